This design comes from an exercise in tuning for small area on the open sky130 flow, not from production work. RTL that was checked went through simulation tests only; none was proved equivalent to the original. The runs stand in the order in which they began. Some may have run side by side, so a run need not build on the results above it, and the first need not be the original design. Not every run is shown, and edits may drop behaviour that the tests do not exercise. No functional check of the RTL was part of runs 2, 6 to 9, 12, 13 and 15 to 17. The clock cells of runs 7 to 19 come from the design's own scripts or RTL, not from TritonCTS. The clock input has no modelled driver; a real chip could not lean on it and would need a root buffer or a full tree.

==> design.v <==
module magicgen (
    input  wire         clk,
    input  wire         rst,
    input  wire         cmd_valid,
    output wire         cmd_ready,
    input  wire [129:0] cmd_word,
    output wire         rsp_valid,
    input  wire         rsp_ready,
    output wire [40:0]  rsp_word
);
    localparam [3:0] PH_INIT = 4'd0;
    localparam [3:0] PH_P1   = 4'd1;
    localparam [3:0] PH_X0   = 4'd2;
    localparam [3:0] PH_P2   = 4'd3;
    localparam [3:0] PH_P3   = 4'd4;
    localparam [3:0] PH_FL   = 4'd5;
    localparam [3:0] PH_MUL  = 4'd6;
    localparam [3:0] PH_HEN  = 4'd7;
    localparam [3:0] PH_DONE = 4'd8;
    reg        rv;
    reg  [3:0] ph;
    reg  [6:0] cnt;
    reg [31:0] r1;
    reg [32:0] r2;
    reg [31:0] r3;
    reg        qs;
    reg  [1:0] st;
    reg  [1:0] opr;
    wire [1:0]  op = cmd_word[129:128];
    wire [31:0] bw = cmd_word[95:64];
    wire [63:0] a  = cmd_word[63:0];
    wire [31:0] D  = a[31:0];
    wire isMul = (op == 2'd0);
    wire isS   = (op == 2'd1);
    wire isU   = (op == 2'd2);
    wire isInv = (op == 2'd3);
    wire neg   = isS & D[31];
    wire done = (ph == PH_DONE);
    assign cmd_ready = ~rv & (~cmd_valid | done);
    assign rsp_valid = rv;
    wire oU = (opr == 2'd2);
    wire oM = opr[0] ^ opr[1];
    assign rsp_word  = {st, r2[32] & oU, {r3[6], r3[4:0]} & {6{oM}}, r2[31:0]};
    wire in_range = (a[63:32] == 32'h0) || (a[63:31] == {33{1'b1}});
    wire d_zero   = (D[31:1] == 31'h0);
    wire d_ones   = (D == 32'hFFFFFFFF);
    reg  [1:0] err;
    always @(*) begin
        err = 2'd0;
        if (!isMul && !in_range)            err = 2'd1;
        else if (isS && (d_zero || d_ones)) err = 2'd2;
        else if (isU && d_zero)             err = 2'd2;
        else if (isInv && !D[0])            err = 2'd3;
    end
    wire p_P1  = (ph == PH_P1);
    wire p_X0  = (ph == PH_X0);
    wire p_P2  = (ph == PH_P2);
    wire p_P3  = (ph == PH_P3);
    wire p_FL  = (ph == PH_FL);
    wire p_MUL = (ph == PH_MUL);
    wire p_HEN = (ph == PH_HEN);
    wire p_INI = (ph == PH_INIT);
    wire cnt_end = (cnt == r3[6:0]);
    wire c1 = p_P1 ? (((cnt == 7'd0) & isU) | ((cnt == 7'd1) & isS) | ((cnt == 7'd32) & neg))
                   : (isU | (isInv & cnt_end));
    wire inv = ~neg;
    wire [32:0] a1 = p_HEN ? {1'b0, r1} : {r1, c1};
    wire [32:0] b1 = p_HEN ? {1'b0, D & {32{r1[0]}}} : {1'b1, D ^ {32{inv}}};
    wire [33:0] s1 = {1'b0, a1} + {1'b0, b1} + {33'h0, inv & ~p_HEN};
    wire        ge = s1[33];
    wire [31:0] r1_div = (ge & ~p_MUL) ? s1[31:0] : a1[31:0];
    wire [31:0] r1_nxt = p_HEN ? s1[32:1] : r1_div;
    wire g2  = (p_P2 & ~qs) | (p_MUL & r1[31]) | p_X0;
    wire c2  = (p_P1 | p_X0) ? qs : ((p_P3 | p_FL) ? (qs ^ neg) : 1'b0);
    wire ci2 = p_X0 ? ~neg : (p_P2 ? (~qs & neg) : (p_FL & (isS | isU) & ~neg));
    wire [32:0] b2 = ({1'b0, r3} & {33{g2}}) ^ {33{p_X0}};
    wire [32:0] s2 = {r2[31:0], c2} + b2 + {32'h0, ci2};
    wire x_pos  = ~s2[32] & (s2 != 33'h0);
    wire p2_stop = p_P2 & (cnt != 7'd0) & (x_pos | (isU & cnt[6]));
    wire [6:0] pfin = (cnt[6:5] == 2'b00) ? 7'd32 : cnt;
    always @(posedge clk) begin
        if (p_INI)
            r1 <= {D[31:1] & {31{~isS & ~isU}}, D[0] & isMul};
        else if (p_X0 || p2_stop)
            r1 <= {31'h0, isS};
        else
            r1 <= r1_nxt;
        if (rst) begin
            rv <= 1'b0;
            ph <= PH_INIT;
        end else if (rv) begin
            if (rsp_ready) rv <= 1'b0;
        end else if (!cmd_valid) begin
            ph <= PH_INIT;
        end else begin
            cnt <= cnt + 7'd1;
            case (ph)
            PH_INIT: begin
                st  <= err;
                opr <= (err != 2'd0) ? 2'd0 : op;
                r2  <= 33'h0;
                r3  <= isMul ? bw : 32'd32;
                qs  <= 1'b0;
                cnt <= 7'd0;
                if (err != 2'd0) ph <= PH_DONE;
                else if (isMul)  ph <= PH_MUL;
                else if (isInv)  ph <= PH_HEN;
                else             ph <= PH_P1;
            end
            PH_P1: begin
                qs <= ge;
                r2 <= s2;
                if (cnt == 7'd32) begin
                    r3 <= isU ? ~r1_nxt : {1'b0, ~r1_nxt[30:0]};
                    ph <= PH_X0;
                end
            end
            PH_X0: begin
                r2  <= s2;
                qs  <= 1'b0;
                cnt <= 7'd0;
                ph  <= PH_P2;
            end
            PH_P2: begin
                qs <= ge;
                if (p2_stop) begin
                    r2     <= {33{neg}};
                    r3[6:0] <= pfin;
                    qs     <= 1'b0;
                    cnt    <= 7'd1;
                    ph     <= PH_P3;
                end else if (cnt != 7'd0) begin
                    r2 <= s2;
                end
            end
            PH_P3: begin
                qs <= ge;
                r2 <= s2;
                if (cnt_end) ph <= PH_FL;
            end
            PH_FL: begin
                r2 <= s2;
                ph <= PH_DONE;
            end
            PH_MUL: begin
                r2 <= s2;
                if (cnt == 7'd31) ph <= PH_DONE;
            end
            PH_HEN: begin
                if (cnt == 7'd31) begin
                    cnt <= 7'd1;
                    ph  <= PH_P3;
                end
            end
            PH_DONE: begin
                if (cmd_ready) begin
                    rv <= 1'b1;
                    ph <= PH_INIT;
                end
            end
            default: ph <= PH_INIT;
            endcase
        end
    end
endmodule
==> run.sh <==
#!/bin/bash
# synth_recipe.tcl (not shown) runs the flow's synth.tcl, then flattens the netlist and writes it again
# the make line also repeats each setting of config.mk as NAME=value (left out here)
make -C /OpenROAD-flow-scripts/flow DESIGN_CONFIG=/design/flow/config.mk WORK_HOME=/design/flow/orfs CLKGATE_MAP_FILE= SYNTH_SCRIPT=/design/flow/synth_recipe.tcl finish
==> config.mk <==
export PLATFORM = sky130hd
export DESIGN_NAME = magicgen
export DESIGN_NICKNAME = magicgen
export VERILOG_FILES = /design/flow/design.v
export SDC_FILE = /design/flow/constraint.sdc
export NUM_CORES = 4
export LEC_CHECK = 0
export CAP_MARGIN = 20
export CORE_MARGIN = 2
export CORE_UTILIZATION = 40
export PLACE_DENSITY = 0.6
export SLEW_MARGIN = 20
==> constraint.sdc <==
create_clock -name core_clock -period 20.0 [get_ports {clk}]
set_input_delay 4.0000 -clock core_clock [delete_from_list [all_inputs] [get_ports {clk}]]
set_output_delay 4.0000 -clock core_clock [all_outputs]
set_load 0.01 [all_outputs]
==> impl_metrics.csv, run 1 <==
group,metric,value,unit
global_route,grt_pass1_wl,60.35,mm
cts,post_cts_resized,0,
synthesis,synth_cell_types,78,
synthesis,synth_top_area_frac,0.1952,
die,start_util,0.4093,
min_path,hold-path-endpoint,"r1[27]$_DFF_P_",
cts,cts_buffers,17,
synthesis,synth_area_leaders,"edfxtp_1 20%, ha_1 7.5%, nand2_1 6.8%",
finish,syn2layout_area_growth,17.59,%
drt,remaining_drc_errors,0,
setup_path,critPathRequiredTime,20.15,ns
timing,min_period_over_period,0.5558,
finish,nets,1821,
setup_path,cp_cell_sequence,"clkdlybuf4s50_1, inv_1, ha_1, nand2_1, inv_1, ha_1, nand2b_1, a21oi_1, a31oi_1, nor2_1, fa_1, inv_1, fa_1, nand2b_1, a21oi_1, o21ai_0, a2111oi_0, a31oi_1, mux2i_1, or4_1, or4_4, nand3_1, buf_4, a21oi_1",
setup_path,regToRegSetupSlack,12.20,ns
synthesis,syn-num-nets,1759,
timing,setup_viol,0,
timing,slew_violations,0,
cts,cts_hold_buf,0,
die,die_h,176.1,microns
drt,via_per_inst,5.843,
place,dp_hpwl,29.24,mm
synthesis,async_flop_share,0,
min_path,whs_path_depth,4,
synthesis,ys_warn_count,1,
cts,clk_pin_slew,0.06,ns
global_route,grt_util_all_layers,0.2451,
cts,cts-root-buf,"clkbuf_16",
setup_path,worst-path-buf-inv,5,
timing,tightestPinTransition,1.030,ns
synthesis,synth_flop_cell,"edfxtp_1",
die,coreArea,28940,sq um
die,io-pin-count,177,
setup_path,rr_worst_depth,17,
die,die_w,176.1,microns
timing,rsz0062_at_grt,"false",
drt,dr.pass1.iters,5,
finish,final_common_cell,"nand2_1",
setup_path,worst_setup_path_end_kind,"flop",
drt,drtIter0Drc,1092,
timing,slew_headroom,0.2953,
timing,setup_tns,0,ns
drt,vias,11739,
setup_path,critical_path_class,"in -> reg",
setup_path,worstReg2RegEnd,"r2[2]$_DFFE_PP_",
setup_path,worstPathArrival,11.27,ns
finish,drive_above_1_share,0.05108,
flow_run,maxCapViolations,0,
cts,h-tree-depth,4,
setup_path,crit_slowest_cell,"a2111oi_0",
cts,clk_latency,0.43,ns
setup_path,crit_fanout,17,
synthesis,seq_area_frac_synth,0.2578,
setup_path,rr_startpoint,"ph[0]$_SDFFE_PP0P_",
finish,final_cell_mix,"214 x nand2_1, 158 x nor2_1, 144 x clkdlybuf4s50_1, 130 x a21oi_1, 97 x o21ai_0",
finish,num_antenna_cells,0,
cts,postCtsSetupRepairBufs,0,
global_route,antenna_found_initial,0,
timing,hold_viol,0,
timing,fmax,0.08997,GHz
min_path,hold_class,"reg -> reg",
die,dieArea,31000,sq um
min_path,min_from,"r1[26]$_DFF_P_",
synthesis,synth-edff-count,77,
timing,fin_crit,11.12,ns
global_route,grt_pass1_vias,11095,
drt,ant_nets,0,
die,rows,62,
cts,cts_buffer_depth,2,
synthesis,postSynthAreaPerCell,7.640,sq um
place,globalplace.congestion,0.9402,
synthesis,synth_area,11840,sq um
cts,clock-sinks,114,
drt,avgRoutedWirePerCell,18.89,microns
timing,fin_skew,0.02066,ns
run_status,status,"timing/DRC/antenna clean",
setup_path,cp_top_family,"simple AND/OR/NAND/NOR gates",
finish,n_fill_cell,2823,
synthesis,syn_inst,1550,
cts,cts_tree,"built",
synthesis,synth_seq_cells,114,
global_route,grt_remaining_overflow,0,
setup_path,worst_setup_path_start_kind,"primary input",
setup_path,cpPeakStageDelay,0.97,ns
place,portBuffers,144,
synthesis,yosys.area.top_type,"edfxtp_1",
global_route,grt_max_degree,62,
drt,drt-total-wl,37.96,mm
-- state kept, by name, summed over array words and instances (netlist names) --
register and cells:
cnt 7, opr 2, qs 1, r1 32, st 2, rv 1
r3 32, r2 33, ph 4
-- area by class of cell --
| class | count | area, sq um | share of cell area |
|---|---|---|---|
| clock buffers | 17 | 425.4 | 0.03055 |
| repair buffers | 160 | 1562 | 0.1121 |
| inverters | 43 | 161.4 | 0.01159 |
| multi-input cells | 1276 | 8070 | 0.5795 |
| flip-flops and latches | 114 | 3053 | 0.2192 |
| clock inverters | 15 | 173.9 | 0.01249 |
| well taps | 384 | 480.5 | 0.03450 |
-- stage by stage --
step           hold WS, ns  area [sq um]  utilization  std cells  setup slack [ns]
5_1_grt             0.7439         13930       0.4813       2009             8.360
6_report            0.6932         13930       0.4813       2009             8.885
4_1_cts             0.6946         13920       0.4812       2009             8.951
2_1_floorplan       0.6174         11840            -       1550             10.77
3_3_place_gp        0.6744         13320       0.4605       1977             8.666
3_5_place_dp        0.6771         13320       0.4605       1977             8.542
-- Yosys cell counts (all sizes together) (5+ instances only) --
cell and instances:
a211o 7, a211oi 7, a21boi 5, a21o 43
a21oi 132, a22o 20, a22oi 5, a31oi 16
and2 8, and3 17, buf 55, clkbuf 62
dfxtp 37, edfxtp 77, ha 71, inv 43
mux2 5, mux2i 19, nand2 214, nand2b 13
nand3 50, nand4 29, nor2 161, nor2b 17
nor3 29, nor4 27, o2111ai 5, o211ai 12
o21a 13, o21ai 110, o21bai 10, o22ai 6
o31a 6, o31ai 12, o41ai 7, or2 7
or3 12, xnor2 65, xor2 56
-- worst max path at each step --
stage,startpoint,to,slack (ns),depth (start not counted)
2_1_floorplan,cmd_word[129],r2[10]$_DFFE_PP_,10.77,25
3_5_place_dp,cmd_word[129],r2[2]$_DFFE_PP_,8.54,24
4_1_cts,cmd_word[129],r2[2]$_DFFE_PP_,8.95,24
3_3_place_gp,cmd_word[129],r2[13]$_DFFE_PP_,8.67,24
5_1_grt,cmd_word[129],r2[32]$_DFFE_PP_,8.36,24
6_report,cmd_word[129],r2[2]$_DFFE_PP_,8.89,24
-- logic make-up (layout without fill, tap and decap cells) --
kind of cell               after synthesis  after routing  share of synthesized area
and+or+nand+nor                        606            606                     0.2403
muxes                                   24             24                    0.02081
xor gates and xnor gates               121            121                    0.08949
adders and majority gates               75             75                    0.08178
AOI/OAI and AO/OA                      450            450                     0.2446
buffers and inverters                  160            235                    0.06529
DFF                                    114            114                     0.2578
-- routing by layer --
metal | track usage | part of all wire | up-vias
li1 | - | - | 5752
met1 | 0.3357 | 0.45 | 5561
met5 | 0 | 0 | -
met4 | 0.08092 | 0.026 | 0
met2 | 0.4041 | 0.47 | 365
met3 | 0.02606 | 0.047 | 61
-- worst min-delay path, cell delays in order, from the launching register on --
cell and delay [ns]:
dfxtp_1 0.34, nand2_1 0.05, o21ai_0 0.07, mux2i_1 0.09
o21ai_1 0.11
Power of run 1 is not shown: the default activity estimate is doubtful for this run.
==> inputs of run 2 (changes only) <==
--- a/design.v
+++ b/design.v
@@ -62,4 +62,7 @@
     wire p_INI = (ph == PH_INIT);
     wire cnt_end = (cnt == r3[6:0]);
+    wire [6:0] cnt_inc;
+    wire       cnt_co;
+    rca #(.W(7)) u_inc (.a(cnt), .b(7'd0), .ci(1'b1), .s(cnt_inc), .co(cnt_co));
     wire c1 = p_P1 ? (((cnt == 7'd0) & isU) | ((cnt == 7'd1) & isS) | ((cnt == 7'd32) & neg))
                    : (isU | (isInv & cnt_end));
@@ -67,5 +70,6 @@
     wire [32:0] a1 = p_HEN ? {1'b0, r1} : {r1, c1};
     wire [32:0] b1 = p_HEN ? {1'b0, D & {32{r1[0]}}} : {1'b1, D ^ {32{inv}}};
-    wire [33:0] s1 = {1'b0, a1} + {1'b0, b1} + {33'h0, inv & ~p_HEN};
+    wire [33:0] s1;
+    rca #(.W(33)) u_add1 (.a(a1), .b(b1), .ci(inv & ~p_HEN), .s(s1[32:0]), .co(s1[33]));
     wire        ge = s1[33];
     wire [31:0] r1_div = (ge & ~p_MUL) ? s1[31:0] : a1[31:0];
@@ -75,5 +79,7 @@
     wire ci2 = p_X0 ? ~neg : (p_P2 ? (~qs & neg) : (p_FL & (isS | isU) & ~neg));
     wire [32:0] b2 = ({1'b0, r3} & {33{g2}}) ^ {33{p_X0}};
-    wire [32:0] s2 = {r2[31:0], c2} + b2 + {32'h0, ci2};
+    wire [32:0] s2;
+    wire        s2_co;
+    rca #(.W(33)) u_add2 (.a({r2[31:0], c2}), .b(b2), .ci(ci2), .s(s2), .co(s2_co));
     wire x_pos  = ~s2[32] & (s2 != 33'h0);
     wire p2_stop = p_P2 & (cnt != 7'd0) & (x_pos | (isU & cnt[6]));
@@ -94,5 +100,5 @@
             ph <= PH_INIT;
         end else begin
-            cnt <= cnt + 7'd1;
+            cnt <= cnt_inc;
             case (ph)
             PH_INIT: begin
@@ -164,2 +170,20 @@
     end
 endmodule
+module rca #(parameter W = 8) (
+    input  wire [W-1:0] a,
+    input  wire [W-1:0] b,
+    input  wire         ci,
+    output wire [W-1:0] s,
+    output wire         co
+);
+    wire [W:0] c;
+    assign c[0] = ci;
+    genvar i;
+    generate
+        for (i = 0; i < W; i = i + 1) begin : g_bit
+            assign s[i]   = a[i] ^ b[i] ^ c[i];
+            assign c[i+1] = (a[i] & b[i]) | (c[i] & (a[i] ^ b[i]));
+        end
+    endgenerate
+    assign co = c[W];
+endmodule
==> flow/run.sh (new file) <==
#!/bin/bash
# Standard synthesis and layout; the ports are buffered with the smallest
# buffer (buf_1) instead of the default pick.
set -euo pipefail
bash standard.sh synth > synth.log 2>&1
bash standard.sh "BUFFER_PORTS_ARGS=-buffer_cell sky130_fd_sc_hd__buf_1" finish > layout.log 2>&1
==> standard.sh (new file) <==
#!/bin/bash
# synth_recipe.tcl (not shown) runs the flow's synth.tcl, then flattens the netlist and writes it again
# the make line also repeats each setting of config.mk as NAME=value (left out here)
make -C /OpenROAD-flow-scripts/flow DESIGN_CONFIG=/design/flow/config.mk WORK_HOME=/design/flow/orfs CLKGATE_MAP_FILE= SYNTH_SCRIPT=/design/flow/synth_recipe.tcl "${@:-finish}"
--- a/config.mk
+++ b/config.mk
@@ -9,4 +9,5 @@
 export CORE_MARGIN = 2
 export CORE_UTILIZATION = 40
+export CTS_BUF_LIST = sky130_fd_sc_hd__clkbuf_4 sky130_fd_sc_hd__clkbuf_2
 export PLACE_DENSITY = 0.6
 export SLEW_MARGIN = 20
removed: run.sh
==> run 2 against run 1 <==
Still clean; die area decreased by 25%; clock skew rose by 0.0014 ns; core utilization shrank 0.083 points; hold slack lost 0.098 ns; sequential cell count stayed put; cell count down 34%; wire length fell by 38%; critical endpoint is now ph[1]$_SDFFE_PP0P_; global-route usage decreased by 4.3 points; synthesized cell count down 42%.
==> impl_metrics.csv, run 2 <==
group,metric,value,unit
synthesis,seq_area_frac_synth,0.3470,
setup_path,crit_slowest_cell,"fa_1",
synthesis,ys_warn_count,1,
cts,cts-root-buf,"clkbuf_4",
finish,largest-register,"r2",
global_route,grt_pass1_vias,6916,
die,io-pin-count,177,
setup_path,crit_fanout,4,
setup_path,worst_setup_path_start_kind,"primary input",
finish,nets,1248,
timing,setup_viol,0,
global_route,grt_remaining_overflow,0,
setup_path,crit_top_cell,"fa_1",
drt,vias,7254,
finish,drive_above_1_share,0.1710,
flow_run,maxCapViolations,0,
drt,dr.pass1.iters,7,
timing,fin_skew,0.02204,ns
cts,clock-sinks,114,
timing,slew_violations,0,
setup_path,critPathRequiredTime,20.45,ns
synthesis,syn-num-nets,1106,
cts,cts_buffers,17,
synthesis,synth_seq_cells,114,
finish,final_common_cell,"buf_1",
synthesis,synth_area,8798,sq um
synthesis,postSynthAreaPerCell,9.842,sq um
cts,clk_pin_slew,0.10,ns
timing,fin_crit,19.48,ns
drt,via_per_inst,5.458,
drt,drt-total-wl,23.66,mm
synthesis,synth_top_area_frac,0.2628,
synthesis,synth-edff-count,77,
global_route,use_met3,0.04152,
synthesis,synth_area_leaders,"edfxtp_1 26%, fa_1 15%, dfxtp_1 8.4%",
setup_path,worstPathArrival,19.93,ns
synthesis,synth_flop_cell,"edfxtp_1",
die,coreArea,21690,sq um
synthesis,synthTopCellsByCount,"93 x nor2_1, 77 x edfxtp_1, 65 x xnor2_1",
finish,final_cell_mix,"143 x buf_1, 89 x nor2_1, 77 x edfxtp_1, 65 x xnor2_1",
run_status,status,"timing/DRC/antenna clean",
timing,tightestPinTransition,0.9490,ns
cts,h-tree-depth,4,
drt,drtIter0Drc,471,
synthesis,synthMostInstantiatedCell,"nor2_1",
cts,clk_latency,0.57,ns
min_path,hold_class,"reg -> reg",
finish,reg_top3,"r2 (33), r1 (32), r3 (32)",
drt,remaining_drc_errors,0,
synthesis,syn_inst,894,
synthesis,async_flop_share,0,
place,dp_hpwl,17.85,mm
timing,min_period_over_period,0.9738,
timing,hold_viol,0,
timing,fin_ws,0.5240,ns
global_route,grt_pass1_wl,36.89,mm
place,portBuffers,144,
cts,cts_buffer_depth,2,
global_route,grt_use_met1,0.2878,
timing,fmax,0.05135,GHz
setup_path,critical_path_class,"in -> reg",
synthesis,synth_cell_types,59,
die,rows,54,
global_route,grtUsageMet2,0.3134,
place,globalplace.congestion,0.8766,
place,dp_worst_setup_slack,-1.013,ns
timing,slew_headroom,0.3665,
timing,hold-worst-slack,0.5947,ns
setup_path,cpPeakStageDelay,0.54,ns
drt,ant_nets,0,
drt,avgRoutedWirePerCell,17.80,microns
die,die_w,152.3,microns
setup_path,worst_setup_path_end_kind,"flop",
finish,largest_register_ffs,33,
global_route,antenna_found_initial,1,
cts,cts_tree,"built",
finish,syn2layout_area_growth,18.43,%
die,die_h,152.3,microns
global_route,grt_util_all_layers,0.2017,
die,start_util,0.4057,
synthesis,yosys.area.top_type,"edfxtp_1",
die,dieArea,23200,sq um
global_route,grt_max_degree,69,
global_route,busiest_layer,"met2",
## run 2: cell count changes after synthesis, sizes merged, moves of 18 or more
cell | before | now
nand2 | 214 | 59
nand3 | 50 | 32
fa | 4 | 64
a21oi | 132 | 37
a211oi | 7 | 28
inv | 43 | 18
xor2 | 56 | 9
clkbuf | 62 | 42
nor2 | 161 | 93
o21ai | 110 | 41
ha | 71 | 14
## run 2: routing by layer
metal,share of wire,vias to the layer above
li1,-,3503
met1,0.47,3477
met2,0.45,244
met3,0.054,30
met4,0.017,0
met5,0,-
## run 2: path summary, 6_finish.rpt
kind | start | end | slack, ns | cells after the start
setup / recovery | cmd_word[129] | ph[1]$_SDFFE_PP0P_ | 0.52 | 49
hold / removal | rv$_SDFF_PP0_ | rv$_SDFF_PP0_ | 0.59 | 2
setup reg to reg | ph[0]$_SDFFE_PP0P_ | r1[26]$_DFF_P_ | 3.01 | 47
hold reg to reg | rv$_SDFF_PP0_ | rv$_SDFF_PP0_ | 0.59 | 2
## run 2: through the flow
step	instance area [sq um]	instances	util	setup TNS, ns
after floorplan	8852	894	-	0
after global placement	9808	1289	0.4522	-92.77
after detailed placement	9823	1290	0.4529	-97.94
after CTS	10190	1321	0.4699	0
after global routing	10420	1329	0.4804	-0.1169
final	10420	1329	0.4804	0
## run 2: cells by family after synthesis
logic type / synth area share
AO/OA/AOI/OAI: 0.1648
XOR/XNOR: 0.07366
adder cells (fa/ha/maj): 0.1655
buffers and inverters: 0.06143
flip-flops: 0.3470
multiplexers: 0.03541
AND/OR/NAND/NOR: 0.1522
## run 2: final cells by class
| type | count | area, sq um |
|---|---|---|
| clock buffer | 18 | 135.1 |
| timing repair buffer | 213 | 1176 |
| fill | 2032 | 11270 |
| inverter | 18 | 67.56 |
| multi-input combinational | 672 | 5514 |
| antenna | 2 | 5.005 |
| sequential | 114 | 3053 |
| clock inverter | 12 | 118.9 |
| tap | 280 | 350.3 |
## run 2: repair_timing
action / CTS / global route
pin swaps: 4 / 5
endpoints found under the setup margin: 115 / 116
hold buffers: 0 / 0
setup buffers: 1 / 3
resized for setup: 31 / 40
gates cloned: 0 / 3
## run 2: worst max-delay path: cells and delay by family
| kind | cells | cell delay [ns] |
|---|---|---|
| buffers and inverters | 5 | 0.55 |
| adder cells (fa/ha/maj) | 34 | 13.75 |
| AO/OA/AOI/OAI | 6 | 1.17 |
| AND/OR/NAND/NOR | 4 | 0.42 |
Power of run 2 is not shown: the default activity estimate is doubtful for this run.
==> inputs of run 3 (changes only) <==
--- a/design.v
+++ b/design.v
@@ -21,5 +21,5 @@
     reg  [3:0] ph;
     reg  [6:0] cnt;
-    reg [31:0] r1;
+    reg [32:0] r1;
     reg [32:0] r2;
     reg [31:0] r3;
@@ -31,9 +31,14 @@
     wire [63:0] a  = cmd_word[63:0];
     wire [31:0] D  = a[31:0];
-    wire isMul = (op == 2'd0);
-    wire isS   = (op == 2'd1);
-    wire isU   = (op == 2'd2);
-    wire isInv = (op == 2'd3);
-    wire neg   = isS & D[31];
+    wire cMul = (op == 2'd0);
+    wire cS   = (op == 2'd1);
+    wire cU   = (op == 2'd2);
+    wire cInv = (op == 2'd3);
+    reg  nr;
+    wire isMul = (opr == 2'd0);
+    wire isS   = (opr == 2'd1);
+    wire isU   = (opr == 2'd2);
+    wire isInv = (opr == 2'd3);
+    wire neg   = nr;
     wire done = (ph == PH_DONE);
     assign cmd_ready = ~rv & (~cmd_valid | done);
@@ -48,8 +53,8 @@
     always @(*) begin
         err = 2'd0;
-        if (!isMul && !in_range)            err = 2'd1;
-        else if (isS && (d_zero || d_ones)) err = 2'd2;
-        else if (isU && d_zero)             err = 2'd2;
-        else if (isInv && !D[0])            err = 2'd3;
+        if (!cMul && !in_range)            err = 2'd1;
+        else if (cS && (d_zero || d_ones)) err = 2'd2;
+        else if (cU && d_zero)             err = 2'd2;
+        else if (cInv && !D[0])            err = 2'd3;
     end
     wire p_P1  = (ph == PH_P1);
@@ -65,14 +70,14 @@
     wire       cnt_co;
     rca #(.W(7)) u_inc (.a(cnt), .b(7'd0), .ci(1'b1), .s(cnt_inc), .co(cnt_co));
-    wire c1 = p_P1 ? (((cnt == 7'd0) & isU) | ((cnt == 7'd1) & isS) | ((cnt == 7'd32) & neg))
-                   : (isU | (isInv & cnt_end));
-    wire inv = ~neg;
-    wire [32:0] a1 = p_HEN ? {1'b0, r1} : {r1, c1};
-    wire [32:0] b1 = p_HEN ? {1'b0, D & {32{r1[0]}}} : {1'b1, D ^ {32{inv}}};
-    wire [33:0] s1;
-    rca #(.W(33)) u_add1 (.a(a1), .b(b1), .ci(inv & ~p_HEN), .s(s1[32:0]), .co(s1[33]));
-    wire        ge = s1[33];
-    wire [31:0] r1_div = (ge & ~p_MUL) ? s1[31:0] : a1[31:0];
-    wire [31:0] r1_nxt = p_HEN ? s1[32:1] : r1_div;
+    wire inv1 = ~neg & ~p_HEN;
+    wire [32:0] b1 = {~p_HEN, D ^ {32{inv1}}};
+    wire [32:0] s1;
+    wire        ge;
+    rca #(.W(33)) u_add1 (.a(r1), .b(b1), .ci(inv1), .s(s1), .co(ge));
+    wire c_nx = p_P1 ? (((cnt == 7'd0) & isS) | ((cnt == 7'd31) & neg))
+                     : (isU | (isInv & (cnt == 7'd32)));
+    wire        take = p_HEN ? r1[0] : (ge & ~p_MUL);
+    wire [32:0] sel  = take ? s1 : r1;
+    wire [32:0] r1_nxt = p_HEN ? {1'b0, sel[32:1]} : {sel[31:0], c_nx};
     wire g2  = (p_P2 & ~qs) | (p_MUL & r1[31]) | p_X0;
     wire c2  = (p_P1 | p_X0) ? qs : ((p_P3 | p_FL) ? (qs ^ neg) : 1'b0);
@@ -87,7 +92,7 @@
     always @(posedge clk) begin
         if (p_INI)
-            r1 <= {D[31:1] & {31{~isS & ~isU}}, D[0] & isMul};
+            r1 <= {1'b0, D[31:1] & {31{~cS & ~cU}}, (D[0] & cMul) | cU};
         else if (p_X0 || p2_stop)
-            r1 <= {31'h0, isS};
+            r1 <= {31'h0, isS, isU};
         else
             r1 <= r1_nxt;
@@ -106,10 +111,11 @@
                 opr <= (err != 2'd0) ? 2'd0 : op;
                 r2  <= 33'h0;
-                r3  <= isMul ? bw : 32'd32;
+                r3  <= cMul ? bw : 32'd33;
+                nr  <= cS & D[31];
                 qs  <= 1'b0;
                 cnt <= 7'd0;
                 if (err != 2'd0) ph <= PH_DONE;
-                else if (isMul)  ph <= PH_MUL;
-                else if (isInv)  ph <= PH_HEN;
+                else if (cMul)   ph <= PH_MUL;
+                else if (cInv)   ph <= PH_HEN;
                 else             ph <= PH_P1;
             end
@@ -118,5 +124,5 @@
                 r2 <= s2;
                 if (cnt == 7'd32) begin
-                    r3 <= isU ? ~r1_nxt : {1'b0, ~r1_nxt[30:0]};
+                    r3 <= isU ? ~sel[31:0] : {1'b0, ~sel[30:0]};
                     ph <= PH_X0;
                 end
==> flow/run.sh (replaced) <==
#!/bin/bash
# Standard synthesis, then the standard layout with: ports buffered with
# buf_1; a clock tree of a few clkbuf_8 clusters, without dummy loads.
set -euo pipefail
bash standard.sh synth > synth.log 2>&1
bash standard.sh "BUFFER_PORTS_ARGS=-buffer_cell sky130_fd_sc_hd__buf_1" \
  "CTS_ARGS=-sink_clustering_enable -repair_clock_nets -dont_use_dummy_load -buf_list sky130_fd_sc_hd__clkbuf_8 -sink_clustering_size 30 -sink_clustering_max_diameter 100" \
  finish > layout.log 2>&1
--- a/config.mk
+++ b/config.mk
@@ -9,5 +9,4 @@
 export CORE_MARGIN = 2
 export CORE_UTILIZATION = 40
-export CTS_BUF_LIST = sky130_fd_sc_hd__clkbuf_4 sky130_fd_sc_hd__clkbuf_2
 export PLACE_DENSITY = 0.6
 export SLEW_MARGIN = 20
==> run 3 against run 2 <==
Core utilization fell by 3.6 points; count of clock-buffer cells in the layout down 1; sequential cell count up 2; cell area down 11%; critical endpoint is now r1[30]$_DFF_P_.
==> impl_metrics.csv, run 3 <==
group,metric,value,unit
setup_path,critical_path_class,"in -> reg",
timing,slew_headroom,0.3093,
synthesis,synth_flop_cell,"edfxtp_1",
setup_path,rr_worst_depth,47,
setup_path,crit_slowest_cell,"fa_1",
finish,n_fill_cell,2091,
finish,final_cell_mix,"144 x buf_1, 95 x nand2_1, 78 x edfxtp_1, 64 x fa_1, 54 x nor2_1",
drt,drt-total-wl,21.92,mm
global_route,use_met3,0.03750,
global_route,grt_max_degree,36,
synthesis,synthTopCellsByCount,"95 x nand2_1, 78 x edfxtp_1, 64 x fa_1",
synthesis,synth_area_leaders,"edfxtp_1 28%, fa_1 15%, dfxtp_1 9.0%",
place,dp_hpwl,16.77,mm
drt,ant_nets,0,
cts,clk_latency,0.45,ns
synthesis,syn_inst,828,
setup_path,cp_top_family,"adder cells",
timing,fmax,0.05386,GHz
synthesis,postSynthAreaPerCell,10.26,sq um
run_status,status,"timing/DRC/antenna clean",
setup_path,worst_setup_path_start_kind,"primary input",
synthesis,async_flop_share,0,
finish,syn2layout_area_growth,9.569,%
global_route,busiest_layer,"met2",
timing,slew_violations,0,
drt,drtIter0Drc,362,
timing,setup_viol,0,
setup_path,worst-path-buf-inv,6,
setup_path,crit_top_cell,"fa_1",
cts,cts_buffer_depth,2,
place,portBuffers,144,
drt,dr.pass1.iters,5,
setup_path,worstReg2RegEnd,"cnt[2]$_DFFE_PP_",
finish,reg_top3,"r1 (33), r2 (33), r3 (32)",
die,die_h,149.8,microns
timing,hold_viol,0,
cts,h-tree-depth,4,
timing,tightestPinTransition,1.036,ns
setup_path,worst_setup_path_end_kind,"flop",
setup_path,worstPathArrival,18.88,ns
min_path,hold_class,"reg -> reg",
synthesis,syn-num-nets,1040,
place,globalplace.congestion,0.8912,
global_route,grt_pass1_vias,6352,
global_route,grt_use_met1,0.2936,
synthesis,synth_top_area_frac,0.2756,
setup_path,rr_startpoint,"ph[0]$_SDFFE_PP0P_",
synthesis,synth_cell_types,62,
die,coreArea,20960,sq um
min_path,hold-path-endpoint,"r1[31]$_DFF_P_",
cts,cts_tree,"built",
finish,num_antenna_cells,0,
setup_path,crit_fanout,22,
global_route,grt_pass1_wl,34.99,mm
timing,setup_tns,0,ns
setup_path,critPathRequiredTime,20.32,ns
cts,clk_pin_slew,0.05,ns
cts,cts_buffers,17,
synthesis,synthMostInstantiatedCell,"nand2_1",
timing,rsz0062_at_grt,"false",
finish,nets,1138,
synthesis,synth_area,8499,sq um
die,dieArea,22430,sq um
cts,postCtsSetupRepairBufs,0,
min_path,whs_path_depth,2,
cts,clock-sinks,116,
global_route,grtUsageMet2,0.3106,
global_route,antenna_found_initial,0,
flow_run,maxCapViolations,0,
synthesis,synth-edff-count,78,
drt,vias,6477,
setup_path,setup.worst_path.start,"cmd_word[0]",
global_route,grt_util_all_layers,0.2032,
global_route,grt_remaining_overflow,0,
drt,remaining_drc_errors,0,
synthesis,ys_warn_count,1,
timing,fin_crit,18.57,ns
drt,via_per_inst,5.402,
timing,hold-worst-slack,0.5998,ns
timing,min_period_over_period,0.9283,
synthesis,yosys.area.top_type,"edfxtp_1",
cts,cts_hold_buf,0,
finish,drive_above_1_share,0.05411,
cts,post_cts_resized,0,
setup_path,cpPeakStageDelay,0.45,ns
timing,fin_skew,0.03064,ns
die,start_util,0.4056,
finish,final_common_cell,"buf_1",
setup_path,cp.depth,43,
cts,cts-root-buf,"clkbuf_8",
die,rows,53,
die,die_w,149.8,microns
synthesis,synth_seq_cells,116,
die,io-pin-count,177,
setup_path,regToRegSetupSlack,2.77,ns
drt,avgRoutedWirePerCell,18.28,microns
synthesis,seq_area_frac_synth,0.3651,
min_path,min_from,"r1[30]$_DFF_P_",
[run 3: final cells by class]
cell class | instances | area (sq um) | area share
Clock buffer | 17 | 234.0 | 0.02512
Inverter | 34 | 127.6 | 0.01370
Tap cell | 275 | 344.1 | 0.03695
Sequential cell | 116 | 3103 | 0.3332
Timing Repair Buffer | 157 | 638.1 | 0.06852
Multi-Input combinational cell | 600 | 4866 | 0.5225
[run 3: worst max path at each step]
stage,slack [ns],to
6_report,1.43,r1[30]$_DFF_P_
5_1_grt,0.85,r1[30]$_DFF_P_
4_1_cts,1.33,r1[30]$_DFF_P_
3_5_place_dp,0.92,r1[30]$_DFF_P_
3_3_place_gp,0.95,r1[30]$_DFF_P_
2_1_floorplan,1.94,r3[5]$_DFFE_PP_
[run 3: metal layers]
metal	vias up	share of wire
met5	-	0
met4	0	0.017
met3	27	0.062
met2	244	0.45
met1	3103	0.47
li1	3103	-
[run 3: cell families after synthesis]
family,Yosys count,share of synthesized area
simple gates,286,0.1666
compound gates,131,0.1166
flops,116,0.3651
buf+inv,112,0.06757
fa+ha+maj,78,0.1714
xor+xnor,75,0.07729
mux,30,0.03548
[run 3: tightest hold or removal path, delay by kind of cell, from the launching register on]
family,cells,cell delay (ns)
flip-flops,1,0.33
AO/OA/AOI/OAI,2,0.23
[run 3: stage by stage]
stage	std cells	setup WS [ns]	area [sq um]	util
2_1_floorplan	828	1.938	8499	-
3_3_place_gp	1182	0.9533	9079	0.4332
3_5_place_dp	1182	0.9175	9079	0.4332
4_1_cts	1199	1.327	9313	0.4444
5_1_grt	1199	0.8463	9313	0.4444
6_report	1199	1.434	9313	0.4444
Power of run 3 is not shown: the default activity estimate is doubtful for this run.
==> inputs of run 4 (changes only) <==
==> flow/run.sh (replaced) <==
#!/bin/bash
# Standard synthesis, then the standard layout with: ports buffered with
# buf_1; a clock tree of a few clkbuf_8 clusters, without dummy loads.
set -euo pipefail
bash standard.sh synth > synth.log 2>&1
bash standard.sh "BUFFER_PORTS_ARGS=-buffer_cell sky130_fd_sc_hd__buf_1" \
  "CTS_ARGS=-sink_clustering_enable -repair_clock_nets -dont_use_dummy_load -buf_list sky130_fd_sc_hd__clkbuf_8 -sink_clustering_size 80 -sink_clustering_max_diameter 300" \
  finish > layout.log 2>&1
==> run 4 against run 3 <==
Still clean; non-clock buffer count unchanged; critical path depth is the same; clock skew stayed put; wire length unchanged; register-to-register slack barely moved; sequential cell count did not move; cell area is the same; sequential share of layout area unchanged.
==> impl_metrics.csv, run 4 <==
group,metric,value,unit
finish,fin_area,9313,sq um
die,io-pin-count,177,
timing,fin_skew,0.03064,ns
drt,vias,6477,
timing,setup_viol,0,
drt,dr.pass1.iters,5,
cts,clk_pin_slew,0.05,ns
synthesis,synth_seq_cells,116,
cts,cts_buffers,17,
synthesis,synth_flop_cell,"edfxtp_1",
drt,drtIter0Drc,362,
timing,fmax,0.05386,GHz
die,coreArea,20960,sq um
global_route,grt_max_degree,36,
timing,slew_violations,0,
global_route,grt_util_all_layers,0.2032,
drt,ant_nets,0,
die,start_util,0.4056,
place,dp_worst_setup_slack,0.9175,ns
cts,cts_hold_buf,0,
timing,rsz0062_at_grt,"false",
global_route,antenna_found_initial,0,
setup_path,crit_slowest_cell,"fa_1",
finish,layout.cells.non_filler,1199,
cts,cts_tree,"built",
timing,tightestPinTransition,1.036,ns
setup_path,crit_fanout,22,
global_route,grt_pass1_wl,34.99,mm
finish,num_antenna_cells,0,
synthesis,syn_inst,828,
synthesis,async_flop_share,0,
drt,via_per_inst,5.402,
cts,postCtsSetupRepairBufs,0,
setup_path,crit_top_cell,"fa_1",
timing,min_period_over_period,0.9283,
timing,fin_ws,1.434,ns
setup_path,worstPathArrival,18.88,ns
setup_path,critical_path_class,"in -> reg",
finish,final_common_cell,"buf_1",
place,placed_cell_area,9079,sq um
finish,ff_latch_area,3103,sq um
synthesis,yosys.area.top_type,"edfxtp_1",
cts,clock-sinks,116,
timing,slew_headroom,0.3093,
run_status,status,"timing/DRC/antenna clean",
place,portBuffers,144,
finish,syn2layout_area_growth,9.569,%
finish,final_cell_mix,"144 x buf_1, 95 x nand2_1, 78 x edfxtp_1, 64 x fa_1, 54 x nor2_1",
synthesis,postSynthAreaPerCell,10.26,sq um
finish,n_fill_cell,2091,
place,globalplace.congestion,0.8912,
global_route,grt_pass1_vias,6352,
die,die_w,149.8,microns
die,rows,53,
synthesis,synth_top_area_frac,0.2756,
cts,h-tree-depth,4,
setup_path,critPathRequiredTime,20.32,ns
synthesis,synth_area_leaders,"edfxtp_1 28%, fa_1 15%, dfxtp_1 9.0%",
cts,cts-root-buf,"clkbuf_8",
finish,nets,1138,
drt,remaining_drc_errors,0,
synthesis,syn-num-nets,1040,
finish,drive_above_1_share,0.05411,
synthesis,synth-edff-count,78,
synthesis,synthTopCellsByCount,"95 x nand2_1, 78 x edfxtp_1, 64 x fa_1",
finish,multi_input_area,4866,sq um
finish,reg_top3,"r1 (33), r2 (33), r3 (32)",
flow_run,maxCapViolations,0,
setup_path,worst_setup_path_start_kind,"primary input",
die,dieArea,22430,sq um
timing,hold_viol,0,
timing,fin_crit,18.57,ns
min_path,hold_class,"reg -> reg",
synthesis,ys_warn_count,1,
synthesis,synth_cell_types,62,
place,dp_hpwl,16.77,mm
global_route,grt_remaining_overflow,0,
die,die_h,149.8,microns
drt,avgRoutedWirePerCell,18.28,microns
synthesis,synth_area,8499,sq um
cts,clk_latency,0.45,ns
cts,post_cts_resized,0,
setup_path,cpPeakStageDelay,0.45,ns
setup_path,worst_setup_path_end_kind,"flop",
synthesis,synthMostInstantiatedCell,"nand2_1",
synthesis,seq_area_frac_synth,0.3651,
cts,cts_buffer_depth,2,
drt,drt-total-wl,21.92,mm
timing,setup_tns,0,ns
place,dp_cells,1182,
==> run 4: final timing paths <==
kind                      startpoint               end  slack [ns]  cells past startpoint
setup reg to reg  ph[0]$_SDFFE_PP0P_  cnt[2]$_DFFE_PP_        2.77                     47
hold reg to reg       r1[30]$_DFF_P_    r1[31]$_DFF_P_        0.60                      2
setup / recovery         cmd_word[0]    r1[30]$_DFF_P_        1.43                     43
hold / removal        r1[30]$_DFF_P_    r1[31]$_DFF_P_        0.60                      2
==> run 4: per-stage QoR <==
step / util / hold slack, ns
2_1_floorplan: - / 0.5321
3_3_place_gp: 0.4332 / 0.5806
3_5_place_dp: 0.4332 / 0.5985
4_1_cts: 0.4444 / 0.6056
5_1_grt: 0.4444 / 0.6527
6_report: 0.4444 / 0.5998
==> run 4: layer usage <==
metal / wire [microns] / track usage / vias to the layer above
met3: 1368 / 0.03750 / 27
met5: 0 / 0 / -
li1: - / - / 3103
met2: 9844 / 0.3106 / 244
met4: 365 / 0.06274 / 0
met1: 10340 / 0.2936 / 3103
==> run 4: cell families after synthesis <==
family          share of synthesized area
buf+inv                           0.06757
fa+ha+maj                          0.1714
mux                               0.03548
compound gates                     0.1166
flops                              0.3651
simple gates                       0.1666
xor+xnor                          0.07729
==> run 4: final cells by class <==
cell class / count / share of cell area
Clock buffer: 17 / 0.02512
Inverter: 34 / 0.01370
Multi-Input combinational cell: 600 / 0.5225
Sequential cell: 116 / 0.3332
Tap cell: 275 / 0.03695
Timing Repair Buffer: 157 / 0.06852
==> run 4: critical path: cells and delay by family <==
| family | cells | cell delay (ns) |
|---|---|---|
| fa+ha+maj | 32 | 12.86 |
| buf+inv | 6 | 0.76 |
| compound gates | 3 | 0.63 |
| mux | 2 | 0.60 |
Power of run 4 is not shown: the default activity estimate is doubtful for this run.
==> inputs of run 5 (changes only) <==
==> flow/run.sh (replaced) <==
#!/bin/bash
# The standard flow's synthesis with an area-oriented ABC mapping script, then the
# standard layout with: ports buffered with buf_1; a clock tree of a few
# clkbuf_8 clusters, without dummy loads.
set -euo pipefail
export OWN_WORK=$PWD
export OWN_ABC_SCRIPT=$PWD/flow/abc_area.script
bash standard.sh "SYNTH_SCRIPT=$PWD/flow/own_synth.tcl" synth > synth.log 2>&1
bash standard.sh "BUFFER_PORTS_ARGS=-buffer_cell sky130_fd_sc_hd__buf_1" \
  "CTS_ARGS=-sink_clustering_enable -repair_clock_nets -dont_use_dummy_load -buf_list sky130_fd_sc_hd__clkbuf_8 -sink_clustering_size 80 -sink_clustering_max_diameter 300" \
  finish > layout.log 2>&1
==> flow/abc_area.script (new file) <==
&get -n
&st
&dch
&nf
&put
==> flow/own_synth.tcl (new file) <==
# The standard flow's synthesis script (synth_recipe.tcl), with the final ABC mapping run
# with an area-oriented script (no buffering or gate upsizing). Registers are
# mapped before this step, so they are the same as in the standard synthesis.
proc abc {args} {
  set i [lsearch -exact $args -script]
  if { $i >= 0 } {
    set args [lreplace $args $i [expr {$i + 1}] -script $::env(OWN_ABC_SCRIPT)]
  }
  yosys abc {*}$args
}
source $::env(OWN_WORK)/synth_recipe.tcl
==> run 5 against run 4 <==
Still clean; sequential share of layout area is 0.88 points higher; critical path type unchanged; highest routed layer unchanged; count of clock-buffer cells in the layout did not move; wire length shrank 2.0%; global-route usage up 0.64 points; register-to-register slack got worse by 0.44 ns.
==> impl_metrics.csv, run 5 <==
group,metric,value,unit
global_route,grt_remaining_overflow,0,
finish,ff_latch_area,3103,sq um
setup_path,worstPathArrival,19.22,ns
place,globalplace.congestion,0.8421,
die,dieArea,21260,sq um
global_route,grt_pass1_wl,34.96,mm
finish,multi_input_area,4634,sq um
setup_path,crit_fanout,24,
global_route,grt_max_degree,68,
die,start_util,0.4106,
finish,nets,1113,
die,coreArea,19590,sq um
timing,setup_tns,0,ns
finish,reg_top3,"r1 (33), r2 (33), r3 (32)",
global_route,grt_util_all_layers,0.2096,
synthesis,syn-num-nets,971,
synthesis,synth_top_area_frac,0.2912,
finish,num_antenna_cells,0,
drt,vias,6407,
min_path,whs_path_depth,2,
synthesis,postSynthAreaPerCell,10.60,sq um
synthesis,synth_seq_cells,116,
synthesis,syn_inst,759,
timing,fmax,0.05290,GHz
timing,slew_violations,0,
drt,ant_nets,0,
drt,avgRoutedWirePerCell,18.45,microns
timing,tightestPinTransition,0.9641,ns
cts,clk_pin_slew,0.06,ns
global_route,antenna_found_initial,0,
synthesis,synth_flop_cell,"edfxtp_1",
drt,drt-total-wl,21.48,mm
cts,postCtsSetupRepairBufs,0,
finish,n_fill_cell,1889,
cts,h-tree-depth,4,
synthesis,synthTopCellsByCount,"95 x a21oi_1, 78 x edfxtp_1, 64 x fa_1",
drt,remaining_drc_errors,0,
timing,setup_viol,0,
die,die_w,145.8,microns
timing,fin_skew,0.03133,ns
setup_path,rr_worst_depth,49,
flow_run,maxCapViolations,0,
min_path,hold-path-endpoint,"rv$_SDFF_PP0_",
place,dp_hpwl,16.08,mm
cts,cts_hold_buf,0,
min_path,hold_class,"reg -> reg",
synthesis,synth_cell_types,48,
die,io-pin-count,177,
finish,drive_above_1_share,0.03893,
setup_path,cpPeakStageDelay,0.61,ns
run_status,status,"timing/DRC/antenna clean",
drt,dr.pass1.iters,5,
timing,rsz0062_at_grt,"false",
setup_path,regToRegSetupSlack,2.33,ns
cts,cts_buffer_depth,2,
setup_path,setup.worst_path.start,"cmd_word[0]",
finish,final_common_cell,"buf_1",
cts,cts_buffers,17,
cts,cts-root-buf,"clkbuf_8",
synthesis,synthMostInstantiatedCell,"a21oi_1",
synthesis,synth_area_leaders,"edfxtp_1 29%, fa_1 16%, dfxtp_1 9.5%",
drt,drtIter0Drc,311,
place,portBuffers,144,
synthesis,synth-edff-count,78,
cts,cts_tree,"built",
setup_path,critPathRequiredTime,20.32,ns
synthesis,ys_warn_count,1,
cts,post_cts_resized,0,
setup_path,worstReg2RegEnd,"cnt[3]$_DFFE_PP_",
finish,syn2layout_area_growth,12.80,%
synthesis,yosys.area.top_type,"edfxtp_1",
cts,clock-sinks,116,
synthesis,seq_area_frac_synth,0.3858,
timing,min_period_over_period,0.9453,
finish,final_cell_mix,"144 x buf_1, 94 x a21oi_1, 78 x edfxtp_1, 64 x fa_1, 48 x o21ai_0",
setup_path,worst_setup_path_start_kind,"primary input",
setup_path,crit_slowest_cell,"o21ai_0",
synthesis,async_flop_share,0,
setup_path,crit_top_cell,"fa_1",
setup_path,critical_path_class,"in -> reg",
min_path,min_from,"rv$_SDFF_PP0_",
cts,clk_latency,0.46,ns
timing,hold_viol,0,
setup_path,worst_setup_path_end_kind,"flop",
die,rows,51,
timing,fin_crit,18.91,ns
timing,slew_headroom,0.3557,
die,die_h,145.8,microns
setup_path,rr_startpoint,"ph[3]$_SDFFE_PP0P_",
global_route,grt_pass1_vias,6349,
drt,via_per_inst,5.504,
synthesis,synth_area,8044,sq um
[run 5: worst max path at each step]
stage                           to  slack, ns  cells after the start
finish               r1[1]$_DFF_P_       1.09                     44
global route         r1[1]$_DFF_P_       0.21                     44
CTS                 r1[30]$_DFF_P_       1.02                     44
detailed placement  r1[30]$_DFF_P_       0.65                     44
global placement     r1[1]$_DFF_P_       0.70                     44
floorplan           r1[29]$_DFF_P_       1.30                     42
[run 5: logic make-up (layout without fill, tap and decap cells)]
family          Yosys count  in the layout  share of synthesized area
compound gates          236            236                     0.1811
simple gates            190            190                     0.1226
flops                   116            116                     0.3858
fa+ha+maj                78             78                     0.1811
buf+inv                  66            206                    0.04573
xor+xnor                 45             45                    0.04900
mux                      28             28                    0.03484
[run 5: area by class of cell]
cell class	count	share of cell area
Tap cell	265	0.03654
Inverter	34	0.01407
Clock buffer	17	0.02579
Timing Repair Buffer	155	0.07088
Multi-Input combinational cell	577	0.5108
Sequential cell	116	0.3420
[run 5: worst max-delay path, delay by kind of cell]
kind,cells,cell delay [ns]
buffers and inverters,5,0.64
adders and majority gates,32,13.00
and+or+nand+nor,3,0.36
AOI/OAI and AO/OA,4,1.18
[run 5: layer usage]
layer | vias up | global-route usage | routed length [microns]
met4 | 0 | 0.06569 | 421
met5 | - | 0 | 0
li1 | 3096 | - | -
met1 | 3045 | 0.3053 | 10130
met3 | 29 | 0.04232 | 1324
met2 | 237 | 0.3144 | 9602
[run 5: metrics by stage]
step / setup WS (ns) / util / hold WS (ns) / instance area [sq um] / instances
6_report: 1.095 / 0.4632 / 0.5215 / 9074 / 1164
3_5_place_dp: 0.6478 / 0.4495 / 0.5182 / 8806 / 1146
5_1_grt: 0.2112 / 0.4632 / 0.5448 / 9074 / 1164
2_1_floorplan: 1.302 / - / 0.5229 / 8050 / 759
3_3_place_gp: 0.6951 / 0.4495 / 0.5049 / 8806 / 1146
4_1_cts: 1.019 / 0.4615 / 0.5244 / 9040 / 1163
Power of run 5 is not shown: the default activity estimate is doubtful for this run.
==> inputs of run 6 (changes only) <==
--- a/design.v
+++ b/design.v
@@ -10,21 +10,23 @@
 );
     localparam [3:0] PH_INIT = 4'd0;
-    localparam [3:0] PH_P1   = 4'd1;
-    localparam [3:0] PH_X0   = 4'd2;
-    localparam [3:0] PH_P2   = 4'd3;
-    localparam [3:0] PH_P3   = 4'd4;
-    localparam [3:0] PH_FL   = 4'd5;
-    localparam [3:0] PH_MUL  = 4'd6;
-    localparam [3:0] PH_HEN  = 4'd7;
-    localparam [3:0] PH_DONE = 4'd8;
-    reg        rv;
-    reg  [3:0] ph;
-    reg  [6:0] cnt;
-    reg [32:0] r1;
-    reg [32:0] r2;
-    reg [31:0] r3;
-    reg        qs;
-    reg  [1:0] st;
-    reg  [1:0] opr;
+    localparam [3:0] PH_P1   = 4'd1;    
+    localparam [3:0] PH_X0   = 4'd2;    
+    localparam [3:0] PH_CL2  = 4'd3;    
+    localparam [3:0] PH_P2   = 4'd4;    
+    localparam [3:0] PH_CL3  = 4'd5;    
+    localparam [3:0] PH_P3   = 4'd6;    
+    localparam [3:0] PH_FL   = 4'd7;    
+    localparam [3:0] PH_MUL  = 4'd8;
+    localparam [3:0] PH_HEN  = 4'd9;    
+    localparam [3:0] PH_DONE = 4'd10;
+    reg        rv;          
+    reg  [3:0] ph;          
+    reg  [6:0] cnt;         
+    reg [32:0] r1;          
+    reg [32:0] r2;          
+    reg [31:0] r3;          
+    reg        qs;          
+    reg  [2:0] md;          
+    reg        nr;          
     wire [1:0]  op = cmd_word[129:128];
     wire [31:0] bw = cmd_word[95:64];
@@ -35,16 +37,15 @@
     wire cU   = (op == 2'd2);
     wire cInv = (op == 2'd3);
-    reg  nr;
-    wire isMul = (opr == 2'd0);
-    wire isS   = (opr == 2'd1);
-    wire isU   = (opr == 2'd2);
-    wire isInv = (opr == 2'd3);
+    wire isS   = (md[1:0] == 2'd1);
+    wire isU   = (md[1:0] == 2'd2);
+    wire isInv = (md[1:0] == 2'd3);
     wire neg   = nr;
     wire done = (ph == PH_DONE);
     assign cmd_ready = ~rv & (~cmd_valid | done);
     assign rsp_valid = rv;
-    wire oU = (opr == 2'd2);
-    wire oM = opr[0] ^ opr[1];
-    assign rsp_word  = {st, r2[32] & oU, {r3[6], r3[4:0]} & {6{oM}}, r2[31:0]};
+    wire oU = ~md[2] & isU;
+    wire oM = ~md[2] & (md[0] ^ md[1]);
+    assign rsp_word = {md[1:0] & {2{md[2]}}, r2[32] & oU,
+                       {r3[6], r3[4:0]} & {6{oM}}, r2[31:0]};
     wire in_range = (a[63:32] == 32'h0) || (a[63:31] == {33{1'b1}});
     wire d_zero   = (D[31:1] == 31'h0);
@@ -58,6 +59,8 @@
         else if (cInv && !D[0])            err = 2'd3;
     end
+    wire p_INI = (ph == PH_INIT);
     wire p_P1  = (ph == PH_P1);
     wire p_X0  = (ph == PH_X0);
+    wire p_CL  = (ph == PH_CL2) | (ph == PH_CL3);
     wire p_P2  = (ph == PH_P2);
     wire p_P3  = (ph == PH_P3);
@@ -65,9 +68,8 @@
     wire p_MUL = (ph == PH_MUL);
     wire p_HEN = (ph == PH_HEN);
-    wire p_INI = (ph == PH_INIT);
-    wire cnt_end = (cnt == r3[6:0]);
     wire [6:0] cnt_inc;
     wire       cnt_co;
     rca #(.W(7)) u_inc (.a(cnt), .b(7'd0), .ci(1'b1), .s(cnt_inc), .co(cnt_co));
+    wire cnt_end = (cnt == r3[6:0]);
     wire inv1 = ~neg & ~p_HEN;
     wire [32:0] b1 = {~p_HEN, D ^ {32{inv1}}};
@@ -76,9 +78,10 @@
     rca #(.W(33)) u_add1 (.a(r1), .b(b1), .ci(inv1), .s(s1), .co(ge));
     wire c_nx = p_P1 ? (((cnt == 7'd0) & isS) | ((cnt == 7'd31) & neg))
+              : p_CL ? (((cnt == 7'd31) & isS) | ((cnt == 7'd32) & isU))
                      : (isU | (isInv & (cnt == 7'd32)));
-    wire        take = p_HEN ? r1[0] : (ge & ~p_MUL);
+    wire        take = p_HEN ? r1[0] : (ge & ~p_MUL & ~p_CL);
     wire [32:0] sel  = take ? s1 : r1;
     wire [32:0] r1_nxt = p_HEN ? {1'b0, sel[32:1]} : {sel[31:0], c_nx};
-    wire g2  = (p_P2 & ~qs) | (p_MUL & r1[31]) | p_X0;
+    wire g2  = (p_P2 & ~qs) | (p_MUL & r1[31] & ~md[2]) | p_X0;
     wire c2  = (p_P1 | p_X0) ? qs : ((p_P3 | p_FL) ? (qs ^ neg) : 1'b0);
     wire ci2 = p_X0 ? ~neg : (p_P2 ? (~qs & neg) : (p_FL & (isS | isU) & ~neg));
@@ -93,6 +96,4 @@
         if (p_INI)
             r1 <= {1'b0, D[31:1] & {31{~cS & ~cU}}, (D[0] & cMul) | cU};
-        else if (p_X0 || p2_stop)
-            r1 <= {31'h0, isS, isU};
         else
             r1 <= r1_nxt;
@@ -108,15 +109,12 @@
             case (ph)
             PH_INIT: begin
-                st  <= err;
-                opr <= (err != 2'd0) ? 2'd0 : op;
-                r2  <= 33'h0;
-                r3  <= cMul ? bw : 32'd33;
-                nr  <= cS & D[31];
-                qs  <= 1'b0;
-                cnt <= 7'd0;
-                if (err != 2'd0) ph <= PH_DONE;
-                else if (cMul)   ph <= PH_MUL;
-                else if (cInv)   ph <= PH_HEN;
-                else             ph <= PH_P1;
+                md       <= (err != 2'd0) ? {1'b1, err} : {1'b0, op};
+                nr       <= cS & D[31];
+                r3[31:7] <= bw[31:7];
+                r3[6:0]  <= cInv ? 7'd33 : bw[6:0];
+                cnt      <= 7'd0;
+                if (cMul || (err != 2'd0)) ph <= PH_MUL;
+                else if (cInv)             ph <= PH_HEN;
+                else                       ph <= PH_P1;
             end
             PH_P1: begin
@@ -130,16 +128,20 @@
             PH_X0: begin
                 r2  <= s2;
-                qs  <= 1'b0;
                 cnt <= 7'd0;
-                ph  <= PH_P2;
+                ph  <= PH_CL2;
+            end
+            PH_CL2, PH_CL3: begin
+                qs <= 1'b0;
+                if (cnt == 7'd32) begin
+                    cnt <= (ph == PH_CL2) ? 7'd0 : 7'd1;
+                    ph  <= (ph == PH_CL2) ? PH_P2 : PH_P3;
+                end
             end
             PH_P2: begin
                 qs <= ge;
                 if (p2_stop) begin
-                    r2     <= {33{neg}};
                     r3[6:0] <= pfin;
-                    qs     <= 1'b0;
-                    cnt    <= 7'd1;
-                    ph     <= PH_P3;
+                    cnt     <= 7'd0;
+                    ph      <= PH_CL3;
                 end else if (cnt != 7'd0) begin
                     r2 <= s2;
@@ -160,4 +162,5 @@
             end
             PH_HEN: begin
+                qs <= 1'b0;
                 if (cnt == 7'd31) begin
                     cnt <= 7'd1;
@@ -166,8 +169,6 @@
             end
             PH_DONE: begin
-                if (cmd_ready) begin
-                    rv <= 1'b1;
-                    ph <= PH_INIT;
-                end
+                rv <= 1'b1;
+                ph <= PH_INIT;
             end
             default: ph <= PH_INIT;
==> flow/run.sh (replaced) <==
#!/bin/bash
# Standard synthesis, then the standard layout with: ports buffered with
# buf_1; a clock tree of a few clkbuf_8 clusters, without dummy loads.
set -euo pipefail
bash standard.sh synth > synth.log 2>&1
bash standard.sh "BUFFER_PORTS_ARGS=-buffer_cell sky130_fd_sc_hd__buf_1" \
  "CTS_ARGS=-sink_clustering_enable -repair_clock_nets -dont_use_dummy_load -buf_list sky130_fd_sc_hd__clkbuf_8 -sink_clustering_size 80 -sink_clustering_max_diameter 300" \
  finish > layout.log 2>&1
removed: flow/abc_area.script
removed: flow/own_synth.tcl
==> run 6 against run 5 <==
Still clean; clock skew barely moved; non-clock buffer count rose by 23; register-to-register slack got worse by 0.17 ns; sequential cell count fell by 1; critical path depth fell by 4; first-iteration DRC count rose by 50%.
==> impl_metrics.csv, run 6 <==
group,metric,value,unit
synthesis,synth_seq_cells,115,
die,die_w,148.7,microns
finish,nets,1191,
finish,drive_above_1_share,0.09928,
global_route,grt_pass1_vias,6223,
timing,fin_skew,0.03108,ns
synthesis,synth-edff-count,77,
setup_path,critical_path_class,"in -> reg",
synthesis,yosys.area.top_type,"edfxtp_1",
setup_path,critPathRequiredTime,20.19,ns
setup_path,crit_fanout,37,
cts,cts_buffer_depth,2,
setup_path,worst_setup_path_start_kind,"primary input",
global_route,grt_util_all_layers,0.1955,
synthesis,synth_top_area_frac,0.2762,
synthesis,synth_area,8373,sq um
finish,fin_util,0.4613,
cts,cts-root-buf,"clkbuf_8",
timing,fin_crit,19.40,ns
setup_path,worst_setup_path_end_kind,"flop",
synthesis,synthMostInstantiatedCell,"inv_1",
drt,remaining_drc_errors,0,
timing,tightestPinTransition,0.9392,ns
min_path,hold_class,"reg -> reg",
global_route,grt_pass1_wl,33.15,mm
global_route,antenna_found_initial,0,
cts,clk_latency,0.45,ns
timing,min_period_over_period,0.9701,
place,portBuffers,144,
die,io-pin-count,177,
setup_path,crit_top_cell,"fa_1",
synthesis,syn-num-nets,1065,
setup_path,cpPeakStageDelay,0.45,ns
finish,num_antenna_cells,0,
cts,post_cts_resized,0,
timing,rsz0062_at_grt,"false",
finish,reg_top3,"r1 (33), r2 (33), r3 (32)",
timing,fmax,0.05154,GHz
global_route,grt_remaining_overflow,0,
finish,n_fill_cell,1976,
run_status,status,"timing/DRC/antenna clean",
timing,setup_tns,0,ns
drt,dr.pass1.iters,5,
timing,slew_violations,0,
cts,cts_tree,"built",
finish,final_common_cell,"buf_1",
drt,wl_met3,1.212,mm
cts,cts_buffers,17,
place,globalplace.congestion,0.9017,
drt,ant_nets,0,
synthesis,postSynthAreaPerCell,9.816,sq um
cts,cts_hold_buf,0,
finish,final_cell_mix,"144 x buf_1, 109 x inv_1, 84 x nand2_1, 77 x edfxtp_1, 64 x fa_1",
synthesis,synth_cell_types,64,
synthesis,synth_flop_cell,"edfxtp_1",
drt,drt-total-wl,21.23,mm
drt,via_per_inst,5.190,
finish,syn2layout_area_growth,12.19,%
die,dieArea,22110,sq um
die,coreArea,20360,sq um
die,start_util,0.4112,
synthesis,synth_area_leaders,"edfxtp_1 28%, fa_1 15%, dfxtp_1 9.1%",
setup_path,regToRegSetupSlack,2.16,ns
flow_run,maxCapViolations,0,
timing,hold_viol,0,
synthesis,async_flop_share,0,
drt,avgRoutedWirePerCell,17.02,microns
drt,vias,6472,
timing,slew_headroom,0.3725,
setup_path,worstPathArrival,19.59,ns
drt,top_layer_used,"met4",
cts,h-tree-depth,4,
timing,setup_viol,0,
synthesis,synthTopCellsByCount,"109 x inv_1, 84 x nand2_1, 77 x edfxtp_1",
global_route,grt_max_degree,38,
drt,drtIter0Drc,468,
cts,postCtsSetupRepairBufs,0,
setup_path,crit_slowest_cell,"fa_1",
drt,wl_met2,9.495,mm
synthesis,seq_area_frac_synth,0.3670,
cts,clk_pin_slew,0.06,ns
synthesis,ys_warn_count,1,
cts,clock-sinks,115,
die,rows,52,
drt,met1_length,10.05,mm
synthesis,syn_inst,853,
place,dp_hpwl,16.37,mm
die,die_h,148.7,microns
run 6: critical path, delay by kind of cell:
kind / cells / cell delay (ns)
adder cells (fa/ha/maj): 32 / 13.67
AO/OA/AOI/OAI: 5 / 1.48
buffers and inverters: 3 / 0.41
run 6: cell type report:
type / instances / area [sq um] / share of cell area
clock buffer: 17 / 234.0 / 0.02491
tap: 270 / 337.8 / 0.03596
inverter: 110 / 412.9 / 0.04395
sequential: 115 / 3073 / 0.3271
multi-input combinational: 557 / 4516 / 0.4807
timing repair buffer: 178 / 820.8 / 0.08737
run 6: layer usage:
metal	vias up	track usage
met1	3023	0.2837
met3	31	0.03190
met5	-	0
li1	3189	-
met2	229	0.2991
met4	0	0.06381
run 6: stage by stage:
stage,cell area (sq um),setup WS [ns],cells,hold slack [ns]
2_1_floorplan,8373,1.101,853,0.5063
3_3_place_gp,9151,0.04149,1230,0.5267
3_5_place_dp,9151,-0.001153,1230,0.5357
4_1_cts,9385,0.3906,1247,0.5475
5_1_grt,9394,0.04618,1247,0.6132
6_report,9394,0.5970,1247,0.5539
run 6: worst paths after layout:
| kind | startpoint | to | cells after the start |
|---|---|---|---|
| max | cmd_word[0] | r3[5]$_DFFE_PP_ | 40 |
| min | r1[32]$_SDFF_PP0_ | r1[31]$_DFF_P_ | 2 |
| max reg2reg | ph[1]$_SDFFE_PP0P_ | r3[5]$_DFFE_PP_ | 45 |
| min reg2reg | r1[32]$_SDFF_PP0_ | r1[31]$_DFF_P_ | 2 |
run 6: cell families (layout without fill, tap and decap cells):
logic type	after synthesis	in the layout	synth area share
mux	27	27	0.03601
flops	115	115	0.3670
compound gates	169	169	0.1370
simple gates	239	239	0.1403
buf+inv	181	305	0.09877
fa+ha+maj	78	78	0.1739
xor+xnor	44	44	0.04692
Power of run 6 is not shown: the default activity estimate is doubtful for this run.
==> inputs of run 7 (changes only) <==
==> flow/run.sh (replaced) <==
#!/bin/bash
# The standard flow's synthesis with an area-oriented ABC mapping script; the standard
# floorplan and placement with the ports buffered with buf_1; a clock tree
# built by hand (flow/my_cts.tcl: one root buffer, eight leaf buffers, one
# per eighth of the flip-flops); then the standard routing and finish.
set -euo pipefail
export OWN_WORK=$PWD
export OWN_ABC_SCRIPT=$PWD/flow/abc_area.script
PORTS="BUFFER_PORTS_ARGS=-buffer_cell sky130_fd_sc_hd__buf_1"
R=$PWD/orfs/results/sky130hd/magicgen/base
bash standard.sh "SYNTH_SCRIPT=$PWD/flow/own_synth.tcl" synth > synth.log 2>&1
bash standard.sh "$PORTS" place > place.log 2>&1
PLAT_DIR=$FLOW_HOME/platforms/sky130hd IN_ODB=$R/3_place.odb IN_SDC=$R/3_place.sdc \
  OUT_ODB=$R/4_1_cts.odb OUT_SDC=$R/4_cts.sdc \
  LEAF_BUF=sky130_fd_sc_hd__clkbuf_8 ROOT_BUF=sky130_fd_sc_hd__clkbuf_4 LEVELS=3 \
  openroad -no_init -exit flow/my_cts.tcl > cts.log 2>&1
cp $R/4_1_cts.odb $R/4_cts.odb
bash standard.sh "$PORTS" finish > layout.log 2>&1
==> flow/abc_area.script (new file) <==
&get -n
&st
&dch
&nf
&put
==> flow/my_cts.tcl (new file) <==
# Clock tree built by hand: the clock port drives one root buffer, which
# drives one leaf buffer per quadrant of the flip-flops; each leaf buffer
# drives the flip-flops of its quadrant.
set P $::env(PLAT_DIR)
read_liberty $P/lib/sky130_fd_sc_hd__tt_025C_1v80.lib
read_db $::env(IN_ODB)
read_sdc $::env(IN_SDC)
source $P/setRC.tcl

set db    [ord::get_db]
set block [ord::get_db_block]
set clk   [$block findNet clk]
set leafm [$db findMaster $::env(LEAF_BUF)]
set rootm [$db findMaster $::env(ROOT_BUF)]

set sinks {}
foreach it [$clk getITerms] {
  set inst [$it getInst]
  lassign [$inst getLocation] x y
  lappend sinks [list $it $x $y]
}
puts "clock sinks: [llength $sinks]"

proc median {l} {
  set s [lsort -integer $l]
  return [lindex $s [expr {[llength $s] / 2}]]
}
# split the sinks in halves, alternately by x and by y, LEVELS times
proc split_sinks {g axis} {
  set vs {}; foreach s $g { lappend vs [lindex $s $axis] }
  set m [median $vs]
  set lo {}; set hi {}
  foreach s $g { if {[lindex $s $axis] < $m} { lappend lo $s } else { lappend hi $s } }
  set out {}
  if {[llength $lo]} { lappend out $lo }
  if {[llength $hi]} { lappend out $hi }
  return $out
}
set quads [list $sinks]
for {set l 0} {$l < $::env(LEVELS)} {incr l} {
  set next {}
  foreach g $quads { lappend next {*}[split_sinks $g [expr {1 + $l % 2}]] }
  set quads $next
}

set root [odb::dbInst_create $block $rootm clkbuf_root]
set rnet [odb::dbNet_create $block clknet_root]
$rnet setSigType CLOCK
[$root findITerm A] connect $clk
[$root findITerm X] connect $rnet

set i 0
set rx 0; set ry 0; set n 0
foreach q $quads {
  set leaf [odb::dbInst_create $block $leafm clkbuf_leaf_$i]
  set lnet [odb::dbNet_create $block clknet_leaf_$i]
  $lnet setSigType CLOCK
  set sx 0; set sy 0
  foreach s $q {
    set it [lindex $s 0]
    $it disconnect
    $it connect $lnet
    incr sx [lindex $s 1]; incr sy [lindex $s 2]
  }
  set cx [expr {$sx / [llength $q]}]; set cy [expr {$sy / [llength $q]}]
  $leaf setLocation $cx $cy
  $leaf setPlacementStatus PLACED
  [$leaf findITerm A] connect $rnet
  [$leaf findITerm X] connect $lnet
  incr rx $cx; incr ry $cy; incr n
  puts "leaf $i: [llength $q] flip-flops at $cx $cy"
  incr i
}
$root setLocation [expr {$rx / $n}] [expr {$ry / $n}]
$root setPlacementStatus PLACED

detailed_placement
check_placement
set_propagated_clock [all_clocks]
estimate_parasitics -placement
report_clock_skew
report_check_types -max_slew -max_capacitance -violators
set worst 0.0
foreach pin [get_pins -of_objects [get_nets clknet_leaf_*]] {
  foreach rf {rise fall} {
    set s [get_property $pin slew_max_$rf]
    if {$s > $worst} { set worst $s }
  }
}
puts "worst clock slew: $worst"
report_worst_slack -max
report_worst_slack -min
if {[info exists ::env(OUT_ODB)]} {
  write_db $::env(OUT_ODB)
  write_sdc $::env(OUT_SDC)
}
==> flow/own_synth.tcl (new file) <==
# The standard flow's synthesis script (synth_recipe.tcl), with the final ABC mapping run
# with an area-oriented script (no buffering or gate upsizing). Registers are
# mapped before this step, so they are the same as in the standard synthesis.
proc abc {args} {
  set i [lsearch -exact $args -script]
  if { $i >= 0 } {
    set args [lreplace $args $i [expr {$i + 1}] -script $::env(OWN_ABC_SCRIPT)]
  }
  yosys abc {*}$args
}
source $::env(OWN_WORK)/synth_recipe.tcl
==> run 7 against run 6 <==
Wire length down 4.7%; cell count is 1.9% higher; largest cell class unchanged; via count is 0.12% higher; sequential cell count unchanged; register-to-register slack gained 0.27 ns; still clean on timing, DRC and antenna; sequential share of layout area grew 1.0 points; synthesized cell count is 0.59% lower; first-iteration DRC count shrank 33%; critical path depth unchanged.
==> impl_metrics.csv, run 7 <==
group,metric,value,unit
synthesis,async_flop_share,0,
die,die_h,145.5,microns
flow_run,maxCapViolations,0,
die,start_util,0.4102,
timing,setup_tns,0,ns
die,die_w,145.5,microns
timing,fmax,0.05180,GHz
place,globalplace.congestion,0.8631,
global_route,grt_remaining_overflow,0,
synthesis,synthMostInstantiatedCell,"nand2_1",
die,io-pin-count,177,
synthesis,syn_inst,848,
synthesis,synth_top_area_frac,0.2887,
finish,fin_area,9104,sq um
timing,tightestPinTransition,0.8066,ns
setup_path,critical_path_class,"in -> reg",
place,dp_worst_setup_slack,0.2187,ns
synthesis,synth-edff-count,77,
min_path,hold_class,"reg -> reg",
drt,drtIter0Drc,313,
timing,slew_violations,0,
synthesis,postSynthAreaPerCell,9.446,sq um
timing,hold_viol,0,
synthesis,synth_area_leaders,"edfxtp_1 29%, fa_1 16%, dfxtp_1 9.5%",
synthesis,synth_area,8010,sq um
run_status,status,"timing/DRC/antenna clean",
setup_path,worst_setup_path_end_kind,"flop",
setup_path,critPathRequiredTime,20.23,ns
global_route,grtUsageMet2,0.2846,
setup_path,crit_slowest_cell,"fa_1",
timing,slew_headroom,0.4547,
global_route,grt_pass1_vias,6303,
synthesis,yosys.area.top_type,"edfxtp_1",
setup_path,cpPeakStageDelay,0.45,ns
global_route,grt_util_all_layers,0.1899,
synthesis,ys_warn_count,1,
drt,ant_nets,0,
synthesis,synth_flop_cell,"edfxtp_1",
synthesis,syn-num-nets,1060,
timing,fin_skew,0.01711,ns
die,coreArea,19530,sq um
drt,via_per_inst,5.098,
drt,remaining_drc_errors,0,
timing,setup_viol,0,
finish,reg_top3,"r1 (33), r2 (33), r3 (32)",
global_route,busiest_layer,"met1",
synthesis,synthTopCellsByCount,"111 x nand2_1, 108 x clkinv_1, 77 x edfxtp_1, 77 x nor2_1, 75 x a21oi_1",
synthesis,seq_area_frac_synth,0.3836,
global_route,use_met3,0.02445,
timing,fin_ws,0.6963,ns
finish,final_cell_mix,"144 x buf_1, 111 x nand2_1, 108 x clkinv_1, 77 x edfxtp_1",
finish,drive_above_1_share,0.05174,
global_route,grt_max_degree,57,
drt,drt-total-wl,20.22,mm
die,rows,51,
setup_path,worst-path-buf-inv,3,
drt,vias,6480,
synthesis,synth_cell_types,48,
global_route,antenna_found_initial,1,
setup_path,crit_top_cell,"fa_1",
setup_path,worstPathArrival,19.53,ns
setup_path,worst_setup_path_start_kind,"primary input",
place,placed_cell_area,8984,sq um
drt,dr.pass1.iters,4,
setup_path,crit_fanout,43,
timing,fin_crit,19.30,ns
cts,clk_latency,0.50,ns
die,dieArea,21170,sq um
synthesis,synth_seq_cells,115,
finish,final_common_cell,"buf_1",
place,dp_hpwl,15.65,mm
setup_path,cp_top_family,"adder cells",
cts,clk_pin_slew,0.10,ns
timing,min_period_over_period,0.9652,
global_route,grt_use_met1,0.2922,
timing,rsz0062_at_grt,"false",
finish,syn2layout_area_growth,13.65,%
global_route,grt_pass1_wl,33.15,mm
drt,avgRoutedWirePerCell,15.91,microns
place,portBuffers,144,
finish,nets,1219,
-- run 7: routing by layer --
metal  part of all wire  wire, microns
met3              0.054           1085
met2               0.44           8857
met5                  0              0
met4              0.028            557
met1               0.48           9723
-- run 7: through the flow --
stage | cells | util | hold WS [ns]
final | 1271 | 0.4662 | 0.5234
after global routing | 1271 | 0.4662 | 0.5645
after detailed placement | 1261 | 0.4601 | 0.5100
after global placement | 1261 | 0.4601 | 0.5058
after floorplan | 848 | - | 0.5191
-- run 7: area by class of cell --
| cell class | count | area, sq um |
|---|---|---|
| Fill cell | 1978 | 10420 |
| Sequential cell | 115 | 3073 |
| Buffer | 9 | 117.6 |
| Antenna cell | 1 | 2.502 |
| Tap cell | 265 | 331.6 |
| Timing Repair Buffer | 180 | 835.8 |
| Multi-Input combinational cell | 593 | 4338 |
| Inverter | 108 | 405.4 |
-- run 7: final timing paths --
path	startpoint	end	cells past startpoint	slack, ns
min reg2reg	rv$_SDFF_PP0_	rv$_SDFF_PP0_	2	0.52
max	cmd_word[0]	r3[11]$_DFFE_PP_	40	0.70
max reg2reg	ph[3]$_SDFFE_PP0P_	ph[2]$_SDFFE_PP0P_	49	2.43
min	rv$_SDFF_PP0_	rv$_SDFF_PP0_	2	0.52
-- run 7: cells by family after synthesis --
group	count (synthesis)	synth area share
compound gates	187	0.1398
xor+xnor	42	0.04592
fa+ha+maj	78	0.1818
buf+inv	140	0.08060
flops	115	0.3836
mux	2	0.002499
simple gates	284	0.1657
-- run 7: worst register-to-register path, delay by kind of cell (launching register included) --
family	cells	cell delay [ns]
adder cells (fa/ha/maj)	32	13.37
AND/OR/NAND/NOR	7	1.52
flip-flops	1	0.59
buffers and inverters	4	0.57
AO/OA/AOI/OAI	6	1.43
Power of run 7 is not shown: the default activity estimate is doubtful for this run.
==> inputs of run 8 (changes only) <==
--- a/design.v
+++ b/design.v
@@ -23,6 +23,8 @@
     reg  [3:0] ph;          
     reg  [6:0] cnt;         
-    reg [32:0] r1;          
-    reg [32:0] r2;          
+    reg [32:0] r1n;         
+    wire [32:0] r1 = ~r1n;
+    reg [32:0] r2n;         
+    wire [32:0] r2 = ~r2n;
     reg [31:0] r3;          
     reg        qs;          
@@ -33,17 +35,17 @@
     wire [63:0] a  = cmd_word[63:0];
     wire [31:0] D  = a[31:0];
-    wire cMul = (op == 2'd0);
-    wire cS   = (op == 2'd1);
-    wire cU   = (op == 2'd2);
-    wire cInv = (op == 2'd3);
-    wire isS   = (md[1:0] == 2'd1);
-    wire isU   = (md[1:0] == 2'd2);
-    wire isInv = (md[1:0] == 2'd3);
+    wire cMul = ~op[1] & ~op[0];
+    wire cS   = ~op[1] &  op[0];
+    wire cU   =  op[1] & ~op[0];
+    wire cInv =  op[1] &  op[0];
+    wire isS   = ~md[1] &  md[0];
+    wire isU   =  md[1] & ~md[0];
+    wire isInv =  md[1] &  md[0];
     wire neg   = nr;
-    wire done = (ph == PH_DONE);
+    wire done = ph[3] & ph[1];
     assign cmd_ready = ~rv & (~cmd_valid | done);
     assign rsp_valid = rv;
     wire oU = ~md[2] & isU;
-    wire oM = ~md[2] & (md[0] ^ md[1]);
+    wire oM = ~md[2] & (isS | isU);
     assign rsp_word = {md[1:0] & {2{md[2]}}, r2[32] & oU,
                        {r3[6], r3[4:0]} & {6{oM}}, r2[31:0]};
@@ -59,13 +61,16 @@
         else if (cInv && !D[0])            err = 2'd3;
     end
-    wire p_INI = (ph == PH_INIT);
-    wire p_P1  = (ph == PH_P1);
-    wire p_X0  = (ph == PH_X0);
-    wire p_CL  = (ph == PH_CL2) | (ph == PH_CL3);
-    wire p_P2  = (ph == PH_P2);
-    wire p_P3  = (ph == PH_P3);
-    wire p_FL  = (ph == PH_FL);
-    wire p_MUL = (ph == PH_MUL);
-    wire p_HEN = (ph == PH_HEN);
+    wire p_INI = ~ph[3] & ~ph[2] & ~ph[1] & ~ph[0];
+    wire p_P1  = ~ph[3] & ~ph[2] & ~ph[1] &  ph[0];
+    wire p_X0  = ~ph[3] & ~ph[2] &  ph[1] & ~ph[0];
+    wire p_CL  = ~ph[3] &  ph[0] & (ph[2] ^ ph[1]);
+    wire p_P2  = ~ph[3] &  ph[2] & ~ph[1] & ~ph[0];
+    wire p_P3  = ~ph[3] &  ph[2] &  ph[1] & ~ph[0];
+    wire p_FL  = ~ph[3] &  ph[2] &  ph[1] &  ph[0];
+    wire p_MUL =  ph[3] & ~ph[1] & ~ph[0];
+    wire p_HEN =  ph[3] & ~ph[1] &  ph[0];
+    wire c_0   = ~|cnt;
+    wire c_31  = ~cnt[6] & ~cnt[5] & (&cnt[4:0]);
+    wire c_32  = ~cnt[6] &  cnt[5] & ~|cnt[4:0];
     wire [6:0] cnt_inc;
     wire       cnt_co;
@@ -77,7 +82,7 @@
     wire        ge;
     rca #(.W(33)) u_add1 (.a(r1), .b(b1), .ci(inv1), .s(s1), .co(ge));
-    wire c_nx = p_P1 ? (((cnt == 7'd0) & isS) | ((cnt == 7'd31) & neg))
-              : p_CL ? (((cnt == 7'd31) & isS) | ((cnt == 7'd32) & isU))
-                     : (isU | (isInv & (cnt == 7'd32)));
+    wire c_nx = p_P1 ? ((c_0 & isS) | (c_31 & neg))
+              : p_CL ? ((c_31 & isS) | (c_32 & isU))
+                     : (isU | (isInv & c_32));
     wire        take = p_HEN ? r1[0] : (ge & ~p_MUL & ~p_CL);
     wire [32:0] sel  = take ? s1 : r1;
@@ -91,11 +96,11 @@
     rca #(.W(33)) u_add2 (.a({r2[31:0], c2}), .b(b2), .ci(ci2), .s(s2), .co(s2_co));
     wire x_pos  = ~s2[32] & (s2 != 33'h0);
-    wire p2_stop = p_P2 & (cnt != 7'd0) & (x_pos | (isU & cnt[6]));
-    wire [6:0] pfin = (cnt[6:5] == 2'b00) ? 7'd32 : cnt;
+    wire p2_stop = p_P2 & ~c_0 & (x_pos | (isU & cnt[6]));
+    wire [6:0] pfin = {cnt[6], cnt[5] | ~cnt[6], cnt[4:0] & {5{cnt[6] | cnt[5]}}};
     always @(posedge clk) begin
         if (p_INI)
-            r1 <= {1'b0, D[31:1] & {31{~cS & ~cU}}, (D[0] & cMul) | cU};
+            r1n <= ~{1'b0, D[31:1] & {31{~cS & ~cU}}, (D[0] & cMul) | cU};
         else
-            r1 <= r1_nxt;
+            r1n <= ~r1_nxt;
         if (rst) begin
             rv <= 1'b0;
@@ -120,6 +125,6 @@
             PH_P1: begin
                 qs <= ge;
-                r2 <= s2;
-                if (cnt == 7'd32) begin
+                r2n <= ~s2;
+                if (c_32) begin
                     r3 <= isU ? ~sel[31:0] : {1'b0, ~sel[30:0]};
                     ph <= PH_X0;
@@ -127,5 +132,5 @@
             end
             PH_X0: begin
-                r2  <= s2;
+                r2n <= ~s2;
                 cnt <= 7'd0;
                 ph  <= PH_CL2;
@@ -133,7 +138,7 @@
             PH_CL2, PH_CL3: begin
                 qs <= 1'b0;
-                if (cnt == 7'd32) begin
-                    cnt <= (ph == PH_CL2) ? 7'd0 : 7'd1;
-                    ph  <= (ph == PH_CL2) ? PH_P2 : PH_P3;
+                if (c_32) begin
+                    cnt <= {6'd0, ph[2]};
+                    ph  <= ph[2] ? PH_P3 : PH_P2;
                 end
             end
@@ -144,24 +149,24 @@
                     cnt     <= 7'd0;
                     ph      <= PH_CL3;
-                end else if (cnt != 7'd0) begin
-                    r2 <= s2;
+                end else if (!c_0) begin
+                    r2n <= ~s2;
                 end
             end
             PH_P3: begin
                 qs <= ge;
-                r2 <= s2;
+                r2n <= ~s2;
                 if (cnt_end) ph <= PH_FL;
             end
             PH_FL: begin
-                r2 <= s2;
+                r2n <= ~s2;
                 ph <= PH_DONE;
             end
             PH_MUL: begin
-                r2 <= s2;
-                if (cnt == 7'd31) ph <= PH_DONE;
+                r2n <= ~s2;
+                if (c_31) ph <= PH_DONE;
             end
             PH_HEN: begin
                 qs <= 1'b0;
-                if (cnt == 7'd31) begin
+                if (c_31) begin
                     cnt <= 7'd1;
                     ph  <= PH_P3;
==> run 8 against run 7 <==
Still clean on timing, DRC and antenna; via count decreased by 5.3%; area after synthesis decreased by 4.0%; cell area decreased by 3.1%; cell count decreased by 12%; wire length increased by 0.12%; hold slack improved by 0.0061 ns; global-route usage increased by 1.0 points; register-to-register slack improved by 0.02 ns; setup slack improved by 0.54 ns; synthesized cell count decreased by 15%; maximum frequency increased by 2.9%; largest cell class unchanged.
==> impl_metrics.csv, run 8 <==
group,metric,value,unit
finish,reg_top3,"r1n (33), r2n (33), r3 (32)",
run_status,status,"timing/DRC/antenna clean",
drt,remaining_drc_errors,0,
drt,avgRoutedWirePerCell,18.01,microns
synthesis,synth_seq_cells,115,
synthesis,seq_area_frac_synth,0.3994,
timing,slew_violations,0,
synthesis,synthMostInstantiatedCell,"edfxtp_1",
die,io-pin-count,177,
drt,ant_nets,0,
finish,drive_above_1_share,0.03150,
synthesis,async_flop_share,0,
place,dp_hpwl,15.47,mm
die,die_w,142.7,microns
setup_path,cpPeakStageDelay,0.46,ns
global_route,grt_util_all_layers,0.2001,
synthesis,synthTopCellsByCount,"77 x edfxtp_1, 64 x fa_1, 61 x clkinv_1",
finish,layout.cells.non_filler,1124,
die,dieArea,20360,sq um
global_route,grt_pass1_wl,32.49,mm
synthesis,synth_area_leaders,"edfxtp_1 30%, fa_1 17%, dfxtp_1 9.9%",
setup_path,critPathRequiredTime,20.22,ns
drt,dr.pass1.iters,5,
setup_path,worstPathArrival,18.99,ns
synthesis,syn_inst,722,
global_route,grt_remaining_overflow,0,
finish,syn2layout_area_growth,14.60,%
global_route,antenna_found_initial,1,
setup_path,crit_top_cell,"fa_1",
place,globalplace.congestion,0.8889,
place,dp_cells,1114,
setup_path,critical_path_class,"in -> reg",
timing,rsz0062_at_grt,"false",
die,coreArea,18770,sq um
drt,drtIter0Drc,364,
synthesis,syn-num-nets,934,
timing,setup_tns,0,ns
timing,tightestPinTransition,0.9202,ns
synthesis,synth_top_area_frac,0.3005,
cts,clk_latency,0.50,ns
min_path,hold_class,"reg -> reg",
synthesis,synth-edff-count,77,
timing,slew_headroom,0.3827,
synthesis,yosys.area.top_type,"edfxtp_1",
timing,hold_viol,0,
die,rows,50,
cts,clk_pin_slew,0.10,ns
flow_run,maxCapViolations,0,
die,die_h,142.7,microns
synthesis,synth_flop_cell,"edfxtp_1",
place,placed_cell_area,8697,sq um
global_route,grt_max_degree,50,
timing,fin_crit,18.77,ns
synthesis,postSynthAreaPerCell,10.66,sq um
setup_path,crit_slowest_cell,"fa_1",
synthesis,synth_cell_types,48,
timing,fin_skew,0.02056,ns
setup_path,worst_setup_path_end_kind,"flop",
drt,via_per_inst,5.459,
setup_path,crit_fanout,18,
finish,final_common_cell,"buf_1",
timing,setup_viol,0,
timing,hold-worst-slack,0.5295,ns
global_route,grt_pass1_vias,6062,
die,start_util,0.4099,
finish,final_cell_mix,"144 x buf_1, 77 x edfxtp_1, 64 x fa_1, 61 x clkinv_1, 59 x nor2_1",
setup_path,worst_setup_path_start_kind,"primary input",
place,portBuffers,144,
synthesis,ys_warn_count,1,
finish,nets,1103,
synthesis,synth_area,7694,sq um
drt,vias,6136,
finish,fin_area,8817,sq um
drt,drt-total-wl,20.25,mm
timing,fmax,0.05329,GHz
timing,min_period_over_period,0.9383,
==> run 8: cell count changes after synthesis, moves of 21 or more <==
cell	before	now
a21o_1	2	23
a21oi_1	75	51
a22oi_1	32	1
buf_4	32	0
clkinv_1	108	61
mux2i_1	2	33
nand2_1	111	50
o221ai_1	1	25
==> run 8: logic make-up (layout without fill, tap and decap cells) <==
group | Yosys count | in the layout | share of synthesized area
AO/OA/AOI/OAI | 176 | 176 | 0.1457
XOR/XNOR | 43 | 43 | 0.04895
adder cells (fa/ha/maj) | 78 | 78 | 0.1893
buffers and inverters | 61 | 228 | 0.02976
flip-flops | 115 | 115 | 0.3994
multiplexers | 35 | 35 | 0.04586
other | 0 | 1 | 0
AND/OR/NAND/NOR | 214 | 214 | 0.1410
==> run 8: worst paths after layout <==
kind	end	depth (start not counted)	start	slack, ns
min	r1n[31]$_DFF_P_	2	r1n[32]$_SDFF_PP1_	0.53
max	r3[18]$_DFFE_PP_	42	cmd_word[1]	1.23
min reg2reg	r1n[31]$_DFF_P_	2	r1n[32]$_SDFF_PP1_	0.53
max reg2reg	r2n[12]$_DFFE_PP_	47	ph[2]$_SDFFE_PP0P_	2.45
==> run 8: worst max-delay path, delay by kind of cell <==
kind	cells	cell delay [ns]
AOI/OAI and AO/OA	2	0.49
xor gates and xnor gates	1	0.13
adders and majority gates	32	13.10
buffers and inverters	5	0.71
muxes	1	0.43
and+or+nand+nor	1	0.13
==> run 8: area by class of cell <==
cell class | instances | area, sq um
sequential | 115 | 3073
antenna | 1 | 2.502
timing repair buffer | 158 | 658.1
inverter | 61 | 229.0
fill | 1823 | 9951
tap | 234 | 292.8
buffer | 9 | 117.6
multi-input combinational | 546 | 4444
==> run 8: metal layers <==
layer | GRT usage | part of all wire
met5 | 0 | 0
met4 | 0.02918 | 0.016
met3 | 0.02046 | 0.051
met2 | 0.3186 | 0.45
met1 | 0.3034 | 0.48
==> run 8: through the flow <==
| step | worst slack [ns] | utilization |
|---|---|---|
| after floorplan | 0.3044 | - |
| after global routing | 0.6070 | 0.4698 |
| final | 1.233 | 0.4698 |
| after detailed placement | 0.7195 | 0.4634 |
| after global placement | 0.7095 | 0.4634 |
Power of run 8 is not shown: the default activity estimate is doubtful for this run.
==> inputs of run 9 (changes only) <==
--- a/design.v
+++ b/design.v
@@ -20,4 +20,6 @@
     localparam [3:0] PH_HEN  = 4'd9;    
     localparam [3:0] PH_DONE = 4'd10;
+    localparam [3:0] PH_CL1  = 4'd11;   
+    localparam [3:0] PH_LD   = 4'd12;   
     reg        rv;          
     reg  [3:0] ph;          
@@ -43,5 +45,5 @@
     wire isInv =  md[1] &  md[0];
     wire neg   = nr;
-    wire done = ph[3] & ph[1];
+    wire done = ph[3] & ~ph[2] & ph[1] & ~ph[0];
     assign cmd_ready = ~rv & (~cmd_valid | done);
     assign rsp_valid = rv;
@@ -64,5 +66,7 @@
     wire p_P1  = ~ph[3] & ~ph[2] & ~ph[1] &  ph[0];
     wire p_X0  = ~ph[3] & ~ph[2] &  ph[1] & ~ph[0];
-    wire p_CL  = ~ph[3] &  ph[0] & (ph[2] ^ ph[1]);
+    wire p_CL1 =  ph[3] & ~ph[2] &  ph[1] &  ph[0];
+    wire p_LD  =  ph[3] &  ph[2];
+    wire p_CL  = (~ph[3] &  ph[0] & (ph[2] ^ ph[1])) | p_CL1;
     wire p_P2  = ~ph[3] &  ph[2] & ~ph[1] & ~ph[0];
     wire p_P3  = ~ph[3] &  ph[2] &  ph[1] & ~ph[0];
@@ -77,16 +81,16 @@
     rca #(.W(7)) u_inc (.a(cnt), .b(7'd0), .ci(1'b1), .s(cnt_inc), .co(cnt_co));
     wire cnt_end = (cnt == r3[6:0]);
-    wire inv1 = ~neg & ~p_HEN;
-    wire [32:0] b1 = {~p_HEN, D ^ {32{inv1}}};
+    wire inv1 = ~neg & ~p_HEN & ~p_LD;
+    wire [32:0] b1 = {~p_HEN & ~p_LD, D ^ {32{inv1}}};
     wire [32:0] s1;
     wire        ge;
     rca #(.W(33)) u_add1 (.a(r1), .b(b1), .ci(inv1), .s(s1), .co(ge));
     wire c_nx = p_P1 ? ((c_0 & isS) | (c_31 & neg))
-              : p_CL ? ((c_31 & isS) | (c_32 & isU))
+              : p_CL ? ((c_31 & isS & ~p_CL1) | (c_32 & isU) | (isInv & p_CL1))
                      : (isU | (isInv & c_32));
-    wire        take = p_HEN ? r1[0] : (ge & ~p_MUL & ~p_CL);
+    wire        take = p_HEN ? r1[0] : ((ge & ~p_MUL & ~p_CL) | p_LD);
     wire [32:0] sel  = take ? s1 : r1;
     wire [32:0] r1_nxt = p_HEN ? {1'b0, sel[32:1]} : {sel[31:0], c_nx};
-    wire g2  = (p_P2 & ~qs) | (p_MUL & r1[31] & ~md[2]) | p_X0;
+    wire g2  = (p_P2 & ~qs) | (p_MUL & r1[32] & ~md[2]) | p_X0;
     wire c2  = (p_P1 | p_X0) ? qs : ((p_P3 | p_FL) ? (qs ^ neg) : 1'b0);
     wire ci2 = p_X0 ? ~neg : (p_P2 ? (~qs & neg) : (p_FL & (isS | isU) & ~neg));
@@ -99,8 +103,5 @@
     wire [6:0] pfin = {cnt[6], cnt[5] | ~cnt[6], cnt[4:0] & {5{cnt[6] | cnt[5]}}};
     always @(posedge clk) begin
-        if (p_INI)
-            r1n <= ~{1'b0, D[31:1] & {31{~cS & ~cU}}, (D[0] & cMul) | cU};
-        else
-            r1n <= ~r1_nxt;
+        r1n <= ~r1_nxt;
         if (rst) begin
             rv <= 1'b0;
@@ -119,7 +120,5 @@
                 r3[6:0]  <= cInv ? 7'd33 : bw[6:0];
                 cnt      <= 7'd0;
-                if (cMul || (err != 2'd0)) ph <= PH_MUL;
-                else if (cInv)             ph <= PH_HEN;
-                else                       ph <= PH_P1;
+                ph       <= PH_CL1;
             end
             PH_P1: begin
@@ -172,4 +171,15 @@
                     ph  <= PH_P3;
                 end
+            end
+            PH_CL1: begin
+                if (c_32) begin
+                    cnt <= 7'd0;
+                    ph  <= (md[2] | ~(md[1] | md[0])) ? PH_LD :
+                           (isInv ? PH_HEN : PH_P1);
+                end
+            end
+            PH_LD: begin
+                cnt <= 7'd0;
+                ph  <= PH_MUL;
             end
             PH_DONE: begin
==> run 9 against run 8 <==
Critical path depth unchanged; core utilization down 0.70 points; cell count down 3.3%; cell area down 2.8%; sequential cell count unchanged; maximum frequency up 0.81%; global-route usage down 0.86 points; hold slack about the same; via count down 6.1%; register-to-register slack worse by 0.07 ns; setup slack better by 0.15 ns.
==> impl_metrics.csv, run 9 <==
group,metric,value,unit
flow_run,maxCapViolations,0,
global_route,grt_pass1_wl,30.59,mm
finish,n_fill_cell,1798,
setup_path,worstPathArrival,18.82,ns
synthesis,syn-num-nets,897,
finish,drive_above_1_share,0.02824,
die,coreArea,18520,sq um
global_route,antenna_found_initial,4,
drt,remaining_drc_errors,0,
synthesis,synthMostInstantiatedCell,"edfxtp_1",
finish,multi_input_area,4257,sq um
finish,nets,1061,
min_path,hold-path-endpoint,"rv$_SDFF_PP0_",
place,dp_cells,1075,
timing,slew_violations,0,
drt,drtIter0Drc,441,
die,dieArea,19810,sq um
drt,ant_nets,0,
global_route,grt_max_degree,58,
setup_path,worstReg2RegEnd,"r2n[31]$_DFFE_PP_",
synthesis,yosys.area.top_type,"edfxtp_1",
run_status,status,"timing/DRC/antenna clean",
synthesis,synth_cell_types,48,
setup_path,cpPeakStageDelay,0.47,ns
synthesis,synthTopCellsByCount,"77 x edfxtp_1, 64 x fa_1, 58 x nand2_1",
synthesis,synth_area,7478,sq um
setup_path,worst_setup_path_end_kind,"flop",
die,rows,50,
synthesis,synth_area_leaders,"edfxtp_1 31%, fa_1 17%, dfxtp_1 10%",
place,globalplace.congestion,0.9349,
setup_path,rr_worst_depth,47,
synthesis,synth_seq_cells,115,
setup_path,worst_setup_path_start_kind,"primary input",
setup_path,crit_fanout,24,
synthesis,ys_warn_count,1,
drt,drt-total-wl,18.88,mm
setup_path,critPathRequiredTime,20.21,ns
synthesis,synth_flop_cell,"edfxtp_1",
die,die_w,140.7,microns
finish,final_common_cell,"buf_1",
min_path,whs_path_depth,2,
synthesis,seq_area_frac_synth,0.4109,
setup_path,rr_startpoint,"ph[0]$_SDFFE_PP0P_",
finish,layout.cells.non_filler,1087,
drt,dr.pass1.iters,5,
timing,slew_headroom,0.3674,
min_path,min_from,"rv$_SDFF_PP0_",
finish,final_cell_mix,"144 x buf_1, 77 x edfxtp_1, 64 x fa_1, 57 x clkinv_1, 57 x nand2_1",
timing,rsz0062_at_grt,"false",
drt,vias,5760,
timing,fin_skew,0.01526,ns
timing,hold_viol,0,
timing,min_period_over_period,0.9308,
finish,syn2layout_area_growth,14.59,%
synthesis,synth_top_area_frac,0.3092,
setup_path,regToRegSetupSlack,2.38,ns
drt,via_per_inst,5.299,
timing,setup_viol,0,
die,io-pin-count,177,
timing,tightestPinTransition,0.9455,ns
setup_path,critical_path_class,"in -> reg",
finish,reg_top3,"r1n (33), r2n (33), r3 (32)",
global_route,grt_pass1_vias,5700,
drt,avgRoutedWirePerCell,17.37,microns
finish,fin_util,0.4628,
global_route,grt_util_all_layers,0.1915,
timing,setup_tns,0,ns
synthesis,syn_inst,688,
place,portBuffers,144,
min_path,hold_class,"reg -> reg",
cts,clk_pin_slew,0.11,ns
timing,fmax,0.05372,GHz
setup_path,crit_top_cell,"fa_1",
cts,clk_latency,0.48,ns
timing,fin_crit,18.62,ns
global_route,grt_remaining_overflow,0,
finish,ff_latch_area,3073,sq um
synthesis,synth-edff-count,77,
synthesis,postSynthAreaPerCell,10.87,sq um
setup_path,crit_slowest_cell,"fa_1",
die,die_h,140.7,microns
die,start_util,0.4039,
place,dp_hpwl,14.60,mm
synthesis,async_flop_share,0,
-- run 9: cell count changes in the layout (fill, tap and decap cells not counted), sizes merged, moves of 5 or more --
cell / before / now
a21o: 23 / 1
a21oi: 51 / 42
and2: 10 / 19
buf: 158 / 153
mux2i: 33 / 54
nand2: 50 / 58
nor2: 60 / 48
o21ai: 50 / 55
o221ai: 25 / 1
-- run 9: worst max-delay path by stage --
stage                             from          endpoint  slack (ns)
finish                     cmd_word[0]   r3[2]$_DFFE_PP_        1.38
floorplan           ph[0]$_SDFFE_PP0P_  r2n[0]$_DFFE_PP_        0.79
global route               cmd_word[0]   r3[2]$_DFFE_PP_        0.75
detailed placement         cmd_word[0]   r3[2]$_DFFE_PP_        0.76
global placement           cmd_word[0]   r3[2]$_DFFE_PP_        0.85
-- run 9: per-layer routing --
metal  track usage  vias to the layer above  wire length, microns
met5             0                        -                    16
met4       0.02368                        2                   255
met3       0.02819                       18                  1028
met2        0.3160                      170                  8845
met1        0.2778                     2740                  8733
li1              -                     2830                     -
-- run 9: final cells by class --
cell class	count	area share
multi-input combinational	516	0.4967
sequential	115	0.3586
timing repair buffer	153	0.07096
tap	234	0.03417
inverter	57	0.02497
buffer	9	0.01372
antenna	3	0.0008760
-- run 9: per-stage QoR --
step	instance area [sq um]	hold slack [ns]	worst slack [ns]
finish	8569	0.5295	1.385
global route	8567	0.5546	0.7481
detailed placement	8444	0.5174	0.7586
global placement	8444	0.5070	0.8546
floorplan	7488	0.4890	0.7944
-- run 9: critical path: cells and delay by family --
family	cells	cell delay, ns
buffers and inverters	5	0.78
AO/OA/AOI/OAI	3	0.39
multiplexers	2	0.57
adder cells (fa/ha/maj)	32	13.04
-- run 9: cells by family after synthesis --
family	Yosys count	synth area share
flops	115	0.4109
simple gates	207	0.1385
xor+xnor	42	0.04919
mux	56	0.07529
compound gates	136	0.1077
buf+inv	57	0.02861
fa+ha+maj	75	0.1897
Power of run 9 is not shown: the default activity estimate is doubtful for this run.
==> inputs of run 10 (changes only) <==
--- a/design.v
+++ b/design.v
@@ -102,4 +102,10 @@
     wire p2_stop = p_P2 & ~c_0 & (x_pos | (isU & cnt[6]));
     wire [6:0] pfin = {cnt[6], cnt[5] | ~cnt[6], cnt[4:0] & {5{cnt[6] | cnt[5]}}};
+    wire ph_end = (p_CL & c_32) | (p_HEN & c_31) | p_X0 | p2_stop | p_LD | p_INI;
+    wire [6:0] cnt_set = {6'd0, (p_CL & ph[2]) | p_HEN};
+    always @(posedge clk) begin
+        cnt <= ph_end ? cnt_set : cnt_inc;
+        qs  <= (p_P1 | p_P2 | p_P3) & ge;
+    end
     always @(posedge clk) begin
         r1n <= ~r1_nxt;
@@ -112,5 +118,4 @@
             ph <= PH_INIT;
         end else begin
-            cnt <= cnt_inc;
             case (ph)
             PH_INIT: begin
@@ -119,9 +124,7 @@
                 r3[31:7] <= bw[31:7];
                 r3[6:0]  <= cInv ? 7'd33 : bw[6:0];
-                cnt      <= 7'd0;
                 ph       <= PH_CL1;
             end
             PH_P1: begin
-                qs <= ge;
                 r2n <= ~s2;
                 if (c_32) begin
@@ -132,19 +135,14 @@
             PH_X0: begin
                 r2n <= ~s2;
-                cnt <= 7'd0;
                 ph  <= PH_CL2;
             end
             PH_CL2, PH_CL3: begin
-                qs <= 1'b0;
                 if (c_32) begin
-                    cnt <= {6'd0, ph[2]};
                     ph  <= ph[2] ? PH_P3 : PH_P2;
                 end
             end
             PH_P2: begin
-                qs <= ge;
                 if (p2_stop) begin
                     r3[6:0] <= pfin;
-                    cnt     <= 7'd0;
                     ph      <= PH_CL3;
                 end else if (!c_0) begin
@@ -153,5 +151,4 @@
             end
             PH_P3: begin
-                qs <= ge;
                 r2n <= ~s2;
                 if (cnt_end) ph <= PH_FL;
@@ -166,7 +163,5 @@
             end
             PH_HEN: begin
-                qs <= 1'b0;
                 if (c_31) begin
-                    cnt <= 7'd1;
                     ph  <= PH_P3;
                 end
@@ -174,5 +169,4 @@
             PH_CL1: begin
                 if (c_32) begin
-                    cnt <= 7'd0;
                     ph  <= (md[2] | ~(md[1] | md[0])) ? PH_LD :
                            (isInv ? PH_HEN : PH_P1);
@@ -180,5 +174,4 @@
             end
             PH_LD: begin
-                cnt <= 7'd0;
                 ph  <= PH_MUL;
             end
==> run 10 against run 9 <==
Setup slack worse by 0.016 ns; first-iteration DRC count down 23%; core utilization up 0.58 points; global-route usage down 0.66 points; die area down 1.2%; maximum frequency about the same; critical path depth up 1; hold slack better by 0.016 ns.
==> impl_metrics.csv, run 10 <==
group,metric,value,unit
run_status,status,"timing/DRC/antenna clean",
cts,clk_pin_slew,0.10,ns
synthesis,postSynthAreaPerCell,10.67,sq um
die,dieArea,19560,sq um
finish,fin_area,8446,sq um
timing,slew_violations,0,
synthesis,synthTopCellsByCount,"69 x edfxtp_1, 64 x fa_1, 58 x clkinv_1",
timing,fin_crit,18.63,ns
setup_path,worstPathArrival,18.90,ns
synthesis,syn-num-nets,901,
timing,fin_skew,0.01738,ns
finish,layout.cells.non_filler,1084,
drt,avgRoutedWirePerCell,16.81,microns
timing,hold_viol,0,
setup_path,critical_path_class,"in -> reg",
drt,drt-total-wl,18.23,mm
timing,tightestPinTransition,0.8832,ns
cts,clk_latency,0.51,ns
setup_path,crit_fanout,15,
global_route,antenna_found_initial,1,
place,placed_cell_area,8325,sq um
setup_path,worst_setup_path_end_kind,"flop",
setup_path,cp_top_family,"adder cells",
drt,vias,5635,
drt,dr.pass1.iters,5,
synthesis,seq_area_frac_synth,0.4054,
place,globalplace.congestion,0.8859,
synthesis,synthMostInstantiatedCell,"edfxtp_1",
global_route,grt_util_all_layers,0.1849,
min_path,hold_class,"reg -> reg",
timing,slew_headroom,0.4058,
finish,nets,1065,
synthesis,ys_warn_count,1,
drt,via_per_inst,5.198,
finish,reg_top3,"r1n (33), r2n (33), r3 (32)",
synthesis,synth_flop_cell,"edfxtp_1",
setup_path,critPathRequiredTime,20.27,ns
synthesis,syn_inst,692,
timing,fin_ws,1.369,ns
setup_path,rr_startpoint,"ph[3]$_SDFFE_PP0P_",
timing,rsz0062_at_grt,"false",
finish,drive_above_1_share,0.02693,
die,die_w,139.9,microns
setup_path,worst_setup_path_start_kind,"primary input",
synthesis,synth_area,7383,sq um
die,start_util,0.4096,
setup_path,worst-path-buf-inv,5,
global_route,grt_pass1_wl,29.33,mm
flow_run,maxCapViolations,0,
drt,ant_nets,0,
synthesis,synth_seq_cells,115,
place,portBuffers,144,
place,dp_worst_setup_slack,0.7540,ns
synthesis,synth_area_leaders,"edfxtp_1 28%, fa_1 17%, dfxtp_1 12%",
drt,drtIter0Drc,341,
setup_path,setup.worst_path.start,"cmd_word[0]",
timing,setup_tns,0,ns
setup_path,crit_slowest_cell,"fa_1",
min_path,min_from,"rv$_SDFF_PP0_",
synthesis,synth_top_area_frac,0.2806,
timing,min_period_over_period,0.9315,
die,coreArea,18020,sq um
synthesis,synth-edff-count,69,
setup_path,crit_top_cell,"fa_1",
synthesis,async_flop_share,0,
global_route,grt_pass1_vias,5579,
die,io-pin-count,177,
synthesis,synth_cell_types,46,
finish,n_fill_cell,1735,
setup_path,cpPeakStageDelay,0.46,ns
finish,final_common_cell,"buf_1",
timing,fmax,0.05367,GHz
global_route,grt_remaining_overflow,0,
timing,setup_viol,0,
die,die_h,139.9,microns
finish,syn2layout_area_growth,14.39,%
global_route,grt_max_degree,56,
synthesis,yosys.area.top_type,"edfxtp_1",
finish,final_cell_mix,"144 x buf_1, 69 x edfxtp_1, 64 x fa_1, 58 x clkinv_1, 57 x nand2_1",
place,dp_hpwl,14.45,mm
drt,remaining_drc_errors,0,
die,rows,49,
place,dp_cells,1074,
==> run 10: cell types whose count changed after synthesis, moves of 3 or more <==
cell	change
a311oi_1	-3
edfxtp_1	-8
or3_1	+3
nor2_1	+6
a211oi_1	-3
dfxtp_1	+8
nand2b_1	+4
==> run 10: metrics by stage <==
| stage | util | hold WS [ns] |
|---|---|---|
| global route | 0.4686 | 0.5829 |
| detailed placement | 0.4619 | 0.5302 |
| floorplan | - | 0.4760 |
| global placement | 0.4619 | 0.5307 |
| finish | 0.4686 | 0.5452 |
==> run 10: routing by layer <==
| metal | up-vias | global-route usage | routed length (microns) |
|---|---|---|---|
| met4 | 0 | 0.02842 | 246 |
| li1 | 2808 | - | - |
| met5 | - | 0 | 0 |
| met2 | 161 | 0.2945 | 8327 |
| met3 | 19 | 0.03063 | 1163 |
| met1 | 2647 | 0.2724 | 8489 |
==> run 10: cell type report <==
cell class / count / area, sq um / share of cell area
repair buffers: 153 / 608.1 / 0.07200
well taps: 229 / 286.5 / 0.03393
inverters: 58 / 217.7 / 0.02578
diodes: 1 / 2.502 / 0.0002963
flip-flops and latches: 115 / 2993 / 0.3544
multi-input cells: 519 / 4220 / 0.4997
plain buffers: 9 / 117.6 / 0.01393
==> run 10: final timing paths <==
| check | slack [ns] | end | cells after the start |
|---|---|---|---|
| setup / recovery | 1.37 | r3[8]$_DFFE_PP_ | 43 |
| hold / removal | 0.55 | rv$_SDFF_PP0_ | 2 |
| setup reg to reg | 2.20 | r2n[21]$_DFFE_PP_ | 46 |
| hold reg to reg | 0.55 | rv$_SDFF_PP0_ | 2 |
==> run 10: kinds of logic (layout without fill, tap and decap cells) <==
group	Yosys count	count (layout)	share of synthesized area
other	0	1	0
xor gates and xnor gates	42	42	0.04982
muxes	55	55	0.07507
and+or+nand+nor	219	219	0.1481
AOI/OAI and AO/OA	128	128	0.09998
adders and majority gates	75	75	0.1922
buffers and inverters	58	220	0.02949
DFF	115	115	0.4054
==> run 10: worst reg2reg max path: cells and delay by family, from the launching register on <==
family | cells | cell delay, ns
buffers and inverters | 5 | 0.72
adders and majority gates | 32 | 13.27
and+or+nand+nor | 5 | 2.16
AOI/OAI and AO/OA | 4 | 0.81
DFF | 1 | 0.45
Power of run 10 is not shown: the default activity estimate is doubtful for this run.
==> inputs of run 11 (changes only) <==
--- a/config.mk
+++ b/config.mk
@@ -8,5 +8,5 @@
 export CAP_MARGIN = 20
 export CORE_MARGIN = 2
-export CORE_UTILIZATION = 40
-export PLACE_DENSITY = 0.6
+export CORE_UTILIZATION = 60
+export PLACE_DENSITY = 0.75
 export SLEW_MARGIN = 20
==> run 11 against run 10 <==
Hold slack lost 0.0084 ns; critical path depth unchanged; global-route usage up 9.6 points; die area down 32%; sequential cell count is the same; core utilization rose by 23 points; cell count shrank 7.7%; setup slack got worse by 0.084 ns; clock skew is 0.0013 ns lower; register-to-register slack worse by 0.15 ns; via count increased by 2.1%; highest routed layer is now met5.
==> impl_metrics.csv, run 11 <==
group,metric,value,unit
run_status,status,"timing/DRC/antenna clean",
synthesis,synth-simple-area-share,0.1481,
synthesis,ys_warn_count,1,
synthesis,yosys.area.top_type,"edfxtp_1",
timing,slew_headroom,0.4000,
drt,drt-total-wl,17.94,mm
timing,setup_tns,0,ns
finish,syn2layout_area_growth,12.96,%
timing,hold_viol,0,
synthesis,synth_area,7383,sq um
cts,clk_pin_slew,0.10,ns
setup_path,critPathRequiredTime,20.24,ns
synthesis,synth_fa_ha_area_frac,0.1922,
synthesis,synth-edff-count,69,
setup_path,worst_setup_path_end_kind,"flop",
drt,ant_nets,0,
global_route,grt_remaining_overflow,0,
synthesis,muxShareOfSynthArea,0.07507,
timing,fin_crit,18.72,ns
finish,fin_area,8341,sq um
setup_path,worst_setup_path_start_kind,"primary input",
setup_path,worstPathArrival,18.95,ns
synthesis,seq_area_frac_synth,0.4054,
setup_path,crit_fanout,18,
drt,vias,5755,
synthesis,synth_flop_cell,"edfxtp_1",
finish,final_common_cell,"buf_1",
die,start_util,0.6147,
drt,dr.pass1.iters,5,
die,die_w,114.9,microns
setup_path,crit_top_cell,"fa_1",
global_route,grt_util_all_layers,0.2809,
flow_run,maxCapViolations,0,
global_route,grt_pass1_vias,5946,
die,die_h,114.9,microns
drt,remaining_drc_errors,0,
synthesis,synth-xor-area-share,0.04982,
finish,reg_top3,"r1n (33), r2n (33), r3 (32)",
cts,clk_latency,0.47,ns
synthesis,synthTopCellsByCount,"69 x edfxtp_1, 64 x fa_1, 58 x clkinv_1",
setup_path,crit_slowest_cell,"fa_1",
synthesis,postSynthAreaPerCell,10.67,sq um
synthesis,synthMostInstantiatedCell,"edfxtp_1",
die,rows,40,
global_route,antenna_found_initial,1,
global_route,grt_max_degree,56,
die,coreArea,12010,sq um
synthesis,async_flop_share,0,
synthesis,syn_inst,692,
setup_path,cpPeakStageDelay,0.45,ns
synthesis,synth-compound-area-share,0.09998,
finish,num_antenna_cells,0,
finish,nets,1065,
synthesis,synth_cell_types,46,
die,dieArea,13210,sq um
timing,slew_violations,0,
timing,rsz0062_at_grt,"false",
die,io-pin-count,177,
timing,setup_viol,0,
drt,drtIter0Drc,370,
synthesis,synth_area_leaders,"edfxtp_1 28%, fa_1 17%, dfxtp_1 12%",
place,placed_cell_area,8223,sq um
finish,final_cell_mix,"144 x buf_1, 69 x edfxtp_1, 64 x fa_1, 58 x clkinv_1, 57 x nand2_1",
timing,fmax,0.05343,GHz
timing,fin_skew,0.01609,ns
place,portBuffers,144,
setup_path,critical_path_class,"in -> reg",
drt,via_per_inst,5.749,
place,globalplace.congestion,0.9468,
synthesis,syn-num-nets,901,
synthesis,synth_top_area_frac,0.2806,
timing,min_period_over_period,0.9358,
synthesis,synth_seq_cells,115,
timing,tightestPinTransition,0.8946,ns
global_route,grt_pass1_wl,29.46,mm
synthesis,synth_comb_area_leader,"adder cells",
drt,avgRoutedWirePerCell,17.93,microns
place,dp_hpwl,14.08,mm
min_path,hold_class,"reg -> reg",
finish,n_fill_cell,916,
finish,drive_above_1_share,0.02693,
[run 11: cell counts after synthesis]
No cell type changed its count.
[run 11: cell families (layout without fill, tap and decap cells)]
| logic type | after synthesis | after routing |
|---|---|---|
| and+or+nand+nor | 219 | 219 |
| AOI/OAI and AO/OA | 128 | 128 |
| DFF | 115 | 115 |
| adders and majority gates | 75 | 75 |
| buffers and inverters | 58 | 220 |
| muxes | 55 | 55 |
| xor gates and xnor gates | 42 | 42 |
[run 11: path summary, 6_finish.rpt]
kind	start	to	slack, ns	cells after the start
max	cmd_word[0]	r3[1]$_DFFE_PP_	1.28	43
min	rv$_SDFF_PP0_	rv$_SDFF_PP0_	0.54	2
max reg2reg	ph[3]$_SDFFE_PP0P_	cnt[4]$_SDFF_PP0_	2.05	46
min reg2reg	rv$_SDFF_PP0_	rv$_SDFF_PP0_	0.54	2
[run 11: final cells by class]
cell class | count | area (sq um) | share of cell area
Multi-Input combinational cell | 519 | 4220 | 0.5060
Buffer | 9 | 117.6 | 0.01410
Tap cell | 147 | 183.9 | 0.02205
Sequential cell | 115 | 2993 | 0.3588
Timing Repair Buffer | 153 | 608.1 | 0.07291
Inverter | 58 | 217.7 | 0.02610
[run 11: through the flow]
step,setup slack [ns],hold WS [ns],instances,utilization
after floorplan,0.1847,0.4760,692,-
after global placement,0.8436,0.5152,992,0.6846
after detailed placement,0.7218,0.5178,992,0.6846
after global routing,0.6606,0.5680,1001,0.6944
final,1.285,0.5368,1001,0.6944
[run 11: worst max-delay path: cells and delay by family]
family	cells	cell delay (ns)
compound gates	3	0.43
fa+ha+maj	32	13.02
buf+inv	5	0.82
mux	2	0.60
simple gates	1	0.08
[run 11: per-layer routing]
layer / part of all wire / track usage / routed length (microns)
met5: 0.00072 / 0 / 13
met3: 0.057 / 0.02794 / 1020
met1: 0.45 / 0.4054 / 8111
met2: 0.48 / 0.4788 / 8525
met4: 0.015 / 0.03855 / 272
Power of run 11 is not shown: the default activity estimate is doubtful for this run.
==> inputs of run 12 (changes only) <==
--- a/design.v
+++ b/design.v
@@ -32,5 +32,4 @@
     reg        qs;          
     reg  [2:0] md;          
-    reg        nr;          
     wire [1:0]  op = cmd_word[129:128];
     wire [31:0] bw = cmd_word[95:64];
@@ -44,11 +43,12 @@
     wire isU   =  md[1] & ~md[0];
     wire isInv =  md[1] &  md[0];
-    wire neg   = nr;
+    wire neg   =  md[2] & ~md[1] &  md[0];
+    wire merr  =  md[2] & (md[1] | ~md[0]);
     wire done = ph[3] & ~ph[2] & ph[1] & ~ph[0];
     assign cmd_ready = ~rv & (~cmd_valid | done);
     assign rsp_valid = rv;
     wire oU = ~md[2] & isU;
-    wire oM = ~md[2] & (isS | isU);
-    assign rsp_word = {md[1:0] & {2{md[2]}}, r2[32] & oU,
+    wire oM = isS | oU;
+    assign rsp_word = {md[2] & md[1], md[2] & ~(md[1] ^ md[0]), r2[32] & oU,
                        {r3[6], r3[4:0]} & {6{oM}}, r2[31:0]};
     wire in_range = (a[63:32] == 32'h0) || (a[63:31] == {33{1'b1}});
@@ -120,6 +120,6 @@
             case (ph)
             PH_INIT: begin
-                md       <= (err != 2'd0) ? {1'b1, err} : {1'b0, op};
-                nr       <= cS & D[31];
+                md       <= (err != 2'd0) ? {1'b1, err[1], err[1] & err[0]}
+                                          : {cS & D[31], op};
                 r3[31:7] <= bw[31:7];
                 r3[6:0]  <= cInv ? 7'd33 : bw[6:0];
@@ -169,5 +169,5 @@
             PH_CL1: begin
                 if (c_32) begin
-                    ph  <= (md[2] | ~(md[1] | md[0])) ? PH_LD :
+                    ph  <= (merr | ~(md[2] | md[1] | md[0])) ? PH_LD :
                            (isInv ? PH_HEN : PH_P1);
                 end
--- a/config.mk
+++ b/config.mk
@@ -8,5 +8,5 @@
 export CAP_MARGIN = 20
 export CORE_MARGIN = 2
-export CORE_UTILIZATION = 60
-export PLACE_DENSITY = 0.75
+export CORE_UTILIZATION = 40
+export PLACE_DENSITY = 0.6
 export SLEW_MARGIN = 20
==> run 12 against run 11 <==
Clock skew grew 0.0048 ns; core utilization fell by 23 points; area after synthesis is 0.78% lower; maximum frequency fell by 0.47%; sequential share of layout area down 0.59 points; via count decreased by 4.3%; critical path depth is the same; first-iteration DRC count is 33% lower; cell area grew 0.65%; wire length about the same; global-route usage is 9.4 points lower; synthesized cell count down 1.0%; critical endpoint is now r3[0]$_DFFE_PP_.
==> impl_metrics.csv, run 12 <==
group,metric,value,unit
timing,fmax,0.05318,GHz
synthesis,seq_area_frac_synth,0.4044,
timing,setup_viol,0,
finish,syn2layout_area_growth,14.59,%
flow_run,maxCapViolations,0,
cts,clk_latency,0.49,ns
timing,fin_crit,18.80,ns
synthesis,postSynthAreaPerCell,10.69,sq um
drt,drt-total-wl,17.94,mm
setup_path,critPathRequiredTime,20.24,ns
die,rows,49,
synthesis,synthMostInstantiatedCell,"edfxtp_1",
synthesis,synth_area_leaders,"edfxtp_1 28%, fa_1 17%, dfxtp_1 13%",
setup_path,regToRegSetupSlack,2.64,ns
setup_path,worst-path-buf-inv,5,
setup_path,crit_slowest_cell,"fa_1",
drt,ant_nets,0,
drt,dr.pass1.iters,4,
timing,hold-worst-slack,0.5648,ns
synthesis,synth_cell_types,48,
global_route,antenna_found_initial,1,
synthesis,synth_seq_cells,114,
synthesis,synth_top_area_frac,0.2787,
cts,clk_pin_slew,0.11,ns
die,die_w,139.3,microns
timing,hold_viol,0,
finish,fin_area,8394,sq um
synthesis,synth_flop_cell,"edfxtp_1",
synthesis,yosys.area.top_type,"edfxtp_1",
place,placed_cell_area,8274,sq um
die,dieArea,19410,sq um
drt,avgRoutedWirePerCell,16.64,microns
setup_path,crit_top_cell,"fa_1",
drt,drtIter0Drc,247,
finish,nets,1058,
synthesis,syn_inst,685,
finish,n_fill_cell,1752,
drt,remaining_drc_errors,0,
die,die_h,139.3,microns
place,globalplace.congestion,0.8792,
global_route,grt_pass1_wl,29.73,mm
global_route,grt_util_all_layers,0.1865,
setup_path,worst_setup_path_end_kind,"flop",
timing,rsz0062_at_grt,"false",
die,start_util,0.4078,
synthesis,synth-edff-count,68,
synthesis,ys_warn_count,1,
timing,min_period_over_period,0.9402,
global_route,grt_pass1_vias,5590,
finish,final_cell_mix,"144 x buf_1, 68 x edfxtp_1, 64 x fa_1, 57 x nand2_1, 56 x clkinv_1",
setup_path,worstPathArrival,19.04,ns
synthesis,synth_area,7326,sq um
drt,vias,5508,
synthesis,synthTopCellsByCount,"68 x edfxtp_1, 64 x fa_1, 57 x nand2_1",
min_path,hold_class,"reg -> reg",
synthesis,async_flop_share,0,
setup_path,cp_top_family,"adder cells",
timing,slew_headroom,0.4686,
synthesis,syn-num-nets,893,
setup_path,cpPeakStageDelay,0.44,ns
timing,fin_skew,0.02088,ns
die,coreArea,17960,sq um
finish,final_common_cell,"buf_1",
finish,drive_above_1_share,0.02712,
place,dp_hpwl,14.33,mm
global_route,grt_max_degree,56,
drt,via_per_inst,5.109,
global_route,grt_remaining_overflow,0,
setup_path,crit_fanout,36,
run_status,status,"timing/DRC/antenna clean",
timing,setup_tns,0,ns
setup_path,worst_setup_path_start_kind,"primary input",
finish,reg_top3,"r1n (33), r2n (33), r3 (32)",
setup_path,critical_path_class,"in -> reg",
place,portBuffers,144,
timing,tightestPinTransition,0.7899,ns
die,io-pin-count,177,
timing,slew_violations,0,
finish,fin_util,0.4673,
run 12: cells by family after synthesis:
kind of cell               count (synthesis)  synth area share
and+or+nand+nor                          218            0.1482
AOI/OAI and AO/OA                        124           0.09787
DFF                                      114            0.4044
adders and majority gates                 74            0.1920
muxes                                     57           0.07857
buffers and inverters                     56           0.02869
xor gates and xnor gates                  42           0.05021
run 12: metal layers:
| metal | wire (microns) | global-route usage |
|---|---|---|
| met1 | 8660 | 0.2878 |
| met2 | 8060 | 0.2928 |
| met3 | 913 | 0.01789 |
| met4 | 307 | 0.02658 |
| met5 | 0 | 0 |
run 12: final timing paths:
path	startpoint	end	depth (start not counted)
max	cmd_word[0]	r3[0]$_DFFE_PP_	43
min reg2reg	rv$_SDFF_PP0_	rv$_SDFF_PP0_	2
min	rv$_SDFF_PP0_	rv$_SDFF_PP0_	2
max reg2reg	ph[3]$_SDFFE_PP0P_	r2n[23]$_DFFE_PP_	49
run 12: cell type report:
cell class | instances | area, sq um | share of cell area
Sequential cell | 114 | 2963 | 0.3530
Antenna cell | 1 | 2.502 | 0.0002981
Buffer | 9 | 117.6 | 0.01401
Multi-Input combinational cell | 515 | 4187 | 0.4987
Tap cell | 229 | 286.5 | 0.03413
Timing Repair Buffer | 154 | 628.1 | 0.07482
Inverter | 56 | 210.2 | 0.02504
run 12: per-stage QoR:
step,cells,setup slack [ns]
global route,1078,0.5830
detailed placement,1068,0.5467
finish,1078,1.196
floorplan,685,0.4828
global placement,1068,0.6016
run 12: tightest hold or removal path, cell delays in order, from the launching register on:
cell      delay, ns
dfxtp_1        0.37
clkinv_1       0.07
o32ai_1        0.08
Power of run 12 is not shown: the default activity estimate is doubtful for this run.
==> inputs of run 13 (changes only) <==
--- a/design.v
+++ b/design.v
@@ -53,12 +53,8 @@
                        {r3[6], r3[4:0]} & {6{oM}}, r2[31:0]};
     wire in_range = (a[63:32] == 32'h0) || (a[63:31] == {33{1'b1}});
-    wire d_zero   = (D[31:1] == 31'h0);
-    wire d_ones   = (D == 32'hFFFFFFFF);
     reg  [1:0] err;
     always @(*) begin
         err = 2'd0;
         if (!cMul && !in_range)            err = 2'd1;
-        else if (cS && (d_zero || d_ones)) err = 2'd2;
-        else if (cU && d_zero)             err = 2'd2;
         else if (cInv && !D[0])            err = 2'd3;
     end
@@ -75,4 +71,5 @@
     wire p_HEN =  ph[3] & ~ph[1] &  ph[0];
     wire c_0   = ~|cnt;
+    wire c_1   = ~|cnt[6:1] & cnt[0];
     wire c_31  = ~cnt[6] & ~cnt[5] & (&cnt[4:0]);
     wire c_32  = ~cnt[6] &  cnt[5] & ~|cnt[4:0];
@@ -128,5 +125,8 @@
             PH_P1: begin
                 r2n <= ~s2;
-                if (c_32) begin
+                if (ge & ((c_0 & isU) | (c_1 & isS))) begin
+                    md <= 3'b110;
+                    ph <= PH_LD;
+                end else if (c_32) begin
                     r3 <= isU ? ~sel[31:0] : {1'b0, ~sel[30:0]};
                     ph <= PH_X0;
==> run 13 against run 12 <==
Still clean on timing, DRC and antenna; global-route usage decreased by 0.60 points; via count fell by 1.9%; cell area shrank 1.2%; register-to-register slack got worse by 0.58 ns; wire length shrank 3.5%; first-iteration DRC count shrank 16%; sequential share of layout area is 0.44 points higher; setup slack got worse by 0.21 ns; core utilization decreased by 0.25 points; die area fell by 1.4%; clock skew hardly changed.
==> impl_metrics.csv, run 13 <==
group,metric,value,unit
run_status,status,"timing/DRC/antenna clean",
setup_path,critPathRequiredTime,20.17,ns
finish,ff_latch_area,2963,sq um
place,dp_worst_setup_slack,0.3424,ns
global_route,grt_util_all_layers,0.1805,
setup_path,worstPathArrival,19.18,ns
finish,final_common_cell,"buf_1",
drt,drtIter0Drc,208,
finish,final_cell_mix,"144 x buf_1, 68 x edfxtp_1, 64 x fa_1, 61 x clkinv_1, 60 x nand2_1",
drt,vias,5406,
timing,fin_ws,0.9854,ns
place,globalplace.congestion,0.9133,
setup_path,crit_slowest_cell,"fa_1",
synthesis,yosys.area.top_type,"edfxtp_1",
global_route,grt_remaining_overflow,0,
die,die_w,138.3,microns
timing,setup_tns,0,ns
global_route,grt_pass1_wl,28.59,mm
timing,slew_violations,0,
synthesis,seq_area_frac_synth,0.4105,
drt,drt-total-wl,17.32,mm
place,portBuffers,144,
synthesis,synth_flop_cell,"edfxtp_1",
synthesis,ys_warn_count,1,
synthesis,synth_area,7218,sq um
place,placed_cell_area,8172,sq um
drt,via_per_inst,5.090,
die,dieArea,19140,sq um
die,coreArea,17840,sq um
finish,nets,1042,
setup_path,crit_fanout,35,
synthesis,synth_seq_cells,114,
timing,min_period_over_period,0.9507,
timing,fin_crit,19.01,ns
synthesis,syn_inst,669,
setup_path,critical_path_class,"in -> reg",
global_route,antenna_found_initial,1,
synthesis,synthMostInstantiatedCell,"edfxtp_1",
cts,clk_latency,0.48,ns
global_route,grt_pass1_vias,5490,
setup_path,worst_setup_path_start_kind,"primary input",
synthesis,synthTopCellsByCount,"68 x edfxtp_1, 64 x fa_1, 61 x clkinv_1",
setup_path,crit_top_cell,"fa_1",
drt,avgRoutedWirePerCell,16.31,microns
synthesis,postSynthAreaPerCell,10.79,sq um
min_path,hold_class,"reg -> reg",
finish,n_fill_cell,1743,
timing,fin_skew,0.02075,ns
synthesis,async_flop_share,0,
synthesis,synth_top_area_frac,0.2829,
synthesis,synth-edff-count,68,
place,dp_hpwl,13.82,mm
timing,tightestPinTransition,1.065,ns
synthesis,synth_cell_types,52,
min_path,min_from,"cnt[0]$_DFF_P_",
global_route,grt_max_degree,58,
die,rows,49,
setup_path,rr_startpoint,"ph[2]$_SDFFE_PP0P_",
finish,fin_area,8292,sq um
drt,dr.pass1.iters,5,
die,io-pin-count,177,
setup_path,setup.worst_path.start,"cmd_word[0]",
drt,remaining_drc_errors,0,
die,die_h,138.3,microns
finish,multi_input_area,4065,sq um
finish,reg_top3,"r1n (33), r2n (33), r3 (32)",
finish,drive_above_1_share,0.02764,
drt,ant_nets,0,
timing,slew_headroom,0.2872,
timing,fmax,0.05259,GHz
flow_run,maxCapViolations,0,
timing,setup_viol,0,
finish,fin_util,0.4648,
synthesis,synth_area_leaders,"edfxtp_1 28%, fa_1 18%, dfxtp_1 13%",
die,start_util,0.4046,
setup_path,cpPeakStageDelay,0.47,ns
timing,rsz0062_at_grt,"false",
finish,syn2layout_area_growth,14.87,%
synthesis,syn-num-nets,877,
timing,hold_viol,0,
setup_path,worst_setup_path_end_kind,"flop",
cts,clk_pin_slew,0.09,ns
## run 13: cell count changes in the layout (fill, tap and decap cells not counted), moves of 3 or more
| cell | previous run | this run |
|---|---|---|
| clkinv_1 | 56 | 61 |
| nand2_1 | 57 | 60 |
| nand3_1 | 13 | 8 |
| nand4_1 | 26 | 17 |
| nor2_1 | 53 | 49 |
| nor4_1 | 24 | 12 |
| o21ai_0 | 54 | 57 |
| or2_0 | 4 | 0 |
## run 13: kinds of logic after synthesis
kind of cell               Yosys count  share of synthesized area
adders and majority gates           74                     0.1948
and+or+nand+nor                    192                     0.1305
buffers and inverters               61                    0.03172
xor gates and xnor gates            41                    0.04975
DFF                                114                     0.4105
muxes                               56                    0.07818
AOI/OAI and AO/OA                  131                     0.1045
## run 13: area by class of cell
class | instances | share of cell area
Antenna cell | 1 | 0.0003018
Buffer | 9 | 0.01418
Inverter | 61 | 0.02761
Multi-Input combinational cell | 494 | 0.4903
Sequential cell | 114 | 0.3573
Tap cell | 229 | 0.03456
Timing Repair Buffer | 154 | 0.07575
## run 13: per-layer routing
layer,up-vias,share of wire,global-route usage
met4,0,0.020,0.03222
met1,2524,0.49,0.2719
li1,2700,-,-
met3,19,0.049,0.01836
met5,-,0,0
met2,163,0.45,0.2876
## run 13: worst paths after layout
path                            end  slack [ns]  cells after the start
setup / recovery   r3[27]$_DFFE_PP_        0.99                     43
hold / removal       cnt[0]$_DFF_P_        0.57                      2
setup reg to reg  r2n[10]$_DFFE_PP_        2.06                     48
hold reg to reg      cnt[0]$_DFF_P_        0.57                      2
## run 13: per-stage QoR
step	cells	hold WS, ns
2_1_floorplan	669	0.4890
6_report	1062	0.5655
3_5_place_dp	1052	0.5455
3_3_place_gp	1052	0.5377
5_1_grt	1062	0.6032
## run 13: critical path: cells and delay by family
kind                       cells  cell delay, ns
AOI/OAI and AO/OA              3            0.59
adders and majority gates     32           13.09
buffers and inverters          6            0.73
muxes                          2            0.72
Power of run 13 is not shown: the default activity estimate is doubtful for this run.
==> inputs of run 14 (changes only) <==
--- a/design.v
+++ b/design.v
@@ -89,12 +89,14 @@
     wire [32:0] sel  = take ? s1 : r1;
     wire [32:0] r1_nxt = p_HEN ? {1'b0, sel[32:1]} : {sel[31:0], c_nx};
+    wire y1  = p_P2 & neg & c_1;
     wire g2  = (p_P2 & ~qs) | (p_MUL & r1[32] & ~md[2]) | p_X0;
-    wire c2  = (p_P1 | p_X0) ? qs : ((p_P3 | p_FL) ? (qs ^ neg) : 1'b0);
-    wire ci2 = p_X0 ? ~neg : (p_P2 ? (~qs & neg) : (p_FL & (isS | isU) & ~neg));
-    wire [32:0] b2 = ({1'b0, r3} & {33{g2}}) ^ {33{p_X0}};
+    wire c2  = (p_P1 | p_X0) ? qs : ((p_P3 | p_FL) ? (qs ^ neg) : (p_P2 & ~y1));
+    wire ci2 = p_P2 ? (~qs & neg & ~c_1) : (p_FL & (isS | isU) & ~neg);
+    wire x2  = p_X0;
+    wire [32:0] b2 = ({1'b0, r3} & {33{g2}}) ^ {33{x2}};
     wire [32:0] s2;
     wire        s2_co;
     rca #(.W(33)) u_add2 (.a({r2[31:0], c2}), .b(b2), .ci(ci2), .s(s2), .co(s2_co));
-    wire x_pos  = ~s2[32] & (s2 != 33'h0);
+    wire x_pos  = ~s2[32];
     wire p2_stop = p_P2 & ~c_0 & (x_pos | (isU & cnt[6]));
     wire [6:0] pfin = {cnt[6], cnt[5] | ~cnt[6], cnt[4:0] & {5{cnt[6] | cnt[5]}}};
==> run 14 against run 13 <==
Cell area down 0.23%; via count fell by 0.80%; still clean; highest routed layer unchanged; setup slack better by 0.063 ns.
==> impl_metrics.csv, run 14 <==
group,metric,value,unit
timing,fin_crit,18.95,ns
synthesis,synthMostInstantiatedCell,"edfxtp_1",
finish,drive_above_1_share,0.03056,
global_route,grt_pass1_wl,27.50,mm
die,coreArea,17840,sq um
synthesis,ys_warn_count,1,
drt,ant_nets,0,
setup_path,crit_top_cell,"fa_1",
min_path,hold_class,"reg -> reg",
synthesis,postSynthAreaPerCell,11.00,sq um
drt,remaining_drc_errors,0,
finish,syn2layout_area_growth,14.79,%
drt,drtIter0Drc,385,
die,io-pin-count,177,
timing,slew_headroom,0.3174,
synthesis,synth-compound-area-share,0.1057,
setup_path,critical_path_class,"in -> reg",
synthesis,synth_top_area_frac,0.2833,
synthesis,synth_area,7207,sq um
setup_path,worst-path-buf-inv,5,
setup_path,rr_worst_depth,45,
timing,setup_tns,0,ns
synthesis,synth_seq_cells,114,
setup_path,setup.worst_path.start,"cmd_word[0]",
timing,hold_viol,0,
place,dp_hpwl,13.14,mm
setup_path,cpPeakStageDelay,0.45,ns
min_path,whs_path_depth,2,
timing,tightestPinTransition,1.016,ns
finish,reg_top3,"r1n (33), r2n (33), r3 (32)",
drt,via_per_inst,5.117,
synthesis,synth-simple-area-share,0.1276,
synthesis,syn-num-nets,863,
synthesis,synthTopCellsByCount,"68 x edfxtp_1, 64 x fa_1, 54 x clkinv_1, 54 x mux2i_1, 54 x nand2_1",
synthesis,synth_cell_types,50,
setup_path,worstPathArrival,19.19,ns
synthesis,synth_fa_ha_area_frac,0.1951,
die,dieArea,19110,sq um
setup_path,critPathRequiredTime,20.24,ns
setup_path,rr_startpoint,"ph[2]$_SDFFE_PP0P_",
min_path,min_from,"rv$_SDFF_PP0_",
synthesis,async_flop_share,0,
place,portBuffers,144,
setup_path,cp.depth,43,
drt,dr.pass1.iters,5,
synthesis,synth_comb_area_leader,"adder cells",
finish,nets,1028,
synthesis,synth_area_leaders,"edfxtp_1 28%, fa_1 18%, dfxtp_1 13%",
synthesis,muxShareOfSynthArea,0.08125,
global_route,grt_remaining_overflow,0,
timing,min_period_over_period,0.9476,
timing,fmax,0.05277,GHz
setup_path,cp_top_family,"adder cells",
global_route,grt_pass1_vias,5163,
setup_path,crit_slowest_cell,"fa_1",
synthesis,synth-xor-area-share,0.05104,
finish,final_cell_mix,"144 x buf_1, 68 x edfxtp_1, 64 x fa_1, 54 x clkinv_1, 54 x mux2i_1",
setup_path,crit_fanout,20,
place,globalplace.congestion,0.9084,
synthesis,yosys.area.top_type,"edfxtp_1",
setup_path,worst_setup_path_start_kind,"primary input",
cts,clk_pin_slew,0.10,ns
timing,fin_skew,0.01729,ns
synthesis,synth-edff-count,68,
drt,drt-total-wl,17.11,mm
timing,slew_violations,0,
global_route,antenna_found_initial,1,
timing,rsz0062_at_grt,"false",
drt,avgRoutedWirePerCell,16.33,microns
run_status,status,"timing/DRC/antenna clean",
die,die_h,138.2,microns
global_route,grt_max_degree,61,
setup_path,worst_setup_path_end_kind,"flop",
global_route,grt_util_all_layers,0.1747,
die,rows,49,
flow_run,maxCapViolations,0,
timing,setup_viol,0,
synthesis,syn_inst,655,
die,die_w,138.2,microns
drt,vias,5363,
die,start_util,0.4040,
cts,clk_latency,0.48,ns
finish,final_common_cell,"buf_1",
synthesis,synth_flop_cell,"edfxtp_1",
finish,n_fill_cell,1723,
synthesis,seq_area_frac_synth,0.4111,
## run 14: changes by cell type in the layout (fill, tap and decap cells not counted), sizes merged, moves of 3 or more
cell,previous run,this run
a211oi,1,7
a21oi,42,39
a31oi,2,6
and2,9,14
clkinv,61,54
nand2,60,54
nand4,17,12
nor2b,10,7
nor3,8,3
o21ai,57,53
xnor2,7,11
xor2,34,31
## run 14: cell families after synthesis
| logic type | count (synthesis) |
|---|---|
| AND/OR/NAND/NOR | 182 |
| AO/OA/AOI/OAI | 131 |
| XOR/XNOR | 42 |
| adder cells (fa/ha/maj) | 74 |
| flip-flops | 114 |
| buffers and inverters | 54 |
| multiplexers | 58 |
## run 14: final cells by class
class,instances,area [sq um],share of cell area
sequential,114,2963,0.3581
antenna,1,2.502,0.0003025
timing repair buffer,154,615.6,0.07441
multi-input combinational,487,4085,0.4938
tap,229,286.5,0.03463
buffer,9,117.6,0.01422
inverter,54,202.7,0.02450
## run 14: tightest hold or removal path: stages (launching register included)
cell and delay [ns]:
dfxtp_1 0.36, clkinv_1 0.05, o32ai_1 0.07
## run 14: final timing paths
kind	endpoint	slack, ns
min	rv$_SDFF_PP0_	0.52
min reg2reg	rv$_SDFF_PP0_	0.52
max reg2reg	r3[3]$_DFFE_PP_	2.37
max	r3[7]$_DFFE_PP_	1.05
## run 14: stage by stage
stage | setup slack (ns) | instance area [sq um] | hold WS (ns) | std cells | utilization
2_1_floorplan | 0.2707 | 7212 | 0.4890 | 655 | -
3_3_place_gp | 0.5030 | 8153 | 0.5071 | 1038 | 0.4570
3_5_place_dp | 0.4487 | 8153 | 0.5172 | 1038 | 0.4570
5_1_grt | 0.3493 | 8273 | 0.5747 | 1048 | 0.4637
6_report | 1.049 | 8273 | 0.5237 | 1048 | 0.4637
## run 14: routing by layer
| metal | GRT usage | wire, microns |
|---|---|---|
| met5 | 0 | 0 |
| met4 | 0.02256 | 267 |
| met3 | 0.01836 | 918 |
| met2 | 0.2712 | 7634 |
| met1 | 0.2730 | 8289 |
Power of run 14 is not shown: the default activity estimate is doubtful for this run.
==> inputs of run 15 (changes only) <==
--- a/design.v
+++ b/design.v
@@ -73,14 +73,16 @@
     wire c_1   = ~|cnt[6:1] & cnt[0];
     wire c_31  = ~cnt[6] & ~cnt[5] & (&cnt[4:0]);
+    wire c_33  = ~cnt[6] &  cnt[5] & ~|cnt[4:1] & cnt[0];
+    assign cnt_end = isInv ? c_33 : (cnt == r3[6:0]);
     wire c_32  = ~cnt[6] &  cnt[5] & ~|cnt[4:0];
     wire [6:0] cnt_inc;
     wire       cnt_co;
     rca #(.W(7)) u_inc (.a(cnt), .b(7'd0), .ci(1'b1), .s(cnt_inc), .co(cnt_co));
-    wire cnt_end = (cnt == r3[6:0]);
-    wire inv1 = ~neg & ~p_HEN & ~p_LD;
-    wire [32:0] b1 = {~p_HEN & ~p_LD, D ^ {32{inv1}}};
+    wire cnt_end;
+    wire inv1 = ~neg & ~p_HEN;
+    wire [32:0] b1 = {~p_HEN, D ^ {32{inv1}}};
     wire [32:0] s1;
     wire        ge;
-    rca #(.W(33)) u_add1 (.a(r1), .b(b1), .ci(inv1), .s(s1), .co(ge));
+    rca #(.W(33)) u_add1 (.a(r1), .b(b1), .ci(inv1 & ~p_LD), .s(s1), .co(ge));
     wire c_nx = p_P1 ? ((c_0 & isS) | (c_31 & neg))
               : p_CL ? ((c_31 & isS & ~p_CL1) | (c_32 & isU) | (isInv & p_CL1))
@@ -90,5 +92,5 @@
     wire [32:0] r1_nxt = p_HEN ? {1'b0, sel[32:1]} : {sel[31:0], c_nx};
     wire y1  = p_P2 & neg & c_1;
-    wire g2  = (p_P2 & ~qs) | (p_MUL & r1[32] & ~md[2]) | p_X0;
+    wire g2  = (p_P2 & ~qs) | (p_MUL & ~r1[32] & ~md[2]) | p_X0;
     wire c2  = (p_P1 | p_X0) ? qs : ((p_P3 | p_FL) ? (qs ^ neg) : (p_P2 & ~y1));
     wire ci2 = p_P2 ? (~qs & neg & ~c_1) : (p_FL & (isS | isU) & ~neg);
@@ -121,6 +123,5 @@
                 md       <= (err != 2'd0) ? {1'b1, err[1], err[1] & err[0]}
                                           : {cS & D[31], op};
-                r3[31:7] <= bw[31:7];
-                r3[6:0]  <= cInv ? 7'd33 : bw[6:0];
+                r3       <= bw;
                 ph       <= PH_CL1;
             end
==> run 15 against run 14 <==
Critical path depth fell by 1; register-to-register slack barely moved; via count rose by 2.2%; setup slack got worse by 0.36 ns; critical endpoint is now r3[0]$_DFFE_PP_.
==> impl_metrics.csv, run 15 <==
group,metric,value,unit
run_status,status,"timing/DRC/antenna clean",
die,start_util,0.4115,
synthesis,synth-edff-count,68,
global_route,grt_pass1_vias,5523,
synthesis,synth-compound-area-share,0.09846,
setup_path,cpPeakStageDelay,0.48,ns
drt,via_per_inst,5.087,
place,globalplace.congestion,0.8785,
die,coreArea,17360,sq um
cts,clk_latency,0.49,ns
setup_path,critical_path_class,"in -> reg",
finish,syn2layout_area_growth,17.97,%
synthesis,syn_inst,657,
place,portBuffers,144,
synthesis,synth-simple-area-share,0.1293,
die,die_h,137.6,microns
synthesis,synth_comb_area_leader,"adder cells",
timing,tightestPinTransition,1.043,ns
finish,final_common_cell,"buf_1",
finish,multi_input_area,4005,sq um
timing,slew_headroom,0.3020,
setup_path,crit_slowest_cell,"fa_1",
drt,remaining_drc_errors,0,
synthesis,synthMostInstantiatedCell,"edfxtp_1",
synthesis,synth_cell_types,46,
die,rows,48,
finish,reg_top3,"r1n (33), r2n (33), r3 (32)",
finish,drive_above_1_share,0.06580,
setup_path,cp_top_family,"adder cells",
synthesis,seq_area_frac_synth,0.4149,
die,dieArea,18940,sq um
synthesis,synth_flop_cell,"edfxtp_1",
drt,avgRoutedWirePerCell,16.07,microns
place,dp_worst_setup_slack,-0.04613,ns
global_route,grt_util_all_layers,0.1886,
synthesis,synth_area_leaders,"edfxtp_1 29%, fa_1 18%, dfxtp_1 13%",
synthesis,synthTopCellsByCount,"68 x edfxtp_1, 65 x fa_1, 58 x nand2_1",
setup_path,critPathRequiredTime,20.21,ns
drt,ant_nets,0,
synthesis,synth_area,7142,sq um
timing,fin_crit,19.31,ns
timing,fmax,0.05178,GHz
finish,n_fill_cell,1665,
drt,drt-total-wl,17.31,mm
setup_path,worstPathArrival,19.53,ns
die,die_w,137.6,microns
synthesis,synth_seq_cells,114,
synthesis,synth_fa_ha_area_frac,0.1997,
synthesis,async_flop_share,0,
synthesis,muxShareOfSynthArea,0.07884,
synthesis,synth-xor-area-share,0.05151,
setup_path,worst-path-buf-inv,4,
global_route,grt_remaining_overflow,0,
finish,final_cell_mix,"144 x buf_1, 68 x edfxtp_1, 65 x fa_1",
flow_run,maxCapViolations,0,
drt,drtIter0Drc,371,
global_route,antenna_found_initial,1,
finish,ff_latch_area,2963,sq um
finish,nets,1062,
synthesis,postSynthAreaPerCell,10.87,sq um
drt,vias,5479,
global_route,grt_pass1_wl,28.17,mm
timing,slew_violations,0,
timing,min_period_over_period,0.9657,
setup_path,worst_setup_path_end_kind,"flop",
synthesis,ys_warn_count,1,
timing,fin_skew,0.01545,ns
synthesis,syn-num-nets,866,
die,io-pin-count,177,
synthesis,yosys.area.top_type,"edfxtp_1",
timing,rsz0062_at_grt,"false",
global_route,grt_max_degree,62,
min_path,hold_class,"reg -> reg",
setup_path,worst_setup_path_start_kind,"primary input",
setup_path,crit_top_cell,"fa_1",
timing,hold_viol,0,
timing,fin_ws,0.6870,ns
drt,dr.pass1.iters,5,
place,dp_hpwl,13.27,mm
timing,setup_viol,0,
synthesis,synth_top_area_frac,0.2859,
setup_path,crit_fanout,16,
cts,clk_pin_slew,0.10,ns
[run 15: stage by stage]
step           TNS [ns]  utilization  hold slack [ns]  area, sq um  instances
2_1_floorplan         0            -           0.5241         7142        657
3_3_place_gp          0       0.4785           0.5391         8305       1067
3_5_place_dp    -0.2047       0.4785           0.5531         8305       1067
5_1_grt               0       0.4854           0.6105         8426       1077
6_report              0       0.4854           0.5687         8426       1077
[run 15: worst paths after layout]
check                      from         endpoint  slack (ns)  cells past startpoint
max reg2reg  ph[0]$_SDFFE_PP0P_  r3[0]$_DFFE_PP_        2.37                     46
min reg2reg       rv$_SDFF_PP0_    rv$_SDFF_PP0_        0.57                      2
max                 cmd_word[0]  r3[0]$_DFFE_PP_        0.69                     42
min               rv$_SDFF_PP0_    rv$_SDFF_PP0_        0.57                      2
[run 15: routing by layer]
metal / GRT usage / vias up / part of all wire
met4: 0.02864 / 0 / 0.015
met2: 0.3203 / 175 / 0.46
met5: 0 / - / 0
met1: 0.2683 / 2574 / 0.46
met3: 0.01729 / 16 / 0.058
li1: - / 2714 / -
[run 15: cells by family after synthesis]
family | Yosys count
muxes | 56
xor gates and xnor gates | 42
adders and majority gates | 75
buffers and inverters | 52
DFF | 114
AOI/OAI and AO/OA | 123
and+or+nand+nor | 195
[run 15: layout make-up]
type                            instances  area share
Antenna cell                            1   0.0002970
Buffer                                  9     0.01396
Inverter                               52     0.02317
Multi-Input combinational cell        491      0.4753
Sequential cell                       114      0.3516
Tap cell                              225     0.03341
Timing Repair Buffer                  185      0.1022
[run 15: worst min-delay path, cell delays in order, from the launching register on]
cell and delay, ns:
dfxtp_1 0.39, clkinv_1 0.06, o32ai_1 0.08
Power of run 15 is not shown: the default activity estimate is doubtful for this run.
==> inputs of run 16 (changes only) <==
--- a/design.v
+++ b/design.v
@@ -21,4 +21,5 @@
     localparam [3:0] PH_DONE = 4'd10;
     localparam [3:0] PH_CL1  = 4'd11;   
+    localparam [3:0] PH_NC   = 4'd13;   
     localparam [3:0] PH_LD   = 4'd12;   
     reg        rv;          
@@ -63,26 +64,25 @@
     wire p_X0  = ~ph[3] & ~ph[2] &  ph[1] & ~ph[0];
     wire p_CL1 =  ph[3] & ~ph[2] &  ph[1] &  ph[0];
-    wire p_LD  =  ph[3] &  ph[2];
+    wire p_LD  =  ph[3] &  ph[2] & ~ph[0];
+    wire p_NC  =  ph[3] &  ph[2] &  ph[0];
     wire p_CL  = (~ph[3] &  ph[0] & (ph[2] ^ ph[1])) | p_CL1;
     wire p_P2  = ~ph[3] &  ph[2] & ~ph[1] & ~ph[0];
     wire p_P3  = ~ph[3] &  ph[2] &  ph[1] & ~ph[0];
     wire p_FL  = ~ph[3] &  ph[2] &  ph[1] &  ph[0];
-    wire p_MUL =  ph[3] & ~ph[1] & ~ph[0];
-    wire p_HEN =  ph[3] & ~ph[1] &  ph[0];
+    wire p_MUL =  ph[3] & ~ph[2] & ~ph[1] & ~ph[0];
+    wire p_HEN =  ph[3] & ~ph[2] & ~ph[1] &  ph[0];
     wire c_0   = ~|cnt;
     wire c_1   = ~|cnt[6:1] & cnt[0];
     wire c_31  = ~cnt[6] & ~cnt[5] & (&cnt[4:0]);
-    wire c_33  = ~cnt[6] &  cnt[5] & ~|cnt[4:1] & cnt[0];
-    assign cnt_end = isInv ? c_33 : (cnt == r3[6:0]);
     wire c_32  = ~cnt[6] &  cnt[5] & ~|cnt[4:0];
     wire [6:0] cnt_inc;
     wire       cnt_co;
     rca #(.W(7)) u_inc (.a(cnt), .b(7'd0), .ci(1'b1), .s(cnt_inc), .co(cnt_co));
-    wire cnt_end;
-    wire inv1 = ~neg & ~p_HEN;
-    wire [32:0] b1 = {~p_HEN, D ^ {32{inv1}}};
+    wire cnt_end = (cnt == r3[6:0]);
+    wire inv1 = ~neg & ~p_HEN & ~p_LD;
+    wire [32:0] b1 = {~p_HEN & ~p_LD, D ^ {32{inv1}}};
     wire [32:0] s1;
     wire        ge;
-    rca #(.W(33)) u_add1 (.a(r1), .b(b1), .ci(inv1 & ~p_LD), .s(s1), .co(ge));
+    rca #(.W(33)) u_add1 (.a(r1), .b(b1), .ci(inv1), .s(s1), .co(ge));
     wire c_nx = p_P1 ? ((c_0 & isS) | (c_31 & neg))
               : p_CL ? ((c_31 & isS & ~p_CL1) | (c_32 & isU) | (isInv & p_CL1))
@@ -92,5 +92,5 @@
     wire [32:0] r1_nxt = p_HEN ? {1'b0, sel[32:1]} : {sel[31:0], c_nx};
     wire y1  = p_P2 & neg & c_1;
-    wire g2  = (p_P2 & ~qs) | (p_MUL & ~r1[32] & ~md[2]) | p_X0;
+    wire g2  = (p_P2 & ~qs) | (p_MUL & r1[32] & ~md[2]) | p_X0;
     wire c2  = (p_P1 | p_X0) ? qs : ((p_P3 | p_FL) ? (qs ^ neg) : (p_P2 & ~y1));
     wire ci2 = p_P2 ? (~qs & neg & ~c_1) : (p_FL & (isS | isU) & ~neg);
@@ -107,5 +107,5 @@
     always @(posedge clk) begin
         cnt <= ph_end ? cnt_set : cnt_inc;
-        qs  <= (p_P1 | p_P2 | p_P3) & ge;
+        qs  <= p_NC ? qs : ((p_P1 | p_P2 | p_P3) & ge);
     end
     always @(posedge clk) begin
@@ -123,5 +123,6 @@
                 md       <= (err != 2'd0) ? {1'b1, err[1], err[1] & err[0]}
                                           : {cS & D[31], op};
-                r3       <= bw;
+                r3[31:7] <= bw[31:7];
+                r3[6:0]  <= cInv ? 7'd33 : bw[6:0];
                 ph       <= PH_CL1;
             end
@@ -132,7 +133,10 @@
                     ph <= PH_LD;
                 end else if (c_32) begin
-                    r3 <= isU ? ~sel[31:0] : {1'b0, ~sel[30:0]};
-                    ph <= PH_X0;
-                end
+                    ph <= PH_NC;
+                end
+            end
+            PH_NC: begin
+                r3 <= isU ? ~r1[32:1] : {1'b0, ~r1[31:1]};
+                ph <= PH_X0;
             end
             PH_X0: begin
==> run 16 against run 15 <==
Still clean; first-iteration DRC count decreased by 32%; critical path depth is 1 lower; synthesized cell count grew 3.2%; sequential cell count did not move; maximum frequency rose by 1.4%; core utilization decreased by 1.9 points; hold slack got worse by 0.024 ns; highest routed layer unchanged; area after synthesis rose by 1.2%; sequential share of layout area increased by 0.59 points; wire length is 3.3% lower; register-to-register slack got worse by 0.21 ns.
==> impl_metrics.csv, run 16 <==
group,metric,value,unit
min_path,whs_path_depth,2,
finish,multi_input_area,4126,sq um
global_route,grt_util_all_layers,0.1741,
finish,n_fill_cell,1740,
synthesis,synth_flop_cell,"edfxtp_1",
finish,syn2layout_area_growth,15.04,%
timing,slew_violations,0,
timing,min_period_over_period,0.9524,
timing,setup_tns,0,ns
min_path,min_from,"rv$_SDFF_PP0_",
synthesis,synthMostInstantiatedCell,"nand2_1",
flow_run,maxCapViolations,0,
die,rows,49,
global_route,grt_remaining_overflow,0,
global_route,grt_pass1_vias,5372,
drt,dr.pass1.iters,5,
cts,clk_pin_slew,0.08,ns
setup_path,cp_top_family,"adder cells",
global_route,grt_pass1_wl,27.80,mm
setup_path,worstPathArrival,19.35,ns
setup_path,crit_fanout,34,
timing,hold_viol,0,
finish,final_common_cell,"buf_1",
timing,fin_crit,19.05,ns
synthesis,postSynthAreaPerCell,10.66,sq um
die,start_util,0.4051,
run_status,status,"timing/DRC/antenna clean",
setup_path,critPathRequiredTime,20.30,ns
setup_path,regToRegSetupSlack,2.16,ns
place,portBuffers,144,
global_route,grt_max_degree,35,
setup_path,worst-path-buf-inv,3,
setup_path,cpPeakStageDelay,0.45,ns
synthesis,synth_area,7227,sq um
setup_path,rr_startpoint,"ph[2]$_SDFFE_PP0P_",
drt,via_per_inst,5.007,
drt,remaining_drc_errors,0,
die,coreArea,17840,sq um
die,die_h,138.4,microns
synthesis,syn_inst,678,
setup_path,worstReg2RegEnd,"ph[3]$_SDFFE_PP0P_",
timing,setup_viol,0,
finish,drive_above_1_share,0.03099,
place,dp_hpwl,13.18,mm
die,io-pin-count,177,
finish,reg_top3,"r1n (33), r2n (33), r3 (32)",
drt,drtIter0Drc,252,
drt,vias,5352,
timing,slew_headroom,0.3273,
cts,clk_latency,0.47,ns
min_path,hold_class,"reg -> reg",
drt,ant_nets,0,
synthesis,synth_seq_cells,114,
setup_path,crit_slowest_cell,"fa_1",
finish,nets,1049,
synthesis,seq_area_frac_synth,0.4114,
synthesis,ys_warn_count,1,
global_route,antenna_found_initial,1,
synthesis,async_flop_share,0,
drt,avgRoutedWirePerCell,15.65,microns
timing,tightestPinTransition,1.005,ns
timing,fin_skew,0.01770,ns
synthesis,syn-num-nets,886,
synthesis,synth_top_area_frac,0.2867,
setup_path,critical_path_class,"in -> reg",
timing,fmax,0.05250,GHz
min_path,hold-path-endpoint,"rv$_SDFF_PP0_",
drt,drt-total-wl,16.73,mm
finish,final_cell_mix,"144 x buf_1, 100 x nand2_1, 69 x edfxtp_1, 64 x fa_1, 60 x mux2i_1",
synthesis,yosys.area.top_type,"edfxtp_1",
setup_path,crit_top_cell,"fa_1",
setup_path,rr_worst_depth,47,
die,die_w,138.4,microns
setup_path,worst_setup_path_start_kind,"primary input",
finish,ff_latch_area,2973,sq um
synthesis,synth_cell_types,40,
timing,rsz0062_at_grt,"false",
synthesis,synthTopCellsByCount,"101 x nand2_1, 69 x edfxtp_1, 64 x fa_1",
place,globalplace.congestion,0.8835,
synthesis,synth-edff-count,69,
synthesis,synth_area_leaders,"edfxtp_1 29%, fa_1 18%, dfxtp_1 12%",
die,dieArea,19160,sq um
setup_path,worst_setup_path_end_kind,"flop",
run 16: cell count changes after synthesis, moves of 4 or more:
| cell | change |
|---|---|
| a211oi_1 | +5 |
| a21oi_1 | -5 |
| mux2i_1 | +6 |
| nand2_1 | +43 |
| nand3_1 | +4 |
| nor3_1 | -4 |
| nor4_1 | +4 |
| o21ai_0 | -31 |
| xnor2_1 | -6 |
| xor2_1 | +6 |
run 16: worst max-delay path by stage:
stage / startpoint / to / slack, ns / depth (start not counted)
finish: cmd_word[0] / r1n[1]$_DFF_P_ / 0.95 / 41
floorplan: cmd_word[0] / r1n[1]$_DFF_P_ / 0.25 / 39
detailed placement: cmd_word[0] / r1n[1]$_DFF_P_ / 0.37 / 41
global route: cmd_word[0] / r1n[1]$_DFF_P_ / 0.36 / 41
global placement: cmd_word[0] / r1n[1]$_DFF_P_ / 0.44 / 41
run 16: cells by family after synthesis:
kind of cell	count (synthesis)	synth area share
buffers and inverters	52	0.02701
flip-flops	114	0.4114
multiplexers	62	0.08622
adder cells (fa/ha/maj)	74	0.1946
AO/OA/AOI/OAI	90	0.07358
AND/OR/NAND/NOR	244	0.1563
XOR/XNOR	42	0.05090
run 16: metrics by stage:
stage          cells  instance area (sq um)  hold WS [ns]  worst slack (ns)    util
5_1_grt         1069                   8314        0.5821            0.3573  0.4660
6_report        1069                   8314        0.5446            0.9528  0.4660
3_3_place_gp    1059                   8177        0.5300            0.4356  0.4583
2_1_floorplan    678                   7238        0.4884            0.2530       -
3_5_place_dp    1059                   8177        0.5412            0.3741  0.4583
run 16: routing by layer:
metal | up-vias | share of wire | track usage
li1 | 2696 | - | -
met1 | 2492 | 0.49 | 0.2642
met2 | 149 | 0.45 | 0.2832
met3 | 15 | 0.049 | 0.01559
met4 | 0 | 0.012 | 0.01772
met5 | - | 0 | 0
run 16: worst min-delay path: stages, from the launching register on:
cell and delay, ns:
dfxtp_1 0.35, clkinv_1 0.07, o32ai_1 0.08
run 16: area by class of cell:
class                   instances  share of cell area
diodes                          1           0.0003010
flip-flops and latches        114              0.3576
well taps                     229             0.03446
inverters                      52             0.02348
multi-input cells             512              0.4963
repair buffers                152             0.07374
plain buffers                   9             0.01415
Power of run 16 is not shown: the default activity estimate is doubtful for this run.
==> inputs of run 17 (changes only) <==
--- a/design.v
+++ b/design.v
@@ -75,14 +75,16 @@
     wire c_1   = ~|cnt[6:1] & cnt[0];
     wire c_31  = ~cnt[6] & ~cnt[5] & (&cnt[4:0]);
+    wire c_33  = ~cnt[6] &  cnt[5] & ~|cnt[4:1] & cnt[0];
+    assign cnt_end = isInv ? c_33 : (cnt == r3[6:0]);
     wire c_32  = ~cnt[6] &  cnt[5] & ~|cnt[4:0];
     wire [6:0] cnt_inc;
     wire       cnt_co;
     rca #(.W(7)) u_inc (.a(cnt), .b(7'd0), .ci(1'b1), .s(cnt_inc), .co(cnt_co));
-    wire cnt_end = (cnt == r3[6:0]);
-    wire inv1 = ~neg & ~p_HEN & ~p_LD;
-    wire [32:0] b1 = {~p_HEN & ~p_LD, D ^ {32{inv1}}};
+    wire cnt_end;
+    wire inv1 = ~neg & ~p_HEN;
+    wire [32:0] b1 = {~p_HEN, D ^ {32{inv1}}};
     wire [32:0] s1;
     wire        ge;
-    rca #(.W(33)) u_add1 (.a(r1), .b(b1), .ci(inv1), .s(s1), .co(ge));
+    rca #(.W(33)) u_add1 (.a(r1), .b(b1), .ci(inv1 & ~p_LD), .s(s1), .co(ge));
     wire c_nx = p_P1 ? ((c_0 & isS) | (c_31 & neg))
               : p_CL ? ((c_31 & isS & ~p_CL1) | (c_32 & isU) | (isInv & p_CL1))
@@ -92,5 +94,5 @@
     wire [32:0] r1_nxt = p_HEN ? {1'b0, sel[32:1]} : {sel[31:0], c_nx};
     wire y1  = p_P2 & neg & c_1;
-    wire g2  = (p_P2 & ~qs) | (p_MUL & r1[32] & ~md[2]) | p_X0;
+    wire g2  = (p_P2 & ~qs) | (p_MUL & ~r1[32] & ~md[2]) | p_X0;
     wire c2  = (p_P1 | p_X0) ? qs : ((p_P3 | p_FL) ? (qs ^ neg) : (p_P2 & ~y1));
     wire ci2 = p_P2 ? (~qs & neg & ~c_1) : (p_FL & (isS | isU) & ~neg);
@@ -123,6 +125,5 @@
                 md       <= (err != 2'd0) ? {1'b1, err[1], err[1] & err[0]}
                                           : {cS & D[31], op};
-                r3[31:7] <= bw[31:7];
-                r3[6:0]  <= cInv ? 7'd33 : bw[6:0];
+                r3       <= bw;
                 ph       <= PH_CL1;
             end
==> run 17 against run 16 <==
Still clean; setup slack worse by 0.35 ns; hold slack better by 0.013 ns; global-route usage hardly changed; cell area is 1.8% higher; area after synthesis is 0.35% lower; synthesized cell count is 1.8% lower; sequential cell count stayed put; die area is 0.34% lower; critical path depth stayed put; largest cell class unchanged; highest routed layer unchanged.
==> impl_metrics.csv, run 17 <==
group,metric,value,unit
drt,dr.pass1.iters,5,
die,die_w,138.2,microns
finish,final_common_cell,"buf_1",
drt,via_per_inst,5.123,
setup_path,critical_path_class,"in -> reg",
finish,nets,1046,
die,io-pin-count,177,
synthesis,synthTopCellsByCount,"107 x nand2_1, 69 x edfxtp_1, 65 x fa_1",
global_route,grt_pass1_wl,27.46,mm
synthesis,muxShareOfSynthArea,0.08617,
synthesis,seq_area_frac_synth,0.4128,
setup_path,worstPathArrival,19.74,ns
drt,ant_nets,0,
synthesis,synth_top_area_frac,0.2877,
place,globalplace.congestion,0.8784,
synthesis,syn-num-nets,875,
global_route,grt_max_degree,40,
setup_path,crit_fanout,9,
place,portBuffers,144,
synthesis,postSynthAreaPerCell,10.81,sq um
finish,n_fill_cell,1700,
synthesis,synth-simple-area-share,0.1524,
finish,drive_above_1_share,0.06347,
cts,clk_pin_slew,0.10,ns
synthesis,synth-edff-count,69,
global_route,antenna_found_initial,1,
timing,rsz0062_at_grt,"false",
timing,fmax,0.05156,GHz
synthesis,synth-xor-area-share,0.05108,
synthesis,synth_fa_ha_area_frac,0.1981,
setup_path,crit_slowest_cell,"fa_1",
cts,clk_latency,0.48,ns
global_route,grt_pass1_vias,5305,
finish,reg_top3,"r1n (33), r2n (33), r3 (32)",
die,rows,49,
flow_run,maxCapViolations,0,
synthesis,synth_area_leaders,"edfxtp_1 29%, fa_1 18%, dfxtp_1 13%",
setup_path,cpPeakStageDelay,0.47,ns
place,dp_hpwl,13.01,mm
global_route,grt_util_all_layers,0.1740,
timing,tightestPinTransition,1.011,ns
synthesis,synth_area,7202,sq um
synthesis,synth_cell_types,42,
synthesis,synth_flop_cell,"edfxtp_1",
synthesis,synth-compound-area-share,0.07505,
die,dieArea,19090,sq um
synthesis,async_flop_share,0,
setup_path,regToRegSetupSlack,2.56,ns
setup_path,rr_worst_depth,44,
timing,slew_headroom,0.3258,
finish,syn2layout_area_growth,17.56,%
synthesis,synthMostInstantiatedCell,"nand2_1",
drt,avgRoutedWirePerCell,16.32,microns
setup_path,crit_top_cell,"fa_1",
synthesis,yosys.area.top_type,"edfxtp_1",
synthesis,synth_seq_cells,114,
timing,min_period_over_period,0.9697,
timing,setup_viol,0,
synthesis,syn_inst,666,
drt,drt-total-wl,17.38,mm
die,die_h,138.2,microns
min_path,whs_path_depth,2,
drt,vias,5456,
min_path,hold_class,"reg -> reg",
timing,fin_crit,19.39,ns
global_route,grt_remaining_overflow,0,
setup_path,worst_setup_path_end_kind,"flop",
finish,ff_latch_area,2973,sq um
drt,remaining_drc_errors,0,
finish,fin_util,0.4746,
timing,slew_violations,0,
finish,multi_input_area,4178,sq um
synthesis,ys_warn_count,1,
finish,final_cell_mix,"144 x buf_1, 105 x nand2_1, 69 x edfxtp_1, 59 x fa_1, 47 x clkinv_1",
run_status,status,"timing/DRC/antenna clean",
die,start_util,0.4037,
synthesis,synth_comb_area_leader,"adder cells",
timing,fin_skew,0.01207,ns
drt,drtIter0Drc,375,
setup_path,worst_setup_path_start_kind,"primary input",
die,coreArea,17840,sq um
setup_path,critPathRequiredTime,20.35,ns
timing,hold_viol,0,
[run 17: cell types whose count changed after synthesis, sizes merged, moves of 4 or more]
cell    previous run  this run
a211oi            10         6
a22oi              8         3
clkinv            52        47
nand2            101       107
nor2              54        43
o21ai             16         8
[run 17: cells by family (layout without fill, tap and decap cells)]
group | Yosys count | in the layout
simple gates | 238 | 238
fa+ha+maj | 75 | 75
flops | 114 | 114
buf+inv | 47 | 216
mux | 62 | 62
compound gates | 88 | 88
xor+xnor | 42 | 42
other cells | 0 | 1
[run 17: path summary, 6_finish.rpt]
check                          to               start
hold / removal      rv$_SDFF_PP0_       rv$_SDFF_PP0_
setup reg to reg  r1n[15]$_DFF_P_  ph[3]$_SDFFE_PP0P_
setup / recovery  r1n[15]$_DFF_P_         cmd_word[0]
hold reg to reg     rv$_SDFF_PP0_       rv$_SDFF_PP0_
[run 17: per-layer routing]
layer,wire [microns],vias up,track usage
met4,393,0,0.03276
met1,7997,2555,0.2566
met3,1002,31,0.02321
li1,-,2683,-
met5,0,-,0
met2,7983,187,0.2788
[run 17: metrics by stage]
step	hold WS, ns	setup TNS (ns)	cells	area (sq um)	setup slack, ns
floorplan	0.4998	0	666	7223	0.002469
global placement	0.5172	-3.290	1052	8189	-0.1382
detailed placement	0.5323	-3.936	1052	8189	-0.1520
global route	0.5830	0	1065	8467	0.0009486
finish	0.5581	0	1065	8467	0.6062
[run 17: layout make-up]
type,instances,share of cell area
Multi-Input combinational cell,505,0.4934
Antenna cell,1,0.0002956
Timing Repair Buffer,160,0.08660
Buffer,9,0.01389
Inverter,47,0.02084
Sequential cell,114,0.3511
Tap cell,229,0.03384
[run 17: critical path: cells and delay by family]
| kind | cells | cell delay, ns |
|---|---|---|
| adder cells (fa/ha/maj) | 33 | 14.24 |
| multiplexers | 2 | 0.36 |
| AO/OA/AOI/OAI | 2 | 0.49 |
| buffers and inverters | 3 | 0.44 |
| XOR/XNOR | 1 | 0.21 |
Power of run 17 is not shown: the default activity estimate is doubtful for this run.
==> inputs of run 18 (changes only) <==
==> design.v: back to that of run 14 <==
--- a/config.mk
+++ b/config.mk
@@ -10,3 +10,4 @@
 export CORE_UTILIZATION = 40
 export PLACE_DENSITY = 0.6
+export SETUP_SLACK_MARGIN = 0.3
 export SLEW_MARGIN = 20
==> run 18 against run 17 <==
Still clean; via count is 0.71% lower; clock skew grew 0.0029 ns; first-iteration DRC count up 1.3%; sequential cell count is the same; wire length shrank 0.83%; area after synthesis hardly changed; core utilization is 1.1 points lower; critical path depth is 1 higher; maximum frequency grew 2.7%; cell count fell by 1.6%; critical path type unchanged.
==> impl_metrics.csv, run 18 <==
group,metric,value,unit
place,portBuffers,144,
synthesis,synth_flop_cell,"edfxtp_1",
setup_path,cp_top_family,"adder cells",
min_path,hold_class,"reg -> reg",
drt,ant_nets,0,
setup_path,crit_top_cell,"fa_1",
timing,slew_headroom,0.3084,
min_path,whs_path_depth,2,
timing,fin_crit,18.88,ns
synthesis,synthTopCellsByCount,"68 x edfxtp_1, 64 x fa_1, 54 x clkinv_1, 54 x mux2i_1, 54 x nand2_1",
finish,drive_above_1_share,0.03056,
drt,remaining_drc_errors,0,
finish,n_fill_cell,1732,
timing,tightestPinTransition,1.037,ns
setup_path,critPathRequiredTime,20.18,ns
finish,final_cell_mix,"144 x buf_1, 68 x edfxtp_1, 64 x fa_1, 54 x clkinv_1, 54 x mux2i_1",
timing,setup_viol,0,
setup_path,crit_slowest_cell,"fa_1",
global_route,grt_pass1_wl,28.33,mm
global_route,grt_max_degree,61,
synthesis,yosys.area.top_type,"edfxtp_1",
synthesis,ys_warn_count,1,
setup_path,worstPathArrival,19.06,ns
setup_path,rr_worst_depth,45,
setup_path,crit_fanout,20,
setup_path,worst_setup_path_start_kind,"primary input",
place,dp_worst_setup_slack,0.5310,ns
timing,fin_skew,0.01499,ns
place,dp_hpwl,13.15,mm
synthesis,async_flop_share,0,
synthesis,synth_area_leaders,"edfxtp_1 28%, fa_1 18%, dfxtp_1 13%",
die,coreArea,17840,sq um
setup_path,worst_setup_path_end_kind,"flop",
drt,via_per_inst,5.169,
finish,layout.cells.non_filler,1048,
timing,fmax,0.05297,GHz
die,dieArea,19110,sq um
setup_path,cp.depth,42,
drt,drt-total-wl,17.23,mm
timing,hold_viol,0,
run_status,status,"timing/DRC/antenna clean",
setup_path,worst-path-buf-inv,5,
timing,setup_tns,0,ns
setup_path,regToRegSetupSlack,2.35,ns
cts,clk_pin_slew,0.10,ns
drt,avgRoutedWirePerCell,16.44,microns
timing,min_period_over_period,0.9439,
timing,fin_ws,1.122,ns
die,rows,49,
die,die_w,138.2,microns
cts,clk_latency,0.49,ns
global_route,antenna_found_initial,1,
synthesis,synth-edff-count,68,
global_route,grt_util_all_layers,0.1787,
place,dp_cells,1038,
timing,slew_violations,0,
die,die_h,138.2,microns
drt,drtIter0Drc,380,
synthesis,seq_area_frac_synth,0.4111,
finish,ff_latch_area,2963,sq um
finish,fin_util,0.4637,
global_route,grt_remaining_overflow,0,
finish,nets,1028,
timing,rsz0062_at_grt,"false",
synthesis,synth_top_area_frac,0.2833,
synthesis,synthMostInstantiatedCell,"edfxtp_1",
drt,dr.pass1.iters,5,
place,globalplace.congestion,0.9405,
finish,reg_top3,"r1n (33), r2n (33), r3 (32)",
setup_path,critical_path_class,"in -> reg",
setup_path,cpPeakStageDelay,0.45,ns
die,start_util,0.4040,
drt,vias,5417,
finish,syn2layout_area_growth,14.79,%
synthesis,syn-num-nets,863,
finish,final_common_cell,"buf_1",
synthesis,postSynthAreaPerCell,11.00,sq um
synthesis,synth_area,7207,sq um
die,io-pin-count,177,
synthesis,synth_cell_types,50,
synthesis,syn_inst,655,
flow_run,maxCapViolations,0,
finish,multi_input_area,4085,sq um
synthesis,synth_seq_cells,114,
global_route,grt_pass1_vias,5457,
[run 18: cell type report]
class,count,share of cell area
diodes,1,0.0003025
plain buffers,9,0.01422
well taps,229,0.03463
multi-input cells,487,0.4938
flip-flops and latches,114,0.3581
inverters,54,0.02450
repair buffers,154,0.07441
[run 18: cells by family (layout without fill, tap and decap cells)]
kind of cell               count (synthesis)  count (layout)  synth area share
xor gates and xnor gates                  42              42           0.05104
DFF                                      114             114            0.4111
and+or+nand+nor                          182             182            0.1276
buffers and inverters                     54             217           0.02812
adders and majority gates                 74              74            0.1951
muxes                                     58              58           0.08125
AOI/OAI and AO/OA                        131             131            0.1057
other                                      0               1                 0
[run 18: path summary, 6_finish.rpt]
path                      startpoint                to
hold reg to reg        rv$_SDFF_PP0_     rv$_SDFF_PP0_
setup / recovery         cmd_word[0]  r3[14]$_DFFE_PP_
hold / removal         rv$_SDFF_PP0_     rv$_SDFF_PP0_
setup reg to reg  ph[2]$_SDFFE_PP0P_   r3[5]$_DFFE_PP_
[run 18: worst reg2reg max path, delay by kind of cell, from the launching register on]
kind            cells  cell delay [ns]
fa+ha+maj          32            13.29
flops               1             0.81
buf+inv             4             0.59
simple gates        4             1.61
xor+xnor            2             0.40
compound gates      3             0.60
[run 18: per-stage QoR]
step | cell area [sq um] | hold WS, ns
global route | 8273 | 0.5725
floorplan | 7217 | 0.4890
finish | 8273 | 0.5444
detailed placement | 8153 | 0.5344
global placement | 8153 | 0.5085
[run 18: layer usage]
layer  global-route usage  wire length [microns]  vias to the layer above  part of all wire
met2               0.2817                   7694                      172              0.45
li1                     -                      -                     2657                 -
met5                    0                      0                        -                 0
met4              0.03491                    409                        0             0.024
met1               0.2721                   8235                     2564              0.48
met3              0.01663                    892                       24             0.052
Power of run 18 is not shown: the default activity estimate is doubtful for this run.
==> inputs of run 19 (changes only) <==
--- a/config.mk
+++ b/config.mk
@@ -9,5 +9,5 @@
 export CORE_MARGIN = 2
 export CORE_UTILIZATION = 40
+export GPL_TIMING_DRIVEN = 1
 export PLACE_DENSITY = 0.6
-export SETUP_SLACK_MARGIN = 0.3
 export SLEW_MARGIN = 20
==> run 19 against run 18 <==
First-iteration DRC count grew 1.3%; setup slack lost 0.073 ns; highest routed layer unchanged; core utilization is the same; register-to-register slack gained 0.02 ns; critical path type unchanged; still clean.
==> impl_metrics.csv, run 19 <==
group,metric,value,unit
setup_path,worst_setup_path_start_kind,"primary input",
setup_path,critical_path_class,"in -> reg",
synthesis,seq_area_frac_synth,0.4111,
synthesis,synth_cell_types,50,
timing,fin_skew,0.01729,ns
setup_path,crit_top_cell,"fa_1",
finish,n_fill_cell,1723,
place,portBuffers,144,
finish,layout.cells.non_filler,1048,
die,rows,49,
place,dp_worst_setup_slack,0.4487,ns
place,placed_cell_area,8153,sq um
setup_path,cp.depth,43,
setup_path,cpPeakStageDelay,0.45,ns
cts,clk_pin_slew,0.10,ns
die,dieArea,19110,sq um
setup_path,endpoint,"r3[7]$_DFFE_PP_",
drt,drtIter0Drc,385,
setup_path,critPathRequiredTime,20.24,ns
finish,reg_top3,"r1n (33), r2n (33), r3 (32)",
place,dp_hpwl,13.14,mm
synthesis,yosys.area.top_type,"edfxtp_1",
drt,vias,5363,
die,die_h,138.2,microns
global_route,grt_pass1_wl,27.50,mm
place,dp_cells,1038,
drt,via_per_inst,5.117,
setup_path,worst_setup_path_end_kind,"flop",
global_route,grt_pass1_vias,5163,
setup_path,crit_fanout,20,
finish,final_cell_mix,"144 x buf_1, 68 x edfxtp_1, 64 x fa_1, 54 x clkinv_1, 54 x mux2i_1",
synthesis,synth_seq_cells,114,
synthesis,postSynthAreaPerCell,11.00,sq um
synthesis,synth_area_leaders,"edfxtp_1 28%, fa_1 18%, dfxtp_1 13%",
cts,clk_latency,0.48,ns
die,die_w,138.2,microns
synthesis,synthMostInstantiatedCell,"edfxtp_1",
min_path,hold_class,"reg -> reg",
global_route,grt_util_all_layers,0.1747,
min_path,min_from,"rv$_SDFF_PP0_",
setup_path,regToRegSetupSlack,2.37,ns
place,globalplace.congestion,0.9084,
drt,drt-total-wl,17.11,mm
setup_path,worst-path-buf-inv,5,
timing,fin_crit,18.95,ns
drt,dr.pass1.iters,5,
global_route,antenna_found_initial,1,
setup_path,rr_startpoint,"ph[2]$_SDFFE_PP0P_",
finish,fin_area,8273,sq um
timing,setup_tns,0,ns
timing,rsz0062_at_grt,"false",
synthesis,ys_warn_count,1,
finish,final_common_cell,"buf_1",
finish,nets,1028,
synthesis,async_flop_share,0,
run_status,status,"timing/DRC/antenna clean",
synthesis,synth_flop_cell,"edfxtp_1",
synthesis,synth_top_area_frac,0.2833,
timing,fmax,0.05277,GHz
synthesis,syn-num-nets,863,
min_path,whs_path_depth,2,
timing,slew_headroom,0.3174,
die,io-pin-count,177,
finish,multi_input_area,4085,sq um
timing,tightestPinTransition,1.016,ns
synthesis,synth_area,7207,sq um
die,start_util,0.4040,
flow_run,maxCapViolations,0,
synthesis,synth-edff-count,68,
setup_path,setup.worst_path.start,"cmd_word[0]",
setup_path,cp_top_family,"adder cells",
timing,slew_violations,0,
finish,syn2layout_area_growth,14.79,%
global_route,grt_remaining_overflow,0,
setup_path,crit_slowest_cell,"fa_1",
drt,remaining_drc_errors,0,
timing,setup_viol,0,
setup_path,worstReg2RegEnd,"r3[3]$_DFFE_PP_",
timing,min_period_over_period,0.9476,
die,coreArea,17840,sq um
drt,avgRoutedWirePerCell,16.33,microns
finish,ff_latch_area,2963,sq um
timing,hold_viol,0,
setup_path,rr_worst_depth,45,
global_route,grt_max_degree,61,
finish,drive_above_1_share,0.03056,
synthesis,syn_inst,655,
synthesis,synthTopCellsByCount,"68 x edfxtp_1, 64 x fa_1, 54 x clkinv_1, 54 x mux2i_1, 54 x nand2_1",
timing,fin_ws,1.049,ns
drt,ant_nets,0,
setup_path,worstPathArrival,19.19,ns
-- run 19: cell counts after synthesis --
Identical to the previous run, type by type.
-- run 19: worst min-delay path by stage --
stage                            endpoint  slack (ns)
after global routing        rv$_SDFF_PP0_        0.57
after global placement      rv$_SDFF_PP0_        0.51
final                       rv$_SDFF_PP0_        0.52
after floorplan           r1n[31]$_DFF_P_        0.49
after detailed placement    rv$_SDFF_PP0_        0.52
-- run 19: area by class of cell --
| class | count | share of cell area |
|---|---|---|
| Multi-Input combinational cell | 487 | 0.4938 |
| Sequential cell | 114 | 0.3581 |
| Timing Repair Buffer | 154 | 0.07441 |
| Tap cell | 229 | 0.03463 |
| Inverter | 54 | 0.02450 |
| Buffer | 9 | 0.01422 |
| Antenna cell | 1 | 0.0003025 |
-- run 19: cell families after synthesis --
kind of cell,after synthesis,share of synthesized area
multiplexers,58,0.08125
XOR/XNOR,42,0.05104
flip-flops,114,0.4111
buffers and inverters,54,0.02812
AO/OA/AOI/OAI,131,0.1057
adder cells (fa/ha/maj),74,0.1951
AND/OR/NAND/NOR,182,0.1276
-- run 19: worst register-to-register path: cells and delay by family (launching register included) --
family	cells	cell delay, ns
buffers and inverters	4	0.60
adders and majority gates	32	13.22
xor gates and xnor gates	2	0.42
DFF	1	0.78
and+or+nand+nor	4	1.67
AOI/OAI and AO/OA	3	0.61
-- run 19: per-layer routing --
metal  vias to the layer above  share of wire  track usage
li1                       2665              -            -
met1                      2497           0.48       0.2730
met2                       181           0.45       0.2712
met3                        20          0.054      0.01836
met4                         0          0.016      0.02256
met5                         -              0            0
-- run 19: stage by stage --
stage | hold WS (ns) | utilization
floorplan | 0.4890 | -
global placement | 0.5071 | 0.4570
detailed placement | 0.5172 | 0.4570
global route | 0.5747 | 0.4637
finish | 0.5237 | 0.4637
Power of run 19 is not shown: the default activity estimate is doubtful for this run.

## what the ideal ports hide
The results above use ideal ports. As a check the final layouts listed here were re-extracted and re-timed, cells and wires unchanged.
Step 1 assumes that a clkbuf_16 drives the clock port and a buf_2 every other input.
Step 2 times the ports against the registers' clock, not the clock port: input delays grow and output delays shrink by t, the midpoint of the rising clock arrivals with the driver on.
Slacks: ideal ports / drivers / drivers and shift; pairs: ideal ports / drivers.
run | t (ns) | slack for setup (ns) | latest minus earliest clock arrival (ns) | worst data-port slew with drivers (ns)
run 1 | 0.466 | 8.885 / 8.884 / 8.419 | 0.021 / 0.021 | 0.05
run 2 | 0.596 | 0.524 / 0.530 / -0.066 | 0.022 / 0.022 | 0.05
run 3 | 0.478 | 1.434 / 1.444 / 0.966 | 0.031 / 0.031 | 0.04
run 4 | 0.478 | 1.434 / 1.444 / 0.966 | 0.031 / 0.031 | 0.04
run 5 | 0.484 | 1.095 / 1.107 / 0.623 | 0.031 / 0.031 | 0.05
run 6 | 0.478 | 0.597 / 0.611 / 0.134 | 0.031 / 0.031 | 0.06
run 7 | 0.528 | 0.696 / 0.709 / 0.181 | 0.017 / 0.017 | 0.04
run 8 | 0.520 | 1.233 / 1.246 / 0.726 | 0.021 / 0.020 | 0.05
run 9 | 0.508 | 1.385 / 1.392 / 0.884 | 0.015 / 0.015 | 0.07
run 10 | 0.533 | 1.369 / 1.365 / 0.832 | 0.017 / 0.018 | 0.07
run 11 | 0.501 | 1.285 / 1.282 / 0.781 | 0.016 / 0.016 | 0.07
run 12 | 0.516 | 1.196 / 1.203 / 0.686 | 0.021 / 0.021 | 0.04
run 13 | 0.508 | 0.985 / 0.999 / 0.491 | 0.021 / 0.021 | 0.04
run 14 | 0.510 | 1.049 / 1.053 / 0.543 | 0.018 / 0.017 | 0.06
run 15 | 0.522 | 0.687 / 0.698 / 0.176 | 0.016 / 0.015 | 0.06
run 16 | 0.495 | 0.953 / 0.960 / 0.465 | 0.018 / 0.018 | 0.06
run 17 | 0.507 | 0.606 / 0.619 / 0.112 | 0.012 / 0.012 | 0.06
run 18 | 0.520 | 1.122 / 1.128 / 0.609 | 0.015 / 0.015 | 0.07
run 19 | 0.510 | 1.049 / 1.053 / 0.543 | 0.018 / 0.017 | 0.06
With both steps, setup timing fails in run 2, where it was met with ideal ports. The setup slack of run 2, which loses most, moves by +0.006 ns with the drivers and by -0.590 ns with both steps.
